Source: an optimization exercise on an open RTL-to-GDS flow (aim: small area, a short achievable clock period and few clock cycles). Production flows keep margins and buffers that such runs may drop.
At most, simulation tests tie the RTL to the original design; equivalence was not proved.
The runs stand in the order in which they began. Some may have run side by side, so a run need not build on the results above it, and the first need not be the original design.
Some runs may be left out. An edit can pass the tests and still lose a function that they never use.
The RTL of runs 2 to 14, 21 and 30 was laid out without a check of its function.
Power and IR drop assume default switching activity.

<file path="design.v">
module rtb_arith (
    input  wire        clk,
    input  wire        rst,
    input  wire        in_valid,
    output wire        in_ready,
    input  wire [1:0]  op,
    input  wire [31:0] a,
    input  wire [31:0] b,
    output reg         out_valid,
    output reg  [31:0] result,
    output reg         fits
);
    localparam OP_FREQ2REG = 2'd0;
    localparam OP_REG2FREQ = 2'd1;
    localparam OP_MEAN     = 2'd2;
    localparam S_IDLE = 2'd0;
    localparam S_DIV  = 2'd1;
    localparam S_MUL  = 2'd2;
    localparam S_DONE = 2'd3;
    reg [1:0]  state;
    reg [1:0]  op_q;
    reg [31:0] a_q;
    reg [31:0] b_q;
    reg        neg_q;       
    reg [63:0] quo;
    reg [32:0] rem;
    reg [6:0]  count;
    wire [32:0] rem_shift = {rem[31:0], quo[63]};
    wire [33:0] rem_diff  = {1'b0, rem_shift} - {2'b00, b_q};
    wire        q_bit     = ~rem_diff[33];
    wire [55:0] prod     = a_q[23:0] * b_q;
    wire [56:0] prod_rnd = {1'b0, prod} + 57'h0000000_10000000;
    wire [31:0] mean_mag = neg_q ? (~quo[31:0] + 32'd1) : quo[31:0];
    assign in_ready = (state == S_IDLE);
    always @(posedge clk) begin
        if (rst) begin
            state     <= S_IDLE;
            out_valid <= 1'b0;
            result    <= 32'd0;
            fits      <= 1'b0;
            op_q      <= 2'd0;
            a_q       <= 32'd0;
            b_q       <= 32'd0;
            neg_q     <= 1'b0;
            quo       <= 64'd0;
            rem       <= 33'd0;
            count     <= 7'd0;
        end else begin
            out_valid <= 1'b0;
            case (state)
                S_IDLE: begin
                    if (in_valid) begin
                        op_q  <= op;
                        a_q   <= a;
                        rem   <= 33'd0;
                        neg_q <= 1'b0;
                        case (op)
                            OP_FREQ2REG: begin
                                b_q   <= b;
                                quo   <= {3'b000, a, 29'd0};
                                count <= 7'd64;
                                state <= S_DIV;
                            end
                            OP_MEAN: begin
                                b_q   <= {16'd0, b[15:0]};
                                neg_q <= a[31];
                                quo   <= {(a[31] ? (~a + 32'd1) : a), 32'd0};
                                count <= 7'd32;
                                state <= S_DIV;
                            end
                            OP_REG2FREQ: begin
                                b_q   <= b;
                                state <= S_MUL;
                            end
                            default: begin
                                b_q   <= b;
                                state <= S_DONE;
                            end
                        endcase
                    end
                end
                S_DIV: begin
                    rem   <= q_bit ? rem_diff[32:0] : rem_shift;
                    quo   <= {quo[62:0], q_bit};
                    count <= count - 7'd1;
                    if (count == 7'd1)
                        state <= S_DONE;
                end
                S_MUL: begin
                    quo   <= {7'd0, prod_rnd[56:0]};
                    state <= S_DONE;
                end
                S_DONE: begin
                    out_valid <= 1'b1;
                    fits      <= 1'b0;
                    case (op_q)
                        OP_FREQ2REG: begin
                            if (quo[63:24] == 40'd0) begin
                                result <= {8'd0, quo[23:0]};
                                fits   <= 1'b1;
                            end else begin
                                result <= 32'd0;
                            end
                        end
                        OP_REG2FREQ: result <= quo[60:29];
                        OP_MEAN:     result <= mean_mag;
                        default:     result <= 32'd0;
                    endcase
                    state <= S_IDLE;
                end
            endcase
        end
    end
endmodule
</file>
<file path="run.sh">
#!/bin/bash
# synth_recipe.tcl (not shown) runs the flow's synth.tcl, then flattens the netlist and writes it again
# the make line also repeats each setting of config.mk as NAME=value (left out here)
make -C /OpenROAD-flow-scripts/flow DESIGN_CONFIG=/design/flow/config.mk WORK_HOME=/design/flow/orfs CLKGATE_MAP_FILE= SYNTH_SCRIPT=/design/flow/synth_recipe.tcl finish
</file>
<file path="config.mk">
export PLATFORM = sky130hd
export DESIGN_NAME = rtb_arith
export DESIGN_NICKNAME = rtb_arith
export VERILOG_FILES = /design/flow/design.v
export SDC_FILE = /design/flow/constraint.sdc
export NUM_CORES = 4
export LEC_CHECK = 0
export CAP_MARGIN = 20
export CORE_MARGIN = 2
export CORE_UTILIZATION = 40
export PLACE_DENSITY = 0.6
export SLEW_MARGIN = 20
</file>
<file path="constraint.sdc">
create_clock -name core_clock -period 10.0 [get_ports {clk}]
set_input_delay 2.0000 -clock core_clock [delete_from_list [all_inputs] [get_ports {clk}]]
set_output_delay 2.0000 -clock core_clock [all_outputs]
set_load 0.01 [all_outputs]
</file>
==> metrics.yaml, run 1 <==
cts_made_buffers: 17
post_cts_resized: 0
critPathTopFamily: "adder cells"
worstPathCellList: "buf_4 > and2_1 > fa_1 > inv_1 > fa_1 > fa_1 > fa_1 > inv_1 > fa_1 > fa_1 > inv_1 > fa_1 > inv_1 > ha_1 > a21oi_1 > o21ai_1 > nor3_1 > nor4_1 > a211oi_1 > nor2_1 > a21boi_0 > xnor2_1 > a221oi_1 > nor2_1"
gr-total-overflow: 0
fin_cells: 5558
dp_cells: 5524
report.final.slew_viol_count: 0
grt_pass1_vias: 31000
slowest_stage: "dfxtp_1"
cp-end-kind: "flop"
crit_type: "reg -> reg"
area_growth_pct: 7.65
dp_hpwl_um: 85600
die_area_um2: 94500
io_pins: 104
timing.final.crit_share_pct: 81.5
avgSynthCellArea_um2: 8.34
die_w_um: 307
root_buffer: "clkbuf_16"
power_density_nw_per_um2: 149
synth_top_area_cell: "fa_1"
drt_iter0_drc: 2233
h-tree-depth: 4
yosys-top-cells-count: "inv_1, fa_1, nand2_1"
gp_congestion: 0.941
ys_seq_area_share_pct: 10.8
crit_path_start_kind: "flop"
cp_num_buf_inv: 5
worst_clock_skew_ps: 33.3
drive_gt1_share_pct: 3.57
die_h_um: 307
drc: 0
synthFlopType: "dfxtp_1"
fillerInstances: 9066
slew_headroom_pct: 24.5
grt_pass1_wl_um: 176000
yosys.cell_types.count: 76
min_period_ps: 8150
worstHoldPathType: "reg -> reg"
ys.warnings.count: 1
wl_per_cell_um: 19.5
start_util_pct: 40.2
ys_ff_latch: 198
hold_violations: 0
postRouteAntennaNets: 0
synth_area_um2: 36800
rsz0062_at_grt: "false"
irDropWorstVdd_v: 0.000322
fin_setup_tns_ps: 0
via_count: 30100
path_max_fanout: 26
synth_edf_count: 0
multiInputGateArea_um2: 29000
ctsLongestPathBuffers: 2
core_area_um2: 91500
grtUsageTotal_pct: 23.8
cts.hold.buffers_added: 0
finalSetupViolations: 0
synth_top_cells_by_area: "fa_1, dfxtp_1, ha_1"
max_slew.worst_pin.slew_ps: 1130
tritoncts: "built"
p_leak_uw: 0.0184
cp.arrival_ps: 8520
cpMostUsedCell: "fa_1"
clock-sinks: 198
fmax_mhz: 123
clk_latency_ps: 530
antenna_found_initial: 0
placement.io_buffers: 103
postSynthCellCount: 4418
viasPerCell: 5.41
yosysTopAreaCellShare_pct: 35.9
required_ps: 10370
grt_max_degree: 89
synth_fp_nets: 5403
finalWirelength_um: 108000
yosysMostFrequentCell: "inv_1"
synth-async-reset-ratio_pct: 0
rows: 111
maxCapViolCount: 0
max_stage_delay_ps: 1010
clk_pin_slew_ps: 90
register_area_um2: 3970
status: "no timing/DRC/antenna violations"
num-nets-final: 5343
firstDrtPassIters: 6
post_cts_buffers: 0
cell usage in the layout (no fill, tap or decap), types with 56 or more instances in the layout:
master and instances:
nand2_1 607, clkdlybuf4s50_1 102, nor2_1 233, o21ai_0 112, a21oi_1 233, a22oi_1 56
xnor2_1 67, inv_1 772, buf_4 83, ha_1 256, fa_1 660, and2_1 388
dfxtp_1 191
flip-flops by register name, indices dropped and copies added (netlist names):
name / flops
rem: 32
op_q: 2
result: 32
fits: 1
count: 7
quo: 64
state: 2
a_q: 24
b_q: 32
neg_q: 1
out_valid: 1
path summary, 6_finish.rpt:
kind / cells after the start / slack (ps) / start / to
setup / recovery: 24 / 1850 / a_q[2]$_SDFFE_PP0P_ / quo[48]$_SDFFE_PP0P_
hold / removal: 2 / 460 / a_q[19]$_SDFFE_PP0P_ / a_q[19]$_SDFFE_PP0P_
hold reg to reg: 2 / 460 / a_q[19]$_SDFFE_PP0P_ / a_q[19]$_SDFFE_PP0P_
setup reg to reg: 24 / 1850 / a_q[2]$_SDFFE_PP0P_ / quo[48]$_SDFFE_PP0P_
per-stage QoR:
stage	hold slack, ps	setup WS [ps]	instance area (um2)	utilization (%)	power [uW]
floorplan	437	3270	36800	-	3860
global route	488	1410	39600	43.3	6430
detailed placement	448	1830	39000	42.6	5100
finish	461	1850	39600	43.3	5920
global placement	443	1940	39000	42.6	5090
CTS	461	1810	39600	43.3	5920
power by group:
group / leakage, uW / internal (uW) / switching (uW) / total, uW
sequential: 0.00161 / 931 / 358 / 1290
combinational: 0.0165 / 1430 / 2410 / 3850
clock: 0.000309 / 352 / 434 / 786
layout make-up:
| type | instances | share of cell area [%] |
|---|---|---|
| sequential | 198 | 10.0 |
| inverter | 773 | 7.32 |
| clock buffer | 17 | 1.07 |
| tap | 1186 | 3.74 |
| antenna | 1 | 0.00631 |
| clock inverter | 15 | 0.555 |
| timing repair buffer | 186 | 4.17 |
| multi-input combinational | 3182 | 73.1 |
cells by family (layout without fill, tap and decap cells):
| kind of cell | after synthesis | in the layout | synth area share, % |
|---|---|---|---|
| compound gates | 699 | 699 | 12.3 |
| other cells | 0 | 1 | 0 |
| fa+ha+maj | 916 | 916 | 44.6 |
| simple gates | 1436 | 1436 | 18.6 |
| xor+xnor | 119 | 119 | 2.83 |
| flops | 198 | 198 | 10.8 |
| mux | 12 | 12 | 0.326 |
| buf+inv | 1038 | 991 | 10.6 |
worst min-delay path: stages (launching register included):
cell and delay (ps):
dfxtp_1 320, nand2_1 50, a21oi_1 50
per-layer routing:
metal / share of wire, % / track usage (%) / vias to the layer above
met4: 3.0 / 7.19 / 0
met2: 47 / 39.2 / 974
met5: 0 / 0 / -
li1: - / - / 13700
met1: 44 / 32.4 / 15200
met3: 6.1 / 3.33 / 164
Testbench counts, summed over its fixed seeds: cycles 115,022.
==> run 2, diff against run 1 <==
==> design.v (replaced) <==
module rtb_arith (
    input  wire        clk,
    input  wire        rst,
    input  wire        in_valid,
    output wire        in_ready,
    input  wire [1:0]  op,
    input  wire [31:0] a,
    input  wire [31:0] b,
    output wire        out_valid,
    output wire [31:0] result,
    output wire        fits
);
    localparam K  = 2;                        
    localparam M  = 2;                        
    localparam NF = (25 + K - 1) / K;         
    localparam SF = NF * K;                   
    localparam NC = SF - 24;                  
    localparam NM = 32 / K;                   
    localparam NR = (29 + M - 1) / M;         
    localparam PR = NR * M - 29;              
    reg        rdy, ov, fit_q;
    reg        s_div, s_mul, s_pre, s_post, first;
    reg        is_f, neg;
    reg [4:0]  cnt;
    reg [31:0] d;
    reg [32:0] r;
    reg [31:0] q;
    assign in_ready  = rdy;
    assign out_valid = ov;
    assign result    = q;
    assign fits      = fit_q;
    reg [32:0] dr [0:K];
    reg [31:0] dq [0:K];
    reg [33:0] diff;
    reg [32:0] rsh;
    integer i;
    always @* begin
        dr[0] = r;
        dq[0] = q;
        for (i = 0; i < K; i = i + 1) begin
            rsh        = {dr[i][31:0], dq[i][31]};
            diff       = {1'b0, rsh} - {2'b00, d};
            dr[i+1]    = diff[33] ? rsh : diff[32:0];
            dq[i+1]    = {dq[i][30:0], ~diff[33]};
        end
    end
    wire nofit = |dq[K][K-1:K-NC];
    reg [31:0] mq [0:M];
    reg [32:0] mr [0:M];
    reg [32:0] sum;
    integer j;
    always @* begin
        mq[0] = q;
        mr[0] = r;
        for (j = 0; j < M; j = j + 1) begin
            sum     = {1'b0, mq[j]} + (mr[j][0] ? {1'b0, d} : 33'd0);
            mq[j+1] = sum[32:1];
            mr[j+1] = {1'b0, mr[j][32:1]};
        end
    end
    wire [31:0] qneg = ~q + 32'd1;
    wire        last = (cnt == 5'd1);
    always @(posedge clk) begin
        if (rst) begin
            rdy    <= 1'b1;
            ov     <= 1'b0;
            s_div  <= 1'b0;
            s_mul  <= 1'b0;
            s_pre  <= 1'b0;
            s_post <= 1'b0;
        end else begin
            ov <= 1'b0;
            if (rdy) begin
                if (in_valid) begin
                    rdy   <= 1'b0;
                    fit_q <= 1'b0;
                    first <= 1'b1;
                    is_f  <= (op == 2'd0);
                    neg   <= 1'b0;
                    case (op)
                        2'd0: begin
                            d <= b;
                            q <= 32'd0;
                            r <= {6'd0, a[26:0]} << (29 - SF);
                            cnt <= NF[4:0];
                            if (|a[31:27]) begin
                                rdy <= 1'b1;
                                ov  <= 1'b1;
                            end else
                                s_div <= 1'b1;
                        end
                        2'd1: begin
                            d <= b;
                            q <= 32'd1 << (28 + PR);
                            r <= {9'd0, a[23:0]} << PR;
                            cnt <= NR[4:0];
                            s_mul <= 1'b1;
                        end
                        2'd2: begin
                            d <= {16'd0, b[15:0]};
                            q <= a;
                            r <= 33'd0;
                            neg <= a[31];
                            cnt <= NM[4:0];
                            if (a[31]) s_pre <= 1'b1;
                            else       s_div <= 1'b1;
                        end
                        default: begin
                            q   <= 32'd0;
                            rdy <= 1'b1;
                            ov  <= 1'b1;
                        end
                    endcase
                end
            end
            if (s_pre) begin
                q     <= qneg;
                s_pre <= 1'b0;
                s_div <= 1'b1;
            end
            if (s_div) begin
                r     <= dr[K];
                q     <= dq[K];
                cnt   <= cnt - 5'd1;
                first <= 1'b0;
                if (is_f && first && nofit) begin
                    q     <= 32'd0;
                    s_div <= 1'b0;
                    rdy   <= 1'b1;
                    ov    <= 1'b1;
                end else if (last) begin
                    s_div <= 1'b0;
                    fit_q <= is_f;
                    if (neg)
                        s_post <= 1'b1;
                    else begin
                        rdy <= 1'b1;
                        ov  <= 1'b1;
                    end
                end
            end
            if (s_post) begin
                q      <= qneg;
                s_post <= 1'b0;
                rdy    <= 1'b1;
                ov     <= 1'b1;
            end
            if (s_mul) begin
                q   <= mq[M];
                r   <= mr[M];
                cnt <= cnt - 5'd1;
                if (last) begin
                    s_mul <= 1'b0;
                    rdy   <= 1'b1;
                    ov    <= 1'b1;
                end
            end
        end
    end
endmodule
==> metrics.yaml, run 2 <==
max_slew.worst_pin.slew_ps: 1050
avgSynthCellArea_um2: 8.25
irDropWorstVdd_v: 0.0000923
yosysMostFrequentCell: "a21oi_1"
die_w_um: 186
area_growth_pct: 13.9
fmax_mhz: 138
fin_cells: 2129
start_util_pct: 40.7
placement.io_buffers: 103
core_area_um2: 32600
firstDrtPassIters: 7
ys_ff_latch: 112
clk_pin_slew_ps: 90
report.final.slew_viol_count: 0
die_h_um: 186
timing.final.crit_share_pct: 72.2
rsz0062_at_grt: "false"
synth-compound-area-share_pct: 28.7
power_density_nw_per_um2: 139
die_area_um2: 34600
p_leak_uw: 0.00620
gr-total-overflow: 0
maxCapViolCount: 0
ys_seq_area_share_pct: 24.9
clock-sinks: 112
synth-async-reset-ratio_pct: 0
worstHoldPathType: "reg -> reg"
num-nets-final: 1891
synth_top_cells_by_area: "edfxtp_1, ha_1, a21oi_1"
slew_headroom_pct: 29.7
min_period_ps: 7220
synth_area_um2: 13300
postSynthCellCount: 1608
io_pins: 104
ys.warnings.count: 5
clk_latency_ps: 380
diodes: 0
layout_common_cells: "a21oi_1, nor2_1, ha_1"
finalSetupViolations: 0
tritoncts: "built"
rows: 66
crit_type: "reg -> reg"
synth_fp_nets: 1817
drive_gt1_share_pct: 3.73
dp_cells: 2113
finalInstanceArea_um2: 15100
path_max_fanout: 43
ctsLongestPathBuffers: 2
post_cts_resized: 0
yosys-top-cells-count: "a21oi_1, nor2_1, ha_1"
required_ps: 10220
largest_reg_flops: 33
post_cts_buffers: 0
fin_setup_tns_ps: 0
grtUsageTotal_pct: 26.3
synth_xor_xnor_area_share_pct: 9.05
whs_ps: 548
root_buffer: "clkbuf_16"
synthMuxAreaShare_pct: 1.82
worst_clock_skew_ps: 15.0
fin_util_pct: 46.3
synth_comb_area_leader: "compound AO/OA/AOI/OAI gates"
layout_commonest_cell: "a21oi_1"
synthFlopType: "edfxtp_1"
viasPerCell: 6.02
cts.hold.buffers_added: 0
dp_hpwl_um: 34700
grt_pass1_vias: 12100
gp_congestion: 0.909
cp-end-kind: "flop"
synthAdderAreaFrac_pct: 13.4
postRouteAntennaNets: 0
synth_edf_count: 106
yosys.cell_types.count: 75
antenna_found_initial: 0
drt_iter0_drc: 1343
cp.arrival_ps: 7440
placed_area_um2: 14800
via_count: 12800
grt_max_degree: 56
yosysTopAreaCellShare_pct: 24.0
finalWirelength_um: 45300
drc: 0
status: "no timing/DRC/antenna violations"
synthSimpleGateAreaFrac_pct: 18.2
crit_path_start_kind: "flop"
synth_top_area_cell: "edfxtp_1"
cts_made_buffers: 9
grt_pass1_wl_um: 69500
regMostFlops: "r"
top_regs: "r: 33 flops, d: 32 flops, q: 32 flops"
h-tree-depth: 3
wl_per_cell_um: 21.3
hold_violations: 0
-- run 2: changes by cell type in the layout (fill, tap and decap cells not counted), moves of 106 or more --
cell,delta
and2_1,-342
dfxtp_1,-186
edfxtp_1,+106
fa_1,-656
ha_1,-120
inv_1,-703
nand2_1,-492
-- run 2: area by class of cell --
class	count	area, um2
clock buffers	9	225
clock inverters	7	78.8
fillers	3220	17500
inverters	71	267
multi-input cells	1367	9490
flip-flops and latches	112	3300
well taps	442	553
repair buffers	121	1190
-- run 2: routing by layer --
layer,track usage [%],up-vias,part of all wire (%)
met5,0,-,0
met4,12.1,0,5.3
met3,5.87,96,8.1
met2,41.7,500,44
met1,34.0,6039,43
li1,-,6191,-
-- run 2: through the flow --
step | setup WS (ps) | power [uW]
2_1_floorplan | 4510 | 1400
3_3_place_gp | 3170 | 1670
3_5_place_dp | 2980 | 1680
4_1_cts | 2930 | 2090
5_1_grt | 2260 | 2240
6_report | 2780 | 2100
-- run 2: worst max-delay path: stages (launching register included) --
cell	delay, ps
edfxtp_1	1000
ha_1	380
o21a_1	160
o31ai_1	130
a211oi_2	400
o2111ai_1	220
and2_1	310
o31ai_4	300
buf_4	450
nor2_1	100
a21oi_1	320
ha_1	300
nor2b_1	140
o31a_1	290
a21oi_1	240
o211ai_1	340
a2bb2oi_1	490
o22ai_1	230
o41ai_4	310
buf_4	400
and2_1	230
nand2_1	70
a32oi_1	200
-- run 2: power by group --
group	total [uW]	switching, uW	internal (uW)	leakage [uW]
registers	609	49.1	560	0.00105
logic	1080	623	460	0.00499
clock network	412	213	199	0.000151
-- run 2: final timing paths --
check                                  startpoint                end  slack [ps]  cells past startpoint
worst max-delay path               r[1]$_DFFE_PP_    q[30]$_DFFE_PP_        2780                     22
worst min-delay path            neg$_SDFFCE_PN0P_  s_post$_SDFF_PP0_         550                      1
worst max register to register     r[1]$_DFFE_PP_    q[30]$_DFFE_PP_        2780                     22
worst min register to register  neg$_SDFFCE_PN0P_  s_post$_SDFF_PP0_         550                      1
-- run 2: logic make-up (layout without fill, tap and decap cells) --
group / count (synthesis) / in the layout
compound gates: 574 / 574
mux: 24 / 24
fa+ha+maj: 140 / 140
simple gates: 492 / 492
xor+xnor: 137 / 137
buf+inv: 129 / 208
flops: 112 / 112
==> run 3, diff against run 2 <==
--- a/config.mk
+++ b/config.mk
@@ -11,2 +11,3 @@
 export PLACE_DENSITY = 0.6
+export SETUP_SLACK_MARGIN = 5
 export SLEW_MARGIN = 20
==> metrics.yaml, run 3 <==
rows: 66
grt_pass1_wl_um: 77700
top_regs: "r: 33 flops, d: 32 flops, q: 32 flops"
postRouteAntennaNets: 0
yosysTopAreaCellShare_pct: 24.0
path_max_fanout: 8
drt_iter0_drc: 1511
r2r-start: "r[0]$_DFFE_PP_"
grt_max_degree: 61
irDropWorstVdd_v: 0.0000946
start_util_pct: 40.7
yosysMostFrequentCell: "a21oi_1"
min_period_ps: 5440
timing.critical_path.from: "r[0]$_DFFE_PP_"
die_h_um: 186
area_growth_pct: 37.2
grt_pass1_vias: 13200
worstSetupPathDepth: 24
synth_fp_nets: 1817
ctsLongestPathBuffers: 2
grtUsageTotal_pct: 29.6
layout_commonest_cell: "buf_4"
die_w_um: 186
drc: 0
min_from: "neg$_SDFFCE_PN0P_"
fillerInstances: 2869
ys.warnings.count: 5
num-nets-final: 2059
power_density_nw_per_um2: 140
h-tree-depth: 3
cp.arrival_ps: 5560
whs_ps: 574
report.final.slew_viol_count: 0
register_area_um2: 3300
layout_common_cells: "buf_4, nor2_1, a21oi_1"
slowest_stage: "edfxtp_1"
status: "no timing/DRC/antenna violations"
timing.rr.end: "q[3]$_DFFE_PP_"
diodes: 0
avgSynthCellArea_um2: 8.25
io_pins: 104
timing.final.crit_share_pct: 54.4
root_buffer: "clkbuf_16"
gr-total-overflow: 0
crit_path_start_kind: "flop"
maxCapViolCount: 0
max_stage_delay_ps: 530
ys_seq_area_share_pct: 24.9
cpMostUsedCell: "buf_4"
tritoncts: "built"
postSynthCellCount: 1608
die_area_um2: 34600
antenna_found_initial: 0
synth_top_cells_by_area: "edfxtp_1, ha_1, a21oi_1"
total_power_uw: 2550
rrSetupSlack_ps: 4560
rsz0062_at_grt: "true"
reg2reg_depth: 24
required_ps: 10130
worstPathCellList: "clkinvlp_4 > buf_4 > buf_4 > fa_2 > nand2b_4 > a21oi_4 > o211ai_1 > a21oi_2 > buf_4 > o211ai_1 > a31oi_2 > a21o_1 > a21oi_1 > xnor2_1 > mux2_2 > ha_4 > nand4_1 > o22ai_4 > o41ai_4 > buf_6 > buf_12 > buf_16 > a221o_1 > o211a_1"
ys_ff_latch: 112
hold_violations: 0
clock-sinks: 112
worst_clock_skew_ps: 16.1
synth_top_area_cell: "edfxtp_1"
clk_pin_slew_ps: 90
multiInputGateArea_um2: 10800
yosys-top-cells-count: "a21oi_1, nor2_1, ha_1"
drive_gt1_share_pct: 24.1
slew_headroom_pct: 16.1
crit_type: "reg -> reg"
setup.worst_path.end: "q[3]$_DFFE_PP_"
via_count: 14000
finalSetupViolations: 0
firstDrtPassIters: 6
critPathTopFamily: "compound AO/OA/AOI/OAI gates"
clk_latency_ps: 380
dp_hpwl_um: 34800
p_leak_uw: 0.00739
yosys.cell_types.count: 75
cts.hold.buffers_added: 0
fin_setup_tns_ps: 0
cp-end-kind: "flop"
regMostFlops: "r"
placement.io_buffers: 103
largest_reg_flops: 33
cp_num_buf_inv: 7
wl_per_cell_um: 22.7
finalWirelength_um: 52100
worstHoldPathType: "reg -> reg"
core_area_um2: 32600
synth_edf_count: 106
synthFlopType: "edfxtp_1"
viasPerCell: 6.11
cts_made_buffers: 9
fmax_mhz: 184
synth-async-reset-ratio_pct: 0
gp_congestion: 0.915
max_slew.worst_pin.slew_ps: 1250
synth_area_um2: 13300
run 3: cell counts after synthesis:
No cell type changed its count.
run 3: what timing repair did:
item,CTS,global route
setup buffers,108,47
setup endpoints to repair,69,69
resized for setup,206,131
pin swaps,90,90
gates cloned,14,1
run 3: stage by stage:
stage / util, % / cell area, um2 / cells / worst slack [ps]
after CTS: 52.8 / 17200 / 2249 / 4720
after floorplan: - / 13300 / 1608 / 4940
after global routing: 55.8 / 18200 / 2297 / 4420
final: 55.8 / 18200 / 2297 / 4560
after detailed placement: 45.5 / 14900 / 2111 / 3090
after global placement: 45.4 / 14800 / 2110 / 3260
run 3: layout make-up:
| type | instances | area share [%] |
|---|---|---|
| clock inverters | 2 | 0.0962 |
| repair inverters | 1 | 0.0412 |
| repair buffers | 288 | 16.0 |
| inverters | 71 | 1.57 |
| multi-input cells | 1367 | 59.6 |
| flip-flops and latches | 112 | 18.2 |
| clock buffers | 14 | 1.57 |
| well taps | 442 | 3.04 |
run 3: how the worst min path moves through the flow:
stage	to	slack, ps	cells after the start
floorplan	s_post$_SDFF_PP0_	500	1
global placement	s_post$_SDFF_PP0_	540	1
detailed placement	s_post$_SDFF_PP0_	540	1
CTS	s_post$_SDFF_PP0_	570	1
global route	s_post$_SDFF_PP0_	580	1
finish	s_post$_SDFF_PP0_	570	1
run 3: logic make-up (layout without fill, tap and decap cells):
logic type      Yosys count  in the layout  share of synthesized area [%]
simple gates            492            492                           18.2
buf+inv                 129            376                           3.87
compound gates          574            574                           28.7
fa+ha+maj               140            140                           13.4
flops                   112            112                           24.9
xor+xnor                137            137                           9.05
mux                      24             24                           1.82
run 3: power by group:
part	internal [uW]	leakage [uW]	switching (uW)
sequential	560	0.00105	51.4
combinational	732	0.00619	807
clock	201	0.000149	203
total	1490	0.00739	1060
run 3: layer usage:
layer | global-route usage, % | part of all wire, %
met5 | 0 | 0
met4 | 18.6 | 6.9
met3 | 4.58 | 8.1
met2 | 45.2 | 44
met1 | 39.1 | 42
==> run 4, diff against run 3 <==
--- a/design.v
+++ b/design.v
@@ -60,2 +60,3 @@
     end
+    wire skip16 = ~is_f && first && (q[31:16] < d[15:0]);
     wire [31:0] qneg = ~q + 32'd1;
@@ -125,3 +126,7 @@
                 first <= 1'b0;
-                if (is_f && first && nofit) begin
+                if (skip16) begin
+                    r   <= {17'd0, q[31:16]};
+                    q   <= {q[15:0], 16'd0};
+                    cnt <= cnt - 16 / K;
+                end else if (is_f && first && nofit) begin
                     q     <= 32'd0;
==> metrics.yaml, run 4 <==
grt_pass1_wl_um: 89400
clk_pin_slew_ps: 100
crit_type: "reg -> reg"
fin_setup_tns_ps: 0
rsz0062_at_grt: "true"
placement.io_buffers: 103
cts.hold.buffers_added: 0
timing.final.crit_share_pct: 56.1
grt_max_degree: 54
required_ps: 10160
h-tree-depth: 3
min_period_ps: 5610
clock-sinks: 112
layout_commonest_cell: "nor2_1"
report.final.slew_viol_count: 0
synth-async-reset-ratio_pct: 0
die_w_um: 193
rows: 69
largest_reg_flops: 33
finalSetupViolations: 0
hold_violations: 0
cp-end-kind: "flop"
power_density_nw_per_um2: 139
slew_headroom_pct: 18.6
synth_edf_count: 106
die_h_um: 193
viasPerCell: 6.50
synth_fp_nets: 1969
postRouteAntennaNets: 0
grt_pass1_vias: 14500
p_leak_uw: 0.00734
clk_latency_ps: 390
avgSynthCellArea_um2: 8.20
max_slew.worst_pin.slew_ps: 1220
register_area_um2: 3300
yosys-top-cells-count: "nor2_1, ha_1, a21oi_1"
synthFlopType: "edfxtp_1"
die_area_um2: 37300
drt_iter0_drc: 1717
firstDrtPassIters: 6
ctsLongestPathBuffers: 2
yosysTopAreaCellShare_pct: 22.2
area_growth_pct: 29.6
io_pins: 104
core_area_um2: 35400
antenna_found_initial: 0
num-nets-final: 2149
ys_ff_latch: 112
grtUsageTotal_pct: 32.1
root_buffer: "clkbuf_16"
crit_path_start_kind: "flop"
drive_gt1_share_pct: 18.3
postSynthCellCount: 1745
status: "no timing/DRC/antenna violations"
cts_made_buffers: 9
gp_congestion: 0.953
regMostFlops: "r"
cp.arrival_ps: 5770
synth_top_cells_by_area: "edfxtp_1, ha_1, a21oi_1"
path_max_fanout: 19
synth_area_um2: 14300
ys.warnings.count: 5
tritoncts: "built"
gr-total-overflow: 0
ys_seq_area_share_pct: 23.1
start_util_pct: 40.4
maxCapViolCount: 0
synth_top_area_cell: "edfxtp_1"
wl_per_cell_um: 25.6
top_regs: "r: 33 flops, d: 32 flops, q: 32 flops"
fillerInstances: 3246
multiInputGateArea_um2: 11600
worstHoldPathType: "reg -> reg"
total_power_uw: 2580
diodes: 0
layout_common_cells: "nor2_1, nand2_1, a21oi_1, ha_1, edfxtp_1"
drc: 0
fmax_mhz: 178
finalWirelength_um: 61300
irDropWorstVdd_v: 0.0000789
worst_clock_skew_ps: 14.6
yosys.cell_types.count: 86
yosysMostFrequentCell: "nor2_1"
via_count: 15500
dp_hpwl_um: 44300
## run 4: changes by cell type in the layout (fill, tap and decap cells not counted), moves of 13 or more
cell	change
a222oi_1	-19
a31oi_1	+13
a21o_1	-23
ha_1	+19
a21oi_2	-31
a22o_1	+25
buf_4	-43
nand2_1	+16
a211oi_2	-13
nor3_1	+18
nor2_1	+16
inv_1	+22
a221oi_1	+24
## run 4: metrics by stage
stage | utilization, % | hold WS (ps) | area [um2] | cells | worst slack, ps
global route | 52.4 | 567 | 18600 | 2391 | 4280
CTS | 50.3 | 524 | 17800 | 2351 | 4550
detailed placement | 45.0 | 503 | 15900 | 2263 | 3490
floorplan | - | 485 | 14400 | 1745 | 4910
finish | 52.4 | 526 | 18600 | 2391 | 4390
global placement | 45.0 | 510 | 15900 | 2263 | 3610
## run 4: worst max-delay path: stages, from the launching register on
cell and delay (ps):
edfxtp_1 390, inv_1 300, ha_1 370, a21oi_1 260, o21ai_1 160, nor4_4 260, buf_4 190, nor3b_4 60
nor3_4 200, buf_8 240, a31oi_1 80, a21oi_2 240, inv_1 120, ha_4 330, nand4_1 170, nor2_2 190
nand4_1 150, a21oi_4 270, nor3_4 90, buf_6 130, o31ai_4 240, o41ai_4 90, buf_6 160, clkbuf_16 160
a221o_1 310, a22o_1 210
## run 4: logic make-up (layout without fill, tap and decap cells)
| kind of cell | after synthesis | count (layout) | synth area share, % |
|---|---|---|---|
| muxes | 39 | 39 | 2.86 |
| AOI/OAI and AO/OA | 593 | 593 | 28.7 |
| DFF | 112 | 112 | 23.1 |
| adders and majority gates | 155 | 155 | 13.8 |
| and+or+nand+nor | 562 | 562 | 19.5 |
| xor gates and xnor gates | 125 | 125 | 7.65 |
| buffers and inverters | 159 | 344 | 4.39 |
## run 4: path summary, 6_finish.rpt
kind | startpoint | end | slack (ps) | cells past startpoint
setup / recovery | d[16]$_SDFFCE_PP0P_ | q[28]$_DFFE_PP_ | 4390 | 25
hold / removal | neg$_SDFFCE_PN0P_ | s_post$_SDFF_PP0_ | 530 | 1
setup reg to reg | d[16]$_SDFFCE_PP0P_ | q[28]$_DFFE_PP_ | 4390 | 25
hold reg to reg | neg$_SDFFCE_PN0P_ | s_post$_SDFF_PP0_ | 530 | 1
## run 4: final cells by class
type | count | share of cell area [%]
clock buffers | 9 | 1.21
clock inverters | 7 | 0.384
well taps | 461 | 3.11
flip-flops and latches | 112 | 17.8
repair buffers | 237 | 13.0
inverters | 91 | 1.93
multi-input cells | 1474 | 62.6
## run 4: power by group
| part | total (uW) | internal [uW] | switching, uW |
|---|---|---|---|
| logic | 1550 | 704 | 847 |
| clock network | 400 | 178 | 222 |
| registers | 628 | 561 | 67.9 |
| total | 2580 | 1440 | 1140 |
## run 4: what timing repair did
action | in CTS | in global routing
resized for setup | 193 | 78
endpoints found under the setup margin | 69 | 70
gates cloned | 6 | 2
setup buffers | 66 | 38
pin swaps | 50 | 39
## run 4: per-layer routing
layer | routed length [um] | GRT usage (%)
met1 | 24900 | 43.3
met2 | 26900 | 49.6
met3 | 6370 | 5.76
met4 | 3060 | 15.0
met5 | 0 | 0
==> run 5, diff against run 4 <==
==> design.v (replaced) <==
module rtb_arith (
    input  wire        clk,
    input  wire        rst,
    input  wire        in_valid,
    output wire        in_ready,
    input  wire [1:0]  op,
    input  wire [31:0] a,
    input  wire [31:0] b,
    output wire        out_valid,
    output wire [31:0] result,
    output wire        fits
);
    reg        rdy, ov, fit_q;
    reg        s_div, s_mul, s_pre, s_post, first;
    reg        is_f, neg;
    reg [4:0]  cnt;
    reg [31:0] d;
    reg [31:0] r;
    reg [31:0] q;
    reg [1:0]  qx;
    assign in_ready  = rdy;
    assign out_valid = ov;
    assign result    = q;
    assign fits      = fit_q;
    wire [32:0] rsh  = {r, q[31]};
    wire [33:0] diff = {1'b0, rsh} - {2'b00, d};
    wire        qb   = ~diff[33];
    wire [31:0] rdiv = qb ? diff[31:0] : rsh[31:0];
    wire skip16 = ~is_f & first & (q[31:16] < d[15:0]);
    wire        bz   = (r[2] & r[1] & r[0]) | ~(r[2] | r[1] | r[0]);
    wire        bneg = r[2] & ~bz;
    wire        b2   = (r[2] ^ r[1]) & ~(r[1] ^ r[0]);
    wire [33:0] pmag = bz ? 34'd0 : (b2 ? {1'b0, d, 1'b0} : {2'b00, d});
    wire [34:0] msum = {qx[1], qx, q} + {bneg, pmag ^ {34{bneg}}} + {34'd0, bneg};
    wire [31:0] qneg = ~q + 32'd1;
    wire        last = (cnt == 5'd1);
    reg [31:0] q_n, r_n;
    reg [1:0]  qx_n;
    always @* begin
        q_n  = {q[30:0], qb};
        r_n  = rdiv;
        qx_n = qx;
        if (rdy) begin
            case (op)
                2'd0: begin q_n = 32'd0;        r_n = {1'b0, a[26:0], 4'd0}; end
                2'd1: begin q_n = 32'h2000_0000; r_n = {6'd0, a[23:0], 2'b00}; qx_n = 2'b00; end
                2'd2: begin q_n = a;            r_n = 32'd0; end
                default: begin q_n = 32'd0;     r_n = 32'd0; end
            endcase
        end else if (s_pre | s_post) begin
            q_n = qneg;
            r_n = 32'd0;
        end else if (s_mul) begin
            {qx_n, q_n} = {msum[34], msum[34:2]};
            r_n = {2'b00, r[31:2]};
        end else if (skip16) begin
            r_n = {16'd0, q[31:16]};
            q_n = {q[15:0], 16'd0};
        end else if (is_f & first & qb) begin
            q_n = 32'd0;
        end
    end
    always @(posedge clk) begin
        q  <= q_n;
        r  <= r_n;
        qx <= qx_n;
        if (rst) begin
            rdy    <= 1'b1;
            ov     <= 1'b0;
            s_div  <= 1'b0;
            s_mul  <= 1'b0;
            s_pre  <= 1'b0;
            s_post <= 1'b0;
        end else begin
            ov <= 1'b0;
            if (rdy && in_valid) begin
                rdy   <= 1'b0;
                fit_q <= 1'b0;
                first <= 1'b1;
                is_f  <= (op == 2'd0);
                neg   <= 1'b0;
                case (op)
                    2'd0: begin
                        d   <= b;
                        cnt <= 5'd25;
                        if (|a[31:27]) begin
                            rdy <= 1'b1;
                            ov  <= 1'b1;
                        end else
                            s_div <= 1'b1;
                    end
                    2'd1: begin
                        d     <= b;
                        cnt   <= 5'd15;
                        s_mul <= 1'b1;
                    end
                    2'd2: begin
                        d   <= {16'd0, b[15:0]};
                        neg <= a[31];
                        cnt <= 5'd32;
                        if (a[31]) s_pre <= 1'b1;
                        else       s_div <= 1'b1;
                    end
                    default: begin
                        rdy <= 1'b1;
                        ov  <= 1'b1;
                    end
                endcase
            end
            if (s_pre) begin
                s_pre <= 1'b0;
                s_div <= 1'b1;
            end
            if (s_div) begin
                cnt   <= cnt - 5'd1;
                first <= 1'b0;
                if (skip16) begin
                    cnt <= 5'd16;
                end else if (is_f && first && qb) begin
                    s_div <= 1'b0;
                    rdy   <= 1'b1;
                    ov    <= 1'b1;
                end else if (last) begin
                    s_div <= 1'b0;
                    fit_q <= is_f;
                    if (neg)
                        s_post <= 1'b1;
                    else begin
                        rdy <= 1'b1;
                        ov  <= 1'b1;
                    end
                end
            end
            if (s_post) begin
                s_post <= 1'b0;
                rdy    <= 1'b1;
                ov     <= 1'b1;
            end
            if (s_mul) begin
                cnt <= cnt - 5'd1;
                if (last) begin
                    s_mul <= 1'b0;
                    rdy   <= 1'b1;
                    ov    <= 1'b1;
                end
            end
        end
    end
endmodule
==> metrics.yaml, run 5 <==
status: "no timing/DRC/antenna violations"
timing.critical_path.from: "r[2]$_DFF_P_"
synth_fp_nets: 1447
synth-compound-area-share_pct: 27.9
worstSetupPathDepth: 17
postSynthCellCount: 1285
critPathTopFamily: "compound AO/OA/AOI/OAI gates"
cts_made_buffers: 9
io_pins: 104
min_period_ps: 4630
placement.io_buffers: 103
avgSynthCellArea_um2: 7.91
maxCapViolCount: 0
postRouteAntennaNets: 0
yosys.cell_types.count: 69
seqPwrFrac_pct: 34.1
hold_violations: 0
slowest_stage: "dfxtp_1"
power_density_nw_per_um2: 141
antenna_found_initial: 0
cp.arrival_ps: 4940
diodes: 0
core_area_um2: 25000
grt_pass1_vias: 9589
worstHoldPathType: "reg -> reg"
report.final.slew_viol_count: 0
rsz0062_at_grt: "false"
num-nets-final: 1513
rows: 58
yosysMostFrequentCell: "nand2_1"
worst_clock_skew_ps: 18.1
setup.worst_path.end: "q[29]$_DFF_P_"
viasPerCell: 6.08
finalWirelength_um: 38000
irDropWorstVdd_v: 0.000106
via_count: 10200
ys.warnings.count: 2
fmax_mhz: 216
combPwrFrac_pct: 40.6
dp_hpwl_um: 28800
grt_pass1_wl_um: 57700
gp_congestion: 0.956
crit_type: "reg -> reg"
die_w_um: 163
drc: 0
synth_top_cells_by_area: "dfxtp_1, edfxtp_1, ha_1"
clock-sinks: 112
grtUsageTotal_pct: 28.4
die_h_um: 163
layout_commonest_cell: "nand2_1"
drt_iter0_drc: 1193
cts.hold.buffers_added: 0
synth_xor_xnor_area_share_pct: 9.48
max_stage_delay_ps: 550
worstPathCellList: "inv_1 > ha_1 > and2_4 > nor2_1 > a21oi_1 > xnor2_1 > and2_1 > ha_1 > nor2_1 > nor4b_2 > o41a_1 > o31ai_4 > a211oi_1 > o31a_1 > o31a_1 > mux2_1 > o21ai_1"
clk_pin_slew_ps: 90
power.internal_uw: 1020
max_slew.worst_pin.slew_ps: 1060
synthAdderAreaFrac_pct: 11.5
root_buffer: "clkbuf_16"
slew_headroom_pct: 29.4
area_growth_pct: 17.0
rrSetupSlack_ps: 5370
fin_setup_tns_ps: 0
clk_latency_ps: 380
min_from: "s_pre$_SDFF_PP0_"
synth-async-reset-ratio_pct: 0
grt_max_degree: 51
synthFlopType: "dfxtp_1"
tritoncts: "built"
r2r-start: "r[2]$_DFF_P_"
timing.rr.end: "q[29]$_DFF_P_"
yosys-top-cells-count: "nand2_1, a21oi_1, ha_1"
timing.final.crit_share_pct: 46.3
synth_comb_area_leader: "compound AO/OA/AOI/OAI gates"
synthSimpleGateAreaFrac_pct: 18.7
synth_area_um2: 10200
start_util_pct: 40.6
die_area_um2: 26700
switchingPower_uw: 660
crit_path_start_kind: "flop"
synth_edf_count: 43
finalSetupViolations: 0
synth_top_area_cell: "dfxtp_1"
h-tree-depth: 3
ctsLongestPathBuffers: 2
pre_cts_slack_ps: 4730
p_sw_share_pct: 39.2
gr-total-overflow: 0
required_ps: 10310
cp-end-kind: "flop"
p_leak_uw: 0.00482
reg2reg_depth: 17
layout_setup_ws_ps: 5370
path_max_fanout: 32
ys_seq_area_share_pct: 26.3
power_frac_clock_pct: 25.3
layout_common_cells: "nand2_1, a21oi_1, clkdlybuf4s50_1"
ys_ff_latch: 112
drive_gt1_share_pct: 3.98
cp_num_buf_inv: 1
yosysTopAreaCellShare_pct: 13.6
synthMuxAreaShare_pct: 1.21
top_regs: "d: 32 flops, q: 32 flops, r: 32 flops"
wl_per_cell_um: 22.5
firstDrtPassIters: 7
==> run 5: changes by cell type after synthesis, sizes merged, moves of 18 or more <==
cell	before	now
and2	34	10
dfxtp	6	69
a222oi	3	25
o21a	26	8
nand3	41	18
edfxtp	106	43
inv	90	62
nor2	160	78
a221oi	36	10
xor2	48	30
ha	151	92
==> run 5: worst min-delay path by stage <==
stage | cells after the start | end
after global routing | 2 | r[24]$_DFF_P_
after detailed placement | 2 | r[29]$_DFF_P_
final | 1 | s_pre$_SDFF_PP0_
after floorplan | 2 | r[1]$_SDFF_PP0_
after CTS | 2 | r[29]$_DFF_P_
after global placement | 1 | s_pre$_SDFF_PP0_
==> run 5: worst register-to-register path, cell delays in order, from the launching register on <==
cell and delay [ps]:
dfxtp_1 550, inv_1 110, ha_1 390, and2_4 380, nor2_1 70, a21oi_1 150, xnor2_1 130, and2_1 160
ha_1 210, nor2_1 80, nor4b_2 170, o41a_1 510, o31ai_4 350, a211oi_1 200, o31a_1 380, o31a_1 310
mux2_1 310, o21ai_1 110
==> run 5: kinds of logic after synthesis <==
| group | count (synthesis) |
|---|---|
| AOI/OAI and AO/OA | 432 |
| xor gates and xnor gates | 110 |
| DFF | 112 |
| adders and majority gates | 93 |
| and+or+nand+nor | 399 |
| muxes | 12 |
| buffers and inverters | 127 |
==> run 5: layout make-up <==
cell class | instances | area (um2)
clock buffer | 11 | 275
clock inverter | 5 | 63.8
fill | 2511 | 13100
inverter | 62 | 233
multi-input combinational | 1046 | 7070
sequential | 112 | 2670
tap | 330 | 413
timing repair buffer | 120 | 1160
==> run 5: per-stage QoR <==
stage	cell area, um2	hold WS, ps	power [uW]	util, %	cells
2_1_floorplan	10200	452	1030	-	1285
4_1_cts	11900	514	1670	47.3	1685
3_3_place_gp	11500	488	1240	45.9	1669
6_report	11900	523	1680	47.5	1686
3_5_place_dp	11500	495	1250	45.9	1669
5_1_grt	11900	534	1770	47.5	1686
==> run 5: power by group through the flow <==
| stage | combinational, uW | clock [uW] | sequential [uW] |
|---|---|---|---|
| finish | 682 | 426 | 574 |
| floorplan | 474 | 0 | 558 |
| global placement | 661 | 0 | 582 |
| detailed placement | 664 | 0 | 581 |
| global route | 750 | 443 | 577 |
| CTS | 669 | 428 | 571 |
==> run 5: what timing repair did <==
item	in CTS	in global routing
gates resized for setup	3	6
setup endpoints to repair	5	8
pin swaps	0	1
setup buffers	0	1
==> run 5: per-layer routing <==
layer	track usage (%)	part of all wire (%)
met5	0	0
met4	7.48	2.5
met3	6.17	9.1
met2	43.4	43
met1	40.4	45
==> run 6, diff against run 5 <==
--- a/config.mk
+++ b/config.mk
@@ -11,3 +11,2 @@
 export PLACE_DENSITY = 0.6
-export SETUP_SLACK_MARGIN = 5
 export SLEW_MARGIN = 20
==> metrics.yaml, run 6 <==
status: "no timing/DRC/antenna violations"
setup.worst_path.end: "q[31]$_DFF_P_"
synth_area_um2: 10200
dp_hpwl_um: 28800
crit_type: "reg -> reg"
postSynthCellCount: 1285
placement.io_buffers: 103
die_area_um2: 26700
drive_gt1_share_pct: 3.54
report.final.slew_viol_count: 0
power_density_nw_per_um2: 142
grt_pass1_wl_um: 57700
slew_headroom_pct: 29.3
via_count: 10200
clock-sinks: 112
h-tree-depth: 3
avgSynthCellArea_um2: 7.91
max_slew.worst_pin.slew_ps: 1060
fillerInstances: 2518
multiInputGateArea_um2: 7040
synthFlopType: "dfxtp_1"
tritoncts: "built"
timing.critical_path.from: "r[2]$_DFF_P_"
r2r-start: "r[2]$_DFF_P_"
yosysMostFrequentCell: "nand2_1"
drt_iter0_drc: 1115
ys_ff_latch: 112
layout_setup_ws_ps: 4860
viasPerCell: 6.08
root_buffer: "clkbuf_16"
cp-end-kind: "flop"
clk_pin_slew_ps: 90
grt_pass1_vias: 9582
drc: 0
required_ps: 10280
die_w_um: 163
timing.final.crit_share_pct: 51.4
core_area_um2: 25000
cts_made_buffers: 9
synth_fp_nets: 1447
fmax_mhz: 195
grt_max_degree: 51
ys.warnings.count: 2
slowest_stage: "nand2_1"
pre_cts_slack_ps: 4730
cp.arrival_ps: 5420
post_cts_buffers: 0
gr-total-overflow: 0
diodes: 0
path_max_fanout: 31
firstDrtPassIters: 5
layout_common_cells: "nand2_1, a21oi_1, clkdlybuf4s50_1"
maxCapViolCount: 0
post_cts_resized: 0
yosys.cell_types.count: 69
fin_setup_tns_ps: 0
cts.hold.buffers_added: 0
worstHoldPathType: "reg -> reg"
ctsLongestPathBuffers: 2
min_period_ps: 5140
wl_per_cell_um: 22.4
irDropWorstVdd_v: 0.000106
synth-async-reset-ratio_pct: 0
top_regs: "d: 32 flops, q: 32 flops, r: 32 flops"
synth_top_cells_by_area: "dfxtp_1, edfxtp_1, ha_1"
register_area_um2: 2670
gp_congestion: 0.956
postRouteAntennaNets: 0
worst_clock_skew_ps: 17.7
yosys-top-cells-count: "nand2_1, a21oi_1, ha_1"
io_pins: 104
crit_path_start_kind: "flop"
reg2reg_depth: 16
num-nets-final: 1512
grtUsageTotal_pct: 28.4
timing.rr.end: "q[31]$_DFF_P_"
rrSetupSlack_ps: 4860
layout_commonest_cell: "nand2_1"
rows: 58
finalSetupViolations: 0
area_growth_pct: 16.6
rsz0062_at_grt: "false"
fin_util_pct: 47.3
hold_violations: 0
antenna_found_initial: 0
start_util_pct: 40.6
finalWirelength_um: 37800
synth_edf_count: 43
worstPathCellList: "inv_1 > ha_1 > nand2_1 > nand2_1 > a21oi_1 > xnor2_1 > ha_1 > nor2_1 > nor4b_1 > nor3_1 > a311oi_2 > o21ai_1 > a311oi_1 > o31ai_1 > o31a_1 > a221oi_1"
synth_top_area_cell: "dfxtp_1"
die_h_um: 163
ys_seq_area_share_pct: 26.3
p_leak_uw: 0.00479
yosysTopAreaCellShare_pct: 13.6
max_stage_delay_ps: 740
clk_latency_ps: 370
-- run 6: cell counts after synthesis --
No cell type changed its count.
-- run 6: worst min-delay path by stage --
stage,start,endpoint,cells after the start
after floorplan,r[3]$_DFF_P_,r[1]$_SDFF_PP0_,2
after global placement,s_pre$_SDFF_PP0_,s_pre$_SDFF_PP0_,1
after detailed placement,r[31]$_SDFF_PP0_,r[29]$_DFF_P_,2
after CTS,r[31]$_SDFF_PP0_,r[29]$_DFF_P_,2
after global routing,r[23]$_DFF_P_,r[24]$_DFF_P_,2
final,s_pre$_SDFF_PP0_,s_pre$_SDFF_PP0_,1
-- run 6: kinds of logic after synthesis --
family	after synthesis	synth area share, %
AO/OA/AOI/OAI	432	27.9
XOR/XNOR	110	9.48
adder cells (fa/ha/maj)	93	11.5
buffers and inverters	127	4.82
flip-flops	112	26.3
multiplexers	12	1.21
AND/OR/NAND/NOR	399	18.7
-- run 6: layout make-up --
| type | count | area share (%) |
|---|---|---|
| clock buffer | 11 | 2.32 |
| clock inverter | 5 | 0.539 |
| inverter | 62 | 1.96 |
| multi-input combinational | 1046 | 59.4 |
| sequential | 112 | 22.6 |
| tap | 330 | 3.49 |
| timing repair buffer | 119 | 9.72 |
-- run 6: per-stage QoR --
stage	hold slack, ps	std cells	cell area (um2)	power, uW
floorplan	452	1285	10200	1030
finish	522	1685	11800	1680
detailed placement	495	1669	11500	1250
global route	534	1685	11800	1770
CTS	514	1685	11800	1670
global placement	488	1669	11500	1240
-- run 6: where the power goes --
group	leakage [uW]	total [uW]	internal (uW)	switching, uW
clock	0.000163	425	229	196
combinational	0.00366	679	281	398
sequential	0.000969	574	511	62.9
-- run 6: per-layer routing --
metal	share of wire (%)	vias to the layer above	wire length [um]	track usage, %
met1	45	4857	17000	40.4
met4	2.1	0	789	7.48
met2	44	461	16500	43.4
li1	-	4867	-	-
met3	9.1	52	3450	6.17
met5	0	-	0	0
-- run 6: critical path, delay by kind of cell, from the launching register on --
| family | cells | cell delay, ps |
|---|---|---|
| AO/OA/AOI/OAI | 7 | 2260 |
| AND/OR/NAND/NOR | 5 | 1500 |
| adder cells (fa/ha/maj) | 2 | 580 |
| flip-flops | 1 | 520 |
| buffers and inverters | 1 | 110 |
| XOR/XNOR | 1 | 90 |
==> run 7, diff against run 6 <==
==> flow/run.sh (new file) <==
#!/bin/bash
set -euo pipefail
export SETUP_SLACK_MARGIN=7
bash standard.sh > standard.log 2>&1
==> standard.sh (new file) <==
#!/bin/bash
# synth_recipe.tcl (not shown) runs the flow's synth.tcl, then flattens the netlist and writes it again
# the make line also repeats each setting of config.mk as NAME=value (left out here)
make -C /OpenROAD-flow-scripts/flow DESIGN_CONFIG=/design/flow/config.mk WORK_HOME=/design/flow/orfs CLKGATE_MAP_FILE= SYNTH_SCRIPT=/design/flow/synth_recipe.tcl "${@:-finish}"
removed: run.sh
==> metrics.yaml, run 7 <==
report.final.slew_viol_count: 0
ys.warnings.count: 2
cp.arrival_ps: 4260
finalInstanceArea_um2: 15200
die_area_um2: 26700
synth_fp_nets: 1447
clk_pin_slew_ps: 90
num-nets-final: 1717
postRouteAntennaNets: 0
power.internal_uw: 1180
max_slew.worst_pin.slew_ps: 1050
fin_cells: 1890
min_path_cells: 2
ctsLongestPathBuffers: 2
drc: 0
pre_cts_slack_ps: 5600
rows: 58
worst_clock_skew_ps: 17.9
yosysTopAreaCellShare_pct: 13.6
layout_common_cells: "buf_4, nand2_1, a21oi_1"
viasPerCell: 6.38
synthFlopType: "dfxtp_1"
p_sw_share_pct: 41.4
via_count: 12100
core_area_um2: 25000
cp-end-kind: "flop"
diodes: 0
status: "no timing/DRC/antenna violations"
synth-async-reset-ratio_pct: 0
synth_area_um2: 10200
io_pins: 104
path_max_fanout: 7
grtUsageTotal_pct: 33.1
area_growth_pct: 50.1
placement.io_buffers: 103
drt_iter0_drc: 1635
dp_cells: 1671
combPwrFrac_pct: 53.4
placed_area_um2: 11700
slew_headroom_pct: 29.5
irDropWorstVdd_v: 0.0000938
hold_violations: 0
root_buffer: "clkbuf_16"
power_frac_clock_pct: 18.9
clock-sinks: 112
gp_congestion: 0.976
grt_pass1_wl_um: 66300
postSynthCellCount: 1285
worstHoldPathType: "reg -> reg"
ys_ff_latch: 112
cts_made_buffers: 9
layout_setup_ws_ps: 6040
tritoncts: "built"
layout_commonest_cell: "buf_4"
required_ps: 10300
synth_edf_count: 43
fmax_mhz: 252
min_period_ps: 3960
gr-total-overflow: 0
avgSynthCellArea_um2: 7.91
antenna_found_initial: 6
maxCapViolCount: 0
grt_pass1_vias: 11100
switchingPower_uw: 837
power_density_nw_per_um2: 133
crit_path_start_kind: "flop"
top_regs: "d: 32 flops, q: 32 flops, r: 32 flops"
ys_seq_area_share_pct: 26.3
h-tree-depth: 3
cts.hold.buffers_added: 0
reg2reg_depth: 19
seqPwrFrac_pct: 27.7
synth_top_area_cell: "dfxtp_1"
yosys-top-cells-count: "nand2_1, a21oi_1, ha_1"
clk_latency_ps: 370
dp_hpwl_um: 28900
grt_max_degree: 35
fin_util_pct: 60.9
crit_type: "reg -> reg"
firstDrtPassIters: 9
fin_setup_tns_ps: 0
die_w_um: 163
die_h_um: 163
wl_per_cell_um: 25.0
rsz0062_at_grt: "true"
p_leak_uw: 0.00628
yosys.cell_types.count: 69
synth_top_cells_by_area: "dfxtp_1, edfxtp_1, ha_1"
finalWirelength_um: 47300
finalSetupViolations: 0
yosysMostFrequentCell: "nand2_1"
start_util_pct: 40.6
drive_gt1_share_pct: 33.3
timing.final.crit_share_pct: 39.6
run 7: logic make-up after synthesis:
logic type	synth area share [%]
buffers and inverters	4.82
xor gates and xnor gates	9.48
adders and majority gates	11.5
AOI/OAI and AO/OA	27.9
muxes	1.21
DFF	26.3
and+or+nand+nor	18.7
run 7: stage by stage:
stage | power, uW | hold WS (ps)
floorplan | 1060 | 445
global placement | 1260 | 487
detailed placement | 1270 | 482
CTS | 1850 | 493
global route | 2090 | 523
finish | 2020 | 504
run 7: power groups by stage:
stage	clock, uW	sequential [uW]	combinational [uW]
after global placement	0	579	685
after global routing	397	562	1140
after detailed placement	0	579	688
final	382	560	1080
after floorplan	0	558	501
after CTS	382	555	912
run 7: final cells by class:
| class | instances | area (um2) |
|---|---|---|
| Multi-Input combinational cell | 1051 | 8370 |
| Fill cell | 2185 | 9790 |
| Tap cell | 330 | 413 |
| Clock buffer | 9 | 225 |
| Sequential cell | 112 | 2780 |
| Timing Repair Buffer | 319 | 3130 |
| Clock inverter | 7 | 70.1 |
| Inverter | 62 | 264 |
run 7: final timing paths:
path                     from             to  slack (ps)
max           r[1]$_SDFF_PP0_  q[29]$_DFF_P_        6040
min          r[31]$_SDFF_PP0_  r[29]$_DFF_P_         500
max reg2reg   r[1]$_SDFF_PP0_  q[29]$_DFF_P_        6040
min reg2reg  r[31]$_SDFF_PP0_  r[29]$_DFF_P_         500
run 7: per-layer routing:
layer	vias to the layer above	routed length, um	global-route usage [%]
li1	5314	-	-
met1	5778	18400	43.0
met2	747	20500	50.9
met3	217	5200	8.13
met4	10	3160	16.8
met5	-	59	0
run 7: repair_timing:
action | 4_1_cts | 5_1_grt
setup buffers | 137 | 51
cloned | 9 | 6
pin swaps | 94 | 115
gates resized for setup | 368 | 137
setup endpoints to repair | 167 | 103
hold endpoints to repair | 0 | 0
run 7: critical path: stages (launching register included):
cell and delay (ps):
dfxtp_4 430, inv_4 50, ha_4 290, and2_4 160, buf_12 120, nor2_4 30, a21oi_2 140, xnor2_1 100
and2_4 150, ha_4 260, o21a_1 110, nor2_2 50, o41a_1 500, o31ai_4 200, buf_6 140, a211oi_4 60
o31a_1 380, o31a_1 290, mux2_4 300, o21ai_1 120
==> run 8, diff against run 7 <==
--- a/design.v
+++ b/design.v
@@ -15,2 +15,3 @@
     reg        is_f, neg;
+    reg        big;         
     reg [4:0]  cnt;
@@ -24,12 +25,24 @@
     assign fits      = fit_q;
-    wire [32:0] rsh  = {r, q[31]};
-    wire [33:0] diff = {1'b0, rsh} - {2'b00, d};
-    wire        qb   = ~diff[33];
-    wire [31:0] rdiv = qb ? diff[31:0] : rsh[31:0];
+    wire [33:0] w   = {r, q[31:30]};
+    wire [35:0] t1  = {2'b00, w} - {4'b0000, d};
+    wire [35:0] t2  = {2'b00, w} - {3'b000, d, 1'b0};
+    wire [35:0] c3s = {2'b00, w} ^ {4'b1111, ~d} ^ {3'b111, ~d, 1'b1};
+    wire [35:0] c3c = ({2'b00, w} & {4'b1111, ~d}) | ({2'b00, w} & {3'b111, ~d, 1'b1})
+                    | ({4'b1111, ~d} & {3'b111, ~d, 1'b1});
+    wire [36:0] t3c = {c3s, 1'b1} + {c3c[34:0], 1'b1, 1'b1};    
+    wire [35:0] t3  = t3c[36:1];
+    wire        g1  = ~t1[35];
+    wire        g2  = ~t2[35];
+    wire        g3  = ~t3[35];
+    wire [1:0]  qd  = g3 ? 2'd3 : g2 ? 2'd2 : g1 ? 2'd1 : 2'd0;
+    wire [31:0] rdiv = g3 ? t3[31:0] : g2 ? t2[31:0] : g1 ? t1[31:0] : w[31:0];
+    wire        qb  = g1;    
     wire skip16 = ~is_f & first & (q[31:16] < d[15:0]);
-    wire        bz   = (r[2] & r[1] & r[0]) | ~(r[2] | r[1] | r[0]);
-    wire        bneg = r[2] & ~bz;
-    wire        b2   = (r[2] ^ r[1]) & ~(r[1] ^ r[0]);
-    wire [33:0] pmag = bz ? 34'd0 : (b2 ? {1'b0, d, 1'b0} : {2'b00, d});
-    wire [34:0] msum = {qx[1], qx, q} + {bneg, pmag ^ {34{bneg}}} + {34'd0, bneg};
+    reg         bs1, bs2, bng;
+    wire [33:0] pmag = ({34{bs1}} & {2'b00, d}) | ({34{bs2}} & {1'b0, d, 1'b0});
+    wire [34:0] msum = {qx[1], qx, q} + {bng, pmag ^ {34{bng}}} + {34'd0, bng};
+    wire [2:0]  bt   = rdy ? {a[0], 2'b00} : r[2:0];    
+    wire        nb1  = bt[1] ^ bt[0];
+    wire        nb2  = (bt[2] ^ bt[1]) & ~(bt[1] ^ bt[0]);
+    wire        nbn  = bt[2] & ~(bt[1] & bt[0]);
     wire [31:0] qneg = ~q + 32'd1;
@@ -39,3 +52,3 @@
     always @* begin
-        q_n  = {q[30:0], qb};
+        q_n  = {q[29:0], qd};
         r_n  = rdiv;
@@ -44,4 +57,4 @@
             case (op)
-                2'd0: begin q_n = 32'd0;        r_n = {1'b0, a[26:0], 4'd0}; end
-                2'd1: begin q_n = 32'h2000_0000; r_n = {6'd0, a[23:0], 2'b00}; qx_n = 2'b00; end
+                2'd0: begin q_n = 32'd0;        r_n = {2'b00, a[26:0], 3'd0}; end
+                2'd1: begin q_n = 32'h2000_0000; r_n = {8'd0, a[23:0]}; qx_n = 2'b00; end
                 2'd2: begin q_n = a;            r_n = 32'd0; end
@@ -58,3 +71,3 @@
             q_n = {q[15:0], 16'd0};
-        end else if (is_f & first & qb) begin
+        end else if (is_f & first & (qb | big)) begin
             q_n = 32'd0;
@@ -63,2 +76,5 @@
     always @(posedge clk) begin
+        bs1 <= nb1;
+        bs2 <= nb2;
+        bng <= nbn;
         q  <= q_n;
@@ -81,2 +97,3 @@
                 neg   <= 1'b0;
+                big   <= |a[31:27];
                 case (op)
@@ -84,8 +101,4 @@
                         d   <= b;
-                        cnt <= 5'd25;
-                        if (|a[31:27]) begin
-                            rdy <= 1'b1;
-                            ov  <= 1'b1;
-                        end else
-                            s_div <= 1'b1;
+                        cnt <= 5'd13;
+                        s_div <= 1'b1;
                     end
@@ -99,3 +112,3 @@
                         neg <= a[31];
-                        cnt <= 5'd32;
+                        cnt <= 5'd16;
                         if (a[31]) s_pre <= 1'b1;
@@ -117,4 +130,4 @@
                 if (skip16) begin
-                    cnt <= 5'd16;
-                end else if (is_f && first && qb) begin
+                    cnt <= 5'd8;
+                end else if (is_f && first && (qb || big)) begin
                     s_div <= 1'b0;
==> flow/run.sh (replaced) <==
#!/bin/bash
set -euo pipefail
export SETUP_SLACK_MARGIN=7
export TNS_END_PERCENT=5
bash standard.sh > standard.log 2>&1
==> metrics.yaml, run 8 <==
tritoncts: "built"
worstHoldPathType: "reg -> reg"
clock-sinks: 116
grt_pass1_vias: 14900
worstPathCellList: "clkinvlp_4 > fa_1 > inv_1 > ha_2 > fa_2 > nor2b_1 > o21ai_1 > a21oi_2 > o2111ai_2 > nand3b_1 > a21oi_4 > o21ai_4 > buf_12 > a311o_1 > a31oi_1 > a221o_1"
drc: 0
ys_ff_latch: 116
fin_setup_tns_ps: 0
rsz0062_at_grt: "true"
gr-total-overflow: 0
layout_commonest_cell: "nand2_1"
cp_num_buf_inv: 3
dr_wl_met3_um: 4910
irDropWorstVdd_v: 0.000142
finalWirelength_um: 59000
cp.arrival_ps: 4130
max_stage_delay_ps: 500
postRouteAntennaNets: 0
synth_area_um2: 14500
dp_hpwl_um: 44100
total_power_uw: 4140
slowest_stage: "fa_1"
cts.hold.buffers_added: 0
synth-async-reset-ratio_pct: 0
drive_gt1_share_pct: 15.2
report.final.slew_viol_count: 0
status: "no timing/DRC/antenna violations"
start_util_pct: 40.7
core_area_um2: 35700
rows: 69
num-nets-final: 2225
clk_latency_ps: 450
die_w_um: 194
clk_pin_slew_ps: 70
p_leak_uw: 0.00753
yosysTopAreaCellShare_pct: 13.4
crit_type: "reg -> reg"
h-tree-depth: 4
postSynthCellCount: 1808
wl_met2_um: 26200
drt_iter0_drc: 1873
yosysMostFrequentCell: "ha_1"
synth_top_cells_by_area: "ha_1, dfxtp_1, edfxtp_1"
ys_seq_area_share_pct: 19.0
synth_fp_nets: 2066
ys.warnings.count: 1
max_slew.worst_pin.slew_ps: 880
io_pins: 104
fillerInstances: 3387
grt_max_degree: 42
wl_per_cell_um: 24.2
firstDrtPassIters: 7
top_layer_used: "met4"
path_max_fanout: 7
worst_clock_skew_ps: 11.6
slew_headroom_pct: 41.3
root_buffer: "clkbuf_16"
maxCapViolCount: 0
fmax_mhz: 263
fin_util_pct: 50.9
whs_ps: 515
die_area_um2: 37800
yosys-top-cells-count: "ha_1, a21oi_1, nand2_1"
top_regs: "d: 32 flops, q: 32 flops, r: 32 flops"
via_count: 15600
cp-end-kind: "flop"
synth_edf_count: 44
hold_violations: 0
grtUsageTotal_pct: 30.4
gp_congestion: 0.979
synthFlopType: "dfxtp_1"
placement.io_buffers: 103
diodes: 0
timing.final.crit_share_pct: 38.0
area_growth_pct: 25.1
grt_pass1_wl_um: 88800
power_density_nw_per_um2: 228
avgSynthCellArea_um2: 8.03
yosys.cell_types.count: 73
ctsLongestPathBuffers: 2
m1WireLength_um: 24700
cts_made_buffers: 17
antenna_found_initial: 0
required_ps: 10330
viasPerCell: 6.41
rrSetupSlack_ps: 6200
min_period_ps: 3800
synth_top_area_cell: "ha_1"
die_h_um: 194
critPathTopFamily: "compound AO/OA/AOI/OAI gates"
layout_common_cells: "nand2_1, ha_1, a21oi_1"
finalSetupViolations: 0
crit_path_start_kind: "flop"
==> run 8: cell count changes in the layout (fill, tap and decap cells not counted), sizes merged, moves of 24 or more <==
cell           previous run  this run
a22oi                    22        53
inv                      64        91
xnor2                    80       104
a31oi                     8        33
nor2                     78       118
a21o                     25        63
fa                        1        34
clkdlybuf4s50            63       103
ha                       92       155
o21ai                    96       136
xor2                     30        57
buf                     227       112
==> run 8: cell families after synthesis <==
logic type               Yosys count  share of synthesized area (%)
AO/OA/AOI/OAI                    666                           31.2
adder cells (fa/ha/maj)          189                           18.1
flip-flops                       116                           19.0
XOR/XNOR                         161                           9.72
AND/OR/NAND/NOR                  497                           16.7
buffers and inverters            166                           4.37
multiplexers                      13                          0.923
==> run 8: path summary, 6_finish.rpt <==
path,depth (start not counted),from,to
min,1,s_pre$_SDFF_PP0_,s_pre$_SDFF_PP0_
max reg2reg,16,d[1]$_DFFE_PP_,r[7]$_DFF_P_
max,16,d[1]$_DFFE_PP_,r[7]$_DFF_P_
min reg2reg,1,s_pre$_SDFF_PP0_,s_pre$_SDFF_PP0_
==> run 8: repair_timing <==
action / in CTS / in global routing
endpoints found under the setup margin: 167 / 170
pin swaps: 38 / 43
gates resized for setup: 134 / 62
cloned: 4 / 0
setup buffers: 44 / 40
==> run 8: metrics by stage <==
stage               setup slack (ps)  instances  cell area, um2
finish                          6200       2441           18100
floorplan                       6600       1808           14700
detailed placement              5400       2321           16100
global route                    6130       2441           18100
global placement                5390       2321           16100
CTS                             6280       2401           17600
==> run 8: routing by layer <==
metal	vias to the layer above	global-route usage [%]
met5	-	0
met4	0	16.2
met3	147	4.63
met2	813	48.1
li1	7149	-
met1	7526	40.0
==> run 8: area by class of cell <==
class / count / area, um2 / share of cell area (%)
clock buffers: 17 / 425 / 2.34
clock inverters: 15 / 144 / 0.793
inverters: 88 / 372 / 2.05
multi-input cells: 1528 / 11800 / 65.1
flip-flops and latches: 116 / 2780 / 15.3
well taps: 461 / 577 / 3.18
repair buffers: 216 / 2040 / 11.2
==> run 8: power by group <==
group / switching (uW) / leakage, uW / internal [uW] / total (uW)
Combinational: 1620 / 0.00625 / 1190 / 2820
Clock: 269 / 0.000276 / 347 / 616
Sequential: 154 / 0.00101 / 559 / 713
Total: 2040 / 0.00753 / 2100 / 4140
==> run 9, diff against run 8 <==
--- a/design.v
+++ b/design.v
@@ -25,16 +25,6 @@
     assign fits      = fit_q;
-    wire [33:0] w   = {r, q[31:30]};
-    wire [35:0] t1  = {2'b00, w} - {4'b0000, d};
-    wire [35:0] t2  = {2'b00, w} - {3'b000, d, 1'b0};
-    wire [35:0] c3s = {2'b00, w} ^ {4'b1111, ~d} ^ {3'b111, ~d, 1'b1};
-    wire [35:0] c3c = ({2'b00, w} & {4'b1111, ~d}) | ({2'b00, w} & {3'b111, ~d, 1'b1})
-                    | ({4'b1111, ~d} & {3'b111, ~d, 1'b1});
-    wire [36:0] t3c = {c3s, 1'b1} + {c3c[34:0], 1'b1, 1'b1};    
-    wire [35:0] t3  = t3c[36:1];
-    wire        g1  = ~t1[35];
-    wire        g2  = ~t2[35];
-    wire        g3  = ~t3[35];
-    wire [1:0]  qd  = g3 ? 2'd3 : g2 ? 2'd2 : g1 ? 2'd1 : 2'd0;
-    wire [31:0] rdiv = g3 ? t3[31:0] : g2 ? t2[31:0] : g1 ? t1[31:0] : w[31:0];
-    wire        qb  = g1;    
+    wire [32:0] rsh  = {r, q[31]};
+    wire [33:0] diff = {1'b0, rsh} - {2'b00, d};
+    wire        qb   = ~diff[33];
+    wire [31:0] rdiv = qb ? diff[31:0] : rsh[31:0];
     wire skip16 = ~is_f & first & (q[31:16] < d[15:0]);
@@ -52,3 +42,3 @@
     always @* begin
-        q_n  = {q[29:0], qd};
+        q_n  = {q[30:0], qb};
         r_n  = rdiv;
@@ -57,3 +47,3 @@
             case (op)
-                2'd0: begin q_n = 32'd0;        r_n = {2'b00, a[26:0], 3'd0}; end
+                2'd0: begin q_n = 32'd0;        r_n = {1'b0, a[26:0], 4'd0}; end
                 2'd1: begin q_n = 32'h2000_0000; r_n = {8'd0, a[23:0]}; qx_n = 2'b00; end
@@ -101,3 +91,3 @@
                         d   <= b;
-                        cnt <= 5'd13;
+                        cnt <= 5'd25;
                         s_div <= 1'b1;
@@ -112,3 +102,3 @@
                         neg <= a[31];
-                        cnt <= 5'd16;
+                        cnt <= 5'd32;
                         if (a[31]) s_pre <= 1'b1;
@@ -130,3 +120,3 @@
                 if (skip16) begin
-                    cnt <= 5'd8;
+                    cnt <= 5'd16;
                 end else if (is_f && first && (qb || big)) begin
==> metrics.yaml, run 9 <==
status: "no timing/DRC/antenna violations"
drc: 0
p_leak_uw: 0.00557
area_growth_pct: 31.6
min_from: "s_pre$_SDFF_PP0_"
timing.rr.end: "q[29]$_DFF_P_"
rows: 59
gr-total-overflow: 0
tritoncts: "built"
irDropWorstVdd_v: 0.000119
placement.io_buffers: 103
h-tree-depth: 4
top_regs: "d: 32 flops, q: 32 flops, r: 32 flops"
fillerInstances: 2372
postRouteAntennaNets: 0
synth_top_cells_by_area: "dfxtp_1, edfxtp_1, ha_1"
min_path_cells: 1
clk_latency_ps: 420
cp.arrival_ps: 1260
start_util_pct: 40.6
p_sw_share_pct: 38.9
crit_type: "reg -> out"
num-nets-final: 1569
rsz0062_at_grt: "true"
finalWirelength_um: 44400
antenna_found_initial: 3
rrSetupSlack_ps: 6760
synth_area_um2: 10500
core_area_um2: 25900
max_slew.worst_pin.slew_ps: 909
slowest_stage: "dfxtp_4"
grt_pass1_wl_um: 65800
postSynthCellCount: 1271
timing.final.crit_share_pct: 32.6
whs_ps: 508
fmax_mhz: 307
yosysMostFrequentCell: "nand2_1"
m1WireLength_um: 18100
yosys-top-cells-count: "nand2_1, a21oi_1, ha_1"
cp-end-kind: "primary output"
synth_fp_nets: 1430
seqPwrFrac_pct: 28.2
report.final.slew_viol_count: 0
layout_commonest_cell: "nand2_1"
finalSetupViolations: 0
firstDrtPassIters: 8
wl_met2_um: 19400
wl_per_cell_um: 25.3
power_frac_clock_pct: 28.3
ys_ff_latch: 116
top_layer_used: "met5"
synthFlopType: "dfxtp_1"
fin_setup_tns_ps: 0
io_pins: 104
die_area_um2: 27600
dr_wl_met3_um: 4930
die_h_um: 166
maxCapViolCount: 0
path_max_fanout: 23
drt_iter0_drc: 1393
r2r-start: "bs1$_DFF_P_"
slew_headroom_pct: 39.1
worstPathCellList: "buf_12 > clkdlybuf4s15_1"
pre_cts_slack_ps: 5450
switchingPower_uw: 833
ys_seq_area_share_pct: 26.3
clock-sinks: 116
synth_top_area_cell: "dfxtp_1"
die_w_um: 166
max_stage_delay_ps: 390
root_buffer: "clkbuf_16"
avgSynthCellArea_um2: 8.27
synth-async-reset-ratio_pct: 0
clk_pin_slew_ps: 60
power_density_nw_per_um2: 155
layout_common_cells: "nand2_1, a21oi_1, xnor2_1"
power.internal_uw: 1310
total_power_uw: 2140
cts_made_buffers: 17
crit_path_start_kind: "flop"
layout_setup_ws_ps: 6740
grtUsageTotal_pct: 31.0
grt_pass1_vias: 10700
dp_hpwl_um: 31600
yosysTopAreaCellShare_pct: 13.7
reg2reg_depth: 12
required_ps: 8000
min_period_ps: 3260
grt_max_degree: 41
synth_edf_count: 44
ctsLongestPathBuffers: 2
combPwrFrac_pct: 43.5
gp_congestion: 0.917
drive_gt1_share_pct: 18.4
hold_violations: 0
hold_end: "s_pre$_SDFF_PP0_"
via_count: 11500
viasPerCell: 6.55
worstHoldPathType: "reg -> reg"
ys.warnings.count: 2
yosys.cell_types.count: 73
worst_clock_skew_ps: 8.92
==> run 9: kinds of logic after synthesis <==
group	count (synthesis)	share of synthesized area, %
buf+inv	135	4.86
simple gates	359	17.3
fa+ha+maj	90	10.8
compound gates	445	30.0
flops	116	26.3
xor+xnor	108	9.00
mux	18	1.71
==> run 9: area by class of cell <==
type	count	area (um2)	share of cell area, %
inverter	69	263	1.90
multi-input combinational	1023	7860	56.8
sequential	116	2890	20.9
timing repair buffer	183	1830	13.2
tap	335	419	3.03
antenna	1	2.50	0.0181
clock inverter	12	133	0.959
clock buffer	20	437	3.16
==> run 9: routing by layer <==
layer | up-vias | global-route usage (%)
li1 | 5170 | -
met1 | 5504 | 41.1
met2 | 709 | 48.1
met3 | 135 | 7.96
met4 | 2 | 12.7
met5 | - | 0
==> run 9: what timing repair did <==
item                                   4_1_cts  5_1_grt
setup endpoints to repair                  163      147
endpoints found under the hold margin        0        0
setup buffers                               40       23
hold buffers                                 0        0
pin swaps                                   40       31
resized for setup                          215       50
cloned                                       8        0
==> run 9: power groups by stage <==
stage	sequential [uW]	combinational [uW]	clock, uW
floorplan	579	536	0
global placement	612	753	0
detailed placement	611	752	0
CTS	599	859	609
global route	605	997	629
finish	604	931	607
==> run 9: how the worst max path moves through the flow <==
stage	slack, ps	from	cells past startpoint	endpoint
final	6740	rdy$_SDFF_PP1_	2	in_ready
after global routing	6680	bs1$_DFF_P_	12	q[17]$_DFF_P_
after CTS	6730	rdy$_SDFF_PP1_	2	in_ready
after detailed placement	5450	op[0]	9	q[28]$_DFF_P_
after global placement	5530	op[0]	9	q[28]$_DFF_P_
after floorplan	6610	rst	2	d[0]$_DFFE_PP_
==> run 9: stage by stage <==
| step | utilization [%] | instance area [um2] | std cells |
|---|---|---|---|
| 2_1_floorplan | - | 10600 | 1271 |
| 3_3_place_gp | 45.6 | 11800 | 1655 |
| 3_5_place_dp | 45.6 | 11800 | 1655 |
| 4_1_cts | 51.9 | 13500 | 1735 |
| 5_1_grt | 53.4 | 13800 | 1758 |
| 6_report | 53.4 | 13800 | 1759 |
==> run 9: worst max-delay path, delay by kind of cell (launching register included) <==
kind,cells,cell delay (ps)
flip-flops,1,390
buffers and inverters,2,440
==> run 10, diff against run 9 <==
--- a/design.v
+++ b/design.v
@@ -20,3 +20,2 @@
     reg [31:0] q;
-    reg [1:0]  qx;
     assign in_ready  = rdy;
@@ -25,14 +24,19 @@
     assign fits      = fit_q;
-    wire [32:0] rsh  = {r, q[31]};
-    wire [33:0] diff = {1'b0, rsh} - {2'b00, d};
-    wire        qb   = ~diff[33];
-    wire [31:0] rdiv = qb ? diff[31:0] : rsh[31:0];
+    wire [33:0] w   = {r, q[31:30]};
+    wire [35:0] x   = {{2{s_mul & w[33]}}, w};
+    wire [35:0] t1  = x - {4'b0000, d};
+    wire [35:0] t2  = x - {3'b000, d, 1'b0};
+    wire [35:0] c3s = x ^ {4'b1111, ~d} ^ {3'b111, ~d, 1'b1};
+    wire [35:0] c3c = (x & {4'b1111, ~d}) | (x & {3'b111, ~d, 1'b1})
+                    | ({4'b1111, ~d} & {3'b111, ~d, 1'b1});
+    wire [36:0] t3c = {c3s, 1'b1} + {c3c[34:0], 1'b1, 1'b1};    
+    wire [35:0] t3  = t3c[36:1];
+    wire        g1  = ~t1[35];
+    wire        g2  = ~t2[35];
+    wire        g3  = ~t3[35];
+    wire [1:0]  qd  = g3 ? 2'd3 : g2 ? 2'd2 : g1 ? 2'd1 : 2'd0;
+    wire [1:0]  k   = s_mul ? q[1:0] : qd;
+    wire [35:0] ts  = (k == 2'd3) ? t3 : (k == 2'd2) ? t2 : (k == 2'd1) ? t1 : x;
+    wire        qb  = g1;    
     wire skip16 = ~is_f & first & (q[31:16] < d[15:0]);
-    reg         bs1, bs2, bng;
-    wire [33:0] pmag = ({34{bs1}} & {2'b00, d}) | ({34{bs2}} & {1'b0, d, 1'b0});
-    wire [34:0] msum = {qx[1], qx, q} + {bng, pmag ^ {34{bng}}} + {34'd0, bng};
-    wire [2:0]  bt   = rdy ? {a[0], 2'b00} : r[2:0];    
-    wire        nb1  = bt[1] ^ bt[0];
-    wire        nb2  = (bt[2] ^ bt[1]) & ~(bt[1] ^ bt[0]);
-    wire        nbn  = bt[2] & ~(bt[1] & bt[0]);
     wire [31:0] qneg = ~q + 32'd1;
@@ -40,11 +44,9 @@
     reg [31:0] q_n, r_n;
-    reg [1:0]  qx_n;
     always @* begin
-        q_n  = {q[30:0], qb};
-        r_n  = rdiv;
-        qx_n = qx;
+        q_n  = {q[29:0], qd};
+        r_n  = ts[31:0];
         if (rdy) begin
             case (op)
-                2'd0: begin q_n = 32'd0;        r_n = {1'b0, a[26:0], 4'd0}; end
-                2'd1: begin q_n = 32'h2000_0000; r_n = {8'd0, a[23:0]}; qx_n = 2'b00; end
+                2'd0: begin q_n = 32'd0;        r_n = {2'b00, a[26:0], 3'd0}; end
+                2'd1: begin q_n = {7'b1100000, a[23:0], 1'b0}; r_n = 32'hF7FF_FFFF; end
                 2'd2: begin q_n = a;            r_n = 32'd0; end
@@ -56,4 +58,4 @@
         end else if (s_mul) begin
-            {qx_n, q_n} = {msum[34], msum[34:2]};
-            r_n = {2'b00, r[31:2]};
+            q_n = last ? ~ts[33:2] : {ts[3:2], 2'b00, q[29:2]};
+            r_n = ts[35:4];
         end else if (skip16) begin
@@ -66,8 +68,4 @@
     always @(posedge clk) begin
-        bs1 <= nb1;
-        bs2 <= nb2;
-        bng <= nbn;
         q  <= q_n;
         r  <= r_n;
-        qx <= qx_n;
         if (rst) begin
@@ -91,3 +89,3 @@
                         d   <= b;
-                        cnt <= 5'd25;
+                        cnt <= 5'd13;
                         s_div <= 1'b1;
@@ -102,3 +100,3 @@
                         neg <= a[31];
-                        cnt <= 5'd32;
+                        cnt <= 5'd16;
                         if (a[31]) s_pre <= 1'b1;
@@ -120,3 +118,3 @@
                 if (skip16) begin
-                    cnt <= 5'd16;
+                    cnt <= 5'd8;
                 end else if (is_f && first && (qb || big)) begin
==> run.sh (new file) <==
#!/bin/bash
# synth_recipe.tcl (not shown) runs the flow's synth.tcl, then flattens the netlist and writes it again
# the make line also repeats each setting of config.mk as NAME=value (left out here)
make -C /OpenROAD-flow-scripts/flow DESIGN_CONFIG=/design/flow/config.mk WORK_HOME=/design/flow/orfs CLKGATE_MAP_FILE= SYNTH_SCRIPT=/design/flow/synth_recipe.tcl finish
--- a/config.mk
+++ b/config.mk
@@ -11,2 +11,3 @@
 export PLACE_DENSITY = 0.6
+export SETUP_SLACK_MARGIN = 5
 export SLEW_MARGIN = 20
removed: flow/run.sh
removed: standard.sh
==> metrics.yaml, run 10 <==
die_w_um: 185
gr-total-overflow: 0
core_area_um2: 32500
cpMostUsedCell: "o21ai_0"
slowest_stage: "nor4_4"
ctsLongestPathBuffers: 2
finalInstanceArea_um2: 15000
grt_pass1_vias: 13300
layout_commonest_cell: "a21oi_1"
tritoncts: "built"
top_regs: "d: 32 flops, q: 32 flops, r: 32 flops"
io_pins: 104
crit_type: "reg -> reg"
grtUsageMet1_pct: 43.7
fin_setup_tns_ps: 0
synth-async-reset-ratio_pct: 0
wl_per_cell_um: 24.4
worstHoldPathType: "reg -> reg"
crit_path_start_kind: "flop"
synth_edf_count: 43
cp-end-kind: "flop"
die_area_um2: 34400
viasPerCell: 6.33
p_sw_share_pct: 53.0
slew_headroom_pct: 23.6
whs_ps: 493
synth_area_um2: 13200
grt.busiest_layer: "met2"
synth_top_cells_by_area: "ha_1, dfxtp_1, edfxtp_1"
num-nets-final: 1913
finalSetupViolations: 0
yosysMostFrequentCell: "a21oi_1"
die_h_um: 185
cp_num_buf_inv: 2
grt_pass1_wl_um: 79800
gp_congestion: 0.994
critPathTopFamily: "compound AO/OA/AOI/OAI gates"
ys_ff_latch: 112
use_met2_pct: 46.0
rsz0062_at_grt: "false"
max_stage_delay_ps: 460
ys_seq_area_share_pct: 20.3
worstPathCellList: "inv_1 > fa_1 > ha_1 > a211oi_1 > o21ai_1 > a221o_1 > o31a_1 > nor4_4 > a21oi_1 > buf_4 > a32oi_1 > o21ai_0 > a221oi_1 > o21ai_0"
postSynthCellCount: 1634
hold_violations: 0
gr-usage-met3_pct: 5.41
grtUsageTotal_pct: 30.7
grt_max_degree: 48
firstDrtPassIters: 8
max_slew.worst_pin.slew_ps: 1140
dp_hpwl_um: 40100
synth_top_area_cell: "ha_1"
drt_iter0_drc: 1781
status: "no timing/DRC/antenna violations"
start_util_pct: 40.6
h-tree-depth: 3
fmax_mhz: 205
power.internal_uw: 1850
diodes: 0
layout_common_cells: "a21oi_1, nand2_1, ha_1"
p_leak_uw: 0.00621
seqPwrFrac_pct: 16.8
finalWirelength_um: 52200
drc: 0
rows: 66
required_ps: 10250
yosys-top-cells-count: "a21oi_1, nand2_1, ha_1"
root_buffer: "clkbuf_16"
maxCapViolCount: 0
via_count: 13500
yosys.cell_types.count: 86
antenna_found_initial: 0
register_area_um2: 2670
power_density_nw_per_um2: 262
power_frac_clock_pct: 11.3
min_period_ps: 4870
cp.arrival_ps: 5120
clock-sinks: 112
synth_fp_nets: 1858
synthFlopType: "dfxtp_1"
worst_clock_skew_ps: 24.2
rrSetupSlack_ps: 5130
area_growth_pct: 14.3
switchingPower_uw: 2090
path_max_fanout: 15
yosysTopAreaCellShare_pct: 11.5
clk_pin_slew_ps: 100
ys.warnings.count: 1
placed_area_um2: 14600
placement.io_buffers: 103
timing.final.crit_share_pct: 48.7
avgSynthCellArea_um2: 8.05
irDropWorstVdd_v: 0.000147
postRouteAntennaNets: 0
report.final.slew_viol_count: 0
drive_gt1_share_pct: 5.02
multiInputGateArea_um2: 9930
fillerInstances: 3238
cts_made_buffers: 9
combPwrFrac_pct: 72.0
clk_latency_ps: 400
run 10: cell types whose count changed after synthesis, sizes merged, moves of 16 or more:
| cell | previous run | this run |
|---|---|---|
| nor2 | 71 | 117 |
| o21ai | 69 | 117 |
| a221oi | 14 | 39 |
| a222oi | 25 | 1 |
| mux2i | 18 | 36 |
| ha | 89 | 121 |
| a22o | 19 | 3 |
| nand3 | 41 | 25 |
| a21oi | 90 | 159 |
| fa | 1 | 34 |
| a21o | 28 | 49 |
| nand2 | 91 | 132 |
run 10: cell families (layout without fill, tap and decap cells):
logic type	count (synthesis)	in the layout	share of synthesized area, %
compound gates	622	622	31.7
simple gates	434	434	16.1
buf+inv	165	225	5.10
fa+ha+maj	155	155	16.7
flops	112	112	20.3
xor+xnor	106	106	7.05
mux	40	40	3.08
run 10: area by class of cell:
type / instances / area share [%]
sequential: 112 / 17.8
inverter: 80 / 2.00
clock buffer: 9 / 1.50
multi-input combinational: 1357 / 66.0
tap: 442 / 3.68
clock inverter: 7 / 0.749
timing repair buffer: 129 / 8.26
run 10: power groups by stage:
stage,Combinational (uW),Sequential [uW],Clock [uW]
floorplan,1920,605,0
global placement,2660,664,0
detailed placement,2650,663,0
CTS,2730,652,452
global route,3070,664,460
finish,2840,660,444
run 10: what timing repair did:
item / 4_1_cts / 5_1_grt
resized for setup: 9 / 15
pin swaps: 4 / 1
endpoints found under the setup margin: 48 / 44
hold buffers: 0 / 0
setup buffers: 6 / 0
run 10: path summary, 6_finish.rpt:
kind / from / endpoint / depth (start not counted)
max: d[19]$_SDFFCE_PP0P_ / r[22]$_DFF_P_ / 14
min: s_pre$_SDFF_PP0_ / s_pre$_SDFF_PP0_ / 1
max reg2reg: d[19]$_SDFFCE_PP0P_ / r[22]$_DFF_P_ / 14
min reg2reg: s_pre$_SDFF_PP0_ / s_pre$_SDFF_PP0_ / 1
run 10: per-stage QoR:
step	setup WS, ps	power (uW)	util (%)	instances
detailed placement	4470	3310	44.8	2114
finish	5130	3940	46.3	2136
global placement	4410	3320	44.8	2114
CTS	5010	3830	46.1	2136
floorplan	5090	2530	-	1634
global route	5010	4200	46.3	2136
run 10: metal layers:
layer  vias to the layer above  part of all wire (%)
met5                         -                     0
met4                         0                   3.7
met3                       124                   8.5
met2                       717                    42
met1                      6410                    46
li1                       6266                     -
run 10: worst register-to-register path: cells and delay by family, from the launching register on:
kind	cells	cell delay, ps
AO/OA/AOI/OAI	9	2610
adder cells (fa/ha/maj)	2	840
buffers and inverters	2	440
flip-flops	1	370
AND/OR/NAND/NOR	1	460
==> run 11, diff against run 10 <==
==> flow/run.sh (new file) <==
#!/bin/bash
set -euo pipefail
export SETUP_SLACK_MARGIN=7
export TNS_END_PERCENT=5
bash standard.sh > standard.log 2>&1
==> standard.sh (new file) <==
#!/bin/bash
# synth_recipe.tcl (not shown) runs the flow's synth.tcl, then flattens the netlist and writes it again
# the make line also repeats each setting of config.mk as NAME=value (left out here)
make -C /OpenROAD-flow-scripts/flow DESIGN_CONFIG=/design/flow/config.mk WORK_HOME=/design/flow/orfs CLKGATE_MAP_FILE= SYNTH_SCRIPT=/design/flow/synth_recipe.tcl "${@:-finish}"
--- a/config.mk
+++ b/config.mk
@@ -11,3 +11,2 @@
 export PLACE_DENSITY = 0.6
-export SETUP_SLACK_MARGIN = 5
 export SLEW_MARGIN = 20
removed: run.sh
==> metrics.yaml, run 11 <==
status: "no timing/DRC/antenna violations"
rows: 66
required_ps: 10240
synth-compound-area-share_pct: 31.7
ys.warnings.count: 1
yosysTopAreaCellShare_pct: 11.5
worstPathCellList: "inv_2 > fa_1 > ha_4 > a211oi_2 > o21ai_1 > a221o_1 > o31a_1 > nor4_4 > a31oi_4 > buf_12 > mux2_4 > mux2_4 > a221oi_2 > nand2_1"
synth_edf_count: 43
irDropWorstVdd_v: 0.000175
layout_common_cells: "a21oi_1, nand2_1, nor2_1"
timing.final.crit_share_pct: 43.8
root_buffer: "clkbuf_16"
die_area_um2: 34400
total_power_uw: 4870
maxCapViolCount: 0
viasPerCell: 6.56
finalInstanceArea_um2: 16400
cts_made_buffers: 9
cp-end-kind: "flop"
crit_path_start_kind: "flop"
synth_top_cells_by_area: "ha_1, dfxtp_1, edfxtp_1"
ys_seq_area_share_pct: 20.3
h-tree-depth: 3
tritoncts: "built"
finalWirelength_um: 57700
die_w_um: 185
min_period_ps: 4380
slowest_stage: "fa_1"
synth_top_area_cell: "ha_1"
placement.io_buffers: 103
grt_max_degree: 48
postSynthCellCount: 1634
grt_pass1_wl_um: 86500
clk_pin_slew_ps: 90
dp_hpwl_um: 41400
drt_iter0_drc: 1963
grt_pass1_vias: 13700
grtUsageTotal_pct: 33.5
firstDrtPassIters: 8
gr-total-overflow: 0
finalSetupViolations: 0
p_leak_uw: 0.00675
clock-sinks: 112
synth_fp_nets: 1858
top_regs: "d: 32 flops, q: 32 flops, r: 32 flops"
gp_congestion: 1.00
area_growth_pct: 24.8
clk_latency_ps: 380
cp.arrival_ps: 4630
antenna_found_initial: 0
cpMostUsedCell: "mux2_4"
register_area_um2: 2680
synth-async-reset-ratio_pct: 0
start_util_pct: 40.6
worstHoldPathType: "reg -> reg"
yosys-top-cells-count: "a21oi_1, nand2_1, ha_1"
fin_cells: 2210
fin_setup_tns_ps: 0
crit_type: "reg -> reg"
worst_clock_skew_ps: 13.0
diodes: 0
report.final.slew_viol_count: 0
path_max_fanout: 4
synth_area_um2: 13200
die_h_um: 185
synthMuxAreaShare_pct: 3.08
ctsLongestPathBuffers: 2
wl_per_cell_um: 26.1
rsz0062_at_grt: "true"
cp_num_buf_inv: 2
multiInputGateArea_um2: 10500
via_count: 14500
power_density_nw_per_um2: 297
slew_headroom_pct: 22.8
synthFlopType: "dfxtp_1"
io_pins: 104
synth_xor_xnor_area_share_pct: 7.05
cts.hold.buffers_added: 0
synthAdderAreaFrac_pct: 16.7
synth_comb_area_leader: "compound AO/OA/AOI/OAI gates"
postRouteAntennaNets: 0
drive_gt1_share_pct: 15.1
drc: 0
core_area_um2: 32500
whs_ps: 493
placed_area_um2: 14600
avgSynthCellArea_um2: 8.05
synthSimpleGateAreaFrac_pct: 16.1
max_stage_delay_ps: 590
ys_ff_latch: 112
fmax_mhz: 228
hold_violations: 0
yosys.cell_types.count: 86
critPathTopFamily: "compound AO/OA/AOI/OAI gates"
yosysMostFrequentCell: "a21oi_1"
num-nets-final: 1987
fillerInstances: 3112
dp_cells: 2114
layout_commonest_cell: "a21oi_1"
max_slew.worst_pin.slew_ps: 1150
-- run 11: cell types whose count changed in the layout (fill, tap and decap cells not counted), sizes merged --
cell      before  now
clkinvlp       1    0
bufbuf         0    2
bufinv         2    0
buf           26   96
inv           81   82
a21o          49   50
clkinv         3    5
nor2         117  118
-- run 11: repair_timing --
action                                  CTS  global route
setup buffers                            53            18
gates resized for setup                 148            36
endpoints found under the setup margin  168           169
gates cloned                              8             1
pin swaps                                35            25
-- run 11: path summary, 6_finish.rpt --
check,startpoint,cells past startpoint,slack [ps],endpoint
setup / recovery,d[23]$_SDFFCE_PP0P_,14,5620,r[19]$_DFF_P_
hold / removal,s_pre$_SDFF_PP0_,1,490,s_pre$_SDFF_PP0_
setup reg to reg,d[23]$_SDFFCE_PP0P_,14,5620,r[19]$_DFF_P_
hold reg to reg,s_pre$_SDFF_PP0_,1,490,s_pre$_SDFF_PP0_
-- run 11: logic make-up after synthesis --
| family | after synthesis |
|---|---|
| fa+ha+maj | 155 |
| compound gates | 622 |
| simple gates | 434 |
| mux | 40 |
| xor+xnor | 106 |
| buf+inv | 165 |
| flops | 112 |
-- run 11: cell type report --
| type | count | area share (%) |
|---|---|---|
| well taps | 442 | 3.37 |
| clock buffers | 9 | 1.37 |
| multi-input cells | 1359 | 64.2 |
| repair buffers | 201 | 12.4 |
| inverters | 80 | 1.87 |
| clock inverters | 7 | 0.457 |
| flip-flops and latches | 112 | 16.3 |
-- run 11: where the power goes --
part           leakage, uW  switching, uW  total [uW]  internal, uW
logic              0.00563           2180        3810          1630
clock network     0.000148            222         400           178
registers         0.000971            125         660           536
-- run 11: metrics by stage --
stage	util (%)	worst slack, ps
global route	50.6	5550
floorplan	-	6100
detailed placement	44.9	4650
CTS	49.7	5750
finish	50.6	5620
global placement	44.9	4620
-- run 11: metal layers --
layer / global-route usage [%] / up-vias / wire length (um) / share of wire (%)
met5: 0 / - / 0 / 0
met4: 13.2 / 0 / 2650 / 4.6
met3: 5.60 / 199 / 6320 / 11
met2: 50.4 / 972 / 24300 / 42
met1: 47.4 / 6909 / 24400 / 42
li1: - / 6412 / - / -
==> run 12, diff against run 11 <==
==> flow/run.sh (replaced) <==
#!/bin/bash
set -euo pipefail
export SETUP_SLACK_MARGIN=6.5
export TNS_END_PERCENT=0
bash standard.sh > standard.log 2>&1
==> metrics.yaml, run 12 <==
status: "no timing/DRC/antenna violations"
tritoncts: "built"
synth_top_cells_by_area: "ha_1, dfxtp_1, edfxtp_1"
wl_per_cell_um: 25.0
cp_num_buf_inv: 4
crit_type: "reg -> reg"
min_period_ps: 4210
drc: 0
yosysMostFrequentCell: "a21oi_1"
clock-sinks: 112
viasPerCell: 6.43
p_sw_share_pct: 51.7
ys.warnings.count: 1
core_area_um2: 32500
max_stage_delay_ps: 510
postRouteAntennaNets: 0
die_h_um: 185
grt_max_degree: 34
cts_made_buffers: 9
layout_setup_ws_ps: 5790
firstDrtPassIters: 6
power_frac_clock_pct: 9.0
crit_path_start_kind: "flop"
die_area_um2: 34400
synth_edf_count: 43
required_ps: 10290
critPathTopFamily: "compound AO/OA/AOI/OAI gates"
ctsLongestPathBuffers: 2
worstHoldPathType: "reg -> reg"
fin_setup_tns_ps: 0
via_count: 14000
slowest_stage: "o41ai_2"
clk_latency_ps: 390
grt_pass1_vias: 13200
ys_seq_area_share_pct: 20.3
fmax_mhz: 237
cp.arrival_ps: 4500
path_max_fanout: 10
fin_util_pct: 49.1
layout_common_cells: "a21oi_1, nand2_1, nor2_1"
timing.rr.end: "q[20]$_DFF_P_"
multiInputGateArea_um2: 10400
io_pins: 104
hold_violations: 0
maxCapViolCount: 0
postSynthCellCount: 1634
finalInstanceArea_um2: 15900
switchingPower_uw: 2260
timing.final.crit_share_pct: 42.1
avgSynthCellArea_um2: 8.05
synthFlopType: "dfxtp_1"
worstPathCellList: "inv_1 > fa_1 > inv_1 > ha_2 > fa_2 > nand2b_4 > a21o_4 > a211o_4 > a21oi_4 > nor4_4 > buf_6 > a21o_4 > buf_12 > o41ai_2 > nor2_1 > nor4b_2 > o22a_1"
ys_ff_latch: 112
synth_fp_nets: 1858
antenna_found_initial: 0
rsz0062_at_grt: "true"
synth_top_area_cell: "ha_1"
top_regs: "d: 32 flops, q: 32 flops, r: 32 flops"
layout_commonest_cell: "a21oi_1"
hold_end: "s_pre$_SDFF_PP0_"
whs_ps: 489
area_growth_pct: 21.1
drt_iter0_drc: 1796
seqPwrFrac_pct: 15.3
start_util_pct: 40.6
finalSetupViolations: 0
grt_pass1_wl_um: 80700
worst_clock_skew_ps: 20.3
power.internal_uw: 2110
yosysTopAreaCellShare_pct: 11.5
gp_congestion: 0.989
clk_pin_slew_ps: 90
irDropWorstVdd_v: 0.000176
placement.io_buffers: 103
report.final.slew_viol_count: 0
die_w_um: 185
finalWirelength_um: 54400
synth_area_um2: 13200
rows: 66
root_buffer: "clkbuf_16"
rrSetupSlack_ps: 5790
max_slew.worst_pin.slew_ps: 1140
reg2reg_depth: 17
dp_hpwl_um: 40400
power_density_nw_per_um2: 274
yosys.cell_types.count: 86
combPwrFrac_pct: 75.7
pre_cts_slack_ps: 4780
fillerInstances: 3177
synth-async-reset-ratio_pct: 0
min_path_cells: 1
cp-end-kind: "flop"
placed_area_um2: 14600
min_from: "s_pre$_SDFF_PP0_"
gr-total-overflow: 0
grtUsageTotal_pct: 31.2
h-tree-depth: 3
r2r-start: "d[0]$_DFFE_PP_"
num-nets-final: 1955
slew_headroom_pct: 23.6
register_area_um2: 2680
p_leak_uw: 0.00651
drive_gt1_share_pct: 12.6
yosys-top-cells-count: "a21oi_1, nand2_1, ha_1"
## run 12: cell counts after synthesis
Identical to the previous run, type by type.
## run 12: how the worst max path moves through the flow
stage	start	end	cells after the start
detailed placement	d[24]$_SDFFCE_PP0P_	q[3]$_DFF_P_	15
floorplan	op[0]	cnt[0]$_DFFE_PP_	7
finish	d[0]$_DFFE_PP_	q[20]$_DFF_P_	17
global placement	q[30]$_DFF_P_	q[3]$_DFF_P_	16
CTS	d[0]$_DFFE_PP_	r[4]$_DFF_P_	18
global route	d[0]$_DFFE_PP_	r[25]$_DFF_P_	18
## run 12: metal layers
metal  vias up  GRT usage, %  routed length (um)
met1      6649          43.9               23700
li1       6342             -                   -
met5         -             0                   0
met2       881          47.1               22800
met4         0          12.7                2590
met3       148          5.17                5360
## run 12: cell families after synthesis
kind of cell / share of synthesized area [%]
XOR/XNOR: 7.05
flip-flops: 20.3
multiplexers: 3.08
AND/OR/NAND/NOR: 16.1
buffers and inverters: 5.10
AO/OA/AOI/OAI: 31.7
adder cells (fa/ha/maj): 16.7
## run 12: area by class of cell
cell class	count	share of cell area, %
Antenna cell	1	0.0157
Clock buffer	11	1.59
Clock inverter	5	0.298
Inverter	80	1.96
Multi-Input combinational cell	1357	65.2
Sequential cell	112	16.8
Tap cell	442	3.47
Timing Repair Buffer	171	10.7
## run 12: what timing repair did
item | CTS | global route
gates cloned | 2 | 2
setup endpoints to repair | 106 | 132
resized for setup | 92 | 52
pin swaps | 13 | 20
hold buffers | 0 | 0
setup buffers | 26 | 19
## run 12: power groups by stage
stage          clock network, uW  registers [uW]  logic (uW)
2_1_floorplan                  0             605        1930
3_3_place_gp                   0             670        2630
3_5_place_dp                   0             667        2620
4_1_cts                      397             657        2970
5_1_grt                      410             670        3520
6_report                     392             669        3300
## run 12: through the flow
| step | total power [uW] | instances |
|---|---|---|
| 2_1_floorplan | 2530 | 1634 |
| 3_3_place_gp | 3300 | 2113 |
| 3_5_place_dp | 3290 | 2113 |
| 4_1_cts | 4030 | 2157 |
| 5_1_grt | 4600 | 2178 |
| 6_report | 4370 | 2179 |
==> run 13, diff against run 12 <==
--- a/design.v
+++ b/design.v
@@ -36,33 +36,35 @@
     wire        g3  = ~t3[35];
-    wire [1:0]  qd  = g3 ? 2'd3 : g2 ? 2'd2 : g1 ? 2'd1 : 2'd0;
-    wire [1:0]  k   = s_mul ? q[1:0] : qd;
-    wire [35:0] ts  = (k == 2'd3) ? t3 : (k == 2'd2) ? t2 : (k == 2'd1) ? t1 : x;
+    wire [1:0]  qd  = {g2, g3 | (g1 & ~g2)};
+    wire        s3  = s_mul ? (q[1:0] == 2'd3) : g3;
+    wire        s2  = s_mul ? (q[1:0] == 2'd2) : (g2 & ~g3);
+    wire        s1  = s_mul ? (q[1:0] == 2'd1) : (g1 & ~g2);
+    wire        s0  = s_mul ? (q[1:0] == 2'd0) : ~g1;
+    wire [35:0] ts  = ({36{s3}} & t3) | ({36{s2}} & t2) | ({36{s1}} & t1) | ({36{s0}} & x);
     wire        qb  = g1;    
-    wire skip16 = ~is_f & first & (q[31:16] < d[15:0]);
+    wire skip16 = s_div & ~is_f & first & (q[31:16] < d[15:0]);
     wire [31:0] qneg = ~q + 32'd1;
     wire        last = (cnt == 5'd1);
-    reg [31:0] q_n, r_n;
+    wire        nofit = is_f & first & (qb | big);
+    reg [31:0] q_e, r_e;       
     always @* begin
-        q_n  = {q[29:0], qd};
-        r_n  = ts[31:0];
+        q_e = {q[15:0], 16'd0};
+        r_e = {16'd0, q[31:16]};
         if (rdy) begin
             case (op)
-                2'd0: begin q_n = 32'd0;        r_n = {2'b00, a[26:0], 3'd0}; end
-                2'd1: begin q_n = {7'b1100000, a[23:0], 1'b0}; r_n = 32'hF7FF_FFFF; end
-                2'd2: begin q_n = a;            r_n = 32'd0; end
-                default: begin q_n = 32'd0;     r_n = 32'd0; end
+                2'd0: begin q_e = 32'd0;        r_e = {2'b00, a[26:0], 3'd0}; end
+                2'd1: begin q_e = {7'b1100000, a[23:0], 1'b0}; r_e = 32'hF7FF_FFFF; end
+                2'd2: begin q_e = a;            r_e = 32'd0; end
+                default: begin q_e = 32'd0;     r_e = 32'd0; end
             endcase
         end else if (s_pre | s_post) begin
-            q_n = qneg;
-            r_n = 32'd0;
-        end else if (s_mul) begin
-            q_n = last ? ~ts[33:2] : {ts[3:2], 2'b00, q[29:2]};
-            r_n = ts[35:4];
-        end else if (skip16) begin
-            r_n = {16'd0, q[31:16]};
-            q_n = {q[15:0], 16'd0};
-        end else if (is_f & first & (qb | big)) begin
-            q_n = 32'd0;
+            q_e = qneg;
+            r_e = 32'd0;
         end
     end
+    wire        step = ~rdy & ~s_pre & ~s_post & ~skip16;
+    wire [31:0] r_n  = ~step ? r_e : s_mul ? ts[35:4] : ts[31:0];
+    wire [31:0] q_n  = ~step ? q_e
+                     : (s_mul & last) ? ~ts[33:2]
+                     : s_mul ? {ts[3:2], 2'b00, q[29:2]}
+                     : {q[29:0], qd & ~{2{nofit}}};
     always @(posedge clk) begin
@@ -119,3 +121,3 @@
                     cnt <= 5'd8;
-                end else if (is_f && first && (qb || big)) begin
+                end else if (nofit) begin
                     s_div <= 1'b0;
==> metrics.yaml, run 13 <==
clk_pin_slew_ps: 90
avgSynthCellArea_um2: 8.10
die_h_um: 186
m1WireLength_um: 24000
synth_area_um2: 13200
status: "no timing/DRC/antenna violations"
num-nets-final: 1934
ys_seq_area_share_pct: 20.2
viasPerCell: 6.48
h-tree-depth: 3
grt_max_degree: 48
root_buffer: "clkbuf_16"
ctsLongestPathBuffers: 2
p_sw_share_pct: 55.1
cpMostUsedCell: "inv_1"
area_growth_pct: 16.8
cp.arrival_ps: 4340
postSynthCellCount: 1631
worstHoldPathType: "reg -> reg"
gp_congestion: 1.01
top_layer_used: "met4"
drive_gt1_share_pct: 9.52
crit_type: "reg -> reg"
min_path_cells: 1
maxCapViolCount: 0
dr_wl_met3_um: 4540
io_pins: 104
report.final.slew_viol_count: 0
cp_num_buf_inv: 2
rrSetupSlack_ps: 5920
power_density_nw_per_um2: 303
antenna_found_initial: 0
yosysTopAreaCellShare_pct: 11.7
gr-total-overflow: 0
finalWirelength_um: 54100
firstDrtPassIters: 5
critPathTopFamily: "compound AO/OA/AOI/OAI gates"
placed_area_um2: 14600
timing.rr.end: "r[26]$_DFF_P_"
power.internal_uw: 2100
fin_setup_tns_ps: 0
via_count: 14000
rsz0062_at_grt: "true"
dp_cells: 2114
slew_headroom_pct: 29.8
hold_end: "s_post$_SDFF_PP0_"
min_from: "neg$_SDFFCE_PN0P_"
clk_latency_ps: 390
placement.io_buffers: 103
slowest_stage: "dfxtp_1"
synthFlopType: "dfxtp_1"
drt_iter0_drc: 1775
die_w_um: 186
start_util_pct: 40.6
required_ps: 10260
yosys.cell_types.count: 96
max_slew.worst_pin.slew_ps: 1050
worstPathCellList: "inv_1 > ha_1 > inv_1 > fa_1 > a21o_1 > a211oi_1 > or3_1 > a21oi_1 > o21ai_0 > a31oi_1 > xor2_1 > nand2_1 > o2111ai_1 > a221o_1"
pre_cts_slack_ps: 5230
finalSetupViolations: 0
combPwrFrac_pct: 75.3
cts_made_buffers: 9
synth_edf_count: 43
die_area_um2: 34500
r2r-start: "q[30]$_DFF_P_"
reg2reg_depth: 14
top_regs: "d: 32 flops, q: 32 flops, r: 32 flops"
clock-sinks: 112
worstSetupPathDepth: 14
timing.final.crit_share_pct: 40.8
wl_met2_um: 23100
grtUsageTotal_pct: 31.1
whs_ps: 516
layout_common_cells: "a21oi_1, nand2_1, ha_1"
power_frac_clock_pct: 8.7
p_leak_uw: 0.00615
cp-end-kind: "flop"
synth-async-reset-ratio_pct: 0
layout_setup_ws_ps: 5920
path_max_fanout: 7
synth_fp_nets: 1858
ys.warnings.count: 1
core_area_um2: 32500
tritoncts: "built"
worst_clock_skew_ps: 20.1
ys_ff_latch: 112
crit_path_start_kind: "flop"
synth_top_area_cell: "ha_1"
postRouteAntennaNets: 0
cts.hold.buffers_added: 0
drc: 0
diodes: 0
yosys-top-cells-count: "a21oi_1, nand2_1, ha_1"
wl_per_cell_um: 25.1
finalInstanceArea_um2: 15400
grt_pass1_wl_um: 80800
hold_violations: 0
max_stage_delay_ps: 630
synth_top_cells_by_area: "ha_1, dfxtp_1, edfxtp_1"
min_period_ps: 4080
irDropWorstVdd_v: 0.000130
grt_pass1_vias: 13200
fmax_mhz: 245
seqPwrFrac_pct: 16.0
rows: 66
fin_cells: 2154
switchingPower_uw: 2570
dp_hpwl_um: 41400
[run 13: cell types whose count changed in the layout (fill, tap and decap cells not counted), moves of 10 or more]
cell     before  now
nand4_1       9   19
inv_2        20    8
buf_4        55   38
xnor2_1      67   54
ha_1        111  121
mux2i_1      31    0
a21oi_1     151  140
inv_1        55   75
xor2_1       39   54
o22ai_1      13   24
[run 13: final cells by class]
cell class	count	area, um2
clock inverters	6	67.6
well taps	442	553
clock buffers	10	250
repair buffers	144	1360
fillers	3305	17100
multi-input cells	1354	10200
inverters	86	330
flip-flops and latches	112	2670
[run 13: through the flow]
| stage | power, uW | util, % |
|---|---|---|
| floorplan | 2880 | - |
| global placement | 3870 | 45.0 |
| detailed placement | 3850 | 45.0 |
| CTS | 4490 | 47.1 |
| global route | 4920 | 47.4 |
| finish | 4670 | 47.4 |
[run 13: what timing repair did]
action                                  in CTS  in global routing
endpoints found under the hold margin        0                  0
pin swaps                                    8                 12
endpoints found under the setup margin     105                139
resized for setup                           47                 18
gates cloned                                 2                  0
setup buffers                               15                  7
[run 13: per-layer routing]
layer	GRT usage, %	up-vias
met2	47.4	809
met4	13.0	0
met1	43.8	6670
met5	0	-
met3	4.52	135
li1	-	6350
[run 13: worst reg2reg max path, delay by kind of cell, from the launching register on]
kind	cells	cell delay, ps
simple gates	2	570
fa+ha+maj	2	460
compound gates	7	2010
flops	1	630
buf+inv	2	170
xor+xnor	1	130
[run 13: worst max path at each step]
stage / start / endpoint / slack, ps
finish: q[30]$_DFF_P_ / r[26]$_DFF_P_ / 5920
global placement: q[31]$_DFF_P_ / q[11]$_DFF_P_ / 5290
CTS: d[1]$_DFFE_PP_ / q[29]$_DFF_P_ / 5930
detailed placement: q[31]$_DFF_P_ / q[11]$_DFF_P_ / 5230
global route: d[8]$_DFFE_PP_ / r[27]$_DFF_P_ / 5790
floorplan: q[31]$_DFF_P_ / r[20]$_DFF_P_ / 6180
[run 13: logic make-up after synthesis]
| family | share of synthesized area, % |
|---|---|
| buf+inv | 5.07 |
| fa+ha+maj | 16.9 |
| simple gates | 16.3 |
| compound gates | 34.3 |
| flops | 20.2 |
| xor+xnor | 7.23 |
[run 13: power by group through the flow]
stage                     Combinational (uW)  Sequential (uW)  Clock (uW)
after detailed placement                3110              742           0
final                                   3520              747         406
after global routing                    3750              746         424
after CTS                               3350              732         412
after global placement                  3130              744           0
after floorplan                         2230              651           0
==> run 14, diff against run 13 <==
==> run.sh (new file) <==
#!/bin/bash
# synth_recipe.tcl (not shown) runs the flow's synth.tcl, then flattens the netlist and writes it again
# the make line also repeats each setting of config.mk as NAME=value (left out here)
make -C /OpenROAD-flow-scripts/flow DESIGN_CONFIG=/design/flow/config.mk WORK_HOME=/design/flow/orfs CLKGATE_MAP_FILE= SYNTH_SCRIPT=/design/flow/synth_recipe.tcl finish
--- a/config.mk
+++ b/config.mk
@@ -11,2 +11,3 @@
 export PLACE_DENSITY = 0.6
+export SETUP_SLACK_MARGIN = 5
 export SLEW_MARGIN = 20
removed: flow/run.sh
removed: standard.sh
==> metrics.yaml, run 14 <==
status: "no timing/DRC/antenna violations"
grtUsageTotal_pct: 30.5
synthFlopType: "dfxtp_1"
maxCapViolCount: 0
switchingPower_uw: 2440
worstHoldPathType: "reg -> reg"
fin_setup_tns_ps: 0
top_regs: "d: 32 flops, q: 32 flops, r: 32 flops"
combPwrFrac_pct: 74.2
fmax_mhz: 209
crit_path_start_kind: "flop"
drive_gt1_share_pct: 6.04
max_stage_delay_ps: 730
postRouteAntennaNets: 0
io_pins: 104
tritoncts: "built"
antenna_found_initial: 0
firstDrtPassIters: 9
finalSetupViolations: 0
critPathTopFamily: "compound AO/OA/AOI/OAI gates"
dp_hpwl_um: 40400
synthSimpleGateAreaFrac_pct: 16.3
synth_fp_nets: 1858
crit_type: "reg -> reg"
placement.io_buffers: 103
die_w_um: 186
worstPathCellList: "inv_1 > fa_1 > ha_1 > a21oi_1 > o21ai_0 > a221oi_1 > nand2b_1 > nand3_2 > o21ai_2 > buf_4 > o21ai_0 > a221oi_1 > o221ai_1"
slew_headroom_pct: 26.1
p_leak_uw: 0.00599
required_ps: 10220
yosysTopAreaCellShare_pct: 11.7
avgSynthCellArea_um2: 8.10
core_area_um2: 32500
grt_max_degree: 49
viasPerCell: 6.45
clk_latency_ps: 400
postSynthCellCount: 1631
synth_top_area_cell: "ha_1"
gr-total-overflow: 0
start_util_pct: 40.6
diodes: 0
synthAdderAreaFrac_pct: 16.9
wl_per_cell_um: 24.7
power_density_nw_per_um2: 292
yosys-top-cells-count: "a21oi_1, nand2_1, ha_1"
hold_violations: 0
grt_pass1_wl_um: 79100
ctsLongestPathBuffers: 2
rrSetupSlack_ps: 5220
gp_congestion: 0.989
synth-async-reset-ratio_pct: 0
max_slew.worst_pin.slew_ps: 1110
p_sw_share_pct: 56.0
drt_iter0_drc: 1688
cp.arrival_ps: 5000
timing.final.crit_share_pct: 47.8
synth-compound-area-share_pct: 34.3
synthMuxAreaShare_pct: 0
seqPwrFrac_pct: 16.8
finalWirelength_um: 52600
cp_num_buf_inv: 2
layout_common_cells: "a21oi_1, nand2_1, ha_1"
synth_top_cells_by_area: "ha_1, dfxtp_1, edfxtp_1"
clk_pin_slew_ps: 80
h-tree-depth: 3
die_h_um: 186
rsz0062_at_grt: "false"
whs_ps: 519
power_frac_clock_pct: 8.9
ys_seq_area_share_pct: 20.2
rows: 66
cp-end-kind: "flop"
clock-sinks: 112
path_max_fanout: 19
slowest_stage: "a221oi_1"
drc: 0
min_period_ps: 4780
ys.warnings.count: 1
power.internal_uw: 1920
num-nets-final: 1912
area_growth_pct: 13.0
cts_made_buffers: 9
die_area_um2: 34500
report.final.slew_viol_count: 0
ys_ff_latch: 112
irDropWorstVdd_v: 0.000148
via_count: 13800
yosys.cell_types.count: 96
synth_comb_area_leader: "compound AO/OA/AOI/OAI gates"
synth_edf_count: 43
worst_clock_skew_ps: 23.0
grt_pass1_vias: 13000
synth_xor_xnor_area_share_pct: 7.23
root_buffer: "clkbuf_16"
synth_area_um2: 13200
run 14: area by class of cell:
type | instances | area (um2)
fillers | 3255 | 17600
multi-input cells | 1352 | 9910
flip-flops and latches | 112 | 2670
repair buffers | 124 | 1190
well taps | 442 | 553
inverters | 86 | 323
clock buffers | 9 | 225
clock inverters | 7 | 61.3
run 14: metal layers:
layer | GRT usage [%] | routed length (um) | share of wire (%) | up-vias
met5 | 0 | 0 | 0 | -
met4 | 11.6 | 2140 | 4.1 | 0
met3 | 5.71 | 4920 | 9.4 | 130
met2 | 46.5 | 22600 | 43 | 779
met1 | 42.5 | 23000 | 44 | 6551
li1 | - | - | - | 6292
run 14: worst paths after layout:
| check | from | to | cells after the start |
|---|---|---|---|
| worst max register to register | d[15]$_DFFE_PP_ | r[19]$_DFF_P_ | 13 |
| worst min register to register | neg$_SDFFCE_PN0P_ | s_post$_SDFF_PP0_ | 1 |
| worst min-delay path | neg$_SDFFCE_PN0P_ | s_post$_SDFF_PP0_ | 1 |
| worst max-delay path | d[15]$_DFFE_PP_ | r[19]$_DFF_P_ | 13 |
run 14: logic make-up after synthesis:
logic type / count (synthesis)
AOI/OAI and AO/OA: 631
DFF: 112
xor gates and xnor gates: 109
and+or+nand+nor: 454
adders and majority gates: 158
buffers and inverters: 167
run 14: power groups by stage:
stage / clock network [uW] / logic (uW) / registers [uW]
global placement: 0 / 3110 / 737
floorplan: 0 / 2230 / 651
global route: 411 / 3470 / 736
CTS: 396 / 3150 / 723
finish: 390 / 3240 / 734
detailed placement: 0 / 3120 / 733
run 14: timing repair:
action / CTS / global route
endpoints found under the setup margin: 0 / 23
hold endpoints to repair: 0 / 0
gates resized for setup: 0 / 2
hold buffers: 0 / 0
setup buffers: 0 / 0
run 14: metrics by stage:
stage	utilization, %	area [um2]	worst slack (ps)	instances	power [uW]
detailed placement	45.0	14600	5050	2116	3850
CTS	45.9	14900	5080	2132	4260
finish	45.9	14900	5220	2132	4360
floorplan	-	13200	5090	1631	2880
global placement	45.0	14600	5070	2115	3840
global route	45.9	14900	5050	2132	4620
==> run 15, diff against run 14 <==
--- a/design.v
+++ b/design.v
@@ -54,3 +54,3 @@
                 2'd0: begin q_e = 32'd0;        r_e = {2'b00, a[26:0], 3'd0}; end
-                2'd1: begin q_e = {7'b1100000, a[23:0], 1'b0}; r_e = 32'hF7FF_FFFF; end
+                2'd1: begin q_e = {8'b11000000, a[23:0]}; r_e = 32'hFBFF_FFFF; end
                 2'd2: begin q_e = a;            r_e = 32'd0; end
@@ -66,3 +66,3 @@
     wire [31:0] q_n  = ~step ? q_e
-                     : (s_mul & last) ? ~ts[33:2]
+                     : (s_mul & last) ? ~{{3{ts[35]}}, ts[35:7]}
                      : s_mul ? {ts[3:2], 2'b00, q[29:2]}
@@ -96,3 +96,3 @@
                         d     <= b;
-                        cnt   <= 5'd15;
+                        cnt   <= 5'd12;
                         s_mul <= 1'b1;
==> flow/run.sh (new file) <==
#!/bin/bash
set -euo pipefail
export SETUP_SLACK_MARGIN=6.5
export TNS_END_PERCENT=0
bash standard.sh > standard.log 2>&1
==> standard.sh (new file) <==
#!/bin/bash
# synth_recipe.tcl (not shown) runs the flow's synth.tcl, then flattens the netlist and writes it again
# the make line also repeats each setting of config.mk as NAME=value (left out here)
make -C /OpenROAD-flow-scripts/flow DESIGN_CONFIG=/design/flow/config.mk WORK_HOME=/design/flow/orfs CLKGATE_MAP_FILE= SYNTH_SCRIPT=/design/flow/synth_recipe.tcl "${@:-finish}"
--- a/config.mk
+++ b/config.mk
@@ -11,3 +11,2 @@
 export PLACE_DENSITY = 0.6
-export SETUP_SLACK_MARGIN = 5
 export SLEW_MARGIN = 20
removed: run.sh
==> metrics.yaml, run 15 <==
cp_num_buf_inv: 3
drt_iter0_drc: 1789
max_slew.worst_pin.slew_ps: 1130
layout_setup_ws_ps: 5760
hold_end: "s_pre$_SDFF_PP0_"
status: "no timing/DRC/antenna violations"
antenna_found_initial: 0
gp_congestion: 0.951
rows: 65
dp_hpwl_um: 38900
yosys.cell_types.count: 79
required_ps: 10250
cpMostUsedCell: "o211ai_1"
die_h_um: 184
synth_fp_nets: 1834
postSynthCellCount: 1607
top_regs: "d: 32 flops, q: 32 flops, r: 32 flops"
synth_top_cells_by_area: "ha_1, dfxtp_1, edfxtp_1"
power_frac_clock_pct: 9.4
timing.final.crit_share_pct: 42.4
postRouteAntennaNets: 0
root_buffer: "clkbuf_16"
finalSetupViolations: 0
worstPathCellList: "inv_1 > fa_1 > ha_1 > a31o_2 > or2_2 > o2111ai_1 > and3_4 > o211ai_1 > buf_4 > a21boi_4 > buf_12 > a22o_1 > a221oi_2 > o211ai_1"
h-tree-depth: 3
min_from: "s_pre$_SDFF_PP0_"
layout_common_cells: "nand2_1, a21oi_1, ha_1"
fmax_mhz: 236
io_pins: 104
timing.rr.end: "r[21]$_DFF_P_"
max_stage_delay_ps: 460
power_density_nw_per_um2: 302
placement.io_buffers: 103
viasPerCell: 6.56
crit_type: "reg -> reg"
min_period_ps: 4240
pre_cts_slack_ps: 4580
hold_violations: 0
report.final.slew_viol_count: 0
slew_headroom_pct: 24.5
reg2reg_depth: 14
cp.arrival_ps: 4490
rsz0062_at_grt: "true"
path_max_fanout: 7
whs_ps: 514
start_util_pct: 40.8
fin_cells: 2088
grt_pass1_wl_um: 78100
p_leak_uw: 0.00608
core_area_um2: 31700
yosysMostFrequentCell: "nand2_1"
min_path_cells: 1
fillerInstances: 3108
wl_per_cell_um: 24.9
num-nets-final: 1908
rrSetupSlack_ps: 5760
drc: 0
tritoncts: "built"
seqPwrFrac_pct: 15.6
dp_cells: 2043
slowest_stage: "fa_1"
cts_made_buffers: 9
critPathTopFamily: "compound AO/OA/AOI/OAI gates"
yosys-top-cells-count: "nand2_1, a21oi_1, ha_1"
grt_pass1_vias: 13100
r2r-start: "d[7]$_DFFE_PP_"
area_growth_pct: 18.4
p_sw_share_pct: 54.1
yosysTopAreaCellShare_pct: 12.0
combPwrFrac_pct: 75.0
synth-async-reset-ratio_pct: 0
synth_edf_count: 43
irDropWorstVdd_v: 0.000123
ys_seq_area_share_pct: 20.7
synth_area_um2: 12900
clk_pin_slew_ps: 100
clk_latency_ps: 400
synth_top_area_cell: "ha_1"
ys.warnings.count: 1
die_area_um2: 33800
layout_commonest_cell: "nand2_1"
via_count: 13700
grtUsageTotal_pct: 30.6
fin_setup_tns_ps: 0
diodes: 0
crit_path_start_kind: "flop"
switchingPower_uw: 2500
firstDrtPassIters: 8
cts.hold.buffers_added: 0
die_w_um: 184
power.internal_uw: 2120
ys_ff_latch: 112
worst_clock_skew_ps: 18.7
clock-sinks: 112
grt_max_degree: 58
worstHoldPathType: "reg -> reg"
ctsLongestPathBuffers: 2
finalWirelength_um: 52000
synthFlopType: "dfxtp_1"
gr-total-overflow: 0
maxCapViolCount: 0
avgSynthCellArea_um2: 8.05
cp-end-kind: "flop"
drive_gt1_share_pct: 9.67
==> run 15: changes by cell type in the layout (fill, tap and decap cells not counted), moves of 8 or more <==
cell / delta
o31ai_1: +8
o221ai_2: +10
a2bb2oi_1: +9
nand2_1: +11
inv_1: -23
a222oi_1: +8
buf_4: +14
nor2_1: -27
o22ai_1: -17
nand3_1: +10
==> run 15: cell families (layout without fill, tap and decap cells) <==
group,Yosys count,in the layout,share of synthesized area (%)
DFF,112,112,20.7
and+or+nand+nor,460,461,17.2
AOI/OAI and AO/OA,604,605,32.3
muxes,3,4,0.271
buffers and inverters,160,236,4.92
adders and majority gates,158,158,17.3
xor gates and xnor gates,110,110,7.45
==> run 15: layout make-up <==
type	instances	area, um2	area share (%)
Clock inverter	7	98.8	0.646
Timing Repair Buffer	145	1400	9.14
Sequential cell	112	2680	17.5
Tap cell	402	503	3.29
Clock buffer	9	225	1.47
Inverter	75	307	2.00
Multi-Input combinational cell	1338	10100	66.0
==> run 15: worst max path at each step <==
| stage | startpoint | endpoint | slack (ps) | cells past startpoint |
|---|---|---|---|---|
| after floorplan | q[31]$_DFF_P_ | r[16]$_DFF_P_ | 6060 | 15 |
| after global placement | q[31]$_DFF_P_ | r[23]$_DFF_P_ | 4600 | 15 |
| after detailed placement | q[31]$_DFF_P_ | r[23]$_DFF_P_ | 4580 | 15 |
| after CTS | d[0]$_DFFE_PP_ | r[16]$_DFF_P_ | 5840 | 17 |
| after global routing | d[16]$_SDFFCE_PP0P_ | r[16]$_DFF_P_ | 5630 | 14 |
| final | d[7]$_DFFE_PP_ | r[21]$_DFF_P_ | 5760 | 14 |
==> run 15: what timing repair did <==
| action | CTS | global route |
|---|---|---|
| resized for setup | 95 | 14 |
| setup endpoints to repair | 135 | 129 |
| cloned | 4 | 0 |
| setup buffers | 24 | 1 |
| pin swaps | 18 | 6 |
==> run 15: layer usage <==
metal	part of all wire [%]	global-route usage (%)
met1	43	42.4
met2	43	46.5
met3	8.7	5.01
met4	4.9	14.5
met5	0	0
==> run 15: per-stage QoR <==
step	total power, uW	area (um2)	utilization [%]
finish	4620	15300	48.3
global placement	3670	14300	45.0
CTS	4480	15300	48.1
global route	4870	15300	48.3
detailed placement	3660	14300	45.0
floorplan	2770	12900	-
==> run 15: power groups by stage <==
stage / clock, uW / combinational [uW] / sequential (uW)
after detailed placement: 0 / 2950 / 716
final: 435 / 3470 / 720
after floorplan: 0 / 2120 / 649
after global placement: 0 / 2950 / 716
after global routing: 451 / 3690 / 724
after CTS: 435 / 3340 / 706
Testbench counts for the RTL of run 15, summed over its fixed seeds: cycles 34,385.
==> run 16, diff against run 15 <==
==> flow/run.sh (replaced) <==
#!/bin/bash
set -euo pipefail
export SETUP_SLACK_MARGIN=7
export TNS_END_PERCENT=0
bash standard.sh > standard.log 2>&1
--- a/config.mk
+++ b/config.mk
@@ -10,3 +10,4 @@
 export CORE_UTILIZATION = 40
-export PLACE_DENSITY = 0.6
+export GPL_TIMING_DRIVEN = 1
+export PLACE_DENSITY = 0.75
 export SLEW_MARGIN = 20
==> metrics.yaml, run 16 <==
status: "no timing/DRC/antenna violations"
ys_seq_area_share_pct: 20.7
cts_made_buffers: 9
grt_max_degree: 57
placed_area_um2: 14300
tritoncts: "built"
postSynthCellCount: 1607
fmax_mhz: 233
slowest_stage: "fa_1"
multiInputGateArea_um2: 10100
min_path_cells: 1
clk_pin_slew_ps: 90
synth_edf_count: 43
avgSynthCellArea_um2: 8.05
ys.warnings.count: 1
rows: 65
slew_headroom_pct: 28.3
grt_pass1_vias: 13600
antenna_found_initial: 0
hold_violations: 0
max_slew.worst_pin.slew_ps: 1070
timing.rr.end: "r[26]$_DFF_P_"
synth_fp_nets: 1834
maxCapViolCount: 0
yosys.cell_types.count: 79
firstDrtPassIters: 7
min_period_ps: 4300
placement.io_buffers: 103
ctsLongestPathBuffers: 2
die_h_um: 184
postRouteAntennaNets: 0
yosysMostFrequentCell: "nand2_1"
min_from: "s_pre$_SDFF_PP0_"
p_leak_uw: 0.00611
worstPathCellList: "inv_4 > fa_1 > inv_1 > ha_2 > fa_2 > nor2b_4 > o2111ai_4 > a21oi_2 > o2111ai_2 > and3_4 > o211ai_1 > buf_4 > a21boi_4 > buf_12 > buf_12 > buf_16 > a22o_1 > a221oi_4 > o221ai_1"
yosys-top-cells-count: "nand2_1, a21oi_1, ha_1"
gr-total-overflow: 0
gp_congestion: 1.04
critPathTopFamily: "compound AO/OA/AOI/OAI gates"
crit_path_start_kind: "flop"
h-tree-depth: 3
grt_pass1_wl_um: 78700
io_pins: 104
worstHoldPathType: "reg -> reg"
register_area_um2: 2680
clk_latency_ps: 380
layout_commonest_cell: "nand2_1"
die_area_um2: 33800
cp.arrival_ps: 4570
report.final.slew_viol_count: 0
drc: 0
top_regs: "d: 32 flops, q: 32 flops, r: 32 flops"
cp_num_buf_inv: 6
synth-async-reset-ratio_pct: 0
ys_ff_latch: 112
r2r-start: "d[1]$_DFFE_PP_"
reg2reg_depth: 19
yosysTopAreaCellShare_pct: 12.0
finalWirelength_um: 52000
viasPerCell: 6.73
cts.hold.buffers_added: 0
timing.final.crit_share_pct: 43.0
max_stage_delay_ps: 480
drt_iter0_drc: 2232
power_density_nw_per_um2: 305
drive_gt1_share_pct: 12.1
worst_clock_skew_ps: 16.1
area_growth_pct: 19.1
num-nets-final: 1914
wl_per_cell_um: 24.8
rrSetupSlack_ps: 5700
fillerInstances: 3061
fin_setup_tns_ps: 0
hold_end: "s_pre$_SDFF_PP0_"
core_area_um2: 31700
irDropWorstVdd_v: 0.000148
die_w_um: 184
whs_ps: 516
root_buffer: "clkbuf_16"
synthFlopType: "dfxtp_1"
required_ps: 10270
layout_common_cells: "nand2_1, a21oi_1, ha_1"
crit_type: "reg -> reg"
dp_hpwl_um: 38800
clock-sinks: 112
synth_top_area_cell: "ha_1"
finalInstanceArea_um2: 15400
grtUsageTotal_pct: 30.2
synth_area_um2: 12900
via_count: 14100
cp-end-kind: "flop"
synth_top_cells_by_area: "ha_1, dfxtp_1, edfxtp_1"
diodes: 0
cpMostUsedCell: "buf_12"
start_util_pct: 40.8
rsz0062_at_grt: "true"
path_max_fanout: 13
finalSetupViolations: 0
[run 16: changes by cell type in the layout (fill, tap and decap cells not counted), moves of 4 or more]
cell and delta:
inv_1 -13, inv_2 +13, ha_1 -10, ha_2 +10
a21oi_2 +9, buf_4 +9, a21oi_1 -8, inv_4 +5
clkinvlp_4 -4
[run 16: worst max path at each step]
stage                                    from       endpoint  cells after the start
after floorplan                d[1]$_DFFE_PP_  r[16]$_DFF_P_                     16
after global placement    d[24]$_SDFFCE_PP0P_  r[25]$_DFF_P_                     15
after detailed placement  d[24]$_SDFFCE_PP0P_  r[16]$_DFF_P_                     14
after CTS                      d[1]$_DFFE_PP_  r[16]$_DFF_P_                     16
after global routing      d[26]$_SDFFCE_PP0P_  r[26]$_DFF_P_                     17
final                          d[1]$_DFFE_PP_  r[26]$_DFF_P_                     19
[run 16: per-layer routing]
layer	wire, um	track usage (%)	vias up
li1	-	-	6273
met1	21500	40.7	6690
met2	22300	46.7	947
met3	5420	5.73	193
met4	2800	13.9	0
met5	0	0	-
[run 16: final cells by class]
cell class | instances | share of cell area [%]
clock buffers | 9 | 1.46
clock inverters | 7 | 0.569
inverters | 75 | 1.95
multi-input cells | 1336 | 65.7
flip-flops and latches | 112 | 17.4
well taps | 402 | 3.26
repair buffers | 153 | 9.64
[run 16: kinds of logic (layout without fill, tap and decap cells)]
group	Yosys count	count (layout)	synth area share, %
flip-flops	112	112	20.7
AND/OR/NAND/NOR	460	460	17.2
buffers and inverters	160	244	4.92
adder cells (fa/ha/maj)	158	158	17.3
multiplexers	3	4	0.271
AO/OA/AOI/OAI	604	604	32.3
XOR/XNOR	110	110	7.45
[run 16: metrics by stage]
| stage | utilization, % | power (uW) | worst slack (ps) | std cells |
|---|---|---|---|---|
| 4_1_cts | 47.7 | 4380 | 5850 | 2088 |
| 5_1_grt | 48.6 | 4920 | 5630 | 2094 |
| 3_3_place_gp | 45.1 | 3650 | 5130 | 2044 |
| 6_report | 48.6 | 4690 | 5700 | 2094 |
| 3_5_place_dp | 45.1 | 3650 | 5080 | 2044 |
| 2_1_floorplan | - | 2780 | 6250 | 1607 |
[run 16: repair_timing]
item | 4_1_cts | 5_1_grt
gates cloned | 3 | 1
setup buffers | 25 | 5
pin swaps | 21 | 12
endpoints found under the setup margin | 158 | 170
resized for setup | 85 | 49
[run 16: power by group]
part | internal [uW] | total (uW) | switching, uW
logic | 1420 | 3560 | 2140
clock network | 200 | 401 | 201
registers | 554 | 734 | 179
total | 2170 | 4690 | 2520
==> run 17, diff against run 16 <==
==> flow/run.sh (replaced) <==
#!/bin/bash
set -euo pipefail
export SETUP_SLACK_MARGIN=6.5
export TNS_END_PERCENT=0
bash standard.sh > standard.log 2>&1
--- a/config.mk
+++ b/config.mk
@@ -7,2 +7,3 @@
 export LEC_CHECK = 0
+export ABC_AREA = 1
 export CAP_MARGIN = 20
@@ -10,4 +11,3 @@
 export CORE_UTILIZATION = 40
-export GPL_TIMING_DRIVEN = 1
-export PLACE_DENSITY = 0.75
+export PLACE_DENSITY = 0.6
 export SLEW_MARGIN = 20
==> metrics.yaml, run 17 <==
cp-end-kind: "flop"
die_h_um: 200
drt_iter0_drc: 1678
core_area_um2: 37800
finalWirelength_um: 73200
total_power_uw: 4630
yosys-top-cells-count: "nand2_1, inv_1, nor2_1"
crit_type: "reg -> reg"
synth_fp_nets: 2748
fillerInstances: 4011
die_area_um2: 39900
power_density_nw_per_um2: 258
fmax_mhz: 269
ys.warnings.count: 1
min_path_cells: 1
synthFlopType: "dfxtp_1"
synth_top_cells_by_area: "nand2_1, ha_1, dfxtp_1"
maxCapViolCount: 0
layout_commonest_cell: "nand2_1"
gr-total-overflow: 0
grt_max_degree: 64
max_slew.worst_pin.slew_ps: 970
clk_pin_slew_ps: 100
slew_headroom_pct: 35.2
synth_edf_count: 43
reg2reg_depth: 17
diodes: 0
yosysTopAreaCellShare_pct: 19.3
yosys.cell_types.count: 52
fin_util_pct: 47.5
fin_cells: 3152
antenna_found_initial: 0
num-nets-final: 2863
drc: 0
wl_per_cell_um: 23.2
cts_made_buffers: 9
report.final.slew_viol_count: 0
dp_hpwl_um: 58500
worst_clock_skew_ps: 18.8
synth-async-reset-ratio_pct: 0
gp_congestion: 1.05
register_area_um2: 2680
area_growth_pct: 17.0
fin_setup_tns_ps: 0
placement.io_buffers: 103
grt_pass1_wl_um: 107000
hold_violations: 0
status: "no timing/DRC/antenna violations"
yosysMostFrequentCell: "nand2_1"
top_regs: "d: 32 flops, q: 32 flops, r: 32 flops"
via_count: 18000
ys_seq_area_share_pct: 17.4
clock-sinks: 112
multiInputGateArea_um2: 11300
root_buffer: "clkbuf_16"
drive_gt1_share_pct: 8.63
h-tree-depth: 3
postSynthCellCount: 2521
dp_cells: 3090
irDropWorstVdd_v: 0.000103
die_w_um: 200
layout_common_cells: "nand2_1, inv_1, nor2_1"
grt_pass1_vias: 17300
viasPerCell: 5.71
ys_ff_latch: 112
synth_top_area_cell: "nand2_1"
min_period_ps: 3710
start_util_pct: 40.6
cp.arrival_ps: 4040
timing.final.crit_share_pct: 37.1
grtUsageTotal_pct: 36.6
synth_area_um2: 15300
clk_latency_ps: 420
finalSetupViolations: 0
worstHoldPathType: "reg -> reg"
avgSynthCellArea_um2: 6.08
p_leak_uw: 0.00862
rsz0062_at_grt: "true"
crit_path_start_kind: "flop"
tritoncts: "built"
firstDrtPassIters: 6
postRouteAntennaNets: 0
required_ps: 10320
path_max_fanout: 18
rows: 71
ctsLongestPathBuffers: 2
io_pins: 104
[run 17: report_power, final]
| part | internal (uW) | switching [uW] | leakage [uW] | total (uW) |
|---|---|---|---|---|
| Combinational | 1070 | 2400 | 0.00748 | 3480 |
| Sequential | 546 | 170 | 0.000974 | 716 |
| Clock | 189 | 250 | 0.000161 | 440 |
[run 17: kinds of logic (layout without fill, tap and decap cells)]
kind of cell / after synthesis / after routing / share of synthesized area, %
adders and majority gates: 158 / 158 / 14.6
and+or+nand+nor: 1389 / 1393 / 39.4
AOI/OAI and AO/OA: 374 / 374 / 14.0
buffers and inverters: 426 / 542 / 11.0
DFF: 112 / 112 / 17.4
xor gates and xnor gates: 62 / 62 / 3.54
[run 17: layer usage]
metal,GRT usage (%),routed length (um),up-vias,part of all wire [%]
met3,4.40,5310,206,7.3
met5,0,0,-,0
met4,24.2,5500,0,7.5
li1,-,-,8497,-
met2,58.4,32200,936,44
met1,46.7,30200,8367,41
[run 17: critical path, cell delays in order, from the launching register on]
cell and delay, ps:
edfxtp_1 380, clkinvlp_4 160, buf_4 180, ha_1 380, nand2_1 120, inv_1 100
a21oi_1 190, nand3_2 260, nand2_1 150, nand2_2 100, a21oi_1 240, nand3_2 270
nand2_8 290, nand3_1 210, nand3_1 280, nand2_1 90, nand3_1 110, nand2_1 60
[run 17: area by class of cell]
class	instances	share of cell area [%]
clock buffer	9	1.25
clock inverter	7	0.600
inverter	372	8.23
multi-input combinational	1987	63.0
sequential	112	14.9
tap	511	3.56
timing repair buffer	150	8.15
timing repair inverter	4	0.223
[run 17: final timing paths]
| path | from | endpoint | slack [ps] |
|---|---|---|---|
| setup / recovery | d[8]$_DFFE_PP_ | q[21]$_DFF_P_ | 6290 |
| hold / removal | s_pre$_SDFF_PP0_ | s_pre$_SDFF_PP0_ | 470 |
| setup reg to reg | d[8]$_DFFE_PP_ | q[21]$_DFF_P_ | 6290 |
| hold reg to reg | s_pre$_SDFF_PP0_ | s_pre$_SDFF_PP0_ | 470 |
[run 17: through the flow]
| stage | worst slack [ps] | instance area (um2) | hold slack, ps |
|---|---|---|---|
| floorplan | 6590 | 15300 | 423 |
| global placement | 5530 | 16800 | 464 |
| detailed placement | 5540 | 16800 | 452 |
| CTS | 6280 | 17600 | 466 |
| global route | 6200 | 17900 | 499 |
| finish | 6290 | 17900 | 472 |
[run 17: repair_timing]
action                                  4_1_cts  5_1_grt
hold buffers                                  0        0
pin swaps                                     2       11
setup buffers                                22       16
endpoints found under the hold margin         0        0
cloned                                        5        3
gates resized for setup                      49       59
endpoints found under the setup margin      121      125
==> run 18, diff against run 17 <==
==> flow/run.sh (replaced) <==
#!/bin/bash
set -euo pipefail
export SETUP_SLACK_MARGIN=7.2
export TNS_END_PERCENT=0
bash standard.sh > standard.log 2>&1
==> metrics.yaml, run 18 <==
yosysMostFrequentCell: "nand2_1"
seqPwrFrac_pct: 14.3
layout_common_cells: "nand2_1, inv_1, nor2_1"
ctsLongestPathBuffers: 2
timing.final.crit_share_pct: 34.9
use_met2_pct: 60.3
report.final.slew_viol_count: 0
num-nets-final: 2913
grtUsageMet1_pct: 45.8
finalWirelength_um: 74900
synthFlopType: "dfxtp_1"
path_max_fanout: 5
top_regs: "d: 32 flops, q: 32 flops, r: 32 flops"
crit_path_start_kind: "flop"
io_pins: 104
clock-sinks: 112
drc: 0
viasPerCell: 5.74
rsz0062_at_grt: "true"
fin_setup_tns_ps: 0
layout_setup_ws_ps: 6510
h-tree-depth: 3
yosys-top-cells-count: "nand2_1, inv_1, nor2_1"
postSynthCellCount: 2521
cp.arrival_ps: 3840
fillerInstances: 3925
worstHoldPathType: "reg -> reg"
diodes: 0
max_slew.worst_pin.slew_ps: 968
ys_seq_area_share_pct: 17.4
p_leak_uw: 0.00908
pre_cts_slack_ps: 5500
grt_pass1_vias: 17700
required_ps: 10350
layout_commonest_cell: "nand2_1"
critPathTopFamily: "simple AND/OR/NAND/NOR gates"
hold_violations: 0
drive_gt1_share_pct: 15.7
status: "no timing/DRC/antenna violations"
slowest_stage: "fa_2"
clk_pin_slew_ps: 100
wl_per_cell_um: 23.4
cp-end-kind: "flop"
postRouteAntennaNets: 0
drt_iter0_drc: 1825
crit_type: "reg -> reg"
via_count: 18400
die_h_um: 200
synth_edf_count: 43
cpMostUsedCell: "nand2_1"
placement.io_buffers: 103
p_sw_share_pct: 59.5
gr-usage-met3_pct: 7.24
max_stage_delay_ps: 480
irDropWorstVdd_v: 0.000129
power.internal_uw: 2020
grt_max_degree: 65
combPwrFrac_pct: 77.5
worstPathCellList: "inv_2 > ha_1 > inv_1 > fa_2 > nand3_1 > nand2_1 > nand2_1 > nand2_1 > a21oi_4 > nand3b_1 > nand2_1 > nand2_1 > nand2_1 > nand2_1 > nand3_1 > nand2_1 > nand3_1 > nand2_1"
grt.busiest_layer: "met2"
gp_congestion: 1.08
cts_made_buffers: 9
ys_ff_latch: 112
die_area_um2: 39900
antenna_found_initial: 0
worst_clock_skew_ps: 22.1
rows: 71
power_density_nw_per_um2: 261
dp_hpwl_um: 58000
synth_fp_nets: 2748
min_period_ps: 3490
area_growth_pct: 24.7
avgSynthCellArea_um2: 6.08
tritoncts: "built"
fmax_mhz: 286
gr-total-overflow: 0
slew_headroom_pct: 35.4
cp_num_buf_inv: 2
yosysTopAreaCellShare_pct: 19.3
finalSetupViolations: 0
clk_latency_ps: 410
core_area_um2: 37800
ys.warnings.count: 1
die_w_um: 200
grt_pass1_wl_um: 109000
synth_area_um2: 15300
firstDrtPassIters: 6
yosys.cell_types.count: 52
synth-async-reset-ratio_pct: 0
start_util_pct: 40.6
switchingPower_uw: 2970
power_frac_clock_pct: 8.2
synth_top_cells_by_area: "nand2_1, ha_1, dfxtp_1"
synth_top_area_cell: "nand2_1"
maxCapViolCount: 0
grtUsageTotal_pct: 37.5
root_buffer: "clkbuf_16"
## run 18: changes by cell type in the layout (fill, tap and decap cells not counted), moves of 10 or more
cell,change
a21oi_1,-16
a21oi_2,+12
nand2_1,-31
nand2_2,+24
dfxtp_2,+14
buf_4,+36
ha_1,-18
nand3_1,-26
ha_2,+10
dfxtp_1,-27
nand3_2,+18
dfxtp_4,+13
nor2_1,-13
## run 18: repair_timing
item	CTS	global route
pin swaps	31	37
resized for setup	219	92
setup buffers	62	19
endpoints found under the setup margin	162	165
endpoints found under the hold margin	0	0
hold buffers	0	0
cloned	14	1
## run 18: path summary, 6_finish.rpt
check             slack, ps        startpoint                to  depth (start not counted)
setup / recovery       6510     q[30]$_DFF_P_     q[19]$_DFF_P_                         18
hold / removal          480  s_pre$_SDFF_PP0_  s_pre$_SDFF_PP0_                          1
setup reg to reg       6510     q[30]$_DFF_P_     q[19]$_DFF_P_                         18
hold reg to reg         480  s_pre$_SDFF_PP0_  s_pre$_SDFF_PP0_                          1
## run 18: worst register-to-register path, cell delays in order, from the launching register on
cell	delay, ps
dfxtp_4	390
inv_2	150
ha_1	260
inv_1	170
fa_2	480
nand3_1	120
nand2_1	120
nand2_1	90
nand2_1	240
a21oi_4	300
nand3b_1	190
nand2_1	60
nand2_1	50
nand2_1	70
nand2_1	170
nand3_1	190
nand2_1	150
nand3_1	110
nand2_1	120
## run 18: logic make-up (layout without fill, tap and decap cells)
kind of cell | Yosys count | count (layout) | share of synthesized area [%]
simple gates | 1389 | 1398 | 39.4
buf+inv | 426 | 587 | 11.0
compound gates | 374 | 374 | 14.0
fa+ha+maj | 158 | 158 | 14.6
flops | 112 | 112 | 17.4
xor+xnor | 62 | 62 | 3.54
## run 18: area by class of cell
cell class	instances	area (um2)	share of cell area [%]
well taps	511	639	3.34
repair buffers	195	1870	9.80
inverters	372	1480	7.76
multi-input cells	1992	12000	62.9
flip-flops and latches	112	2750	14.4
clock inverters	7	80.1	0.419
clock buffers	9	225	1.18
repair inverters	4	40.0	0.209
## run 18: power groups by stage
stage	Sequential, uW	Combinational, uW	Clock [uW]
after detailed placement	706	3150	0
final	713	3870	408
after CTS	702	3560	410
after floorplan	626	2150	0
after global routing	707	4160	425
after global placement	707	3150	0
## run 18: metal layers
layer  vias to the layer above  wire, um
li1                       8610         -
met2                       966     33100
met3                       248      6190
met5                         -         0
met4                         0      5770
met1                      8570     29800
## run 18: metrics by stage
| stage | total power, uW | utilization, % | hold WS, ps | instance area (um2) | cells |
|---|---|---|---|---|---|
| 6_report | 4990 | 50.6 | 481 | 19100 | 3202 |
| 3_5_place_dp | 3860 | 44.5 | 461 | 16800 | 3090 |
| 3_3_place_gp | 3860 | 44.5 | 466 | 16800 | 3089 |
| 4_1_cts | 4670 | 49.3 | 475 | 18600 | 3182 |
| 2_1_floorplan | 2780 | - | 423 | 15400 | 2521 |
| 5_1_grt | 5290 | 50.6 | 509 | 19100 | 3202 |
==> run 19, diff against run 18 <==
==> flow/run.sh (replaced) <==
#!/bin/bash
set -euo pipefail
export SETUP_SLACK_MARGIN=6.5
export TNS_END_PERCENT=0
export BUFFER_PORTS_ARGS="-buffer_cell sky130_fd_sc_hd__buf_4"
bash standard.sh > standard.log 2>&1
--- a/config.mk
+++ b/config.mk
@@ -7,3 +7,2 @@
 export LEC_CHECK = 0
-export ABC_AREA = 1
 export CAP_MARGIN = 20
==> metrics.yaml, run 19 <==
ys_ff_latch: 112
placed_area_um2: 14000
min_period_ps: 4250
die_h_um: 184
tritoncts: "built"
finalInstanceArea_um2: 15100
status: "no timing/DRC/antenna violations"
report.final.slew_viol_count: 0
hold_violations: 0
yosys.cell_types.count: 79
maxCapViolCount: 0
yosys-top-cells-count: "nand2_1, a21oi_1, ha_1"
top_regs: "d: 32 flops, q: 32 flops, r: 32 flops"
min_from: "s_pre$_SDFF_PP0_"
grtUsageTotal_pct: 30.8
reg2reg_depth: 18
p_leak_uw: 0.00619
postRouteAntennaNets: 0
finalWirelength_um: 51800
fillerInstances: 3179
placement.io_buffers: 103
layout_commonest_cell: "nand2_1"
worst_clock_skew_ps: 12.5
cts_made_buffers: 9
postSynthCellCount: 1607
irDropWorstVdd_v: 0.000135
fmax_mhz: 235
worstHoldPathType: "reg -> reg"
grt_pass1_wl_um: 79100
finalSetupViolations: 0
setup.worst_path.end: "r[21]$_DFF_P_"
area_growth_pct: 16.4
required_ps: 10230
antenna_found_initial: 0
rows: 65
grt_max_degree: 58
dp_hpwl_um: 39300
synth_top_cells_by_area: "ha_1, dfxtp_1, edfxtp_1"
fin_setup_tns_ps: 0
ys.warnings.count: 1
synthFlopType: "dfxtp_1"
synth_area_um2: 12900
drive_gt1_share_pct: 16.5
synth-async-reset-ratio_pct: 0
gr-total-overflow: 0
layout_common_cells: "nand2_1, buf_4, a21oi_1"
crit_type: "reg -> reg"
grt_pass1_vias: 13200
viasPerCell: 6.53
synth_top_area_cell: "ha_1"
cp-end-kind: "flop"
cts.hold.buffers_added: 0
synth_fp_nets: 1834
io_pins: 104
ctsLongestPathBuffers: 2
rrSetupSlack_ps: 5750
clk_pin_slew_ps: 80
diodes: 0
start_util_pct: 40.8
die_w_um: 184
drc: 0
via_count: 13700
gp_congestion: 0.999
multiInputGateArea_um2: 10100
firstDrtPassIters: 12
core_area_um2: 31700
ys_seq_area_share_pct: 20.7
die_area_um2: 33800
timing.final.crit_share_pct: 42.5
yosysTopAreaCellShare_pct: 12.0
max_slew.worst_pin.slew_ps: 969
r2r-start: "d[0]$_DFFE_PP_"
clk_latency_ps: 390
rsz0062_at_grt: "true"
clock-sinks: 112
path_max_fanout: 7
avgSynthCellArea_um2: 8.05
num-nets-final: 1915
timing.critical_path.from: "d[0]$_DFFE_PP_"
cp.arrival_ps: 4480
register_area_um2: 2680
yosysMostFrequentCell: "nand2_1"
root_buffer: "clkbuf_16"
timing.rr.end: "r[21]$_DFF_P_"
slew_headroom_pct: 35.4
power_density_nw_per_um2: 304
crit_path_start_kind: "flop"
drt_iter0_drc: 1637
synth_edf_count: 43
wl_per_cell_um: 24.7
h-tree-depth: 3
run 19: worst min-delay path by stage:
| stage | cells after the start | to | slack (ps) |
|---|---|---|---|
| 4_1_cts | 1 | s_pre$_SDFF_PP0_ | 520 |
| 2_1_floorplan | 1 | s_pre$_SDFF_PP0_ | 450 |
| 5_1_grt | 1 | s_pre$_SDFF_PP0_ | 560 |
| 6_report | 1 | s_pre$_SDFF_PP0_ | 530 |
| 3_5_place_dp | 2 | s_post$_SDFF_PP0_ | 490 |
| 3_3_place_gp | 1 | s_pre$_SDFF_PP0_ | 500 |
run 19: worst max-delay path, cell delays in order (launching register included):
cell and delay [ps]:
edfxtp_1 380, inv_2 50, fa_1 490, inv_1 40, ha_2 190, fa_2 380
nor2b_4 200, o2111ai_4 160, a21oi_4 230, o2111ai_2 120, and3_4 230, o211ai_1 210
buf_4 160, a211oi_4 50, or2_4 320, buf_4 150, buf_4 140, a221oi_2 400
o211ai_1 210
run 19: where the power goes:
part | leakage, uW | total (uW) | internal (uW) | switching, uW
Sequential | 0.000977 | 723 | 553 | 170
Clock | 0.000158 | 434 | 223 | 211
Combinational | 0.00506 | 3420 | 1310 | 2100
Total | 0.00619 | 4570 | 2090 | 2480
run 19: what timing repair did:
action                     4_1_cts  5_1_grt
gates resized for setup         92       19
setup endpoints to repair       74       74
gates cloned                     3        0
setup buffers                   29        4
pin swaps                       18        9
run 19: area by class of cell:
| cell class | count | area share [%] |
|---|---|---|
| flip-flops and latches | 112 | 17.8 |
| repair buffers | 153 | 7.71 |
| multi-input cells | 1337 | 66.9 |
| clock inverters | 7 | 0.656 |
| well taps | 402 | 3.34 |
| clock buffers | 9 | 1.50 |
| inverters | 75 | 2.07 |
run 19: metrics by stage:
step | hold WS, ps | cells | setup slack [ps] | power [uW] | util, %
after global placement | 498 | 2043 | 4760 | 3660 | 44.2
after detailed placement | 493 | 2043 | 4680 | 3660 | 44.2
after CTS | 517 | 2091 | 5860 | 4430 | 47.2
after global routing | 556 | 2095 | 5570 | 4840 | 47.5
after floorplan | 448 | 1607 | 6060 | 2770 | -
final | 526 | 2095 | 5750 | 4570 | 47.5
run 19: per-layer routing:
layer  global-route usage (%)  vias up  share of wire (%)
met1                     42.6     6515                 43
li1                         -     6239                  -
met4                     14.6        0                5.0
met5                        0        -                  0
met2                     46.0      795                 42
met3                     6.12      133                9.8
run 19: logic make-up after synthesis:
family                     synth area share (%)
DFF                                        20.7
buffers and inverters                      4.92
adders and majority gates                  17.3
xor gates and xnor gates                   7.45
AOI/OAI and AO/OA                          32.3
muxes                                     0.271
and+or+nand+nor                            17.2
==> run 20, diff against run 19 <==
--- a/config.mk
+++ b/config.mk
@@ -7,2 +7,3 @@
 export LEC_CHECK = 0
+export ABC_AREA = 1
 export CAP_MARGIN = 20
==> metrics.yaml, run 20 <==
synthFlopType: "dfxtp_1"
ctsLongestPathBuffers: 2
core_area_um2: 37800
area_growth_pct: 19.4
grt_pass1_wl_um: 111000
grtUsageTotal_pct: 38.1
fin_setup_tns_ps: 0
min_from: "s_pre$_SDFF_PP0_"
layout_common_cells: "nand2_1, inv_1, nor2_1"
postRouteAntennaNets: 0
postSynthCellCount: 2521
clock-sinks: 112
firstDrtPassIters: 6
yosysTopAreaCellShare_pct: 19.3
ys_seq_area_share_pct: 17.4
synth-async-reset-ratio_pct: 0
synth_top_cells_by_area: "nand2_1, ha_1, dfxtp_1"
drt_iter0_drc: 1888
cp-end-kind: "flop"
num-nets-final: 2882
ys.warnings.count: 1
finalSetupViolations: 0
rrSetupSlack_ps: 6420
maxCapViolCount: 0
cts.hold.buffers_added: 0
worst_clock_skew_ps: 25.8
via_count: 18400
die_h_um: 200
power_density_nw_per_um2: 267
cts_made_buffers: 9
path_max_fanout: 5
placement.io_buffers: 103
report.final.slew_viol_count: 0
dp_hpwl_um: 60400
cp.arrival_ps: 3880
timing.critical_path.from: "d[1]$_DFFE_PP_"
ys_ff_latch: 112
p_leak_uw: 0.00898
avgSynthCellArea_um2: 6.08
clk_pin_slew_ps: 90
clk_latency_ps: 410
max_slew.worst_pin.slew_ps: 1210
yosys.cell_types.count: 52
crit_type: "reg -> reg"
root_buffer: "clkbuf_16"
top_regs: "d: 32 flops, q: 32 flops, r: 32 flops"
yosys-top-cells-count: "nand2_1, inv_1, nor2_1"
finalInstanceArea_um2: 18300
status: "no timing/DRC/antenna violations"
dp_cells: 3089
drive_gt1_share_pct: 15.8
irDropWorstVdd_v: 0.000161
fmax_mhz: 279
slew_headroom_pct: 18.9
r2r-start: "d[1]$_DFFE_PP_"
gr-total-overflow: 0
fin_cells: 3171
wl_per_cell_um: 24.0
io_pins: 104
layout_commonest_cell: "nand2_1"
finalWirelength_um: 76100
required_ps: 10300
grt_max_degree: 60
start_util_pct: 40.6
antenna_found_initial: 3
drc: 0
timing.final.crit_share_pct: 35.8
diodes: 0
synth_edf_count: 43
hold_violations: 0
viasPerCell: 5.80
placed_area_um2: 16500
grt_pass1_vias: 17400
die_area_um2: 39900
synth_fp_nets: 2748
gp_congestion: 1.07
h-tree-depth: 3
min_period_ps: 3580
rows: 71
tritoncts: "built"
worstHoldPathType: "reg -> reg"
synth_top_area_cell: "nand2_1"
rsz0062_at_grt: "true"
die_w_um: 200
crit_path_start_kind: "flop"
synth_area_um2: 15300
yosysMostFrequentCell: "nand2_1"
[run 20: through the flow]
step,util (%),hold slack [ps],power [uW],worst slack [ps]
5_1_grt,48.5,483,5180,6320
3_3_place_gp,43.8,447,3890,5530
6_report,48.5,453,4890,6420
4_1_cts,46.9,455,4540,6450
2_1_floorplan,-,423,2770,6590
3_5_place_dp,43.8,444,3880,5630
[run 20: timing repair]
item | CTS | global route
gates cloned | 10 | 2
pin swaps | 8 | 25
setup buffers | 38 | 15
setup endpoints to repair | 102 | 68
resized for setup | 94 | 114
[run 20: layout make-up]
cell class / instances / area, um2
fillers: 4035 / 19400
multi-input cells: 1992 / 11800
flip-flops and latches: 112 / 2680
inverters: 372 / 1470
repair buffers: 165 / 1420
well taps: 511 / 639
clock buffers: 10 / 229
clock inverters: 6 / 62.6
repair inverters: 3 / 31.3
[run 20: cell families after synthesis]
kind of cell	count (synthesis)	synth area share, %
fa+ha+maj	158	14.6
xor+xnor	62	3.54
compound gates	374	14.0
buf+inv	426	11.0
flops	112	17.4
simple gates	1389	39.4
[run 20: worst max-delay path, stage by stage (launching register included)]
cell        delay [ps]
edfxtp_1           390
clkinvlp_4         170
buf_4              160
buf_4              160
ha_1               190
a21oi_1            270
nand2_1            260
a21oi_1            550
o21bai_1           300
nand2_1            120
nand2_1             60
or2_2              280
nand3_1            130
nand3_2            160
nand2_1             90
nand2_1             60
nand2_1             50
nand2_1             60
[run 20: final timing paths]
kind                                         end  depth (start not counted)
worst max-delay path               r[13]$_DFF_P_                         17
worst max register to register     r[13]$_DFF_P_                         17
worst min-delay path            s_pre$_SDFF_PP0_                          1
worst min register to register  s_pre$_SDFF_PP0_                          1
[run 20: routing by layer]
| layer | wire length (um) | vias up | global-route usage (%) |
|---|---|---|---|
| met4 | 5610 | 6 | 22.7 |
| met3 | 6220 | 248 | 5.36 |
| li1 | - | 8544 | - |
| met1 | 30900 | 8544 | 48.9 |
| met2 | 33300 | 1046 | 60.9 |
| met5 | 34 | - | 0 |
[run 20: power breakdown]
| part | internal, uW | leakage (uW) | switching, uW |
|---|---|---|---|
| Combinational | 1210 | 0.00786 | 2560 |
| Sequential | 545 | 0.000973 | 169 |
| Clock | 177 | 0.000142 | 225 |
| Total | 1940 | 0.00898 | 2960 |
==> run 21, diff against run 20 <==
--- a/design.v
+++ b/design.v
@@ -13,3 +13,3 @@
     reg        rdy, ov, fit_q;
-    reg        s_div, s_mul, s_pre, s_post, first;
+    reg        s_div, s_mul, s_post, first;
     reg        is_f, neg;
@@ -43,4 +43,6 @@
     wire        qb  = g1;    
-    wire skip16 = s_div & ~is_f & first & (q[31:16] < d[15:0]);
-    wire [31:0] qneg = ~q + 32'd1;
+    wire [31:0] sa   = a ^ {32{a[31]}};
+    wire        sk16 = a[31] ? (~a[31:16] < b[15:0]) : (a[31:16] < b[15:0]);
+    wire        exact = (r[15:0] + 16'd1) == d[15:0];
+    wire [31:0] qneg  = ~q + {31'd0, ~exact};
     wire        last = (cnt == 5'd1);
@@ -49,4 +51,4 @@
     always @* begin
-        q_e = {q[15:0], 16'd0};
-        r_e = {16'd0, q[31:16]};
+        q_e = qneg;
+        r_e = 32'd0;
         if (rdy) begin
@@ -55,11 +57,11 @@
                 2'd1: begin q_e = {8'b11000000, a[23:0]}; r_e = 32'hFBFF_FFFF; end
-                2'd2: begin q_e = a;            r_e = 32'd0; end
+                2'd2: begin
+                    q_e = sk16 ? {sa[15:0], 16'd0} : sa;
+                    r_e = sk16 ? {16'd0, sa[31:16]} : 32'd0;
+                end
                 default: begin q_e = 32'd0;     r_e = 32'd0; end
             endcase
-        end else if (s_pre | s_post) begin
-            q_e = qneg;
-            r_e = 32'd0;
         end
     end
-    wire        step = ~rdy & ~s_pre & ~s_post & ~skip16;
+    wire        step = ~rdy & ~s_post;
     wire [31:0] r_n  = ~step ? r_e : s_mul ? ts[35:4] : ts[31:0];
@@ -77,3 +79,2 @@
             s_mul  <= 1'b0;
-            s_pre  <= 1'b0;
             s_post <= 1'b0;
@@ -102,5 +103,4 @@
                         neg <= a[31];
-                        cnt <= 5'd16;
-                        if (a[31]) s_pre <= 1'b1;
-                        else       s_div <= 1'b1;
+                        cnt <= sk16 ? 5'd8 : 5'd16;
+                        s_div <= 1'b1;
                     end
@@ -112,6 +112,2 @@
             end
-            if (s_pre) begin
-                s_pre <= 1'b0;
-                s_div <= 1'b1;
-            end
             if (s_div) begin
@@ -119,5 +115,3 @@
                 first <= 1'b0;
-                if (skip16) begin
-                    cnt <= 5'd8;
-                end else if (nofit) begin
+                if (nofit) begin
                     s_div <= 1'b0;
--- a/config.mk
+++ b/config.mk
@@ -7,3 +7,2 @@
 export LEC_CHECK = 0
-export ABC_AREA = 1
 export CAP_MARGIN = 20
==> metrics.yaml, run 21 <==
cts.hold.buffers_added: 0
finalSetupViolations: 0
core_area_um2: 35300
postRouteAntennaNets: 0
avgSynthCellArea_um2: 7.76
die_area_um2: 37100
synth_edf_count: 42
worst_clock_skew_ps: 13.4
fillerInstances: 3439
slew_headroom_pct: 42.5
wl_per_cell_um: 24.3
layout_commonest_cell: "a21oi_1"
die_h_um: 193
max_slew.worst_pin.slew_ps: 863
power_density_nw_per_um2: 319
worstHoldPathType: "reg -> reg"
fin_util_pct: 47.4
status: "no timing/DRC/antenna violations"
yosysMostFrequentCell: "a21oi_1"
register_area_um2: 2670
required_ps: 10290
synth_top_area_cell: "ha_1"
drc: 0
finalWirelength_um: 57700
clk_pin_slew_ps: 90
via_count: 15200
maxCapViolCount: 0
grt_pass1_vias: 14600
ys_seq_area_share_pct: 18.6
h-tree-depth: 3
yosysTopAreaCellShare_pct: 12.2
ys.warnings.count: 1
clock-sinks: 111
postSynthCellCount: 1832
layout_setup_ws_ps: 5650
fin_setup_tns_ps: 0
diodes: 0
p_leak_uw: 0.00701
layout_common_cells: "a21oi_1, nand2_1, buf_4"
area_growth_pct: 17.8
gr-total-overflow: 0
path_max_fanout: 27
ctsLongestPathBuffers: 2
antenna_found_initial: 0
synth_top_cells_by_area: "ha_1, dfxtp_1, edfxtp_1"
pre_cts_slack_ps: 4840
min_period_ps: 4350
firstDrtPassIters: 9
die_w_um: 193
top_regs: "d: 32 flops, q: 32 flops, r: 32 flops"
fmax_mhz: 230
synth_fp_nets: 2074
gp_congestion: 0.985
placement.io_buffers: 103
grt_pass1_wl_um: 87200
viasPerCell: 6.41
tritoncts: "built"
crit_type: "reg -> reg"
yosys-top-cells-count: "a21oi_1, nand2_1, ha_1"
drive_gt1_share_pct: 16.7
report.final.slew_viol_count: 0
rsz0062_at_grt: "true"
clk_latency_ps: 390
root_buffer: "clkbuf_16"
rows: 69
cp-end-kind: "flop"
num-nets-final: 2152
synth-async-reset-ratio_pct: 0
start_util_pct: 40.3
cts_made_buffers: 9
grtUsageTotal_pct: 30.9
synthFlopType: "dfxtp_1"
io_pins: 104
drt_iter0_drc: 2210
irDropWorstVdd_v: 0.000158
yosys.cell_types.count: 87
timing.final.crit_share_pct: 43.5
cp.arrival_ps: 4640
grt_max_degree: 52
hold_violations: 0
multiInputGateArea_um2: 11400
crit_path_start_kind: "flop"
ys_ff_latch: 111
synth_area_um2: 14200
dp_hpwl_um: 43300
==> run 21: routing by layer <==
layer	share of wire [%]	global-route usage [%]
met1	42	42.0
met2	44	48.4
met3	8.9	5.11
met4	4.6	13.3
met5	0	0
==> run 21: cell families after synthesis <==
kind of cell    synth area share (%)
compound gates                  31.3
xor+xnor                        9.92
fa+ha+maj                       17.0
buf+inv                         5.64
flops                           18.6
mux                             1.27
simple gates                    16.2
==> run 21: worst max-delay path, cell delays in order, from the launching register on <==
cell	delay (ps)
edfxtp_1	410
buf_4	140
ha_1	150
inv_1	50
fa_1	430
a211o_1	310
a21oi_2	160
o21ai_1	130
a41oi_2	340
o211ai_1	290
a31o_2	400
o31ai_4	250
buf_6	290
a222oi_1	140
o21ai_1	190
nand3_1	240
a31oi_4	300
==> run 21: per-stage QoR <==
step | cell area, um2 | hold slack (ps) | instances | total power [uW]
finish | 16700 | 531 | 2376 | 5340
floorplan | 14400 | 472 | 1832 | 3280
global placement | 15400 | 510 | 2318 | 4370
CTS | 16400 | 535 | 2356 | 5060
global route | 16700 | 554 | 2376 | 5630
detailed placement | 15400 | 513 | 2318 | 4370
==> run 21: final timing paths <==
check / endpoint / cells past startpoint / slack, ps / startpoint
worst min-delay path: s_post$_SDFF_PP0_ / 1 / 530 / neg$_SDFFCE_PN0P_
worst min register to register: s_post$_SDFF_PP0_ / 1 / 530 / neg$_SDFFCE_PN0P_
worst max register to register: q[31]$_DFF_P_ / 16 / 5650 / d[0]$_DFFE_PP_
worst max-delay path: q[31]$_DFF_P_ / 16 / 5650 / d[0]$_DFFE_PP_
==> run 21: layout make-up <==
type	count	share of cell area (%)
Multi-Input combinational cell	1520	68.1
Clock inverter	7	0.441
Timing Repair Buffer	159	8.12
Sequential cell	111	16.0
Tap cell	461	3.44
Inverter	109	2.59
Clock buffer	9	1.34
==> run 21: timing repair <==
action	4_1_cts	5_1_grt
resized for setup	100	46
setup endpoints to repair	76	76
pin swaps	24	22
gates cloned	5	1
setup buffers	17	19
==> run 21: report_power, final <==
part	switching, uW	internal (uW)
registers	236	568
clock network	219	179
logic	2570	1570
==> run 22, diff against run 21 <==
--- a/design.v
+++ b/design.v
@@ -13,3 +13,3 @@
     reg        rdy, ov, fit_q;
-    reg        s_div, s_mul, s_post, first;
+    reg        s_div, s_mul, s_pre, s_post, first;
     reg        is_f, neg;
@@ -43,6 +43,4 @@
     wire        qb  = g1;    
-    wire [31:0] sa   = a ^ {32{a[31]}};
-    wire        sk16 = a[31] ? (~a[31:16] < b[15:0]) : (a[31:16] < b[15:0]);
-    wire        exact = (r[15:0] + 16'd1) == d[15:0];
-    wire [31:0] qneg  = ~q + {31'd0, ~exact};
+    wire skip16 = s_div & ~is_f & first & (q[31:16] < d[15:0]);
+    wire [31:0] qneg = ~q + 32'd1;
     wire        last = (cnt == 5'd1);
@@ -51,4 +49,4 @@
     always @* begin
-        q_e = qneg;
-        r_e = 32'd0;
+        q_e = {q[15:0], 16'd0};
+        r_e = {16'd0, q[31:16]};
         if (rdy) begin
@@ -57,11 +55,11 @@
                 2'd1: begin q_e = {8'b11000000, a[23:0]}; r_e = 32'hFBFF_FFFF; end
-                2'd2: begin
-                    q_e = sk16 ? {sa[15:0], 16'd0} : sa;
-                    r_e = sk16 ? {16'd0, sa[31:16]} : 32'd0;
-                end
+                2'd2: begin q_e = a;            r_e = 32'd0; end
                 default: begin q_e = 32'd0;     r_e = 32'd0; end
             endcase
+        end else if (s_pre | s_post) begin
+            q_e = qneg;
+            r_e = 32'd0;
         end
     end
-    wire        step = ~rdy & ~s_post;
+    wire        step = ~rdy & ~s_pre & ~s_post & ~skip16;
     wire [31:0] r_n  = ~step ? r_e : s_mul ? ts[35:4] : ts[31:0];
@@ -79,2 +77,3 @@
             s_mul  <= 1'b0;
+            s_pre  <= 1'b0;
             s_post <= 1'b0;
@@ -103,4 +102,5 @@
                         neg <= a[31];
-                        cnt <= sk16 ? 5'd8 : 5'd16;
-                        s_div <= 1'b1;
+                        cnt <= 5'd16;
+                        if (a[31]) s_pre <= 1'b1;
+                        else       s_div <= 1'b1;
                     end
@@ -112,2 +112,6 @@
             end
+            if (s_pre) begin
+                s_pre <= 1'b0;
+                s_div <= 1'b1;
+            end
             if (s_div) begin
@@ -115,3 +119,5 @@
                 first <= 1'b0;
-                if (nofit) begin
+                if (skip16) begin
+                    cnt <= 5'd8;
+                end else if (nofit) begin
                     s_div <= 1'b0;
==> flow/run.sh (replaced) <==
#!/bin/bash
set -euo pipefail
export SETUP_SLACK_MARGIN=6.5
export TNS_END_PERCENT=0
export BUFFER_PORTS_ARGS="-buffer_cell sky130_fd_sc_hd__buf_2"
bash standard.sh > standard.log 2>&1
==> metrics.yaml, run 22 <==
finalSetupViolations: 0
p_leak_uw: 0.00606
pre_cts_slack_ps: 4820
ys.warnings.count: 1
worst_clock_skew_ps: 13.0
synth_area_um2: 12900
viasPerCell: 6.59
status: "no timing/DRC/antenna violations"
gp_congestion: 1.01
cp-end-kind: "flop"
fin_setup_tns_ps: 0
avgSynthCellArea_um2: 8.05
cp_num_buf_inv: 2
die_h_um: 184
rsz0062_at_grt: "true"
start_util_pct: 40.8
cts.hold.buffers_added: 0
slowest_stage: "fa_1"
slew_headroom_pct: 34.3
root_buffer: "clkbuf_16"
maxCapViolCount: 0
grt_max_degree: 57
setup.worst_path.end: "q[5]$_DFF_P_"
postRouteAntennaNets: 0
timing.rr.end: "q[5]$_DFF_P_"
tritoncts: "built"
postSynthCellCount: 1607
grt_pass1_vias: 13100
fmax_mhz: 234
placed_area_um2: 13800
finalInstanceArea_um2: 14700
report.final.slew_viol_count: 0
r2r-start: "d[9]$_DFFE_PP_"
yosysMostFrequentCell: "nand2_1"
irDropWorstVdd_v: 0.000110
min_period_ps: 4280
worstPathCellList: "inv_4 > fa_1 > ha_4 > a21o_1 > a31o_2 > or2_2 > o2111ai_2 > and3_4 > o211ai_1 > a211oi_2 > nor2_2 > clkbuf_4 > o221a_2 > a31oi_2 > o21ai_0"
total_power_uw: 4480
max_slew.worst_pin.slew_ps: 976
top_regs: "d: 32 flops, q: 32 flops, r: 32 flops"
timing.final.crit_share_pct: 42.8
worstSetupPathDepth: 15
worstHoldPathType: "reg -> reg"
rows: 65
fillerInstances: 3185
clock-sinks: 112
antenna_found_initial: 0
core_area_um2: 31700
placement.io_buffers: 103
grt_pass1_wl_um: 76900
reg2reg_depth: 15
path_max_fanout: 10
synth-async-reset-ratio_pct: 0
diodes: 0
ys_ff_latch: 112
crit_path_start_kind: "flop"
cp.arrival_ps: 4560
timing.critical_path.from: "d[9]$_DFFE_PP_"
yosysTopAreaCellShare_pct: 12.0
finalWirelength_um: 51000
crit_type: "reg -> reg"
synthFlopType: "dfxtp_1"
min_from: "s_pre$_SDFF_PP0_"
critPathTopFamily: "compound AO/OA/AOI/OAI gates"
drive_gt1_share_pct: 15.5
required_ps: 10280
hold_violations: 0
clk_pin_slew_ps: 90
synth_edf_count: 43
ctsLongestPathBuffers: 2
synth_top_cells_by_area: "ha_1, dfxtp_1, edfxtp_1"
area_growth_pct: 13.5
synth_top_area_cell: "ha_1"
max_stage_delay_ps: 470
drc: 0
num-nets-final: 1903
h-tree-depth: 3
die_w_um: 184
ys_seq_area_share_pct: 20.7
dp_hpwl_um: 38900
yosys.cell_types.count: 79
die_area_um2: 33800
layout_setup_ws_ps: 5720
clk_latency_ps: 400
wl_per_cell_um: 24.5
rrSetupSlack_ps: 5720
power_density_nw_per_um2: 305
via_count: 13700
layout_commonest_cell: "nand2_1"
cts_made_buffers: 9
layout_common_cells: "nand2_1, a21oi_1, ha_1"
firstDrtPassIters: 9
yosys-top-cells-count: "nand2_1, a21oi_1, ha_1"
io_pins: 104
gr-total-overflow: 0
fin_util_pct: 46.3
drt_iter0_drc: 1475
synth_fp_nets: 1834
grtUsageTotal_pct: 29.8
## run 22: cell count changes in the layout (fill, tap and decap cells not counted), sizes merged, moves of 15 or more
cell,before,now
o22ai,25,8
xnor2,90,61
mux2i,18,2
inv,111,71
a21oi,214,152
o21ai,137,108
nor2,112,95
xor2,71,49
o31ai,7,22
buf,156,141
ha,139,124
## run 22: what timing repair did
action                     4_1_cts  5_1_grt
setup buffers                   20        1
setup endpoints to repair       74       90
gates resized for setup         79       20
cloned                           1        1
pin swaps                       15        9
## run 22: area by class of cell
cell class / count / area (um2) / share of cell area, %
clock inverters: 5 / 50.0 / 0.341
clock buffers: 11 / 253 / 1.72
well taps: 402 / 503 / 3.43
repair buffers: 142 / 853 / 5.81
flip-flops and latches: 112 / 2680 / 18.2
inverters: 75 / 309 / 2.11
multi-input cells: 1336 / 10000 / 68.3
## run 22: worst min-delay path by stage
| stage | endpoint | slack (ps) | cells after the start |
|---|---|---|---|
| finish | s_pre$_SDFF_PP0_ | 520 | 1 |
| global placement | s_pre$_SDFF_PP0_ | 500 | 1 |
| floorplan | s_pre$_SDFF_PP0_ | 450 | 1 |
| CTS | s_pre$_SDFF_PP0_ | 510 | 1 |
| detailed placement | s_pre$_SDFF_PP0_ | 500 | 1 |
| global route | s_pre$_SDFF_PP0_ | 530 | 1 |
## run 22: per-layer routing
metal	track usage, %	share of wire, %	vias up
met4	13.4	4.7	0
met5	0	0	-
met1	41.1	43	6543
li1	-	-	6231
met3	4.93	9.7	121
met2	45.6	43	832
## run 22: cell families after synthesis
logic type | Yosys count | synth area share [%]
compound gates | 604 | 32.3
simple gates | 460 | 17.2
buf+inv | 160 | 4.92
fa+ha+maj | 158 | 17.3
flops | 112 | 20.7
xor+xnor | 110 | 7.45
mux | 3 | 0.271
## run 22: power breakdown
part	internal [uW]	switching (uW)	leakage [uW]
Clock	189	215	0.000151
Sequential	553	175	0.000977
Combinational	1270	2080	0.00493
Total	2010	2470	0.00606
## run 22: stage by stage
| step | instances | hold slack, ps |
|---|---|---|
| floorplan | 1607 | 448 |
| global placement | 2044 | 502 |
| detailed placement | 2044 | 502 |
| CTS | 2081 | 515 |
| global route | 2083 | 533 |
| finish | 2083 | 516 |
Testbench counts for the RTL of run 22, summed over its fixed seeds: cycles 34,385.
==> run 23, diff against run 22 <==
==> flow/run.sh (replaced) <==
#!/bin/bash
set -euo pipefail
export SETUP_SLACK_MARGIN=6.5
export TNS_END_PERCENT=0
export BUFFER_PORTS_ARGS="-buffer_cell sky130_fd_sc_hd__buf_1"
bash standard.sh > standard.log 2>&1
==> metrics.yaml, run 23 <==
grtUsageTotal_pct: 30.3
yosys-top-cells-count: "nand2_1, a21oi_1, ha_1"
switchingPower_uw: 2580
io_pins: 104
clk_pin_slew_ps: 90
dp_hpwl_um: 39500
gp_congestion: 0.985
timing.final.crit_share_pct: 43.2
power.internal_uw: 2160
drive_gt1_share_pct: 12.9
num-nets-final: 1922
max_slew.worst_pin.slew_ps: 1060
cts.hold.buffers_added: 0
ys.warnings.count: 1
combPwrFrac_pct: 76.7
p_sw_share_pct: 54.5
finalSetupViolations: 0
synth_area_um2: 12900
start_util_pct: 40.8
synthFlopType: "dfxtp_1"
area_growth_pct: 15.5
cp.arrival_ps: 4530
clock-sinks: 112
ys_ff_latch: 112
clk_latency_ps: 390
crit_path_start_kind: "flop"
yosysTopAreaCellShare_pct: 12.0
reg2reg_depth: 10
ctsLongestPathBuffers: 2
setup.worst_path.end: "r[14]$_DFF_P_"
report.final.slew_viol_count: 0
min_path_cells: 1
finalInstanceArea_um2: 14900
fmax_mhz: 232
cts_made_buffers: 9
firstDrtPassIters: 6
total_power_uw: 4740
avgSynthCellArea_um2: 8.05
irDropWorstVdd_v: 0.000136
power_density_nw_per_um2: 317
placed_area_um2: 13600
antenna_found_initial: 1
postRouteAntennaNets: 0
slowest_stage: "or4b_2"
synth_top_cells_by_area: "ha_1, dfxtp_1, edfxtp_1"
seqPwrFrac_pct: 15.2
fin_cells: 2102
worstPathCellList: "clkinvlp_4 > buf_4 > ha_1 > or4b_2 > a211o_1 > nand2_2 > buf_4 > nand2_1 > a221oi_1 > a221oi_1"
timing.critical_path.from: "d[15]$_DFFE_PP_"
grt_pass1_wl_um: 78300
die_w_um: 184
cp-end-kind: "flop"
min_period_ps: 4320
drt_iter0_drc: 1427
core_area_um2: 31700
r2r-start: "d[15]$_DFFE_PP_"
slew_headroom_pct: 29.0
grt_max_degree: 57
die_area_um2: 33800
diodes: 0
root_buffer: "clkbuf_16"
synth_top_area_cell: "ha_1"
placement.io_buffers: 103
layout_commonest_cell: "nand2_1"
timing.rr.end: "r[14]$_DFF_P_"
maxCapViolCount: 0
p_leak_uw: 0.00587
synth_fp_nets: 1834
required_ps: 10220
via_count: 13700
gr-total-overflow: 0
top_regs: "d: 32 flops, q: 32 flops, r: 32 flops"
yosysMostFrequentCell: "nand2_1"
die_h_um: 184
dp_cells: 2041
grt_pass1_vias: 13000
drc: 0
power_frac_clock_pct: 8.1
postSynthCellCount: 1607
layout_common_cells: "nand2_1, a21oi_1, ha_1"
yosys.cell_types.count: 79
path_max_fanout: 25
viasPerCell: 6.52
rsz0062_at_grt: "true"
rrSetupSlack_ps: 5680
max_stage_delay_ps: 800
h-tree-depth: 3
hold_violations: 0
worstHoldPathType: "reg -> reg"
rows: 65
worst_clock_skew_ps: 10.3
fin_setup_tns_ps: 0
wl_per_cell_um: 24.9
status: "no timing/DRC/antenna violations"
finalWirelength_um: 52300
crit_type: "reg -> reg"
tritoncts: "built"
synth-async-reset-ratio_pct: 0
ys_seq_area_share_pct: 20.7
synth_edf_count: 43
-- run 23: cell counts after synthesis --
No cell type changed its count.
-- run 23: layer usage --
metal	share of wire, %	GRT usage (%)	wire length [um]	vias to the layer above
met3	8.6	3.59	4490	121
met1	43	42.6	22700	6561
li1	-	-	-	6271
met5	0	0	0	-
met4	4.8	14.4	2490	0
met2	43	46.3	22600	761
-- run 23: layout make-up --
| cell class | count | area, um2 |
|---|---|---|
| clock buffers | 12 | 236 |
| inverters | 75 | 309 |
| clock inverters | 4 | 35.0 |
| multi-input cells | 1337 | 10300 |
| well taps | 402 | 503 |
| repair buffers | 160 | 906 |
| flip-flops and latches | 112 | 2680 |
| fillers | 3240 | 16800 |
-- run 23: kinds of logic after synthesis --
| kind of cell | share of synthesized area [%] |
|---|---|
| buffers and inverters | 4.92 |
| flip-flops | 20.7 |
| multiplexers | 0.271 |
| AO/OA/AOI/OAI | 32.3 |
| XOR/XNOR | 7.45 |
| adder cells (fa/ha/maj) | 17.3 |
| AND/OR/NAND/NOR | 17.2 |
-- run 23: per-stage QoR --
stage	hold WS [ps]	utilization (%)	worst slack (ps)
after detailed placement	508	42.9	4790
after CTS	533	45.2	5750
after global routing	584	47.1	5620
after floorplan	448	-	6060
after global placement	503	42.9	4570
final	530	47.1	5680
-- run 23: power groups by stage --
| stage | combinational (uW) | sequential (uW) | clock (uW) |
|---|---|---|---|
| after floorplan | 2120 | 649 | 0 |
| after global placement | 2920 | 717 | 0 |
| after detailed placement | 2920 | 719 | 0 |
| after CTS | 3190 | 708 | 385 |
| after global routing | 3860 | 725 | 399 |
| final | 3640 | 722 | 382 |
-- run 23: how the worst min path moves through the flow --
stage,to,startpoint,slack [ps]
2_1_floorplan,s_pre$_SDFF_PP0_,s_pre$_SDFF_PP0_,450
3_3_place_gp,s_pre$_SDFF_PP0_,s_pre$_SDFF_PP0_,500
3_5_place_dp,s_post$_SDFF_PP0_,neg$_SDFFCE_PN0P_,510
4_1_cts,s_pre$_SDFF_PP0_,s_pre$_SDFF_PP0_,530
5_1_grt,s_pre$_SDFF_PP0_,s_pre$_SDFF_PP0_,580
6_report,s_pre$_SDFF_PP0_,s_pre$_SDFF_PP0_,530
-- run 23: worst max-delay path, delay by kind of cell, from the launching register on --
kind	cells	cell delay [ps]
AND/OR/NAND/NOR	3	1500
AO/OA/AOI/OAI	3	1250
buffers and inverters	3	710
flip-flops	1	390
adder cells (fa/ha/maj)	1	270
-- run 23: what timing repair did --
item | CTS | global route
gates resized for setup | 72 | 94
endpoints found under the setup margin | 98 | 99
pin swaps | 10 | 25
setup buffers | 18 | 22
cloned | 2 | 3
==> run 24, diff against run 23 <==
==> flow/run.sh (replaced) <==
#!/bin/bash
set -euo pipefail
export SETUP_SLACK_MARGIN=6.5
export TNS_END_PERCENT=0
export BUFFER_PORTS_ARGS="-buffer_cell sky130_fd_sc_hd__buf_2"
bash standard.sh > standard.log 2>&1
==> metrics.yaml, run 24 <==
area_growth_pct: 13.5
ctsLongestPathBuffers: 2
finalSetupViolations: 0
drt_iter0_drc: 1475
worstHoldPathType: "reg -> reg"
drive_gt1_share_pct: 15.5
viasPerCell: 6.59
required_ps: 10280
num-nets-final: 1903
clk_pin_slew_ps: 90
diodes: 0
fillerInstances: 3185
critPathTopFamily: "compound AO/OA/AOI/OAI gates"
min_period_ps: 4280
die_area_um2: 33800
worst_clock_skew_ps: 13.0
crit_path_start_kind: "flop"
rows: 65
firstDrtPassIters: 9
slew_headroom_pct: 34.3
max_slew.worst_pin.slew_ps: 976
h-tree-depth: 3
synthFlopType: "dfxtp_1"
cp-end-kind: "flop"
cp_num_buf_inv: 2
report.final.slew_viol_count: 0
worstPathCellList: "inv_4 > fa_1 > ha_4 > a21o_1 > a31o_2 > or2_2 > o2111ai_2 > and3_4 > o211ai_1 > a211oi_2 > nor2_2 > clkbuf_4 > o221a_2 > a31oi_2 > o21ai_0"
max_stage_delay_ps: 470
tritoncts: "built"
total_power_uw: 4480
avgSynthCellArea_um2: 8.05
synth-async-reset-ratio_pct: 0
cts.hold.buffers_added: 0
top_regs: "d: 32 flops, q: 32 flops, r: 32 flops"
grt_max_degree: 57
cp.arrival_ps: 4560
irDropWorstVdd_v: 0.000110
root_buffer: "clkbuf_16"
io_pins: 104
grt_pass1_wl_um: 76900
slowest_stage: "fa_1"
layout_commonest_cell: "nand2_1"
ys_seq_area_share_pct: 20.7
status: "no timing/DRC/antenna violations"
antenna_found_initial: 0
drc: 0
gr-total-overflow: 0
synth_top_cells_by_area: "ha_1, dfxtp_1, edfxtp_1"
hold_violations: 0
die_w_um: 184
cts_made_buffers: 9
core_area_um2: 31700
layout_common_cells: "nand2_1, a21oi_1, ha_1"
yosys.cell_types.count: 79
gp_congestion: 1.01
synth_fp_nets: 1834
dp_hpwl_um: 38900
wl_per_cell_um: 24.5
fmax_mhz: 234
yosysTopAreaCellShare_pct: 12.0
rsz0062_at_grt: "true"
p_leak_uw: 0.00606
maxCapViolCount: 0
timing.final.crit_share_pct: 42.8
clock-sinks: 112
start_util_pct: 40.8
crit_type: "reg -> reg"
ys_ff_latch: 112
synth_top_area_cell: "ha_1"
grtUsageTotal_pct: 29.8
synth_area_um2: 12900
register_area_um2: 2680
yosys-top-cells-count: "nand2_1, a21oi_1, ha_1"
yosysMostFrequentCell: "nand2_1"
path_max_fanout: 10
postSynthCellCount: 1607
grt_pass1_vias: 13100
postRouteAntennaNets: 0
synth_edf_count: 43
ys.warnings.count: 1
power_density_nw_per_um2: 305
die_h_um: 184
multiInputGateArea_um2: 10000
clk_latency_ps: 400
finalWirelength_um: 51000
via_count: 13700
placement.io_buffers: 103
fin_setup_tns_ps: 0
-- run 24: timing repair --
action	4_1_cts	5_1_grt
cloned	1	1
setup buffers	20	1
pin swaps	15	9
endpoints found under the setup margin	74	90
resized for setup	79	20
-- run 24: cell families after synthesis --
logic type	Yosys count	synth area share [%]
and+or+nand+nor	460	17.2
AOI/OAI and AO/OA	604	32.3
DFF	112	20.7
muxes	3	0.271
adders and majority gates	158	17.3
buffers and inverters	160	4.92
xor gates and xnor gates	110	7.45
-- run 24: cell type report --
cell class                 instances  area share [%]
timing repair buffer             142            5.81
tap                              402            3.43
sequential                       112            18.2
multi-input combinational       1336            68.3
inverter                          75            2.11
clock buffer                      11            1.72
clock inverter                     5           0.341
-- run 24: per-stage QoR --
stage	hold slack, ps	instances	utilization, %	area [um2]	setup slack [ps]
3_5_place_dp	502	2044	43.4	13800	4820
2_1_floorplan	448	1607	-	12900	6060
4_1_cts	515	2081	46.0	14600	5870
3_3_place_gp	502	2044	43.4	13800	5000
6_report	516	2083	46.3	14700	5720
5_1_grt	533	2083	46.3	14700	5630
-- run 24: power breakdown --
part	switching [uW]	total (uW)	internal, uW
Sequential	175	728	553
Clock	215	404	189
Combinational	2080	3350	1270
Total	2470	4480	2010
-- run 24: final timing paths --
check / start / slack [ps] / to / depth (start not counted)
hold / removal: s_pre$_SDFF_PP0_ / 520 / s_pre$_SDFF_PP0_ / 1
hold reg to reg: s_pre$_SDFF_PP0_ / 520 / s_pre$_SDFF_PP0_ / 1
setup / recovery: d[9]$_DFFE_PP_ / 5720 / q[5]$_DFF_P_ / 15
setup reg to reg: d[9]$_DFFE_PP_ / 5720 / q[5]$_DFF_P_ / 15
-- run 24: routing by layer --
metal  part of all wire, %  track usage [%]
met3                   9.7             4.93
met5                     0                0
met2                    43             45.6
met1                    43             41.1
met4                   4.7             13.4
==> run 25, diff against run 24 <==
--- a/config.mk
+++ b/config.mk
@@ -10,2 +10,3 @@
 export CORE_UTILIZATION = 40
+export GPL_TIMING_DRIVEN = 1
 export PLACE_DENSITY = 0.6
==> metrics.yaml, run 25 <==
worst_clock_skew_ps: 13.0
antenna_found_initial: 0
tritoncts: "built"
yosysTopAreaCellShare_pct: 12.0
gr-total-overflow: 0
ys_seq_area_share_pct: 20.7
yosys.cell_types.count: 79
grt_pass1_wl_um: 76900
h-tree-depth: 3
ys_ff_latch: 112
fmax_mhz: 234
clock-sinks: 112
synth_top_area_cell: "ha_1"
seqPwrFrac_pct: 16.3
finalSetupViolations: 0
max_stage_delay_ps: 470
fin_setup_tns_ps: 0
die_w_um: 184
dp_cells: 2044
layout_common_cells: "nand2_1, a21oi_1, ha_1"
drc: 0
required_ps: 10280
path_max_fanout: 10
avgSynthCellArea_um2: 8.05
area_growth_pct: 13.5
viasPerCell: 6.59
firstDrtPassIters: 9
rsz0062_at_grt: "true"
gp_congestion: 1.01
synth_top_cells_by_area: "ha_1, dfxtp_1, edfxtp_1"
wl_per_cell_um: 24.5
start_util_pct: 40.8
dp_hpwl_um: 38900
clk_latency_ps: 400
timing.final.crit_share_pct: 42.8
report.final.slew_viol_count: 0
min_period_ps: 4280
cts_made_buffers: 9
core_area_um2: 31700
via_count: 13700
drt_iter0_drc: 1475
diodes: 0
clk_pin_slew_ps: 90
power_density_nw_per_um2: 305
synth_edf_count: 43
finalWirelength_um: 51000
postSynthCellCount: 1607
ys.warnings.count: 1
power.internal_uw: 2010
synthFlopType: "dfxtp_1"
yosys-top-cells-count: "nand2_1, a21oi_1, ha_1"
placement.io_buffers: 103
power_frac_clock_pct: 9.0
worstHoldPathType: "reg -> reg"
fillerInstances: 3185
fin_util_pct: 46.3
cp_num_buf_inv: 2
synth_fp_nets: 1834
slew_headroom_pct: 34.3
die_h_um: 184
maxCapViolCount: 0
layout_commonest_cell: "nand2_1"
num-nets-final: 1903
fin_cells: 2083
rows: 65
cp.arrival_ps: 4560
synth-async-reset-ratio_pct: 0
grt_pass1_vias: 13100
status: "no timing/DRC/antenna violations"
crit_type: "reg -> reg"
switchingPower_uw: 2470
combPwrFrac_pct: 74.7
postRouteAntennaNets: 0
grt_max_degree: 57
io_pins: 104
grtUsageTotal_pct: 29.8
worstPathCellList: "inv_4 > fa_1 > ha_4 > a21o_1 > a31o_2 > or2_2 > o2111ai_2 > and3_4 > o211ai_1 > a211oi_2 > nor2_2 > clkbuf_4 > o221a_2 > a31oi_2 > o21ai_0"
p_leak_uw: 0.00606
p_sw_share_pct: 55.0
cp-end-kind: "flop"
die_area_um2: 33800
critPathTopFamily: "compound AO/OA/AOI/OAI gates"
hold_violations: 0
yosysMostFrequentCell: "nand2_1"
cts.hold.buffers_added: 0
synth_area_um2: 12900
max_slew.worst_pin.slew_ps: 976
crit_path_start_kind: "flop"
ctsLongestPathBuffers: 2
total_power_uw: 4480
top_regs: "d: 32 flops, q: 32 flops, r: 32 flops"
drive_gt1_share_pct: 15.5
irDropWorstVdd_v: 0.000110
slowest_stage: "fa_1"
root_buffer: "clkbuf_16"
==> run 25: through the flow <==
step	setup WS [ps]	hold slack [ps]	instance area [um2]
final	5720	516	14700
after global routing	5630	533	14700
after CTS	5870	515	14600
after detailed placement	4820	502	13800
after global placement	5000	502	13800
after floorplan	6060	448	12900
==> run 25: what timing repair did <==
item                                    CTS  global route
gates cloned                              1             1
endpoints found under the setup margin   74            90
setup buffers                            20             1
gates resized for setup                  79            20
pin swaps                                15             9
==> run 25: path summary, 6_finish.rpt <==
| check | startpoint | end | slack [ps] | depth (start not counted) |
|---|---|---|---|---|
| max reg2reg | d[9]$_DFFE_PP_ | q[5]$_DFF_P_ | 5720 | 15 |
| max | d[9]$_DFFE_PP_ | q[5]$_DFF_P_ | 5720 | 15 |
| min reg2reg | s_pre$_SDFF_PP0_ | s_pre$_SDFF_PP0_ | 520 | 1 |
| min | s_pre$_SDFF_PP0_ | s_pre$_SDFF_PP0_ | 520 | 1 |
==> run 25: area by class of cell <==
cell class / count / area, um2 / area share (%)
multi-input combinational: 1336 / 10000 / 68.3
sequential: 112 / 2680 / 18.2
timing repair buffer: 142 / 853 / 5.81
tap: 402 / 503 / 3.43
inverter: 75 / 309 / 2.11
clock buffer: 11 / 253 / 1.72
clock inverter: 5 / 50.0 / 0.341
==> run 25: layer usage <==
metal | GRT usage [%] | up-vias | routed length [um] | share of wire, %
met4 | 13.4 | 0 | 2410 | 4.7
met1 | 41.1 | 6543 | 22000 | 43
met5 | 0 | - | 0 | 0
met2 | 45.6 | 832 | 21700 | 43
met3 | 4.93 | 121 | 4970 | 9.7
li1 | - | 6231 | - | -
==> run 25: power by group through the flow <==
stage	registers (uW)	logic [uW]	clock network [uW]
final	728	3350	404
after detailed placement	722	2900	0
after global placement	723	2900	0
after CTS	713	3200	405
after floorplan	649	2120	0
after global routing	730	3580	418
==> run 25: logic make-up (layout without fill, tap and decap cells) <==
family,Yosys count,count (layout),synth area share [%]
compound gates,604,604,32.3
xor+xnor,110,110,7.45
fa+ha+maj,158,158,17.3
buf+inv,160,233,4.92
flops,112,112,20.7
mux,3,4,0.271
simple gates,460,460,17.2
==> run 26, diff against run 25 <==
--- a/config.mk
+++ b/config.mk
@@ -9,5 +9,4 @@
 export CORE_MARGIN = 2
-export CORE_UTILIZATION = 40
-export GPL_TIMING_DRIVEN = 1
-export PLACE_DENSITY = 0.6
+export CORE_UTILIZATION = 65
+export PLACE_DENSITY = 0.8
 export SLEW_MARGIN = 20
==> metrics.yaml, run 26 <==
wl_per_cell_um: 25.4
start_util_pct: 66.4
whs_ps: 518
synth_top_area_cell: "ha_1"
postSynthCellCount: 1607
total_power_uw: 4570
fillerInstances: 1496
synth_fp_nets: 1834
placement.io_buffers: 103
synth_edf_count: 43
rrSetupSlack_ps: 5630
crit_type: "reg -> reg"
gr-total-overflow: 0
finalSetupViolations: 0
grtUsageTotal_pct: 44.8
layout_commonest_cell: "nand2_1"
root_buffer: "clkbuf_16"
fin_util_pct: 75.2
path_max_fanout: 23
setup.worst_path.end: "r[13]$_DFF_P_"
clk_latency_ps: 370
worst_clock_skew_ps: 10.2
rsz0062_at_grt: "true"
num-nets-final: 1906
die_w_um: 145
layout_setup_ws_ps: 5630
synth_area_um2: 12900
h-tree-depth: 3
drive_gt1_share_pct: 16.5
firstDrtPassIters: 13
cp.arrival_ps: 4610
viasPerCell: 7.40
power_density_nw_per_um2: 312
tritoncts: "built"
max_slew.worst_pin.slew_ps: 1130
report.final.slew_viol_count: 0
clock-sinks: 112
r2r-start: "d[15]$_DFFE_PP_"
yosys-top-cells-count: "nand2_1, a21oi_1, ha_1"
via_count: 14400
status: "no timing/DRC/antenna violations"
irDropWorstVdd_v: 0.000231
multiInputGateArea_um2: 10100
min_from: "neg$_SDFFCE_PN0P_"
finalWirelength_um: 49500
area_growth_pct: 13.2
gp_congestion: 1.07
ctsLongestPathBuffers: 2
yosys.cell_types.count: 79
required_ps: 10240
avgSynthCellArea_um2: 8.05
synthFlopType: "dfxtp_1"
drt_iter0_drc: 2284
fin_setup_tns_ps: 0
rows: 51
io_pins: 104
yosysTopAreaCellShare_pct: 12.0
maxCapViolCount: 0
cp-end-kind: "flop"
timing.final.crit_share_pct: 43.7
cts_made_buffers: 9
synth_top_cells_by_area: "ha_1, dfxtp_1, edfxtp_1"
yosysMostFrequentCell: "nand2_1"
die_area_um2: 21000
grt_max_degree: 57
synth-async-reset-ratio_pct: 0
ys.warnings.count: 1
grt_pass1_wl_um: 74700
clk_pin_slew_ps: 90
ys_seq_area_share_pct: 20.7
antenna_found_initial: 1
worstHoldPathType: "reg -> reg"
drc: 0
die_h_um: 145
slew_headroom_pct: 24.6
layout_common_cells: "nand2_1, a21oi_1, ha_1"
timing.rr.end: "r[13]$_DFF_P_"
core_area_um2: 19500
p_leak_uw: 0.00608
diodes: 0
crit_path_start_kind: "flop"
reg2reg_depth: 10
dp_hpwl_um: 36500
postRouteAntennaNets: 0
ys_ff_latch: 112
hold_violations: 0
fmax_mhz: 229
grt_pass1_vias: 13100
pre_cts_slack_ps: 4890
register_area_um2: 2680
timing.critical_path.from: "d[15]$_DFFE_PP_"
min_period_ps: 4370
top_regs: "d: 32 flops, q: 32 flops, r: 32 flops"
[run 26: layer usage]
metal  track usage, %  up-vias  share of wire, %
met5                0        -             0.020
met4             18.5        2               5.5
met3             10.6      240                16
met2             65.9     1317                41
met1             63.1     6640                38
li1                 -     6231                 -
[run 26: worst min path at each step]
| stage | endpoint | slack (ps) | depth (start not counted) |
|---|---|---|---|
| after floorplan | s_pre$_SDFF_PP0_ | 450 | 1 |
| after CTS | s_pre$_SDFF_PP0_ | 520 | 1 |
| final | s_post$_SDFF_PP0_ | 520 | 2 |
| after global placement | s_pre$_SDFF_PP0_ | 490 | 1 |
| after global routing | s_post$_SDFF_PP0_ | 550 | 2 |
| after detailed placement | s_post$_SDFF_PP0_ | 500 | 2 |
[run 26: where the power goes]
group / leakage [uW] / switching [uW] / internal [uW] / total (uW)
logic: 0.00496 / 2120 / 1330 / 3450
clock network: 0.000146 / 211 / 179 / 391
registers: 0.000977 / 176 / 553 / 729
total: 0.00608 / 2510 / 2060 / 4570
[run 26: timing repair]
action                     4_1_cts  5_1_grt
gates resized for setup         63       61
setup endpoints to repair       74       74
setup buffers                   16       10
gates cloned                     1        0
pin swaps                       11       13
hold buffers                     0        0
[run 26: area by class of cell]
class                           count  area share (%)
Multi-Input combinational cell   1335            69.1
Sequential cell                   112            18.3
Timing Repair Buffer              146            6.07
Tap cell                          265            2.26
Inverter                           75            2.19
Clock buffer                       10            1.56
Clock inverter                      6           0.478
[run 26: worst max-delay path, stage by stage, from the launching register on]
cell        delay, ps
edfxtp_1          390
clkinvlp_4        180
buf_12            180
ha_1              310
or4b_2            830
a211o_1           560
nand2_2           410
buf_4             360
nand2_1           360
a221oi_1          530
nor2_1            110
[run 26: cell families (layout without fill, tap and decap cells)]
| logic type | count (synthesis) | count (layout) | share of synthesized area, % |
|---|---|---|---|
| AOI/OAI and AO/OA | 604 | 604 | 32.3 |
| xor gates and xnor gates | 110 | 110 | 7.45 |
| adders and majority gates | 158 | 158 | 17.3 |
| buffers and inverters | 160 | 237 | 4.92 |
| DFF | 112 | 112 | 20.7 |
| muxes | 3 | 3 | 0.271 |
| and+or+nand+nor | 460 | 460 | 17.2 |
[run 26: per-stage QoR]
| step | cell area, um2 | cells |
|---|---|---|
| final | 14600 | 1949 |
| after global routing | 14600 | 1949 |
| after CTS | 14300 | 1939 |
| after detailed placement | 13600 | 1906 |
| after global placement | 13600 | 1906 |
| after floorplan | 12900 | 1607 |
==> run 27, diff against run 26 <==
--- a/flow/run.sh
+++ b/flow/run.sh
@@ -2,3 +2,3 @@
 set -euo pipefail
-export SETUP_SLACK_MARGIN=6.5
+export SETUP_SLACK_MARGIN=5.8
 export TNS_END_PERCENT=0
--- a/config.mk
+++ b/config.mk
@@ -9,4 +9,4 @@
 export CORE_MARGIN = 2
-export CORE_UTILIZATION = 65
-export PLACE_DENSITY = 0.8
+export CORE_UTILIZATION = 55
+export PLACE_DENSITY = 0.7
 export SLEW_MARGIN = 20
==> metrics.yaml, run 27 <==
crit_path_start_kind: "flop"
grt_pass1_wl_um: 74000
whs_ps: 537
firstDrtPassIters: 6
rsz0062_at_grt: "true"
diodes: 0
r2r-start: "q[31]$_DFF_P_"
worst_clock_skew_ps: 17.5
avgSynthCellArea_um2: 8.05
layout_commonest_cell: "nand2_1"
viasPerCell: 6.92
dp_hpwl_um: 37400
max_stage_delay_ps: 530
finalSetupViolations: 0
clk_pin_slew_ps: 100
tritoncts: "built"
wl_per_cell_um: 24.6
synth_area_um2: 12900
min_period_ps: 4290
reg2reg_depth: 15
irDropWorstVdd_v: 0.000135
timing.final.crit_share_pct: 42.9
fmax_mhz: 233
required_ps: 10290
yosysMostFrequentCell: "nand2_1"
h-tree-depth: 3
top_regs: "d: 32 flops, q: 32 flops, r: 32 flops"
synth_top_cells_by_area: "ha_1, dfxtp_1, edfxtp_1"
synth_top_area_cell: "ha_1"
yosysTopAreaCellShare_pct: 12.0
min_from: "s_pre$_SDFF_PP0_"
io_pins: 104
rows: 56
slew_headroom_pct: 26.2
ctsLongestPathBuffers: 2
hold_violations: 0
clk_latency_ps: 380
num-nets-final: 1908
layout_common_cells: "nand2_1, a21oi_1, ha_1"
hold_end: "s_pre$_SDFF_PP0_"
drc: 0
yosys-top-cells-count: "nand2_1, a21oi_1, ha_1"
grtUsageTotal_pct: 39.0
status: "no timing/DRC/antenna violations"
clock-sinks: 112
via_count: 13900
p_leak_uw: 0.00607
cp.arrival_ps: 4590
maxCapViolCount: 0
max_slew.worst_pin.slew_ps: 1110
start_util_pct: 55.6
die_area_um2: 24800
die_h_um: 157
cp-end-kind: "flop"
drive_gt1_share_pct: 15.8
report.final.slew_viol_count: 0
register_area_um2: 2680
power_density_nw_per_um2: 308
min_path_cells: 1
die_w_um: 157
fillerInstances: 2153
postRouteAntennaNets: 0
multiInputGateArea_um2: 10000
rrSetupSlack_ps: 5710
placement.io_buffers: 103
fin_setup_tns_ps: 0
yosys.cell_types.count: 79
path_max_fanout: 8
synth_edf_count: 43
area_growth_pct: 12.8
timing.rr.end: "q[29]$_DFF_P_"
cts_made_buffers: 9
grt_max_degree: 58
ys_seq_area_share_pct: 20.7
worstHoldPathType: "reg -> reg"
ys_ff_latch: 112
crit_type: "reg -> reg"
finalWirelength_um: 49400
slowest_stage: "fa_1"
synthFlopType: "dfxtp_1"
synth_fp_nets: 1834
drt_iter0_drc: 1879
fin_util_pct: 62.7
gp_congestion: 1.03
synth-async-reset-ratio_pct: 0
postSynthCellCount: 1607
worstPathCellList: "fa_1 > inv_1 > ha_2 > fa_2 > nor2b_4 > o2111ai_4 > a21oi_4 > o2111ai_2 > and3_4 > buf_4 > o31ai_2 > o22ai_1 > a21oi_1 > a31oi_1 > a22oi_1"
grt_pass1_vias: 12800
gr-total-overflow: 0
antenna_found_initial: 1
ys.warnings.count: 1
core_area_um2: 23300
root_buffer: "clkbuf_16"
total_power_uw: 4500
run 27: cell types whose count changed in the layout (fill, tap and decap cells not counted), sizes merged:
cell and change:
mux2 +1, inv +3, clkinvlp -2, clkbuf -1, buf +1
run 27: cells by family after synthesis:
family / count (synthesis) / synth area share (%)
AOI/OAI and AO/OA: 604 / 32.3
and+or+nand+nor: 460 / 17.2
buffers and inverters: 160 / 4.92
adders and majority gates: 158 / 17.3
DFF: 112 / 20.7
xor gates and xnor gates: 110 / 7.45
muxes: 3 / 0.271
run 27: critical path: cells and delay by family (launching register included):
family	cells	cell delay (ps)
simple gates	2	390
fa+ha+maj	3	1120
flops	1	400
buf+inv	2	180
compound gates	8	2090
run 27: cell type report:
cell class | instances | area share [%]
Multi-Input combinational cell | 1336 | 68.8
Inverter | 75 | 2.13
Sequential cell | 112 | 18.4
Tap cell | 319 | 2.74
Clock buffer | 9 | 1.54
Clock inverter | 7 | 0.472
Timing Repair Buffer | 147 | 5.98
run 27: repair_timing:
action / in CTS / in global routing
pin swaps: 5 / 14
gates cloned: 1 / 0
endpoints found under the hold margin: 0 / 0
gates resized for setup: 43 / 61
hold buffers: 0 / 0
setup buffers: 7 / 22
setup endpoints to repair: 67 / 66
run 27: worst max-delay path by stage:
stage,start,to,slack (ps),cells past startpoint
2_1_floorplan,q[31]$_DFF_P_,q[24]$_DFF_P_,6030,17
3_3_place_gp,q[31]$_DFF_P_,r[10]$_DFF_P_,5080,14
3_5_place_dp,q[31]$_DFF_P_,r[6]$_DFF_P_,4820,14
4_1_cts,d[1]$_DFFE_PP_,r[16]$_DFF_P_,5730,16
5_1_grt,d[1]$_DFFE_PP_,r[16]$_DFF_P_,5680,16
6_report,q[31]$_DFF_P_,q[29]$_DFF_P_,5710,15
run 27: metrics by stage:
stage                     worst slack [ps]  cells  area (um2)
after floorplan                       6030   1607       12900
after global placement                5080   1959       13600
after detailed placement              4820   1959       13600
after CTS                             5730   1983       14100
after global routing                  5680   2005       14600
final                                 5710   2005       14600
run 27: layer usage:
layer  track usage [%]  vias up  share of wire, %  routed length, um
met2              58.4      894                42              20700
met4              16.5        2               4.9               2440
met5                 0        -             0.026                 13
li1                  -     6230                 -                  -
met1              54.5     6593                41              20500
met3              8.04      159                12               5750
run 27: report_power, final:
part	internal [uW]	switching [uW]
Clock	178	216
Sequential	553	169
Combinational	1300	2080
==> run 28, diff against run 27 <==
--- a/flow/run.sh
+++ b/flow/run.sh
@@ -2,3 +2,3 @@
 set -euo pipefail
-export SETUP_SLACK_MARGIN=5.8
+export SETUP_SLACK_MARGIN=6.5
 export TNS_END_PERCENT=0
==> metrics.yaml, run 28 <==
crit_path_start_kind: "flop"
tritoncts: "built"
min_from: "s_pre$_SDFF_PP0_"
drc: 0
cp_num_buf_inv: 2
grt_pass1_wl_um: 74700
grt_max_degree: 57
root_buffer: "clkbuf_16"
finalSetupViolations: 0
rrSetupSlack_ps: 5790
gr-total-overflow: 0
synth_edf_count: 43
die_h_um: 157
synth_fp_nets: 1834
diodes: 0
drt_iter0_drc: 1983
io_pins: 104
setup.worst_path.end: "r[24]$_DFF_P_"
clk_latency_ps: 370
seqPwrFrac_pct: 16.1
via_count: 13800
cpMostUsedCell: "o211ai_1"
p_leak_uw: 0.00611
postRouteAntennaNets: 0
ys_ff_latch: 112
yosysTopAreaCellShare_pct: 12.0
required_ps: 10250
reg2reg_depth: 15
cts_made_buffers: 9
core_area_um2: 23300
rows: 56
grtUsageTotal_pct: 39.6
path_max_fanout: 6
layout_common_cells: "nand2_1, a21oi_1, ha_1"
synth_top_area_cell: "ha_1"
gp_congestion: 1.04
slowest_stage: "a211oi_2"
num-nets-final: 1912
area_growth_pct: 13.2
irDropWorstVdd_v: 0.000124
combPwrFrac_pct: 75.3
top_regs: "d: 32 flops, q: 32 flops, r: 32 flops"
worstSetupPathDepth: 15
clk_pin_slew_ps: 90
worstPathCellList: "inv_2 > fa_1 > ha_4 > a21o_1 > a31o_2 > or2_2 > o2111ai_2 > and3_4 > o211ai_1 > a211oi_2 > nor2_4 > buf_4 > o221ai_2 > nand2_1 > o211ai_1"
worstHoldPathType: "reg -> reg"
timing.final.crit_share_pct: 42.1
cp.arrival_ps: 4460
ys.warnings.count: 1
viasPerCell: 6.89
antenna_found_initial: 1
synth_area_um2: 12900
wl_per_cell_um: 24.8
power_frac_clock_pct: 8.6
max_stage_delay_ps: 520
finalWirelength_um: 49700
h-tree-depth: 3
status: "no timing/DRC/antenna violations"
firstDrtPassIters: 9
crit_type: "reg -> reg"
cp-end-kind: "flop"
min_period_ps: 4210
power_density_nw_per_um2: 307
clock-sinks: 112
report.final.slew_viol_count: 0
timing.critical_path.from: "d[8]$_DFFE_PP_"
whs_ps: 523
critPathTopFamily: "compound AO/OA/AOI/OAI gates"
slew_headroom_pct: 29.3
dp_hpwl_um: 37700
synth-async-reset-ratio_pct: 0
drive_gt1_share_pct: 16.4
power.internal_uw: 2030
worst_clock_skew_ps: 15.5
grt_pass1_vias: 12700
postSynthCellCount: 1607
avgSynthCellArea_um2: 8.05
start_util_pct: 55.6
r2r-start: "d[8]$_DFFE_PP_"
yosys-top-cells-count: "nand2_1, a21oi_1, ha_1"
yosysMostFrequentCell: "nand2_1"
die_w_um: 157
total_power_uw: 4490
synthFlopType: "dfxtp_1"
layout_commonest_cell: "nand2_1"
ys_seq_area_share_pct: 20.7
cts.hold.buffers_added: 0
timing.rr.end: "r[24]$_DFF_P_"
ctsLongestPathBuffers: 2
max_slew.worst_pin.slew_ps: 1060
yosys.cell_types.count: 79
fin_setup_tns_ps: 0
p_sw_share_pct: 54.9
die_area_um2: 24800
switchingPower_uw: 2460
synth_top_cells_by_area: "ha_1, dfxtp_1, edfxtp_1"
maxCapViolCount: 0
placement.io_buffers: 103
hold_violations: 0
rsz0062_at_grt: "true"
fmax_mhz: 237
run 28: cell counts after synthesis:
No cell type changed its count.
run 28: repair_timing:
| item | 4_1_cts | 5_1_grt |
|---|---|---|
| cloned | 4 | 0 |
| setup buffers | 25 | 5 |
| resized for setup | 86 | 22 |
| pin swaps | 16 | 9 |
| setup endpoints to repair | 69 | 69 |
run 28: area by class of cell:
type                    instances  area [um2]
fillers                      2110        8620
flip-flops and latches        112        2680
clock inverters                 7        80.1
multi-input cells            1337       10100
well taps                     319         399
repair buffers                150         880
clock buffers                   9         225
inverters                      75         309
run 28: per-stage QoR:
step	worst slack [ps]	cells	utilization [%]	instance area (um2)
final	5790	2009	62.9	14600
after global routing	5660	2009	62.9	14600
after CTS	5910	2004	62.5	14500
after detailed placement	4800	1959	58.6	13600
after global placement	5010	1959	58.6	13600
after floorplan	6060	1607	-	12900
run 28: logic make-up (layout without fill, tap and decap cells):
kind of cell    count (synthesis)  in the layout  synth area share, %
xor+xnor                      110            110                 7.45
flops                         112            112                 20.7
simple gates                  460            461                 17.2
fa+ha+maj                     158            158                 17.3
buf+inv                       160            241                 4.92
compound gates                604            604                 32.3
mux                             3              4                0.271
run 28: worst register-to-register path: stages (launching register included):
cell and delay, ps:
edfxtp_1 380, inv_2 180, fa_1 460, ha_4 290, a21o_1 190, a31o_2 240, or2_2 320, o2111ai_2 200
and3_4 230, o211ai_1 150, a211oi_2 520, nor2_4 110, buf_4 210, o221ai_2 300, nand2_1 100, o211ai_1 230
run 28: metal layers:
metal	global-route usage (%)	up-vias	wire length [um]	part of all wire, %
li1	-	6247	-	-
met1	54.8	6508	20700	42
met2	59.8	929	21200	43
met3	7.90	146	5320	11
met5	0	-	13	0.026
met4	17.2	2	2500	5.0
run 28: how the worst min path moves through the flow:
stage | endpoint | slack (ps) | depth (start not counted)
after floorplan | s_pre$_SDFF_PP0_ | 450 | 1
after global placement | s_pre$_SDFF_PP0_ | 500 | 1
after detailed placement | s_pre$_SDFF_PP0_ | 500 | 1
after CTS | s_pre$_SDFF_PP0_ | 520 | 1
after global routing | s_pre$_SDFF_PP0_ | 530 | 1
final | s_pre$_SDFF_PP0_ | 520 | 1
run 28: power groups by stage:
| stage | combinational [uW] | sequential (uW) | clock, uW |
|---|---|---|---|
| after floorplan | 2120 | 649 | 0 |
| after global placement | 2880 | 719 | 0 |
| final | 3380 | 722 | 387 |
| after global routing | 3580 | 725 | 407 |
| after CTS | 3210 | 709 | 389 |
| after detailed placement | 2880 | 720 | 0 |
==> run 29, diff against run 28 <==
--- a/config.mk
+++ b/config.mk
@@ -7,3 +7,3 @@
 export LEC_CHECK = 0
-export CAP_MARGIN = 20
+export CAP_MARGIN = 0
 export CORE_MARGIN = 2
@@ -11,2 +11,2 @@
 export PLACE_DENSITY = 0.7
-export SLEW_MARGIN = 20
+export SLEW_MARGIN = 0
==> metrics.yaml, run 29 <==
status: "no timing/DRC/antenna violations"
slowest_stage: "a211oi_2"
area_growth_pct: 13.2
max_stage_delay_ps: 520
pre_cts_slack_ps: 4800
layout_commonest_cell: "nand2_1"
finalSetupViolations: 0
num-nets-final: 1912
synth_fp_nets: 1834
power.internal_uw: 2030
postRouteAntennaNets: 0
drc: 0
gr-usage-met3_pct: 7.90
hold_violations: 0
irDropWorstVdd_v: 0.000124
power_density_nw_per_um2: 307
synth_area_um2: 12900
path_max_fanout: 6
p_sw_share_pct: 54.9
drive_gt1_share_pct: 16.4
whs_ps: 523
postSynthCellCount: 1607
avgSynthCellArea_um2: 8.05
switchingPower_uw: 2460
yosys.cell_types.count: 79
viasPerCell: 6.89
start_util_pct: 55.6
layout_common_cells: "nand2_1, a21oi_1, ha_1"
layout_setup_ws_ps: 5790
synth_edf_count: 43
crit_path_start_kind: "flop"
cts.hold.buffers_added: 0
yosysMostFrequentCell: "nand2_1"
top_regs: "d: 32 flops, q: 32 flops, r: 32 flops"
die_area_um2: 24800
die_h_um: 157
combPwrFrac_pct: 75.3
max_slew.worst_pin.slew_ps: 1060
io_pins: 104
ys_ff_latch: 112
diodes: 0
synth-async-reset-ratio_pct: 0
antenna_found_initial: 1
yosys-top-cells-count: "nand2_1, a21oi_1, ha_1"
finalWirelength_um: 49700
grtUsageMet1_pct: 54.8
dp_hpwl_um: 37700
multiInputGateArea_um2: 10100
total_power_uw: 4490
h-tree-depth: 3
min_period_ps: 4210
timing.final.crit_share_pct: 42.1
yosysTopAreaCellShare_pct: 12.0
crit_type: "reg -> reg"
worstPathCellList: "inv_2 > fa_1 > ha_4 > a21o_1 > a31o_2 > or2_2 > o2111ai_2 > and3_4 > o211ai_1 > a211oi_2 > nor2_4 > buf_4 > o221ai_2 > nand2_1 > o211ai_1"
use_met2_pct: 59.8
worst_clock_skew_ps: 15.5
register_area_um2: 2680
via_count: 13800
required_ps: 10250
grt_max_degree: 57
cp-end-kind: "flop"
clk_pin_slew_ps: 90
ys.warnings.count: 1
fillerInstances: 2110
gp_congestion: 1.04
cpMostUsedCell: "o211ai_1"
drt_iter0_drc: 1983
wl_per_cell_um: 24.8
grtUsageTotal_pct: 39.6
synthFlopType: "dfxtp_1"
clk_latency_ps: 370
synth_top_cells_by_area: "ha_1, dfxtp_1, edfxtp_1"
slew_headroom_pct: 29.3
die_w_um: 157
cts_made_buffers: 9
rows: 56
fin_setup_tns_ps: 0
worstHoldPathType: "reg -> reg"
rsz0062_at_grt: "true"
grt.busiest_layer: "met2"
cp.arrival_ps: 4460
core_area_um2: 23300
power_frac_clock_pct: 8.6
seqPwrFrac_pct: 16.1
ctsLongestPathBuffers: 2
tritoncts: "built"
synth_top_area_cell: "ha_1"
clock-sinks: 112
gr-total-overflow: 0
grt_pass1_vias: 12700
p_leak_uw: 0.00611
fmax_mhz: 237
report.final.slew_viol_count: 0
firstDrtPassIters: 9
grt_pass1_wl_um: 74700
maxCapViolCount: 0
root_buffer: "clkbuf_16"
ys_seq_area_share_pct: 20.7
placement.io_buffers: 103
-- run 29: final cells by class --
class,instances,share of cell area [%]
clock buffer,9,1.54
clock inverter,7,0.547
inverter,75,2.11
multi-input combinational,1337,68.8
sequential,112,18.3
tap,319,2.73
timing repair buffer,150,6.01
-- run 29: power by group through the flow --
stage / Sequential, uW / Combinational, uW / Clock [uW]
2_1_floorplan: 649 / 2120 / 0
3_3_place_gp: 719 / 2880 / 0
3_5_place_dp: 720 / 2880 / 0
4_1_cts: 709 / 3210 / 389
5_1_grt: 725 / 3580 / 407
6_report: 722 / 3380 / 387
-- run 29: through the flow --
step	utilization, %	cells	cell area (um2)
2_1_floorplan	-	1607	12900
3_3_place_gp	58.6	1959	13600
3_5_place_dp	58.6	1959	13600
4_1_cts	62.5	2004	14500
5_1_grt	62.9	2009	14600
6_report	62.9	2009	14600
-- run 29: logic make-up (layout without fill, tap and decap cells) --
| kind of cell | count (synthesis) | after routing | synth area share (%) |
|---|---|---|---|
| AOI/OAI and AO/OA | 604 | 604 | 32.3 |
| DFF | 112 | 112 | 20.7 |
| xor gates and xnor gates | 110 | 110 | 7.45 |
| buffers and inverters | 160 | 241 | 4.92 |
| and+or+nand+nor | 460 | 461 | 17.2 |
| muxes | 3 | 4 | 0.271 |
| adders and majority gates | 158 | 158 | 17.3 |
-- run 29: timing repair --
action,CTS,global route
setup endpoints to repair,69,69
setup buffers,25,5
cloned,4,0
resized for setup,87,22
pin swaps,16,9
-- run 29: worst paths after layout --
check	start	end	slack, ps	cells after the start
min reg2reg	s_pre$_SDFF_PP0_	s_pre$_SDFF_PP0_	520	1
max	d[8]$_DFFE_PP_	r[24]$_DFF_P_	5790	15
min	s_pre$_SDFF_PP0_	s_pre$_SDFF_PP0_	520	1
max reg2reg	d[8]$_DFFE_PP_	r[24]$_DFF_P_	5790	15
-- run 29: critical path: cells and delay by family, from the launching register on --
| family | cells | cell delay, ps |
|---|---|---|
| compound gates | 7 | 1830 |
| simple gates | 4 | 760 |
| buf+inv | 2 | 380 |
| fa+ha+maj | 2 | 740 |
| flops | 1 | 380 |
-- run 29: metal layers --
metal / vias to the layer above / part of all wire [%]
met5: - / 0.026
li1: 6247 / -
met2: 929 / 43
met4: 2 / 5.0
met3: 146 / 11
met1: 6508 / 42
==> run 30, diff against run 29 <==
--- a/design.v
+++ b/design.v
@@ -13,5 +13,4 @@
     reg        rdy, ov, fit_q;
-    reg        s_div, s_mul, s_pre, s_post, first;
+    reg        s_div, s_mul, s_post, first;
     reg        is_f, neg;
-    reg        big;         
     reg [4:0]  cnt;
@@ -42,7 +41,7 @@
     wire [35:0] ts  = ({36{s3}} & t3) | ({36{s2}} & t2) | ({36{s1}} & t1) | ({36{s0}} & x);
-    wire        qb  = g1;    
     wire skip16 = s_div & ~is_f & first & (q[31:16] < d[15:0]);
-    wire [31:0] qneg = ~q + 32'd1;
+    wire        exact = (r[15:0] + 16'd1) == d[15:0];
+    wire [31:0] qneg  = ~q + {31'd0, ~exact};
     wire        last = (cnt == 5'd1);
-    wire        nofit = is_f & first & (qb | big);
+    wire        fitin = (a[31:27] == 5'd0) && ({a[26:0], 5'd0} < b);
     reg [31:0] q_e, r_e;       
@@ -53,8 +52,8 @@
             case (op)
-                2'd0: begin q_e = 32'd0;        r_e = {2'b00, a[26:0], 3'd0}; end
+                2'd0: begin q_e = 32'd0;        r_e = {a[26:0], 5'd0}; end
                 2'd1: begin q_e = {8'b11000000, a[23:0]}; r_e = 32'hFBFF_FFFF; end
-                2'd2: begin q_e = a;            r_e = 32'd0; end
+                2'd2: begin q_e = a ^ {32{a[31]}}; r_e = 32'd0; end
                 default: begin q_e = 32'd0;     r_e = 32'd0; end
             endcase
-        end else if (s_pre | s_post) begin
+        end else if (s_post) begin
             q_e = qneg;
@@ -63,3 +62,3 @@
     end
-    wire        step = ~rdy & ~s_pre & ~s_post & ~skip16;
+    wire        step = ~rdy & ~s_post & ~skip16;
     wire [31:0] r_n  = ~step ? r_e : s_mul ? ts[35:4] : ts[31:0];
@@ -68,3 +67,3 @@
                      : s_mul ? {ts[3:2], 2'b00, q[29:2]}
-                     : {q[29:0], qd & ~{2{nofit}}};
+                     : {q[29:0], qd};
     always @(posedge clk) begin
@@ -77,3 +76,2 @@
             s_mul  <= 1'b0;
-            s_pre  <= 1'b0;
             s_post <= 1'b0;
@@ -87,3 +85,2 @@
                 neg   <= 1'b0;
-                big   <= |a[31:27];
                 case (op)
@@ -91,4 +88,9 @@
                         d   <= b;
-                        cnt <= 5'd13;
-                        s_div <= 1'b1;
+                        cnt <= 5'd12;
+                        if (fitin)
+                            s_div <= 1'b1;
+                        else begin
+                            rdy <= 1'b1;
+                            ov  <= 1'b1;
+                        end
                     end
@@ -103,4 +105,3 @@
                         cnt <= 5'd16;
-                        if (a[31]) s_pre <= 1'b1;
-                        else       s_div <= 1'b1;
+                        s_div <= 1'b1;
                     end
@@ -112,6 +113,2 @@
             end
-            if (s_pre) begin
-                s_pre <= 1'b0;
-                s_div <= 1'b1;
-            end
             if (s_div) begin
@@ -121,6 +118,2 @@
                     cnt <= 5'd8;
-                end else if (nofit) begin
-                    s_div <= 1'b0;
-                    rdy   <= 1'b1;
-                    ov    <= 1'b1;
                 end else if (last) begin
--- a/config.mk
+++ b/config.mk
@@ -7,3 +7,3 @@
 export LEC_CHECK = 0
-export CAP_MARGIN = 0
+export CAP_MARGIN = 20
 export CORE_MARGIN = 2
@@ -11,2 +11,2 @@
 export PLACE_DENSITY = 0.7
-export SLEW_MARGIN = 0
+export SLEW_MARGIN = 20
==> metrics.yaml, run 30 <==
synthFlopType: "dfxtp_1"
required_ps: 10290
power_density_nw_per_um2: 211
cp.arrival_ps: 4720
maxCapViolCount: 0
min_path_cells: 2
io_pins: 104
fillerInstances: 2297
drive_gt1_share_pct: 15.8
area_growth_pct: 12.2
rows: 58
power_frac_clock_pct: 11.1
layout_common_cells: "nand2_1, a21oi_1, nor2_1, ha_1, o21ai_0"
fmax_mhz: 226
grt_pass1_wl_um: 81600
antenna_found_initial: 1
core_area_um2: 25300
synth_area_um2: 14200
synth_fp_nets: 2084
ctsLongestPathBuffers: 2
max_slew.worst_pin.slew_ps: 1190
register_area_um2: 2650
rsz0062_at_grt: "true"
yosys.cell_types.count: 98
synth_top_cells_by_area: "ha_1, dfxtp_1, edfxtp_1"
slew_headroom_pct: 20.9
ys_ff_latch: 110
die_w_um: 165
fin_setup_tns_ps: 0
worst_clock_skew_ps: 7.38
timing.critical_path.from: "d[8]$_DFFE_PP_"
dp_hpwl_um: 41300
ys_seq_area_share_pct: 18.3
power.internal_uw: 1600
grt_pass1_vias: 14100
hold_violations: 0
postRouteAntennaNets: 0
r2r-start: "d[8]$_DFFE_PP_"
switchingPower_uw: 1780
cts_made_buffers: 9
report.final.slew_viol_count: 0
wl_per_cell_um: 24.5
fin_cells: 2242
viasPerCell: 6.94
clock-sinks: 110
tritoncts: "built"
finalWirelength_um: 54900
status: "no timing/DRC/antenna violations"
path_max_fanout: 5
clk_latency_ps: 370
cp-end-kind: "flop"
yosysMostFrequentCell: "nand2_1"
min_period_ps: 4430
grtUsageTotal_pct: 39.3
whs_ps: 548
p_leak_uw: 0.00686
yosys-top-cells-count: "nand2_1, a21oi_1, ha_1"
drt_iter0_drc: 2162
p_sw_share_pct: 52.7
synth_edf_count: 41
combPwrFrac_pct: 69.0
hold_end: "s_post$_SDFF_PP0_"
top_regs: "d: 32 flops, q: 32 flops, r: 32 flops"
grt_max_degree: 57
synth_top_area_cell: "ha_1"
timing.final.crit_share_pct: 44.3
start_util_pct: 56.3
reg2reg_depth: 13
timing.rr.end: "q[25]$_DFF_P_"
die_h_um: 165
root_buffer: "clkbuf_16"
gp_congestion: 0.989
die_area_um2: 27200
h-tree-depth: 3
crit_path_start_kind: "flop"
layout_commonest_cell: "nand2_1"
synth-async-reset-ratio_pct: 0
seqPwrFrac_pct: 19.9
crit_type: "reg -> reg"
via_count: 15600
finalSetupViolations: 0
multiInputGateArea_um2: 11200
yosysTopAreaCellShare_pct: 13.1
irDropWorstVdd_v: 0.0000987
firstDrtPassIters: 10
postSynthCellCount: 1832
num-nets-final: 2159
clk_pin_slew_ps: 90
rrSetupSlack_ps: 5570
dp_cells: 2187
drc: 0
worstHoldPathType: "reg -> reg"
ys.warnings.count: 1
avgSynthCellArea_um2: 7.78
diodes: 0
placement.io_buffers: 103
min_from: "neg$_SDFFCE_PN0P_"
gr-total-overflow: 0
-- run 30: changes by cell type after synthesis, sizes merged, moves of 18 or more --
cell,before,now
nor2,95,150
inv,75,110
ha,124,149
nand2,153,175
a21oi,152,170
xnor2,61,81
o21ai,108,131
-- run 30: worst max-delay path by stage --
stage / to / slack [ps] / depth (start not counted)
after detailed placement: r[18]$_DFF_P_ / 4940 / 13
after CTS: q[27]$_DFF_P_ / 5560 / 20
after floorplan: q[29]$_DFF_P_ / 6000 / 19
after global placement: r[18]$_DFF_P_ / 4970 / 15
after global routing: q[25]$_DFF_P_ / 5420 / 13
final: q[25]$_DFF_P_ / 5570 / 13
-- run 30: worst max-delay path, stage by stage (launching register included) --
cell,delay [ps]
edfxtp_1,420
clkinvlp_4,280
fa_1,560
ha_1,390
a21oi_1,250
nor3b_2,240
a21boi_1,170
a311o_2,500
a31oi_2,240
xnor2_1,120
a221oi_2,270
nand2_1,140
or4_1,590
a22oi_1,170
-- run 30: logic make-up (layout without fill, tap and decap cells) --
| kind of cell | Yosys count | after routing | share of synthesized area (%) |
|---|---|---|---|
| xor+xnor | 131 | 131 | 8.05 |
| mux | 11 | 11 | 0.790 |
| fa+ha+maj | 183 | 183 | 17.9 |
| compound gates | 664 | 664 | 31.6 |
| buf+inv | 207 | 287 | 5.65 |
| simple gates | 526 | 526 | 17.7 |
| flops | 110 | 110 | 18.3 |
-- run 30: timing repair --
item | in CTS | in global routing
hold buffers | 0 | 0
setup buffers | 23 | 16
gates cloned | 0 | 0
pin swaps | 17 | 26
gates resized for setup | 59 | 51
setup endpoints to repair | 73 | 73
endpoints found under the hold margin | 0 | 0
-- run 30: final cells by class --
class                      count  area share, %
timing repair buffer         159           6.10
inverter                     112           2.75
clock buffer                   9           1.41
clock inverter                 7          0.462
sequential                   110           16.6
tap                          330           2.58
multi-input combinational   1515           70.1
-- run 30: through the flow --
step                instance area [um2]  total power (uW)  utilization, %  setup slack [ps]
detailed placement                15000              2730            59.1              4940
floorplan                         14300              2110               -              6000
CTS                               15600              3180            61.8              5560
global placement                  15000              2730            59.1              4970
finish                            16000              3380            63.1              5570
global route                      16000              3540            63.1              5420
-- run 30: layer usage --
metal / vias to the layer above / wire length (um) / GRT usage (%)
met5: - / 13 / 0
met4: 2 / 2550 / 14.6
met3: 192 / 7190 / 8.04
met2: 1122 / 23100 / 60.1
met1: 7264 / 22100 / 54.7
li1: 6974 / - / -
-- run 30: power groups by stage --
stage / clock network, uW / logic [uW] / registers [uW]
final: 374 / 2330 / 671
after global routing: 389 / 2480 / 669
after CTS: 371 / 2150 / 655
after detailed placement: 0 / 2060 / 672
after global placement: 0 / 2060 / 672
after floorplan: 0 / 1510 / 602
==> run 31, diff against run 30 <==
==> design.v: back to that of run 15 <==
--- a/config.mk
+++ b/config.mk
@@ -9,3 +9,3 @@
 export CORE_MARGIN = 2
-export CORE_UTILIZATION = 55
+export CORE_UTILIZATION = 50
 export PLACE_DENSITY = 0.7
==> metrics.yaml, run 31 <==
status: "no timing/DRC/antenna violations"
tritoncts: "built"
fin_setup_tns_ps: 0
diodes: 0
power_density_nw_per_um2: 313
fin_util_pct: 58.1
synth_top_cells_by_area: "ha_1, dfxtp_1, edfxtp_1"
synth_fp_nets: 1834
ys_ff_latch: 112
grt_pass1_wl_um: 76300
synth_area_um2: 12900
ctsLongestPathBuffers: 2
min_path_cells: 1
avgSynthCellArea_um2: 8.05
dp_hpwl_um: 37800
whs_ps: 525
timing.critical_path.from: "d[12]$_DFFE_PP_"
fillerInstances: 2380
crit_path_start_kind: "flop"
antenna_found_initial: 0
cp-end-kind: "flop"
layout_common_cells: "nand2_1, a21oi_1, ha_1"
viasPerCell: 6.95
start_util_pct: 51.2
postSynthCellCount: 1607
synth_top_area_cell: "ha_1"
grtUsageTotal_pct: 37.0
maxCapViolCount: 0
slowest_stage: "fa_1"
num-nets-final: 1912
path_max_fanout: 8
timing.final.crit_share_pct: 43.2
die_w_um: 165
placed_area_um2: 13600
gp_congestion: 1.02
yosysTopAreaCellShare_pct: 12.0
die_area_um2: 27200
drc: 0
core_area_um2: 25300
ys.warnings.count: 1
io_pins: 104
finalInstanceArea_um2: 14700
report.final.slew_viol_count: 0
firstDrtPassIters: 9
min_from: "s_pre$_SDFF_PP0_"
rows: 58
irDropWorstVdd_v: 0.000137
slew_headroom_pct: 32.2
worstHoldPathType: "reg -> reg"
yosys.cell_types.count: 79
required_ps: 10240
grt_pass1_vias: 13000
cts.hold.buffers_added: 0
postRouteAntennaNets: 0
placement.io_buffers: 103
worst_clock_skew_ps: 28.6
max_stage_delay_ps: 540
p_leak_uw: 0.00611
hold_violations: 0
cp.arrival_ps: 4560
crit_type: "reg -> reg"
gr-total-overflow: 0
synthFlopType: "dfxtp_1"
setup.worst_path.end: "r[22]$_DFF_P_"
h-tree-depth: 3
drt_iter0_drc: 1808
clk_latency_ps: 390
worstPathCellList: "clkinvlp_4 > fa_1 > ha_1 > nand2_1 > o21ai_0 > a21oi_2 > nand2b_1 > and3_4 > o211ai_1 > buf_4 > a211oi_4 > or2_4 > buf_4 > a221oi_4 > o21ai_0 > a21o_1"
yosysMostFrequentCell: "nand2_1"
yosys-top-cells-count: "nand2_1, a21oi_1, ha_1"
fmax_mhz: 232
timing.rr.end: "r[22]$_DFF_P_"
rsz0062_at_grt: "true"
layout_commonest_cell: "nand2_1"
max_slew.worst_pin.slew_ps: 1010
area_growth_pct: 13.5
cts_made_buffers: 9
reg2reg_depth: 16
min_period_ps: 4320
rrSetupSlack_ps: 5680
via_count: 14000
clock-sinks: 112
clk_pin_slew_ps: 90
top_regs: "d: 32 flops, q: 32 flops, r: 32 flops"
r2r-start: "d[12]$_DFFE_PP_"
synth_edf_count: 43
drive_gt1_share_pct: 15.7
finalWirelength_um: 50800
ys_seq_area_share_pct: 20.7
synth-async-reset-ratio_pct: 0
die_h_um: 165
root_buffer: "clkbuf_16"
grt_max_degree: 57
finalSetupViolations: 0
wl_per_cell_um: 25.1
## run 31: changes by cell type after synthesis, moves of 14 or more
| cell | change |
|---|---|
| ha_1 | -25 |
| inv_1 | -35 |
| xnor2_1 | -20 |
| nor2_1 | -53 |
| nand2_1 | -22 |
| o21ai_0 | -19 |
| nor2b_1 | +14 |
| a21oi_1 | -18 |
## run 31: timing repair
action / 4_1_cts / 5_1_grt
gates cloned: 3 / 0
setup endpoints to repair: 74 / 74
gates resized for setup: 76 / 23
pin swaps: 16 / 9
setup buffers: 19 / 12
hold endpoints to repair: 0 / 0
## run 31: per-stage QoR
step | total power, uW | std cells | setup WS (ps)
6_report | 4590 | 2020 | 5680
5_1_grt | 4820 | 2020 | 5570
4_1_cts | 4340 | 2008 | 5770
3_5_place_dp | 3600 | 1970 | 4800
3_3_place_gp | 3610 | 1970 | 4480
2_1_floorplan | 2770 | 1607 | 6060
## run 31: cell type report
| class | instances | area [um2] | share of cell area [%] |
|---|---|---|---|
| well taps | 330 | 413 | 2.81 |
| clock inverters | 6 | 67.6 | 0.460 |
| repair buffers | 150 | 913 | 6.22 |
| clock buffers | 10 | 239 | 1.63 |
| inverters | 75 | 309 | 2.10 |
| flip-flops and latches | 112 | 2680 | 18.2 |
| multi-input cells | 1337 | 10100 | 68.5 |
## run 31: report_power, final
group | switching (uW) | internal (uW)
registers | 169 | 553
logic | 2130 | 1340
clock network | 214 | 186
total | 2510 | 2080
## run 31: how the worst min path moves through the flow
| stage | to |
|---|---|
| after floorplan | s_pre$_SDFF_PP0_ |
| after global placement | s_pre$_SDFF_PP0_ |
| after detailed placement | s_pre$_SDFF_PP0_ |
| after CTS | s_pre$_SDFF_PP0_ |
| after global routing | s_pre$_SDFF_PP0_ |
| final | s_pre$_SDFF_PP0_ |
## run 31: cells by family (layout without fill, tap and decap cells)
logic type / Yosys count / count (layout) / share of synthesized area [%]
muxes: 3 / 4 / 0.271
AOI/OAI and AO/OA: 604 / 604 / 32.3
adders and majority gates: 158 / 158 / 17.3
buffers and inverters: 160 / 241 / 4.92
xor gates and xnor gates: 110 / 110 / 7.45
and+or+nand+nor: 460 / 461 / 17.2
DFF: 112 / 112 / 20.7
## run 31: worst max-delay path: cells and delay by family (launching register included)
family,cells,cell delay [ps]
AOI/OAI and AO/OA,7,1380
adders and majority gates,2,980
buffers and inverters,3,590
DFF,1,380
and+or+nand+nor,4,840
## run 31: metal layers
| layer | up-vias | wire (um) | GRT usage (%) |
|---|---|---|---|
| li1 | 6249 | - | - |
| met5 | - | 0 | 0 |
| met3 | 167 | 5830 | 6.63 |
| met2 | 979 | 21300 | 55.3 |
| met1 | 6641 | 20900 | 51.5 |
| met4 | 0 | 2810 | 17.9 |
Testbench counts for the RTL of run 31, summed over its fixed seeds: cycles 34,385.
==> run 32, diff against run 31 <==
--- a/config.mk
+++ b/config.mk
@@ -9,4 +9,4 @@
 export CORE_MARGIN = 2
-export CORE_UTILIZATION = 50
-export PLACE_DENSITY = 0.7
+export CORE_UTILIZATION = 55
+export PLACE_DENSITY = 0.65
 export SLEW_MARGIN = 20
==> metrics.yaml, run 32 <==
worstPathCellList: "clkinvlp_4 > buf_4 > fa_1 > ha_2 > a21o_1 > a31o_2 > or2_2 > o2111ai_2 > and3_4 > o211ai_1 > a211oi_2 > or2_4 > buf_4 > a221o_1 > nor2_1 > a211oi_1"
max_slew.worst_pin.slew_ps: 1110
placement.io_buffers: 103
layout_commonest_cell: "nand2_1"
cpMostUsedCell: "buf_4"
synth_fp_nets: 1834
slowest_stage: "fa_1"
synth_xor_xnor_area_share_pct: 7.45
synthFlopType: "dfxtp_1"
required_ps: 10270
antenna_found_initial: 1
viasPerCell: 6.93
h-tree-depth: 3
critPathTopFamily: "compound AO/OA/AOI/OAI gates"
clk_latency_ps: 390
p_sw_share_pct: 55.3
fin_setup_tns_ps: 0
clk_pin_slew_ps: 100
cp_num_buf_inv: 3
synth-compound-area-share_pct: 32.3
finalInstanceArea_um2: 14700
layout_setup_ws_ps: 5670
timing.final.crit_share_pct: 43.3
cts_made_buffers: 9
yosys.cell_types.count: 79
avgSynthCellArea_um2: 8.05
die_area_um2: 24800
whs_ps: 507
drc: 0
cts.hold.buffers_added: 0
finalWirelength_um: 51000
layout_common_cells: "nand2_1, a21oi_1, ha_1"
maxCapViolCount: 0
postSynthCellCount: 1607
grt_max_degree: 57
yosysMostFrequentCell: "nand2_1"
core_area_um2: 23300
synth_top_cells_by_area: "ha_1, dfxtp_1, edfxtp_1"
die_h_um: 157
yosysTopAreaCellShare_pct: 12.0
power_density_nw_per_um2: 310
synth_area_um2: 12900
clock-sinks: 112
start_util_pct: 55.6
grt_pass1_vias: 13000
fmax_mhz: 231
area_growth_pct: 13.3
synth-async-reset-ratio_pct: 0
tritoncts: "built"
synthMuxAreaShare_pct: 0.271
synth_top_area_cell: "ha_1"
firstDrtPassIters: 6
combPwrFrac_pct: 75.3
drive_gt1_share_pct: 16.0
synthAdderAreaFrac_pct: 17.3
ys.warnings.count: 1
p_leak_uw: 0.00607
top_regs: "d: 32 flops, q: 32 flops, r: 32 flops"
status: "no timing/DRC/antenna violations"
synth_comb_area_leader: "compound AO/OA/AOI/OAI gates"
crit_type: "reg -> reg"
rows: 56
cp.arrival_ps: 4590
crit_path_start_kind: "flop"
grt_pass1_wl_um: 76900
irDropWorstVdd_v: 0.000128
io_pins: 104
cp-end-kind: "flop"
slew_headroom_pct: 26.1
gp_congestion: 1.07
synthSimpleGateAreaFrac_pct: 17.2
wl_per_cell_um: 25.5
worstHoldPathType: "reg -> reg"
ys_seq_area_share_pct: 20.7
switchingPower_uw: 2510
ctsLongestPathBuffers: 2
finalSetupViolations: 0
yosys-top-cells-count: "nand2_1, a21oi_1, ha_1"
via_count: 13900
postRouteAntennaNets: 0
report.final.slew_viol_count: 0
path_max_fanout: 7
ys_ff_latch: 112
power.internal_uw: 2030
drt_iter0_drc: 2052
num-nets-final: 1906
max_stage_delay_ps: 430
die_w_um: 157
power_frac_clock_pct: 8.8
min_period_ps: 4330
seqPwrFrac_pct: 15.9
grtUsageTotal_pct: 41.1
root_buffer: "clkbuf_16"
pre_cts_slack_ps: 4760
hold_violations: 0
worst_clock_skew_ps: 18.9
placed_area_um2: 13600
gr-total-overflow: 0
synth_edf_count: 43
rsz0062_at_grt: "true"
dp_hpwl_um: 38100
run 32: cell counts after synthesis:
Identical to the previous run, type by type.
run 32: final cells by class:
class	count	area, um2
multi-input combinational	1336	10100
sequential	112	2680
inverter	75	315
clock buffer	10	239
fill	2126	8610
tap	319	399
timing repair buffer	145	858
antenna	1	2.50
clock inverter	6	72.6
run 32: path summary, 6_finish.rpt:
kind	start	to	slack [ps]	depth (start not counted)
setup / recovery	d[7]$_DFFE_PP_	r[7]$_DFF_P_	5670	16
hold / removal	s_pre$_SDFF_PP0_	s_pre$_SDFF_PP0_	510	1
setup reg to reg	d[7]$_DFFE_PP_	r[7]$_DFF_P_	5670	16
hold reg to reg	s_pre$_SDFF_PP0_	s_pre$_SDFF_PP0_	510	1
run 32: power groups by stage:
stage	Combinational, uW	Clock [uW]	Sequential, uW
2_1_floorplan	2120	0	649
3_5_place_dp	2910	0	718
4_1_cts	3210	397	709
6_report	3420	401	724
5_1_grt	3620	415	723
3_3_place_gp	2910	0	716
run 32: kinds of logic after synthesis:
group / after synthesis
multiplexers: 3
AO/OA/AOI/OAI: 604
adder cells (fa/ha/maj): 158
flip-flops: 112
XOR/XNOR: 110
AND/OR/NAND/NOR: 460
buffers and inverters: 160
run 32: per-layer routing:
metal	vias up	wire length (um)	share of wire, %	track usage [%]
li1	6226	-	-	-
met1	6529	20900	41	56.4
met2	968	21500	42	62.7
met3	168	6160	12	9.03
met4	0	2460	4.8	16.6
met5	-	0	0	0
run 32: what timing repair did:
item / CTS / global route
cloned: 2 / 0
endpoints found under the setup margin: 74 / 97
setup buffers: 21 / 4
pin swaps: 14 / 7
resized for setup: 86 / 25
run 32: stage by stage:
stage / total power (uW) / util, % / cells
after floorplan: 2770 / - / 1607
after global placement: 3630 / 58.6 / 1960
after detailed placement: 3620 / 58.6 / 1960
after CTS: 4320 / 62.4 / 1999
after global routing: 4760 / 63.0 / 2003
final: 4540 / 63.0 / 2004

==> separate check: timing with driven ports <==
No port has a modelled driver above. Below, the same layouts with a new extraction and two added sets of constraints. Step 1, drivers: a clkbuf_16 drives clk and a buf_2 each remaining input, both assumed. Step 2 moves the port delays by t, midway between the first and last clock arrival at a register: inputs arrive t later, outputs are due t later. That takes back most of the time a late clock gives input paths. Slacks: no drivers / after step 1 / after step 2; pairs: no drivers / after step 1.
| run | shift t [ns] | setup WS [ns] | worst setup path at the end |
|---|---|---|---|
| run 1 | 0.572 | 1.845 / 1.845 / 1.845 | register to register |
| run 2 | 0.422 | 2.777 / 2.777 / 2.777 | register to register |
| run 3 | 0.426 | 4.565 / 4.565 / 4.565 | register to register |
| run 4 | 0.434 | 4.389 / 4.389 / 4.389 | register to register |
| run 5 | 0.415 | 5.375 / 5.375 / 5.170 | input to register |
| run 6 | 0.413 | 4.862 / 4.862 / 4.862 | register to register |
| run 7 | 0.411 | 6.036 / 6.036 / 6.036 | register to register |
| run 8 | 0.489 | 6.199 / 6.199 / 5.784 | input to register |
| run 9 | 0.468 | 6.743 / 6.694 / 6.333 | input to register |
| run 10 | 0.442 | 5.133 / 5.133 / 5.133 | register to register |
| run 11 | 0.431 | 5.618 / 5.618 / 5.437 | input to register |
| run 12 | 0.433 | 5.786 / 5.786 / 5.471 | input to register |
| run 13 | 0.425 | 5.919 / 5.919 / 5.602 | input to register |
| run 14 | 0.443 | 5.219 / 5.219 / 4.993 | input to register |
| run 15 | 0.439 | 5.764 / 5.764 / 5.552 | input to register |
| run 16 | 0.423 | 5.701 / 5.701 / 5.405 | input to register |
| run 17 | 0.466 | 6.285 / 6.244 / 5.867 | input to register |
| run 18 | 0.461 | 6.505 / 6.505 / 6.219 | input to register |
| run 19 | 0.436 | 5.745 / 5.745 / 5.745 | register to register |
| run 20 | 0.450 | 6.421 / 6.421 / 6.008 | input to register |
| run 21 | 0.437 | 5.647 / 5.647 / 5.211 | input to register |
| run 22 | 0.443 | 5.721 / 5.721 / 5.721 | register to register |
| run 23 | 0.438 | 5.682 / 5.682 / 5.682 | register to register |
| run 24 | 0.443 | 5.721 / 5.721 / 5.721 | register to register |
| run 25 | 0.443 | 5.721 / 5.721 / 5.721 | register to register |
| run 26 | 0.416 | 5.631 / 5.631 / 5.417 | input to register |
| run 27 | 0.429 | 5.708 / 5.708 / 5.708 | register to register |
| run 28 | 0.415 | 5.786 / 5.786 / 5.786 | register to register |
| run 29 | 0.415 | 5.786 / 5.786 / 5.786 | register to register |
| run 30 | 0.408 | 5.574 / 5.574 / 5.200 | input to register |
| run 31 | 0.425 | 5.684 / 5.684 / 5.684 | register to register |
| run 32 | 0.426 | 5.673 / 5.673 / 5.673 | register to register |
After both steps every run listed still meets setup and hold. The setup slack of run 21, which loses most, moves by 0.000 ns with the drivers and by -0.436 ns with both steps.
